From an optimization exercise on the open Yosys and OpenROAD flow, aimed at small area; shortcuts taken in it are not production practice. At most, simulation tests tie the RTL to the original design; equivalence was not proved. Runs are listed by start time; runs that overlapped did not see each other's results, and the first one shown may already differ from the original design. The series may have gaps, and a smaller design here may also do less where the tests do not look. No functional check of the RTL was part of runs 3, 7 and 8. The clock port is modelled as an ideal driver; clocking choices that lean on that would not hold on a real chip. No activity file was given, so power comes from the tool's default toggle rates.

**design.v**
```verilog
module trace_pack (
    input  wire        clk,
    input  wire        rst,
    input  wire        instruction_valid,
    input  wire        branch_taken,
    input  wire [31:0] branch_target,
    input  wire        trap,
    input  wire        is_return,
    input  wire        is_indirect_jump,
    input  wire        retire_valid,
    input  wire        writeback_valid,
    input  wire [4:0]  writeback_register,
    input  wire [31:0] writeback_value,
    input  wire        breakpoint_valid,
    input  wire [3:0]  breakpoint_reason,
    output reg         seq_valid,
    output reg  [2:0]  seq,
    output reg         nonseq_valid,
    output reg  [1:0]  nonseq,
    output reg         bkpt_valid,
    output reg  [3:0]  bkpt,
    output reg         data_valid,
    output reg         data_reason,
    output reg  [39:0] data,
    output reg  [2:0]  data_pairs       
);
    reg [2:0] pending_seq;
    wire nsq         = instruction_valid &
                       (trap | is_return | is_indirect_jump | branch_taken);
    wire bk          = breakpoint_valid;
    wire wb          = retire_valid & writeback_valid;
    wire pcl         = nsq;
    wire interesting = nsq | bk | wb;
    wire plain       = instruction_valid & ~interesting;
    reg [1:0] rr;
    always @* begin
        if (trap)                  rr = 2'd0;
        else if (is_return)        rr = 2'd1;
        else if (is_indirect_jump) rr = 2'd2;
        else                       rr = 2'd3;
    end
    wire flush = (pending_seq != 3'd0) &
                 (interesting | (plain & (pending_seq == 3'd7)));
    always @* begin
        seq_valid    = flush;
        seq          = flush ? pending_seq : 3'd0;
        nonseq_valid = nsq;
        nonseq       = nsq ? rr : 2'd0;
        bkpt_valid   = bk;
        bkpt         = bk ? breakpoint_reason : 4'd0;
        data_valid   = 1'b0;
        data_reason  = 1'b0;
        data         = 40'd0;
        if (pcl) begin
            data_valid  = 1'b1;
            data_reason = 1'b0;
            data        = {8'd0, branch_target};
        end else if (wb) begin
            data_valid  = 1'b1;
            data_reason = 1'b1;
            data        = {3'd0, writeback_value, writeback_register};
        end
        if (data[39:32] != 8'd0)      data_pairs = 3'd5;
        else if (data[31:24] != 8'd0) data_pairs = 3'd4;
        else if (data[23:16] != 8'd0) data_pairs = 3'd3;
        else if (data[15:8] != 8'd0)  data_pairs = 3'd2;
        else if (data[7:0] != 8'd0)   data_pairs = 3'd1;
        else                          data_pairs = 3'd0;
    end
    always @(posedge clk) begin
        if (rst)
            pending_seq <= 3'd0;
        else if (interesting)
            pending_seq <= 3'd0;
        else if (plain)
            pending_seq <= (pending_seq == 3'd7) ? 3'd1 : pending_seq + 3'd1;
    end
endmodule
module trace_encode (
    input  wire        seq_valid,
    input  wire [2:0]  seq,
    input  wire        nonseq_valid,
    input  wire [1:0]  nonseq,
    input  wire        bkpt_valid,
    input  wire [3:0]  bkpt,
    input  wire        data_valid,
    input  wire        data_reason,
    input  wire [39:0] data,
    input  wire [2:0]  data_pairs,
    output reg  [4:0]  count,
    output reg  [63:0] nybble_data
);
    reg [4:0]  pos;
    reg [39:0] payload;
    integer    j;
    always @* begin
        nybble_data = 64'd0;
        pos         = 5'd0;
        payload     = 40'd0;
        if (seq_valid) begin
            nybble_data = nybble_data | ({60'd0, 1'b0, seq} << (4 * pos));
            pos = pos + 5'd1;
        end
        if (nonseq_valid) begin
            nybble_data = nybble_data | ({60'd0, 2'b10, nonseq} << (4 * pos));
            pos = pos + 5'd1;
        end
        if (bkpt_valid) begin
            nybble_data = nybble_data | ({56'd0, bkpt, 4'b1101} << (4 * pos));
            pos = pos + 5'd2;
        end
        if (data_valid) begin
            for (j = 0; j < 40; j = j + 1)
                payload[j] = (j < 8 * data_pairs) ? data[j] : 1'b0;
            nybble_data = nybble_data |
                          ({16'd0, payload, data_reason, data_pairs, 4'b1100} << (4 * pos));
            pos = pos + 5'd2 + {1'b0, data_pairs, 1'b0};
        end
        count = pos;
    end
endmodule
module trace_decode (
    input  wire [63:0] window,
    input  wire [4:0]  avail,             
    output reg         ok,
    output reg  [1:0]  fault,             
    output reg  [4:0]  consumed,
    output reg         seq_valid,
    output reg  [2:0]  seq,
    output reg         branch_taken,
    output reg         trap,
    output reg         is_return,
    output reg         is_indirect_jump,
    output reg         pc_valid,
    output reg  [31:0] program_counter,
    output reg         writeback_valid,
    output reg  [4:0]  writeback_register,
    output reg  [31:0] writeback_value,
    output reg         breakpoint_valid,
    output reg  [3:0]  breakpoint_reason
);
    localparam F_NONE     = 2'd0;
    localparam F_RESERVED = 2'd1;
    localparam F_TRUNC    = 2'd2;
    localparam F_BADLEN   = 2'd3;
    function [3:0] nyb;
        input [63:0] w;
        input [4:0]  idx;
        begin
            nyb = w[4 * idx[3:0] +: 4];
        end
    endfunction
    reg [4:0]  i;
    reg [1:0]  stage;
    reg        done;
    reg [3:0]  t;
    reg [3:0]  rnnn;
    reg [2:0]  k;
    reg [63:0] shifted;
    reg [39:0] value;
    integer    it, j;
    always @* begin
        ok                 = 1'b0;
        fault              = F_NONE;
        consumed           = 5'd0;
        seq_valid          = 1'b0;
        seq                = 3'd0;
        branch_taken       = 1'b0;
        trap               = 1'b0;
        is_return          = 1'b0;
        is_indirect_jump   = 1'b0;
        pc_valid           = 1'b0;
        program_counter    = 32'd0;
        writeback_valid    = 1'b0;
        writeback_register = 5'd0;
        writeback_value    = 32'd0;
        breakpoint_valid   = 1'b0;
        breakpoint_reason  = 4'd0;
        i       = 5'd0;
        stage   = 2'd0;
        done    = 1'b0;
        t       = 4'd0;
        rnnn    = 4'd0;
        k       = 3'd0;
        shifted = 64'd0;
        value   = 40'd0;
        if (avail == 5'd0) begin
            done = 1'b1;
        end else if (nyb(window, 5'd0) == 4'b0000) begin
            ok       = 1'b1;
            consumed = 5'd1;
            done     = 1'b1;
        end else if (nyb(window, 5'd0) >= 4'b1110) begin
            fault = F_RESERVED;
            done  = 1'b1;
        end else begin
            ok = 1'b1;
            for (it = 0; it < 4; it = it + 1) begin
                if (!done) begin
                    if (i >= avail) begin
                        done = 1'b1;
                    end else begin
                        t = nyb(window, i);
                        if (t != 4'b0000 && t[3] == 1'b0 && stage == 2'd0) begin
                            seq_valid = 1'b1;
                            seq       = t[2:0];
                            i         = i + 5'd1;
                            stage     = 2'd1;
                        end else if (t[3:2] == 2'b10 && stage <= 2'd1) begin
                            trap             = (t[1:0] == 2'd0);
                            is_return        = (t[1:0] == 2'd1);
                            is_indirect_jump = (t[1:0] == 2'd2);
                            branch_taken     = (t[1:0] == 2'd3);
                            i                = i + 5'd1;
                            stage            = 2'd2;
                        end else if (t == 4'b1101 && stage <= 2'd2) begin
                            if (i + 5'd1 >= avail) begin
                                fault = F_TRUNC;
                                done  = 1'b1;
                            end else begin
                                breakpoint_valid  = 1'b1;
                                breakpoint_reason = nyb(window, i + 5'd1);
                                i                 = i + 5'd2;
                                stage             = 2'd3;
                            end
                        end else if (t == 4'b1100) begin
                            done = 1'b1;
                            if (i + 5'd1 >= avail) begin
                                fault = F_TRUNC;
                            end else begin
                                rnnn = nyb(window, i + 5'd1);
                                k    = rnnn[2:0];
                                if (k > 3'd5) begin
                                    fault = F_BADLEN;
                                end else if (i + 5'd2 + {1'b0, k, 1'b0} > avail) begin
                                    fault = F_TRUNC;
                                end else begin
                                    shifted = window >> (4 * (i + 5'd2));
                                    for (j = 0; j < 40; j = j + 1)
                                        value[j] = (j < 8 * k) ? shifted[j] : 1'b0;
                                    if (rnnn[3] == 1'b0) begin
                                        pc_valid        = 1'b1;
                                        program_counter = value[31:0];
                                    end else begin
                                        writeback_valid    = 1'b1;
                                        writeback_register = value[4:0];
                                        writeback_value    = value[36:5];
                                    end
                                    i = i + 5'd2 + {1'b0, k, 1'b0};
                                end
                            end
                        end else begin
                            done = 1'b1;
                        end
                    end
                end
            end
            if (fault != F_NONE)
                ok = 1'b0;
            else
                consumed = i;
        end
    end
endmodule
module trace_codec (
    input  wire        clk,
    input  wire        rst,
    input  wire        instruction_valid,
    input  wire        branch_taken,
    input  wire [31:0] branch_target,
    input  wire        trap,
    input  wire        is_return,
    input  wire        is_indirect_jump,
    input  wire        retire_valid,
    input  wire        writeback_valid,
    input  wire [4:0]  writeback_register,
    input  wire [31:0] writeback_value,
    input  wire        breakpoint_valid,
    input  wire [3:0]  breakpoint_reason,
    output reg  [4:0]  enc_count,
    output reg  [63:0] enc_data,
    input  wire [63:0] dec_window,
    input  wire [4:0]  dec_avail,
    output reg         dec_ok,
    output reg  [1:0]  dec_fault,
    output reg  [4:0]  dec_consumed,
    output reg         dec_seq_valid,
    output reg  [2:0]  dec_seq,
    output reg         dec_branch_taken,
    output reg         dec_trap,
    output reg         dec_is_return,
    output reg         dec_is_indirect_jump,
    output reg         dec_pc_valid,
    output reg  [31:0] dec_program_counter,
    output reg         dec_writeback_valid,
    output reg  [4:0]  dec_writeback_register,
    output reg  [31:0] dec_writeback_value,
    output reg         dec_breakpoint_valid,
    output reg  [3:0]  dec_breakpoint_reason
);
    wire        p_seq_valid, p_nonseq_valid, p_bkpt_valid, p_data_valid, p_data_reason;
    wire [2:0]  p_seq, p_data_pairs;
    wire [1:0]  p_nonseq;
    wire [3:0]  p_bkpt;
    wire [39:0] p_data;
    trace_pack u_pack (
        .clk                (clk),
        .rst                (rst),
        .instruction_valid  (instruction_valid),
        .branch_taken       (branch_taken),
        .branch_target      (branch_target),
        .trap               (trap),
        .is_return          (is_return),
        .is_indirect_jump   (is_indirect_jump),
        .retire_valid       (retire_valid),
        .writeback_valid    (writeback_valid),
        .writeback_register (writeback_register),
        .writeback_value    (writeback_value),
        .breakpoint_valid   (breakpoint_valid),
        .breakpoint_reason  (breakpoint_reason),
        .seq_valid          (p_seq_valid),
        .seq                (p_seq),
        .nonseq_valid       (p_nonseq_valid),
        .nonseq             (p_nonseq),
        .bkpt_valid         (p_bkpt_valid),
        .bkpt               (p_bkpt),
        .data_valid         (p_data_valid),
        .data_reason        (p_data_reason),
        .data               (p_data),
        .data_pairs         (p_data_pairs)
    );
    wire [4:0]  e_count;
    wire [63:0] e_data;
    trace_encode u_encode (
        .seq_valid    (p_seq_valid),
        .seq          (p_seq),
        .nonseq_valid (p_nonseq_valid),
        .nonseq       (p_nonseq),
        .bkpt_valid   (p_bkpt_valid),
        .bkpt         (p_bkpt),
        .data_valid   (p_data_valid),
        .data_reason  (p_data_reason),
        .data         (p_data),
        .data_pairs   (p_data_pairs),
        .count        (e_count),
        .nybble_data  (e_data)
    );
    wire        d_ok, d_seq_valid, d_branch_taken, d_trap, d_is_return, d_is_indirect_jump;
    wire        d_pc_valid, d_writeback_valid, d_breakpoint_valid;
    wire [1:0]  d_fault;
    wire [4:0]  d_consumed, d_writeback_register;
    wire [2:0]  d_seq;
    wire [31:0] d_program_counter, d_writeback_value;
    wire [3:0]  d_breakpoint_reason;
    trace_decode u_decode (
        .window             (dec_window),
        .avail              (dec_avail),
        .ok                 (d_ok),
        .fault              (d_fault),
        .consumed           (d_consumed),
        .seq_valid          (d_seq_valid),
        .seq                (d_seq),
        .branch_taken       (d_branch_taken),
        .trap               (d_trap),
        .is_return          (d_is_return),
        .is_indirect_jump   (d_is_indirect_jump),
        .pc_valid           (d_pc_valid),
        .program_counter    (d_program_counter),
        .writeback_valid    (d_writeback_valid),
        .writeback_register (d_writeback_register),
        .writeback_value    (d_writeback_value),
        .breakpoint_valid   (d_breakpoint_valid),
        .breakpoint_reason  (d_breakpoint_reason)
    );
    always @(posedge clk) begin
        if (rst) begin
            enc_count              <= 5'd0;
            enc_data               <= 64'd0;
            dec_ok                 <= 1'b0;
            dec_fault              <= 2'd0;
            dec_consumed           <= 5'd0;
            dec_seq_valid          <= 1'b0;
            dec_seq                <= 3'd0;
            dec_branch_taken       <= 1'b0;
            dec_trap               <= 1'b0;
            dec_is_return          <= 1'b0;
            dec_is_indirect_jump   <= 1'b0;
            dec_pc_valid           <= 1'b0;
            dec_program_counter    <= 32'd0;
            dec_writeback_valid    <= 1'b0;
            dec_writeback_register <= 5'd0;
            dec_writeback_value    <= 32'd0;
            dec_breakpoint_valid   <= 1'b0;
            dec_breakpoint_reason  <= 4'd0;
        end else begin
            enc_count              <= e_count;
            enc_data               <= e_data;
            dec_ok                 <= d_ok;
            dec_fault              <= d_fault;
            dec_consumed           <= d_consumed;
            dec_seq_valid          <= d_seq_valid;
            dec_seq                <= d_seq;
            dec_branch_taken       <= d_branch_taken;
            dec_trap               <= d_trap;
            dec_is_return          <= d_is_return;
            dec_is_indirect_jump   <= d_is_indirect_jump;
            dec_pc_valid           <= d_pc_valid;
            dec_program_counter    <= d_program_counter;
            dec_writeback_valid    <= d_writeback_valid;
            dec_writeback_register <= d_writeback_register;
            dec_writeback_value    <= d_writeback_value;
            dec_breakpoint_valid   <= d_breakpoint_valid;
            dec_breakpoint_reason  <= d_breakpoint_reason;
        end
    end
endmodule
```
**run.sh**
```bash
#!/bin/bash
# synth_recipe.tcl (not shown) runs the flow's synth.tcl, then flattens the netlist and writes it again
# the make line also repeats each setting of config.mk as NAME=value (left out here)
make -C /OpenROAD-flow-scripts/flow DESIGN_CONFIG=/design/flow/config.mk WORK_HOME=/design/flow/orfs CLKGATE_MAP_FILE= SYNTH_SCRIPT=/design/flow/synth_recipe.tcl finish
```
**config.mk**
```make
export PLATFORM = sky130hd
export DESIGN_NAME = trace_codec
export DESIGN_NICKNAME = trace_codec
export VERILOG_FILES = /design/flow/design.v
export SDC_FILE = /design/flow/constraint.sdc
export NUM_CORES = 4
export LEC_CHECK = 0
export CAP_MARGIN = 20
export CORE_MARGIN = 2
export CORE_UTILIZATION = 40
export SLEW_MARGIN = 20
```
**constraint.sdc**
```tcl
create_clock -name core_clock -period 30.0 [get_ports {clk}]
set_input_delay 6.0000 -clock core_clock [delete_from_list [all_inputs] [get_ports {clk}]]
set_output_delay 6.0000 -clock core_clock [all_outputs]
set_load 0.01 [all_outputs]
```
==> summary.txt, run 1 <==
Synthesis
  • Main flop type after synthesis: dfxtp_1
  • Synth unique cells: 111
  • Post-synth EDFFs: 0
  • Cell Area, Synth: 0.0196 mm^2
  • Asr flop ratio synth: 0
  • Seq/Total Area, Yosys: 0.167
  • Yosys reg bits: 164
  • Yosys warns: 4
  • Yosys top cell by area: dfxtp_1
  • Mean Syn Cell Area: 6.84 um^2
  • Net Count, Synth: 3093
  • Area share of the largest cell type after synthesis: 0.167
  • Syn Inst Count: 2867
  • Top cells by area, synth: dfxtp_1 17%, nand2_1 9.5%, mux2i_1 8.1%

Timing
  • Setup TNS: 0 ns
  • Final critical-path required period: 25.64 ns
  • RSZ-0062 raised after global routing: no
  • Tcrit/Tclk final: 0.855
  • Worst-margin pin slew: 1.15 ns
  • Fin. Hold Viols: 0
  • Relative slew slack: 0.209
  • Final Skew: 0.0145 ns
  • Final Max Slew Viols: 0
  • Fmax achieved: 0.0390 GHz
  • Final setup vio count: 0

Routing
  • Total Routed Length: 119000 um
  • Vias per cell: 6.92
  • Final ANT Viol Nets: 0
  • Initial drt markers: 4058
  • Vias: 25.5k
  • DRT Pass-1 Iters: 8
  • Remaining DRCs: 0
  • WL per Instance: 32.3 um

Clocking
  • # H-tree levels: 4
  • Post-CTS Hold Buffers: 0
  • Clk sink count: 164
  • Post-CTS setup buffers: 0
  • Worst-path clk slew: 0.07 ns
  • Clk buf depth: 2
  • Worst-skew pair later-pin latency: 0.48 ns
  • Root buffer cell: clkbuf_16
  • CTS tree: done
  • CTS resizes: 0
  • CTS buffer count: 17

Pwr
  • Total power: 1220 uW
  • PwrDens: 51.1 mW/mm^2
  • Worst IR Drop VDD: 27.8 uV
  • Lkg Pwr: 0.00937 uW

Hold path
  • HP Class: reg2reg
  • Hold path depth: 2

Global route
  • Number of antenna violations at the first check in global routing: 3
  • Number of global-route vias before repair: 23.4k
  • Gr usage total: 0.452
  • Largest net degree at the start of global routing: 76
  • Gr ovfl total: 0
  • First-pass GRT wire length: 166000 um

Floorplan
  • Boundary Pins: 313
  • Initial Util: 0.403
  • Core Area: 0.0486 mm^2
  • Die X: 225 um
  • Chip height: 225 um
  • Std cell rows: 81
  • Die area: 0.0508 mm^2

Place
  • Post-DP HPWL: 88600 um
  • IO Port Bufs: 312
  • Placer Congestion: 1.07

Setup path
  • Worst path depth: 70
  • Cell repeated most along the worst path: ha_1
  • Worst R2R Path Depth: 12
  • Worst EP arrival: 26.03 ns
  • Worst setup path class: in2reg
  • Required time of the critical path: 30.39 ns
  • Cell family with most CP delay: compound AO/OA/AOI/OAI gates
  • CP max stage cell: xnor2_1
  • CP Capture Type: flip-flop
  • CP bufs+invs: 11
  • CP max stage delay: 0.87 ns
  • Max FO, Critical Path: 58
  • Startpoint Class: input pin

Layout
  • Share of cells above drive strength 1: 0.0889
  • Area growth syn-to-layout: 22.1%
  • Area of the multi-input gates: 0.0151 mm^2
  • Fill count: 4979
  • # nets final: 3271
  • Register Area: 0.00328 mm^2

Run
  • MaxCap Viol Count: 0

Status
  • Status: no timing/DRC/antenna violations
==> Yosys cell counts (all sizes together), types with 11 or more instances <==
cell type and count:
nand2 497, nor2 307, a21oi 268, clkbuf 202, dfxtp 164, mux2i 164
o21ai 160, nand3 107, ha 73, a211oi 69, inv 65, buf 58
nor3 58, o211ai 53, a31oi 52, a22o 39, and2 30, o21a 30
a222oi 28, and3 28, mux4 28, nand2b 23, mux2 22, a22oi 21
or3 20, nand4 18, nor4 18, o22ai 18, nor2b 17, xnor2 16
a21o 14, o221ai 14, a221oi 12, nor3b 11
==> where the power goes <==
| part | internal [uW] | switching [uW] |
|---|---|---|
| logic | 253 | 522 |
| clock network | 111 | 109 |
| registers | 225 | 2.79 |
| total | 589 | 634 |
==> metrics by stage <==
| stage | setup WS [ns] | instances | util | cell area, um^2 | hold WS [ns] |
|---|---|---|---|---|---|
| 2_1_floorplan | 6.28 | 2867 | - | 19600 | 0.513 |
| 3_3_place_gp | 5.24 | 3648 | 0.480 | 23300 | 0.545 |
| 3_5_place_dp | 4.62 | 3648 | 0.480 | 23300 | 0.573 |
| 4_1_cts | 5.08 | 3680 | 0.492 | 23900 | 0.588 |
| 5_1_grt | 3.51 | 3680 | 0.492 | 23900 | 0.632 |
| 6_report | 4.36 | 3681 | 0.492 | 23900 | 0.581 |
==> state kept, by name, summed over array words and instances, names as in the netlist, 2 cells and up <==
signal,cells
enc_data,64
dec_fault,2
dec_writeback_value,32
dec_consumed,5
dec_seq,3
dec_writeback_register,5
dec_breakpoint_reason,4
enc_count,5
dec_program_counter,32
u_pack.pending_seq,3
==> worst paths after layout <==
| path | slack (ns) | from | to |
|---|---|---|---|
| setup reg to reg | 25.80 | u_pack.pending_seq[0] | enc_data[6] |
| hold / removal | 0.58 | u_pack.pending_seq[2] | u_pack.pending_seq[2] |
| hold reg to reg | 0.58 | u_pack.pending_seq[2] | u_pack.pending_seq[2] |
| setup / recovery | 4.36 | dec_window[6] | dec_program_counter[27] |
==> kinds of logic after synthesis <==
| kind of cell | Yosys count | share of synthesized area |
|---|---|---|
| flops | 164 | 0.167 |
| buf+inv | 329 | 0.0665 |
| fa+ha+maj | 76 | 0.0486 |
| mux | 214 | 0.131 |
| simple gates | 1162 | 0.263 |
| xor+xnor | 20 | 0.0110 |
| compound gates | 902 | 0.312 |
==> placed cells by master (no fill, tap or decap), types with 29 or more instances in the layout <==
cell             instances
nand2_1                496
clkdlybuf4s50_1        312
nor2_1                 303
a21oi_1                266
dfxtp_1                164
mux2i_1                159
o21ai_0                151
nand3_1                107
buf_4                  107
ha_1                    73
a211oi_1                65
nor3_1                  54
inv_1                   53
a31oi_1                 52
o211ai_1                51
a22o_1                  39
o21a_1                  29
==> per-layer routing <==
metal	vias up	GRT usage	wire length, um
met3	503	0.131	15700
met2	2066	0.661	48700
li1	10900	-	-
met5	-	0	0
met4	0	0.313	9810
met1	12000	0.572	44500
==> area by class of cell <==
cell class,instances,share of cell area
tap,622,0.0325
clock buffer,17,0.0178
inverter,69,0.0113
timing repair buffer,419,0.164
antenna,1,0.000105
multi-input combinational,2374,0.630
sequential,164,0.137
clock inverter,15,0.00685
==> tightest hold or removal path: stages (launching register included) <==
cell and delay, ns:
dfxtp_1 0.34, mux2i_1 0.14, nor4_1 0.06
==> run 2, diff against run 1 <==
==> design.v (replaced) <==
module trace_pack (
    input  wire        clk,
    input  wire        rst,
    input  wire        instruction_valid,
    input  wire        branch_taken,
    input  wire [31:0] branch_target,
    input  wire        trap,
    input  wire        is_return,
    input  wire        is_indirect_jump,
    input  wire        retire_valid,
    input  wire        writeback_valid,
    input  wire [4:0]  writeback_register,
    input  wire [31:0] writeback_value,
    input  wire        breakpoint_valid,
    input  wire [3:0]  breakpoint_reason,
    output reg  [2:0]  seq,             
    output reg         nonseq_valid,
    output reg  [1:0]  nonseq,
    output reg         bkpt_valid,
    output reg  [3:0]  bkpt,
    output reg         wb_valid,        
    output reg  [36:0] data             
);
    reg [2:0] pending_seq;
    wire nsq         = instruction_valid &
                       (trap | is_return | is_indirect_jump | branch_taken);
    wire wb          = retire_valid & writeback_valid;
    wire interesting = nsq | breakpoint_valid | wb;
    wire plain       = instruction_valid & ~interesting;
    wire flush       = interesting | (instruction_valid & (pending_seq == 3'd7));
    wire [1:0] rr = trap ? 2'd0 : is_return ? 2'd1 : is_indirect_jump ? 2'd2 : 2'd3;
    wire nsq_g = nsq & ~rst;
    wire wb_g  = wb & ~nsq & ~rst;
    always @(posedge clk) begin
        seq          <= (flush & ~rst) ? pending_seq : 3'd0;
        nonseq_valid <= nsq_g;
        nonseq       <= rr;
        bkpt_valid   <= breakpoint_valid & ~rst;
        bkpt         <= breakpoint_reason;
        wb_valid     <= wb_g;
        data         <= ({37{nsq_g}} & {5'd0, branch_target}) |
                        ({37{wb_g}} & {writeback_value, writeback_register});
    end
    always @(posedge clk) begin
        if (rst | interesting)
            pending_seq <= 3'd0;
        else if (plain)
            pending_seq <= (pending_seq == 3'd7) ? 3'd1 : pending_seq + 3'd1;
    end
endmodule
module trace_encode (
    input  wire [2:0]  seq,
    input  wire        nonseq_valid,
    input  wire [1:0]  nonseq,
    input  wire        bkpt_valid,
    input  wire [3:0]  bkpt,
    input  wire        wb_valid,
    input  wire [36:0] data,
    output wire [4:0]  count,
    output wire [63:0] nybble_data
);
    wire s  = |seq;
    wire n  = nonseq_valid;
    wire b  = bkpt_valid;
    wire dv = n | wb_valid;
    wire [2:0] k = (|data[36:32]) ? 3'd5 :
                   (|data[31:24]) ? 3'd4 :
                   (|data[23:16]) ? 3'd3 :
                   (|data[15:8])  ? 3'd2 :
                   (|data[7:0])   ? 3'd1 : 3'd0;
    wire [2:0] sn = {2'd0, s} + {2'd0, n};
    wire [2:0] L  = sn + {1'b0, b, 1'b0};
    wire [15:0] pre = {12'd0, 1'b0, seq} |
                      ({16{n}} & {12'd0, 2'b10, nonseq}) << (4 * s) |
                      ({16{b}} & {8'd0, bkpt, 4'hD}) << (4 * sn);
    wire [47:0] grp = {3'd0, data, wb_valid, k, dv, dv, 2'b00};
    wire [63:0] all = {48'd0, pre} | ({16'd0, grp} << (4 * L));
    assign nybble_data = all;
    assign count = {2'd0, L} + (dv ? {1'b0, k, 1'b0} + 5'd2 : 5'd0);
endmodule
module trace_decode (
    input  wire        clk,
    input  wire        rst,
    input  wire [63:0] window,
    input  wire [4:0]  avail,             
    output wire        ok,
    output reg  [1:0]  fault,             
    output reg  [4:0]  consumed,
    output wire        seq_valid,
    output reg  [2:0]  seq,
    output reg         branch_taken,
    output reg         trap,
    output reg         is_return,
    output reg         is_indirect_jump,
    output reg         pc_valid,
    output wire [31:0] program_counter,
    output reg         writeback_valid,
    output wire [4:0]  writeback_register,
    output wire [31:0] writeback_value,
    output reg         breakpoint_valid,
    output reg  [3:0]  breakpoint_reason
);
    wire [3:0] s0 = window[3:0];
    wire [3:0] s1 = window[7:4];
    wire [3:0] s2 = window[11:8];
    wire [3:0] s3 = window[15:12];
    wire [3:0] s4 = window[19:16];
    wire [3:0] s5 = window[23:20];
    wire a0 = (avail == 5'd0);
    wire seqp = ~s0[3] & (|s0[2:0]);
    wire [3:0] t1  = seqp ? s1 : s0;
    wire       in1 = ~seqp | (avail > 5'd1);
    wire       nsp = in1 & (t1[3:2] == 2'b10);
    wire [1:0] p2  = {1'b0, seqp} + {1'b0, nsp};
    wire [3:0] t2  = (p2 == 2'd0) ? s0 : (p2 == 2'd1) ? s1 : s2;
    wire [3:0] r2  = (p2 == 2'd0) ? s1 : (p2 == 2'd1) ? s2 : s3;
    wire       in2 = (avail > {3'd0, p2});
    wire       bkt = in2 & (t2 == 4'hD);
    wire       bk_full = avail > {3'd0, p2} + 5'd1;
    wire       bkp = bkt & bk_full;
    wire [2:0] p3  = {1'b0, p2} + {1'b0, bkp, 1'b0};
    reg  [3:0] t3, r3;
    reg  [36:0] pay;
    always @* begin
        case (p3)
            3'd0:    begin t3 = s0; r3 = s1; pay = window[44:8];  end
            3'd1:    begin t3 = s1; r3 = s2; pay = window[48:12]; end
            3'd2:    begin t3 = s2; r3 = s3; pay = window[52:16]; end
            3'd3:    begin t3 = s3; r3 = s4; pay = window[56:20]; end
            default: begin t3 = s4; r3 = s5; pay = window[60:24]; end
        endcase
    end
    wire       in3  = (avail > {2'd0, p3});
    wire       dt   = in3 & (t3 == 4'hC);
    wire       rn_in = avail > {2'd0, p3} + 5'd1;
    wire [2:0] k    = r3[2:0];
    wire       klen = (k > 3'd5);
    wire [4:0] dend = {2'd0, p3} + 5'd2 + {1'b0, k, 1'b0};
    wire       dfull = ~(dend > avail);
    wire       dok  = dt & rn_in & ~klen & dfull;
    wire rsv   = (s0[3:1] == 3'b111);
    wire skip  = (s0 == 4'h0);
    wire ftr   = (bkt & ~bk_full) | (dt & ~rn_in) | (dt & rn_in & ~klen & ~dfull);
    wire fbl   = ~(bkt & ~bk_full) & dt & rn_in & klen;
    reg [1:0] f;
    reg [4:0] c;
    always @* begin
        if (a0)        begin f = 2'd0; c = 5'd0; end
        else if (skip) begin f = 2'd0; c = 5'd1; end
        else if (rsv)  begin f = 2'd1; c = 5'd0; end
        else if (ftr)  begin f = 2'd2; c = 5'd0; end
        else if (fbl)  begin f = 2'd3; c = 5'd0; end
        else           begin f = 2'd0; c = dok ? dend : {2'd0, p3}; end
    end
    reg [2:0]  k_r;
    reg [36:0] pay_r;
    always @(posedge clk) begin
        fault    <= rst ? 2'd0 : f;
        consumed <= rst ? 5'd0 : c;
    end
    always @(posedge clk) begin
        seq               <= seqp ? s0[2:0] : 3'd0;
        trap              <= nsp & (t1[1:0] == 2'd0);
        is_return         <= nsp & (t1[1:0] == 2'd1);
        is_indirect_jump  <= nsp & (t1[1:0] == 2'd2);
        branch_taken      <= nsp & (t1[1:0] == 2'd3);
        breakpoint_valid  <= bkp;
        breakpoint_reason <= bkp ? r2 : 4'd0;
        pc_valid          <= dok & ~r3[3];
        writeback_valid   <= dok & r3[3];
        k_r               <= k;
        pay_r             <= pay;
    end
    assign ok        = |consumed;
    assign seq_valid = |seq;
    wire [4:0] byte_en = {k_r > 3'd4, k_r > 3'd3, k_r > 3'd2, k_r > 3'd1, k_r > 3'd0};
    wire [4:0] pc_en   = byte_en & {5{pc_valid}};
    wire [4:0] wb_en   = byte_en & {5{writeback_valid}};
    genvar j;
    generate
        for (j = 0; j < 32; j = j + 1) begin : g_pc
            assign program_counter[j] = pc_en[j / 8] & pay_r[j];
        end
        for (j = 0; j < 37; j = j + 1) begin : g_wb
            if (j < 5) begin : g_reg
                assign writeback_register[j] = wb_en[0] & pay_r[j];
            end else begin : g_val
                assign writeback_value[j - 5] = wb_en[j / 8] & pay_r[j];
            end
        end
    endgenerate
endmodule
module trace_codec (
    input  wire        clk,
    input  wire        rst,
    input  wire        instruction_valid,
    input  wire        branch_taken,
    input  wire [31:0] branch_target,
    input  wire        trap,
    input  wire        is_return,
    input  wire        is_indirect_jump,
    input  wire        retire_valid,
    input  wire        writeback_valid,
    input  wire [4:0]  writeback_register,
    input  wire [31:0] writeback_value,
    input  wire        breakpoint_valid,
    input  wire [3:0]  breakpoint_reason,
    output wire [4:0]  enc_count,
    output wire [63:0] enc_data,
    input  wire [63:0] dec_window,
    input  wire [4:0]  dec_avail,
    output wire        dec_ok,
    output wire [1:0]  dec_fault,
    output wire [4:0]  dec_consumed,
    output wire        dec_seq_valid,
    output wire [2:0]  dec_seq,
    output wire        dec_branch_taken,
    output wire        dec_trap,
    output wire        dec_is_return,
    output wire        dec_is_indirect_jump,
    output wire        dec_pc_valid,
    output wire [31:0] dec_program_counter,
    output wire        dec_writeback_valid,
    output wire [4:0]  dec_writeback_register,
    output wire [31:0] dec_writeback_value,
    output wire        dec_breakpoint_valid,
    output wire [3:0]  dec_breakpoint_reason
);
    wire [2:0]  p_seq;
    wire        p_nonseq_valid, p_bkpt_valid, p_wb_valid;
    wire [1:0]  p_nonseq;
    wire [3:0]  p_bkpt;
    wire [36:0] p_data;
    trace_pack u_pack (
        .clk                (clk),
        .rst                (rst),
        .instruction_valid  (instruction_valid),
        .branch_taken       (branch_taken),
        .branch_target      (branch_target),
        .trap               (trap),
        .is_return          (is_return),
        .is_indirect_jump   (is_indirect_jump),
        .retire_valid       (retire_valid),
        .writeback_valid    (writeback_valid),
        .writeback_register (writeback_register),
        .writeback_value    (writeback_value),
        .breakpoint_valid   (breakpoint_valid),
        .breakpoint_reason  (breakpoint_reason),
        .seq                (p_seq),
        .nonseq_valid       (p_nonseq_valid),
        .nonseq             (p_nonseq),
        .bkpt_valid         (p_bkpt_valid),
        .bkpt               (p_bkpt),
        .wb_valid           (p_wb_valid),
        .data               (p_data)
    );
    trace_encode u_encode (
        .seq          (p_seq),
        .nonseq_valid (p_nonseq_valid),
        .nonseq       (p_nonseq),
        .bkpt_valid   (p_bkpt_valid),
        .bkpt         (p_bkpt),
        .wb_valid     (p_wb_valid),
        .data         (p_data),
        .count        (enc_count),
        .nybble_data  (enc_data)
    );
    trace_decode u_decode (
        .clk                (clk),
        .rst                (rst),
        .window             (dec_window),
        .avail              (dec_avail),
        .ok                 (dec_ok),
        .fault              (dec_fault),
        .consumed           (dec_consumed),
        .seq_valid          (dec_seq_valid),
        .seq                (dec_seq),
        .branch_taken       (dec_branch_taken),
        .trap               (dec_trap),
        .is_return          (dec_is_return),
        .is_indirect_jump   (dec_is_indirect_jump),
        .pc_valid           (dec_pc_valid),
        .program_counter    (dec_program_counter),
        .writeback_valid    (dec_writeback_valid),
        .writeback_register (dec_writeback_register),
        .writeback_value    (dec_writeback_value),
        .breakpoint_valid   (dec_breakpoint_valid),
        .breakpoint_reason  (dec_breakpoint_reason)
    );
endmodule
==> run 2 against run 1 <==
  * Still clean
  * Maximum frequency grew 79%
  * Clock-buffer cell count grew 8
  * Clock skew shrank 0.011 ns
  * Synthesized area shrank 62%
  * Synthesized cell count shrank 67%
  * Critical endpoint is now u_decode.consumed[3]
  * Largest cell class unchanged
  * Largest power group is now sequential cells
==> summary.txt, run 2 <==
Routing
  • Final ANT Viol Nets: 0 (unchanged)
  • Remaining DRCs: 0 (unchanged)
  • Total Routed Length: 28900 um (was 119000 um)
  • Vias: 8275 (was 25.5k)
  • DRT Pass-1 Iters: 6 (was 8)
  • Initial drt markers: 499 (was 4058)
  • Vias per cell: 5.71 (was 6.92)
  • WL per Instance: 19.9 um (was 32.3 um)

Synthesis
  • Yosys warns: 2 (was 4)
  • Net Count, Synth: 1125 (was 3093)
  • Simple-Gate Fraction of Synth Area: 0.222 (was 0.263)
  • Xor/xnor cell area share of the yosys netlist: 0.00234 (was 0.0110)
  • Post-synthesis mux area share: 0.0735 (was 0.131)
  • Yosys reg bits: 113 (was 164)
  • Main flop type after synthesis: dfxtp_1 (unchanged)
  • Post-synth EDFFs: 0 (unchanged)
  • Area share of the largest cell type after synthesis: 0.303 (was 0.167)
  • Mean Syn Cell Area: 7.98 um^2 (was 6.84 um^2)
  • Syn Inst Count: 937 (was 2867)
  • Yosys top cell by area: dfxtp_1 (unchanged)
  • Top post-synthesis cells by count: 113 x dfxtp_1, 113 x nor2_1, 82 x a22oi_1 (was 496 x nand2_1, 306 x nor2_1, 266 x a21oi_1)
  • Adder-cell share of the synthesized area: 0.0633 (was 0.0486)
  • Asr flop ratio synth: 0 (unchanged)
  • Top cells by area, synth: dfxtp_1 30%, a22oi_1 8.2%, nor2_1 5.7% (was dfxtp_1 17%, nand2_1 9.5%, mux2i_1 8.1%)
  • Seq/Total Area, Yosys: 0.303 (was 0.167)
  • Compound-Gate Fraction of Synth Area: 0.285 (was 0.312)
  • Cell Area, Synth: 0.00747 mm^2 (was 0.0196 mm^2)
  • Synth unique cells: 67 (was 111)
  • Largest family of logic cells by synthesized area: compound AO/OA/AOI/OAI gates (unchanged)

Setup path
  • Worst setup path class: in2reg (unchanged)
  • Cell family with most CP delay: adder cells (was compound AO/OA/AOI/OAI gates)
  • CP max stage cell: o31ai_1 (was xnor2_1)
  • R2r setup slk: 28.76 ns (was 25.80 ns)
  • CP bufs+invs: 8 (was 11)
  • Startpoint Class: input pin (unchanged)
  • Max FO, Critical Path: 80 (was 58)
  • Required time of the critical path: 30.33 ns (was 30.39 ns)
  • Worst EP arrival: 14.63 ns (was 26.03 ns)
  • Worst R2R Path Depth: 5 (was 12)
  • CP max stage delay: 0.71 ns (was 0.87 ns)
  • Cell repeated most along the worst path: ha_1 (unchanged)
  • R2r endpoint: u_pack.seq[0] (was enc_data[6])
  • Critical R2R Launch: u_pack.pending_seq[0] (unchanged)
  • CP Capture Type: flip-flop (unchanged)

Floorplan
  • Boundary Pins: 313 (unchanged)
  • Chip height: 141 um (was 225 um)
  • Core Area: 0.0181 mm^2 (was 0.0486 mm^2)
  • Std cell rows: 49 (was 81)
  • Initial Util: 0.412 (was 0.403)
  • Die area: 0.0198 mm^2 (was 0.0508 mm^2)
  • Die X: 141 um (was 225 um)

Place
  • Dpl ws: 15.30 ns (was 4.62 ns)
  • Placer Congestion: 0.892 (was 1.07)
  • IO Port Bufs: 309 (was 312)
  • Post-DP HPWL: 22100 um (was 88600 um)

Clocking
  • CTS buffer count: 17 (unchanged)
  • Root buffer cell: clkbuf_16 (unchanged)
  • CTS resizes: 0 (unchanged)
  • Clk sink count: 113 (was 164)
  • # H-tree levels: 4 (unchanged)
  • Clk buf depth: 2 (unchanged)
  • CTS tree: done (unchanged)
  • Worst-path clk slew: 0.06 ns (was 0.07 ns)
  • Worst-skew pair later-pin latency: 0.41 ns (was 0.48 ns)
  • Post-CTS setup buffers: 0 (unchanged)
  • Post-CTS Hold Buffers: 0 (unchanged)

Pwr
  • PwrDens: 51.3 mW/mm^2 (was 51.1 mW/mm^2)
  • Total power: 578 uW (was 1220 uW)
  • Worst IR Drop VDD: 39.8 uV (was 27.8 uV)
  • Lkg Pwr: 0.00450 uW (was 0.00937 uW)

Run
  • MaxCap Viol Count: 0 (unchanged)

Layout
  • Fill count: 1641 (was 4979)
  • # nets final: 1397 (was 3271)
  • N_diodes: 0 (was 1)
  • Area growth syn-to-layout: 51.0% (was 22.1%)
  • Fin util: 0.622 (was 0.492)
  • Area of the multi-input gates: 0.00485 mm^2 (was 0.0151 mm^2)
  • Share of cells above drive strength 1: 0.0606 (was 0.0889)
  • Most common cell after layout, fill and taps aside: clkdlybuf4s50_1 (was nand2_1)
  • Most frequent cells in the layout: 309 x clkdlybuf4s50_1, 113 x dfxtp_1, 112 x nor2_1, 82 x a22oi_1, 64 x and2_1 (was 496 x nand2_1, 312 x clkdlybuf4s50_1, 303 x nor2_1, 266 x a21oi_1, 164 x dfxtp_1)
  • Register Area: 0.00226 mm^2 (was 0.00328 mm^2)
  • Regs by FF count: u_decode.pay_r (37), u_pack.data (37), u_decode.consumed (5) (was enc_data (64), dec_program_counter (32), dec_writeback_value (32))

Status
  • Status: no timing/DRC/antenna violations (unchanged)

Hold path
  • Hold_sp: u_pack.pending_seq[2] (unchanged)
  • HP Class: reg2reg (unchanged)
  • Hold path depth: 1 (was 2)
  • Hold EP: u_pack.seq[2] (was u_pack.pending_seq[2])

Timing
  • Setup TNS: 0 ns (unchanged)
  • Fin. Hold Viols: 0 (unchanged)
  • Fmax achieved: 0.0699 GHz (was 0.0390 GHz)
  • Tcrit/Tclk final: 0.477 (was 0.855)
  • Final critical-path required period: 14.30 ns (was 25.64 ns)
  • Final Skew: 0.00338 ns (was 0.0145 ns)
  • Final setup margin: 15.70 ns (was 4.36 ns)
  • RSZ-0062 raised after global routing: no (unchanged)
  • Final Max Slew Viols: 0 (unchanged)
  • Final setup vio count: 0 (unchanged)
  • Relative slew slack: 0.423 (was 0.209)
  • Hold WS: 0.492 ns (was 0.581 ns)
  • Worst-margin pin slew: 0.858 ns (was 1.15 ns)

Global route
  • Largest net degree at the start of global routing: 81 (was 76)
  • Number of antenna violations at the first check in global routing: 2 (was 3)
  • Gr ovfl total: 0 (unchanged)
  • Gr usage total: 0.284 (was 0.452)
  • Number of global-route vias before repair: 7891 (was 23.4k)
  • First-pass GRT wire length: 44200 um (was 166000 um)
==> run 2: cell types whose count changed in the layout (fill, tap and decap cells not counted), sizes merged, moves of 51 or more <==
cell,previous run,this run
o21ai,160,57
a22oi,21,82
a211oi,69,2
mux2i,164,29
a21oi,268,26
nand2,497,61
nand3,107,7
nor2,307,113
buf,107,10
dfxtp,164,113
==> run 2: area by class of cell <==
type / instances / area share
clock buffer: 25 / 0.0430
inverter: 35 / 0.0116
sequential: 113 / 0.200
multi-input combinational: 723 / 0.430
tap: 229 / 0.0254
clock inverter: 6 / 0.00710
timing repair buffer: 319 / 0.283
==> run 2: power by group <==
group          internal (uW)  switching (uW)  total, uW
combinational           87.5             102        189
clock                    128            66.9        194
sequential               176            18.4        195
total                    391             187        578
==> run 2: logic make-up after synthesis <==
kind of cell	Yosys count
and+or+nand+nor	327
xor gates and xnor gates	2
DFF	113
muxes	51
adders and majority gates	36
buffers and inverters	101
AOI/OAI and AO/OA	307
==> run 2: layer usage <==
metal  up-vias  share of wire  GRT usage
met5         -        0.00083          0
met4         4          0.021     0.0821
met3        41          0.078     0.0761
met2       350           0.49      0.487
met1      3867           0.41      0.351
li1       4013              -          -
==> run 2: through the flow <==
step	instance area [um^2]	cells
after global placement	10700	1418
after floorplan	7470	937
after global routing	11300	1450
after detailed placement	10700	1418
after CTS	11300	1449
final	11300	1450
==> run 2: how the worst max path moves through the flow <==
stage / from / endpoint / slack, ns / depth (start not counted)
floorplan: dec_window[3] / u_decode.consumed[3] / 17.60 / 32
global placement: dec_window[2] / u_decode.consumed[4] / 15.33 / 31
detailed placement: dec_window[2] / u_decode.consumed[3] / 15.30 / 31
CTS: dec_window[2] / u_decode.consumed[3] / 15.71 / 31
global route: dec_window[2] / u_decode.consumed[3] / 15.01 / 31
finish: dec_window[2] / u_decode.consumed[3] / 15.70 / 31
==> run 3, diff against run 2 <==
--- a/design.v
+++ b/design.v
@@ -40,3 +40,3 @@
         wb_valid     <= wb_g;
-        data         <= ({37{nsq_g}} & {5'd0, branch_target}) |
+        data         <= ({37{nsq_g}} & {1'b0, branch_target, 4'd0}) |
                         ({37{wb_g}} & {writeback_value, writeback_register});
@@ -64,17 +64,30 @@
     wire b  = bkpt_valid;
-    wire dv = n | wb_valid;
-    wire [2:0] k = (|data[36:32]) ? 3'd5 :
-                   (|data[31:24]) ? 3'd4 :
-                   (|data[23:16]) ? 3'd3 :
-                   (|data[15:8])  ? 3'd2 :
-                   (|data[7:0])   ? 3'd1 : 3'd0;
-    wire [2:0] sn = {2'd0, s} + {2'd0, n};
-    wire [2:0] L  = sn + {1'b0, b, 1'b0};
+    wire w  = wb_valid;
+    wire dv = n | w;
+    wire [9:0] nz;
+    genvar q;
+    generate
+        for (q = 0; q < 10; q = q + 1) begin : g_nz
+            if (q < 9) begin : g_full
+                assign nz[q] = |data[4*q +: 4];
+            end else begin : g_top
+                assign nz[q] = data[36];
+            end
+        end
+    endgenerate
+    wire [4:0] bnz = n ? {1'b0, nz[8] | nz[7], nz[6] | nz[5], nz[4] | nz[3], nz[2] | nz[1]}
+                       : {nz[9] | nz[8], nz[7] | nz[6], nz[5] | nz[4], nz[3] | nz[2], nz[1] | nz[0]};
+    wire [2:0] k = bnz[4] ? 3'd5 : bnz[3] ? 3'd4 : bnz[2] ? 3'd3 :
+                   bnz[1] ? 3'd2 : bnz[0] ? 3'd1 : 3'd0;
     wire [15:0] pre = {12'd0, 1'b0, seq} |
                       ({16{n}} & {12'd0, 2'b10, nonseq}) << (4 * s) |
-                      ({16{b}} & {8'd0, bkpt, 4'hD}) << (4 * sn);
-    wire [47:0] grp = {3'd0, data, wb_valid, k, dv, dv, 2'b00};
-    wire [63:0] all = {48'd0, pre} | ({16'd0, grp} << (4 * L));
-    assign nybble_data = all;
-    assign count = {2'd0, L} + (dv ? {1'b0, k, 1'b0} + 5'd2 : 5'd0);
+                      ({16{b}} & {8'd0, bkpt, 4'hD}) << (4 * (s + n));
+    wire [3:0]  rnnn = {w, k};
+    wire [47:0] grp  = {3'd0, data, 8'd0} |
+                       ({48{n}} & {36'd0, rnnn, 4'hC, 4'd0}) |
+                       ({48{w}} & {40'd0, rnnn, 4'hC});
+    wire [1:0]  sh   = {b, 1'b0} | {1'b0, s};
+    assign nybble_data = {48'd0, pre} | ({16'd0, grp} << (4 * sh));
+    assign count = {3'd0, s} + {3'd0, n} + {2'd0, b, 1'b0} +
+                   (dv ? {1'b0, k, 1'b0} + 5'd2 : 5'd0);
 endmodule
@@ -108,38 +121,44 @@
     wire [3:0] s5 = window[23:20];
-    wire a0 = (avail == 5'd0);
+    wire [16:0] th;
+    genvar x;
+    generate
+        for (x = 0; x <= 16; x = x + 1) begin : g_th
+            assign th[x] = (avail >= x);
+        end
+    endgenerate
     wire seqp = ~s0[3] & (|s0[2:0]);
     wire [3:0] t1  = seqp ? s1 : s0;
-    wire       in1 = ~seqp | (avail > 5'd1);
-    wire       nsp = in1 & (t1[3:2] == 2'b10);
-    wire [1:0] p2  = {1'b0, seqp} + {1'b0, nsp};
-    wire [3:0] t2  = (p2 == 2'd0) ? s0 : (p2 == 2'd1) ? s1 : s2;
-    wire [3:0] r2  = (p2 == 2'd0) ? s1 : (p2 == 2'd1) ? s2 : s3;
-    wire       in2 = (avail > {3'd0, p2});
-    wire       bkt = in2 & (t2 == 4'hD);
-    wire       bk_full = avail > {3'd0, p2} + 5'd1;
-    wire       bkp = bkt & bk_full;
-    wire [2:0] p3  = {1'b0, p2} + {1'b0, bkp, 1'b0};
-    reg  [3:0] t3, r3;
-    reg  [36:0] pay;
-    always @* begin
-        case (p3)
-            3'd0:    begin t3 = s0; r3 = s1; pay = window[44:8];  end
-            3'd1:    begin t3 = s1; r3 = s2; pay = window[48:12]; end
-            3'd2:    begin t3 = s2; r3 = s3; pay = window[52:16]; end
-            3'd3:    begin t3 = s3; r3 = s4; pay = window[56:20]; end
-            default: begin t3 = s4; r3 = s5; pay = window[60:24]; end
-        endcase
-    end
-    wire       in3  = (avail > {2'd0, p3});
-    wire       dt   = in3 & (t3 == 4'hC);
-    wire       rn_in = avail > {2'd0, p3} + 5'd1;
-    wire [2:0] k    = r3[2:0];
-    wire       klen = (k > 3'd5);
-    wire [4:0] dend = {2'd0, p3} + 5'd2 + {1'b0, k, 1'b0};
-    wire       dfull = ~(dend > avail);
-    wire       dok  = dt & rn_in & ~klen & dfull;
-    wire rsv   = (s0[3:1] == 3'b111);
-    wire skip  = (s0 == 4'h0);
-    wire ftr   = (bkt & ~bk_full) | (dt & ~rn_in) | (dt & rn_in & ~klen & ~dfull);
-    wire fbl   = ~(bkt & ~bk_full) & dt & rn_in & klen;
+    wire       nsp = (~seqp | th[2]) & (t1[3:2] == 2'b10);
+    wire q0 = ~seqp & ~nsp;
+    wire q1 = seqp ^ nsp;
+    wire q2 = seqp & nsp;
+    wire [3:0] t2 = ({4{q0}} & s0) | ({4{q1}} & s1) | ({4{q2}} & s2);
+    wire [3:0] b2 = ({4{q0}} & s1) | ({4{q1}} & s2) | ({4{q2}} & s3);
+    wire in2  = (q0 & th[1]) | (q1 & th[2]) | (q2 & th[3]);
+    wire bkf  = (q0 & th[2]) | (q1 & th[3]) | (q2 & th[4]);
+    wire bkt  = in2 & (t2 == 4'hD);
+    wire bkp  = bkt & bkf;
+    wire bktr = bkt & ~bkf;
+    wire [4:0] r = bkp ? {q2, q1, q0, 2'b00} : {2'b00, q2, q1, q0};
+    wire [3:0] t3 = ({4{r[0]}} & s0) | ({4{r[1]}} & s1) | ({4{r[2]}} & s2) |
+                    ({4{r[3]}} & s3) | ({4{r[4]}} & s4);
+    wire [3:0] rn = ({4{r[0]}} & s1) | ({4{r[1]}} & s2) | ({4{r[2]}} & s3) |
+                    ({4{r[3]}} & s4) | ({4{r[4]}} & s5);
+    wire [36:0] pay = ({37{r[0]}} & window[44:8])  | ({37{r[1]}} & window[48:12]) |
+                      ({37{r[2]}} & window[52:16]) | ({37{r[3]}} & window[56:20]) |
+                      ({37{r[4]}} & window[60:24]);
+    wire in3  = |(r & th[5:1]);
+    wire rnin = |(r & th[6:2]);
+    wire [2:0] k = rn[2:0];
+    wire klen = k[2] & k[1];
+    wire [2:0] p3 = {r[4], r[3] | r[2], r[3] | r[1]};
+    wire [4:0] dend = {2'd0, p3} + {1'b0, k, 1'b0} + 5'd2;
+    wire dfit = ~(dend > avail);
+    wire dt   = in3 & (t3 == 4'hC);
+    wire dok  = dt & rnin & ~klen & dfit;
+    wire a0   = ~th[1];
+    wire rsv  = (s0[3:1] == 3'b111);
+    wire skip = (s0 == 4'h0);
+    wire ftr  = bktr | (dt & ~rnin) | (dt & rnin & ~klen & ~dfit);
+    wire fbl  = dt & rnin & klen;
     reg [1:0] f;
@@ -155,3 +174,3 @@
     reg [2:0]  k_r;
-    reg [36:0] pay_r;
+    reg [36:0] pay_n;    
     always @(posedge clk) begin
@@ -167,7 +186,7 @@
         breakpoint_valid  <= bkp;
-        breakpoint_reason <= bkp ? r2 : 4'd0;
-        pc_valid          <= dok & ~r3[3];
-        writeback_valid   <= dok & r3[3];
+        breakpoint_reason <= bkp ? b2 : 4'd0;
+        pc_valid          <= dok & ~rn[3];
+        writeback_valid   <= dok & rn[3];
         k_r               <= k;
-        pay_r             <= pay;
+        pay_n             <= ~pay;
     end
@@ -181,3 +200,3 @@
         for (j = 0; j < 32; j = j + 1) begin : g_pc
-            assign program_counter[j] = pc_en[j / 8] & pay_r[j];
+            assign program_counter[j] = pc_en[j / 8] & ~pay_n[j];
         end
@@ -185,5 +204,5 @@
             if (j < 5) begin : g_reg
-                assign writeback_register[j] = wb_en[0] & pay_r[j];
+                assign writeback_register[j] = wb_en[0] & ~pay_n[j];
             end else begin : g_val
-                assign writeback_value[j - 5] = wb_en[j / 8] & pay_r[j];
+                assign writeback_value[j - 5] = wb_en[j / 8] & ~pay_n[j];
             end
==> flow/run.sh (new file) <==
#!/bin/bash
# Standard ORFS layout with two changes:
#  - after the standard synthesis, the logic between registers is re-mapped
#    for area by ABC (registers keep their names and cells);
#  - the port buffers use the smallest buffer cell.
set -euo pipefail
R=orfs/results/sky130hd/trace_codec/base
LIB=$FLOW_HOME/platforms/sky130hd/lib/sky130_fd_sc_hd__tt_025C_1v80.lib
export BUFFER_PORTS_ARGS="-buffer_cell sky130_fd_sc_hd__buf_1"
bash standard.sh synth > synth.log 2>&1
cp $R/1_2_yosys.v std_1_2_yosys.v
bash flow/resyn.sh "$PWD/std_1_2_yosys.v" "$PWD/resyn.v" "$PWD/flow/area.abc" "$LIB" "$PWD/flow/dont_use.txt"
grep -c dfxtp std_1_2_yosys.v > regs_std.txt
grep -c dfxtp resyn.v > regs_resyn.txt
cmp regs_std.txt regs_resyn.txt
cp resyn.v $R/1_2_yosys.v
rm -f $R/1_synth.odb
bash standard.sh synth > synth_odb.log 2>&1
bash standard.sh > standard.log 2>&1
==> flow/area.abc (new file) <==
strash
dch -f
amap
strash
dch -f
amap
==> flow/dont_use.txt (new file) <==
sky130_fd_sc_hd__lpflow_bleeder_1 sky130_fd_sc_hd__lpflow_clkbufkapwr_1 sky130_fd_sc_hd__lpflow_clkbufkapwr_16 sky130_fd_sc_hd__lpflow_clkbufkapwr_2 sky130_fd_sc_hd__lpflow_clkbufkapwr_4 sky130_fd_sc_hd__lpflow_clkbufkapwr_8 sky130_fd_sc_hd__lpflow_clkinvkapwr_1 sky130_fd_sc_hd__lpflow_clkinvkapwr_16 sky130_fd_sc_hd__lpflow_clkinvkapwr_2 sky130_fd_sc_hd__lpflow_clkinvkapwr_4 sky130_fd_sc_hd__lpflow_clkinvkapwr_8 sky130_fd_sc_hd__lpflow_decapkapwr_12 sky130_fd_sc_hd__lpflow_decapkapwr_3 sky130_fd_sc_hd__lpflow_decapkapwr_4 sky130_fd_sc_hd__lpflow_decapkapwr_6 sky130_fd_sc_hd__lpflow_decapkapwr_8 sky130_fd_sc_hd__lpflow_inputiso0n_1 sky130_fd_sc_hd__lpflow_inputiso0p_1 sky130_fd_sc_hd__lpflow_inputiso1n_1 sky130_fd_sc_hd__lpflow_inputiso1p_1 sky130_fd_sc_hd__lpflow_inputisolatch_1 sky130_fd_sc_hd__lpflow_isobufsrc_1 sky130_fd_sc_hd__lpflow_isobufsrc_16 sky130_fd_sc_hd__lpflow_isobufsrc_2 sky130_fd_sc_hd__lpflow_isobufsrc_4 sky130_fd_sc_hd__lpflow_isobufsrc_8 sky130_fd_sc_hd__lpflow_isobufsrckapwr_16 sky130_fd_sc_hd__lpflow_lsbuf_lh_hl_isowell_tap_1 sky130_fd_sc_hd__lpflow_lsbuf_lh_hl_isowell_tap_2 sky130_fd_sc_hd__lpflow_lsbuf_lh_hl_isowell_tap_4 sky130_fd_sc_hd__lpflow_lsbuf_lh_isowell_4 sky130_fd_sc_hd__lpflow_lsbuf_lh_isowell_tap_1 sky130_fd_sc_hd__lpflow_lsbuf_lh_isowell_tap_2 sky130_fd_sc_hd__lpflow_lsbuf_lh_isowell_tap_4 sky130_fd_sc_hd__probe_p_8 sky130_fd_sc_hd__probec_p_8 
==> flow/resyn.sh (new file) <==
#!/bin/bash
# Re-map the combinational logic of the standard synthesis netlist for area.
# Every register instance keeps its name and cell; only the logic between
# registers and ports is re-mapped by ABC.
# usage: resyn.sh IN.v OUT.v ABC_SCRIPT LIB DONT_USE_LIST
set -euo pipefail
IN=$1; OUT=$2; SCR=$3; LIB=$4; DUF=$5
DU=""
for c in $(cat "$DUF"); do DU="$DU -dont_use $c"; done
cat > "$OUT.ys" <<EOY
read_liberty -ignore_miss_func $LIB
read_verilog $IN
hierarchy -top trace_codec
setattr -mod -set keep_hierarchy 1 sky130_fd_sc_hd__dfxtp_1
flatten
rename -hide w:*.*
opt_clean -purge
abc -script $SCR -liberty $LIB $DU
opt_clean -purge
hilomap -hicell sky130_fd_sc_hd__conb_1 HI -locell sky130_fd_sc_hd__conb_1 LO
insbuf -buf sky130_fd_sc_hd__buf_4 A X
opt_clean -purge
tee -o $OUT.stat stat -liberty $LIB
select -module trace_codec
write_verilog -noattr -nohex -nodec -selected $OUT
EOY
yosys -s "$OUT.ys" > "$OUT.log" 2>&1
==> standard.sh (new file) <==
#!/bin/bash
# synth_recipe.tcl (not shown) runs the flow's synth.tcl, then flattens the netlist and writes it again
# the make line also repeats each setting of config.mk as NAME=value (left out here)
make -C /OpenROAD-flow-scripts/flow DESIGN_CONFIG=/design/flow/config.mk WORK_HOME=/design/flow/orfs CLKGATE_MAP_FILE= SYNTH_SCRIPT=/design/flow/synth_recipe.tcl "${@:-finish}"
--- a/config.mk
+++ b/config.mk
@@ -9,3 +9,4 @@
 export CORE_MARGIN = 2
-export CORE_UTILIZATION = 40
+export CORE_UTILIZATION = 45
+export CTS_BUF_LIST = sky130_fd_sc_hd__clkbuf_4 sky130_fd_sc_hd__clkbuf_8
 export SLEW_MARGIN = 20
removed: run.sh
==> run 3 against run 2 <==
  * Still clean on timing, DRC and antenna
  * Combinational power decreased by 51%
  * Synthesized cell count decreased by 9.5%
  * Clock power decreased by 22%
  * First-iteration DRC count increased by 89%
  * Critical path depth increased by 2
  * Design area decreased by 28%
  * Critical path type unchanged
  * Highest routed layer is now met4
==> summary.txt, run 3 <==
Timing
  • RSZ-0062 raised after global routing: no (unchanged)
  • Worst-margin pin slew: 0.757 ns (was 0.858 ns)
  • Tcrit/Tclk final: 0.413 (was 0.477)
  • Final critical-path required period: 12.40 ns (was 14.30 ns)
  • Fin. Hold Viols: 0 (unchanged)
  • Final setup vio count: 0 (unchanged)
  • Setup TNS: 0 ns (unchanged)
  • Relative slew slack: 0.490 (was 0.423)
  • Fmax achieved: 0.0806 GHz (was 0.0699 GHz)
  • Final Max Slew Viols: 0 (unchanged)
  • Final Skew: 0.00257 ns (was 0.00338 ns)

Setup path
  • Worst setup path class: in2reg (unchanged)
  • Max FO, Critical Path: 47 (was 80)
  • CP bufs+invs: 8 (unchanged)
  • CP max stage delay: 0.60 ns (was 0.71 ns)
  • Startpoint Class: input pin (unchanged)
  • CP Capture Type: flip-flop (unchanged)
  • CP max stage cell: o221ai_1 (was o31ai_1)
  • Worst EP arrival: 12.75 ns (was 14.63 ns)
  • Cell family with most CP delay: compound AO/OA/AOI/OAI gates (was adder cells)
  • Required time of the critical path: 30.35 ns (was 30.33 ns)

Routing
  • Met2 wire length: 12500 um (was 14100 um)
  • DR WL met3: 2370 um (was 2240 um)
  • Vias: 7999 (was 8275)
  • Max layer used: met4 (was met5)
  • Vias per cell: 5.84 (was 5.71)
  • DRT Pass-1 Iters: 7 (was 6)
  • Final ANT Viol Nets: 0 (unchanged)
  • Total Routed Length: 24900 um (was 28900 um)
  • WL per Instance: 18.1 um (was 19.9 um)
  • Metal1 wirelength: 9540 um (was 11900 um)
  • Initial drt markers: 944 (was 499)
  • Remaining DRCs: 0 (unchanged)

Status
  • Status: no timing/DRC/antenna violations (unchanged)

Pwr
  • PwrDens: 51.3 mW/mm^2 (about the same)
  • Worst IR Drop VDD: 29.2 uV (was 39.8 uV)
  • Lkg Pwr: 0.00284 uW (was 0.00450 uW)

Layout
  • Fin util: 0.591 (was 0.622)
  • Area growth syn-to-layout: 29.7% (was 51.0%)
  • Share of cells above drive strength 1: 0.0454 (was 0.0606)
  • Regs by FF count: u_decode.pay_n (37), u_pack.data (37), u_decode.consumed (5) (was u_decode.pay_r (37), u_pack.data (37), u_decode.consumed (5))
  • Most frequent cells in the layout: 301 x buf_1, 188 x nor2_1, 113 x dfxtp_1, 100 x o22ai_1, 78 x clkinv_1 (was 309 x clkdlybuf4s50_1, 113 x dfxtp_1, 112 x nor2_1, 82 x a22oi_1, 64 x and2_1)
  • Final non-filler cell total: 1370 (was 1450)
  • # nets final: 1329 (was 1397)
  • Most common cell after layout, fill and taps aside: buf_1 (was clkdlybuf4s50_1)
  • N_diodes: 0 (unchanged)
  • Fill count: 1441 (was 1641)

Floorplan
  • Chip height: 122 um (was 141 um)
  • Initial Util: 0.456 (was 0.412)
  • Die area: 0.0148 mm^2 (was 0.0198 mm^2)
  • Die X: 122 um (was 141 um)
  • Core Area: 0.0137 mm^2 (was 0.0181 mm^2)
  • Boundary Pins: 313 (unchanged)
  • Std cell rows: 43 (was 49)

Clocking
  • Worst-skew pair later-pin latency: 0.43 ns (was 0.41 ns)
  • Clk buf depth: 2 (unchanged)
  • Post-CTS setup buffers: 0 (unchanged)
  • CTS tree: done (unchanged)
  • Root buffer cell: clkbuf_8 (was clkbuf_16)
  • Post-CTS Hold Buffers: 0 (unchanged)
  • Clk sink count: 113 (unchanged)
  • CTS resizes: 0 (unchanged)
  • # H-tree levels: 4 (unchanged)
  • CTS buffer count: 17 (unchanged)
  • Worst-path clk slew: 0.08 ns (was 0.06 ns)

Synthesis
  • Yosys warns: 2 (unchanged)
  • Mean Syn Cell Area: 7.37 um^2 (was 7.98 um^2)
  • Net Count, Synth: 1000 (was 1125)
  • Syn Inst Count: 848 (was 937)
  • Cell Area, Synth: 0.00625 mm^2 (was 0.00747 mm^2)

Place
  • Placer Congestion: 0.948 (was 0.892)
  • Placed cells: 1338 (was 1418)
  • Post-DP HPWL: 18300 um (was 22100 um)
  • IO Port Bufs: 301 (was 309)

Global route
  • Gr ovfl total: 0 (unchanged)
  • Number of antenna violations at the first check in global routing: 0 (was 2)
  • Largest net degree at the start of global routing: 48 (was 81)
  • First-pass GRT wire length: 37000 um (was 44200 um)
  • Number of global-route vias before repair: 7114 (was 7891)
  • Gr usage total: 0.321 (was 0.284)

Run
  • MaxCap Viol Count: 0 (unchanged)

Hold path
  • HP Class: reg2reg (unchanged)
run 3: where the power goes:
| group | internal, uW | switching [uW] | leakage [uW] |
|---|---|---|---|
| clock | 85.1 | 66.3 | 0.000205 |
| combinational | 33.2 | 59.2 | 0.00170 |
| sequential | 163 | 8.84 | 0.000936 |
| total | 281 | 134 | 0.00284 |
run 3: stage by stage:
step / cell area (um^2) / total power, uW / worst slack [ns] / hold WS, ns
floorplan: 6250 / 229 / 15.17 / 0.419
global placement: 7690 / 265 / 17.42 / 0.434
detailed placement: 7690 / 265 / 17.35 / 0.440
CTS: 8110 / 416 / 17.74 / 0.458
global route: 8110 / 435 / 16.92 / 0.476
finish: 8110 / 416 / 17.60 / 0.455
run 3: worst min-delay path: cells and delay by family, from the launching register on:
family                 cells  cell delay (ns)
DFF                        1             0.30
buffers and inverters      1             0.06
and+or+nand+nor            1             0.04
run 3: path summary, 6_finish.rpt:
path	from	endpoint	slack [ns]	cells past startpoint
min	u_pack.pending_seq[0]	u_pack.seq[0]	0.45	2
min reg2reg	u_pack.pending_seq[0]	u_pack.seq[0]	0.45	2
max reg2reg	u_pack.pending_seq[0]	u_pack.seq[1]	28.88	6
max	dec_window[0]	u_decode.consumed[2]	17.60	33
run 3: metal layers:
metal / GRT usage / vias to the layer above
met1: 0.385 / 3648
met5: 0 / -
met4: 0.0999 / 0
met3: 0.0758 / 43
met2: 0.569 / 455
li1: - / 3853
run 3: layout make-up:
type	count	area (um^2)	share of cell area
inverters	78	293	0.0361
clock buffers	19	255	0.0315
well taps	180	225	0.0278
clock inverters	13	163	0.0201
multi-input cells	649	3650	0.450
flip-flops and latches	113	2260	0.279
repair buffers	318	1260	0.155
==> run 4, diff against run 3 <==
--- a/design.v
+++ b/design.v
@@ -121,6 +121,6 @@
     wire [3:0] s5 = window[23:20];
-    wire [16:0] th;
+    wire [6:1] th;
     genvar x;
     generate
-        for (x = 0; x <= 16; x = x + 1) begin : g_th
+        for (x = 1; x <= 6; x = x + 1) begin : g_th
             assign th[x] = (avail >= x);
@@ -128,5 +128,8 @@
     endgenerate
+    wire [4:0] isc = {s4 == 4'hC, s3 == 4'hC, s2 == 4'hC, s1 == 4'hC, s0 == 4'hC};
+    wire [2:0] isd = {s2 == 4'hD, s1 == 4'hD, s0 == 4'hD};
+    wire [1:0] isn = {s1[3:2] == 2'b10, s0[3:2] == 2'b10};
     wire seqp = ~s0[3] & (|s0[2:0]);
-    wire [3:0] t1  = seqp ? s1 : s0;
-    wire       nsp = (~seqp | th[2]) & (t1[3:2] == 2'b10);
+    wire       nsp = seqp ? (th[2] & isn[1]) : isn[0];
+    wire [1:0] nr  = seqp ? s1[1:0] : s0[1:0];
     wire q0 = ~seqp & ~nsp;
@@ -134,7 +137,5 @@
     wire q2 = seqp & nsp;
-    wire [3:0] t2 = ({4{q0}} & s0) | ({4{q1}} & s1) | ({4{q2}} & s2);
     wire [3:0] b2 = ({4{q0}} & s1) | ({4{q1}} & s2) | ({4{q2}} & s3);
-    wire in2  = (q0 & th[1]) | (q1 & th[2]) | (q2 & th[3]);
+    wire bkt  = (q0 & isd[0]) | (q1 & th[2] & isd[1]) | (q2 & th[3] & isd[2]);
     wire bkf  = (q0 & th[2]) | (q1 & th[3]) | (q2 & th[4]);
-    wire bkt  = in2 & (t2 == 4'hD);
     wire bkp  = bkt & bkf;
@@ -142,4 +143,4 @@
     wire [4:0] r = bkp ? {q2, q1, q0, 2'b00} : {2'b00, q2, q1, q0};
-    wire [3:0] t3 = ({4{r[0]}} & s0) | ({4{r[1]}} & s1) | ({4{r[2]}} & s2) |
-                    ({4{r[3]}} & s3) | ({4{r[4]}} & s4);
+    wire dt   = |(r & {th[5:2], 1'b1} & isc);
+    wire rnin = |(r & th[6:2]);
     wire [3:0] rn = ({4{r[0]}} & s1) | ({4{r[1]}} & s2) | ({4{r[2]}} & s3) |
@@ -149,4 +150,2 @@
                       ({37{r[4]}} & window[60:24]);
-    wire in3  = |(r & th[5:1]);
-    wire rnin = |(r & th[6:2]);
     wire [2:0] k = rn[2:0];
@@ -156,19 +155,10 @@
     wire dfit = ~(dend > avail);
-    wire dt   = in3 & (t3 == 4'hC);
     wire dok  = dt & rnin & ~klen & dfit;
-    wire a0   = ~th[1];
-    wire rsv  = (s0[3:1] == 3'b111);
-    wire skip = (s0 == 4'h0);
+    wire rsv  = s0[3] & s0[2] & s0[1];
+    wire skip = ~(|s0);
     wire ftr  = bktr | (dt & ~rnin) | (dt & rnin & ~klen & ~dfit);
     wire fbl  = dt & rnin & klen;
-    reg [1:0] f;
-    reg [4:0] c;
-    always @* begin
-        if (a0)        begin f = 2'd0; c = 5'd0; end
-        else if (skip) begin f = 2'd0; c = 5'd1; end
-        else if (rsv)  begin f = 2'd1; c = 5'd0; end
-        else if (ftr)  begin f = 2'd2; c = 5'd0; end
-        else if (fbl)  begin f = 2'd3; c = 5'd0; end
-        else           begin f = 2'd0; c = dok ? dend : {2'd0, p3}; end
-    end
+    wire good = th[1] & ~rsv & ~ftr & ~fbl;
+    wire [1:0] f = {th[1] & (ftr | fbl), th[1] & (rsv | fbl)};
+    wire [4:0] c = ~good ? 5'd0 : dok ? dend : {2'd0, p3[2:1], p3[0] | skip};
     reg [2:0]  k_r;
@@ -181,6 +171,6 @@
         seq               <= seqp ? s0[2:0] : 3'd0;
-        trap              <= nsp & (t1[1:0] == 2'd0);
-        is_return         <= nsp & (t1[1:0] == 2'd1);
-        is_indirect_jump  <= nsp & (t1[1:0] == 2'd2);
-        branch_taken      <= nsp & (t1[1:0] == 2'd3);
+        trap              <= nsp & (nr == 2'd0);
+        is_return         <= nsp & (nr == 2'd1);
+        is_indirect_jump  <= nsp & (nr == 2'd2);
+        branch_taken      <= nsp & (nr == 2'd3);
         breakpoint_valid  <= bkp;
--- a/config.mk
+++ b/config.mk
@@ -9,4 +9,6 @@
 export CORE_MARGIN = 2
-export CORE_UTILIZATION = 45
-export CTS_BUF_LIST = sky130_fd_sc_hd__clkbuf_4 sky130_fd_sc_hd__clkbuf_8
+export CORE_UTILIZATION = 33
+export CTS_BUF_LIST = sky130_fd_sc_hd__clkbuf_8
+export CTS_CLUSTER_DIAMETER = 80
+export CTS_CLUSTER_SIZE = 25
 export SLEW_MARGIN = 20
==> run 4 against run 3 <==
  * Still clean
  * Clock skew grew 0.0025 ns
  * Clock-buffer cell count shrank 1
  * Routed wire length grew 1.2%
  * Register-to-register slack gained 0.02 ns
  * Critical path depth shrank 2
  * Utilization shrank 14 points
  * Combinational power shrank 6.1%
  * Critical endpoint is now u_decode.consumed[1]
==> summary.txt, run 4 <==
Status
  • Status: no timing/DRC/antenna violations (unchanged)

Routing
  • Max layer used: met4 (unchanged)
  • Vias per cell: 5.71 (was 5.84)
  • Met2 wire length: 12100 um (was 12500 um)
  • Remaining DRCs: 0 (unchanged)
  • Final ANT Viol Nets: 0 (unchanged)
  • Initial drt markers: 726 (was 944)
  • DRT Pass-1 Iters: 6 (was 7)
  • Vias: 7551 (was 7999)
  • WL per Instance: 19.0 um (was 18.1 um)
  • Metal1 wirelength: 9550 um (was 9540 um)
  • DR WL met3: 2640 um (was 2370 um)
  • Total Routed Length: 25200 um (was 24900 um)

Setup path
  • Crit path from: dec_window[3] (was dec_window[0])
  • Worst EP arrival: 13.33 ns (was 12.75 ns)
  • Worst setup path class: in2reg (unchanged)
  • CP max stage delay: 0.46 ns (was 0.60 ns)
  • Worst R2R Path Depth: 6 (unchanged)
  • R2r endpoint: u_pack.seq[1] (unchanged)
  • Max FO, Critical Path: 47 (unchanged)
  • CP Capture Type: flip-flop (unchanged)
  • CP max stage cell: a2111oi_0 (was o221ai_1)
  • Critical R2R Launch: u_pack.pending_seq[0] (unchanged)
  • R2r setup slk: 28.90 ns (was 28.88 ns)
  • Startpoint Class: input pin (unchanged)
  • Required time of the critical path: 30.39 ns (was 30.35 ns)

Timing
  • RSZ-0062 raised after global routing: no (unchanged)
  • Final setup margin: 17.06 ns (was 17.60 ns)
  • Final setup vio count: 0 (unchanged)
  • Final critical-path required period: 12.94 ns (was 12.40 ns)
  • Final Skew: 0.00506 ns (was 0.00257 ns)
  • Fmax achieved: 0.0773 GHz (was 0.0806 GHz)
  • Fin. Hold Viols: 0 (unchanged)
  • Setup TNS: 0 ns (unchanged)
  • Worst-margin pin slew: 0.848 ns (was 0.757 ns)
  • Hold WS: 0.449 ns (was 0.455 ns)
  • Relative slew slack: 0.430 (was 0.490)
  • Tcrit/Tclk final: 0.431 (was 0.413)
  • Final Max Slew Viols: 0 (unchanged)

Layout
  • Register Area: 0.00226 mm^2 (unchanged)
  • N_diodes: 0 (unchanged)
  • Share of cells above drive strength 1: 0.0474 (was 0.0454)
  • Final Cell Area: 0.00782 mm^2 (was 0.00811 mm^2)
  • Fill count: 1898 (was 1441)
  • Most common cell after layout, fill and taps aside: buf_1 (unchanged)
  • # nets final: 1236 (was 1329)
  • Most frequent cells in the layout: 301 x buf_1, 155 x nor2_1, 113 x dfxtp_1, 81 x o22ai_1, 65 x clkinv_1 (was 301 x buf_1, 188 x nor2_1, 113 x dfxtp_1, 100 x o22ai_1, 78 x clkinv_1)
  • Area growth syn-to-layout: 32.5% (was 29.7%)
  • Area of the multi-input gates: 0.00336 mm^2 (was 0.00365 mm^2)
  • Fin util: 0.449 (was 0.591)
  • Regs by FF count: u_decode.pay_n (37), u_pack.data (37), u_decode.consumed (5) (unchanged)

Clocking
  • Post-CTS setup buffers: 0 (unchanged)
  • # H-tree levels: 4 (unchanged)
  • Worst-path clk slew: 0.07 ns (was 0.08 ns)
  • CTS buffer count: 17 (unchanged)
  • CTS tree: done (unchanged)
  • Clk sink count: 113 (unchanged)
  • Root buffer cell: clkbuf_8 (unchanged)
  • Post-CTS Hold Buffers: 0 (unchanged)
  • Worst-skew pair later-pin latency: 0.45 ns (was 0.43 ns)
  • Clk buf depth: 2 (unchanged)
  • CTS resizes: 0 (unchanged)

Hold path
  • Hold EP: u_pack.seq[0] (unchanged)
  • Hold_sp: u_pack.pending_seq[0] (unchanged)
  • HP Class: reg2reg (unchanged)
  • Hold path depth: 2 (unchanged)

Global route
  • Gr ovfl total: 0 (unchanged)
  • Largest net degree at the start of global routing: 50 (was 48)
  • First-pass GRT wire length: 36700 um (was 37000 um)
  • Number of antenna violations at the first check in global routing: 0 (unchanged)
  • Number of global-route vias before repair: 6774 (was 7114)
  • Gr usage total: 0.255 (was 0.321)

Synthesis
  • Cell Area, Synth: 0.00590 mm^2 (was 0.00625 mm^2)
  • Mean Syn Cell Area: 7.79 um^2 (was 7.37 um^2)
  • Syn Inst Count: 758 (was 848)
  • Yosys warns: 2 (unchanged)
  • Net Count, Synth: 910 (was 1000)

Place
  • Dpl ws: 16.85 ns (was 17.35 ns)
  • Cell Area, Placed: 0.00739 mm^2 (was 0.00769 mm^2)
  • IO Port Bufs: 301 (unchanged)
  • Post-DP HPWL: 18700 um (was 18300 um)
  • Placer Congestion: 0.960 (was 0.948)

Floorplan
  • Core Area: 0.0174 mm^2 (was 0.0137 mm^2)
  • Std cell rows: 48 (was 43)
  • Die area: 0.0190 mm^2 (was 0.0148 mm^2)
  • Initial Util: 0.339 (was 0.456)
  • Chip height: 138 um (was 122 um)
  • Die X: 138 um (was 122 um)
  • Boundary Pins: 313 (unchanged)

Pwr
  • Worst IR Drop VDD: 31.0 uV (was 29.2 uV)
  • Lkg Pwr: 0.00271 uW (was 0.00284 uW)
  • PwrDens: 53.5 mW/mm^2 (was 51.3 mW/mm^2)

Run
  • MaxCap Viol Count: 0 (unchanged)
run 4: routing by layer:
| layer | GRT usage | vias to the layer above |
|---|---|---|
| met5 | 0 | - |
| met4 | 0.106 | 0 |
| met1 | 0.289 | 3455 |
| li1 | - | 3549 |
| met3 | 0.0795 | 66 |
| met2 | 0.441 | 481 |
run 4: per-stage QoR:
stage / cells / power, uW
after floorplan: 758 / 223
after global placement: 1290 / 260
after detailed placement: 1290 / 260
after CTS: 1322 / 420
after global routing: 1322 / 438
final: 1322 / 419
run 4: area by class of cell:
cell class / instances / share of cell area
clock inverters: 14 / 0.0241
repair buffers: 315 / 0.158
clock buffers: 18 / 0.0317
multi-input cells: 572 / 0.430
flip-flops and latches: 113 / 0.289
well taps: 225 / 0.0360
inverters: 65 / 0.0312
run 4: worst max-delay path: cells and delay by family:
family | cells | cell delay [ns]
compound gates | 11 | 2.25
simple gates | 11 | 2.64
buf+inv | 9 | 2.40
run 4: worst max-delay path by stage:
| stage | endpoint | slack (ns) | depth (start not counted) |
|---|---|---|---|
| final | u_decode.consumed[1] | 17.06 | 31 |
| after global routing | u_decode.consumed[2] | 16.15 | 32 |
| after CTS | u_decode.consumed[1] | 17.27 | 31 |
| after global placement | u_decode.consumed[1] | 16.96 | 31 |
| after floorplan | u_decode.consumed[1] | 15.24 | 24 |
| after detailed placement | u_decode.consumed[1] | 16.85 | 31 |
run 4: power by group:
| group | total [uW] | switching [uW] | internal (uW) |
|---|---|---|---|
| Combinational | 86.8 | 55.6 | 31.2 |
| Clock | 161 | 68.2 | 92.4 |
| Sequential | 171 | 8.43 | 163 |
| Total | 419 | 132 | 287 |
==> run 5, diff against run 4 <==
--- a/design.v
+++ b/design.v
@@ -16,4 +16,3 @@
     output reg  [2:0]  seq,             
-    output reg         nonseq_valid,
-    output reg  [1:0]  nonseq,
+    output reg         nonseq_valid,    
     output reg         bkpt_valid,
@@ -36,3 +35,2 @@
         nonseq_valid <= nsq_g;
-        nonseq       <= rr;
         bkpt_valid   <= breakpoint_valid & ~rst;
@@ -40,3 +38,3 @@
         wb_valid     <= wb_g;
-        data         <= ({37{nsq_g}} & {1'b0, branch_target, 4'd0}) |
+        data         <= ({37{nsq_g}} & {1'b0, branch_target, 2'd0, rr}) |
                         ({37{wb_g}} & {writeback_value, writeback_register});
@@ -52,4 +50,3 @@
     input  wire [2:0]  seq,
-    input  wire        nonseq_valid,
-    input  wire [1:0]  nonseq,
+    input  wire        nonseq_valid,    
     input  wire        bkpt_valid,
@@ -82,6 +79,6 @@
     wire [15:0] pre = {12'd0, 1'b0, seq} |
-                      ({16{n}} & {12'd0, 2'b10, nonseq}) << (4 * s) |
+                      ({16{n}} & {12'd0, 2'b10, data[1:0]}) << (4 * s) |
                       ({16{b}} & {8'd0, bkpt, 4'hD}) << (4 * (s + n));
     wire [3:0]  rnnn = {w, k};
-    wire [47:0] grp  = {3'd0, data, 8'd0} |
+    wire [47:0] grp  = {3'd0, data[36:2], data[1:0] & {2{~n}}, 8'd0} |
                        ({48{n}} & {36'd0, rnnn, 4'hC, 4'd0}) |
@@ -239,3 +236,2 @@
     wire        p_nonseq_valid, p_bkpt_valid, p_wb_valid;
-    wire [1:0]  p_nonseq;
     wire [3:0]  p_bkpt;
@@ -259,3 +255,2 @@
         .nonseq_valid       (p_nonseq_valid),
-        .nonseq             (p_nonseq),
         .bkpt_valid         (p_bkpt_valid),
@@ -268,3 +263,2 @@
         .nonseq_valid (p_nonseq_valid),
-        .nonseq       (p_nonseq),
         .bkpt_valid   (p_bkpt_valid),
--- a/flow/run.sh
+++ b/flow/run.sh
@@ -1,6 +1,7 @@
 #!/bin/bash
-# Standard ORFS layout with two changes:
+# Standard ORFS layout with these changes:
 #  - after the standard synthesis, the logic between registers is re-mapped
 #    for area by ABC (registers keep their names and cells);
-#  - the port buffers use the smallest buffer cell.
+#  - the port buffers use the smallest buffer cell;
+#  - CTS inserts no dummy loads to balance the clock tree.
 set -euo pipefail
@@ -9,5 +10,19 @@
 export BUFFER_PORTS_ARGS="-buffer_cell sky130_fd_sc_hd__buf_1"
+# CTS buffers: config.mk's CTS_BUF_LIST, else clkbuf_16
+CTS_BUFS=$(sed -n 's/^export CTS_BUF_LIST *= *//p' config.mk)
+CTS_BUFS=${CTS_BUFS:-sky130_fd_sc_hd__clkbuf_16}
+export CTS_ARGS="-sink_clustering_enable -repair_clock_nets -dont_use_dummy_load -buf_list {$CTS_BUFS}"
 bash standard.sh synth > synth.log 2>&1
 cp $R/1_2_yosys.v std_1_2_yosys.v
-bash flow/resyn.sh "$PWD/std_1_2_yosys.v" "$PWD/resyn.v" "$PWD/flow/area.abc" "$LIB" "$PWD/flow/dont_use.txt"
+# try each ABC script, keep the smallest netlist
+best=""
+for s in flow/abc_*.abc; do
+  n=$(basename "$s" .abc)
+  bash flow/resyn.sh "$PWD/std_1_2_yosys.v" "$PWD/resyn_$n.v" "$PWD/$s" "$LIB" "$PWD/flow/dont_use.txt"
+  a=$(grep 'Chip area for module' "resyn_$n.v.stat" | awk '{print $NF}')
+  echo "$n $a" >> resyn_areas.txt
+  if [[ -z "$best" ]] || awk -v a="$a" -v b="$best_a" 'BEGIN{exit !(a < b)}'; then best=$n; best_a=$a; fi
+done
+echo "chosen $best $best_a" >> resyn_areas.txt
+cp "resyn_$best.v" resyn.v
 grep -c dfxtp std_1_2_yosys.v > regs_std.txt
==> flow/abc_a.abc (new file) <==
strash
dch -f
amap
strash
dch -f
amap
==> flow/abc_b.abc (new file) <==
strash
balance
rewrite -z
refactor -z
rewrite -z
balance
dch -f
amap
strash
dch -f
amap
==> flow/abc_c.abc (new file) <==
strash
dch -f
map -a
strash
dch -f
amap
==> flow/abc_d.abc (new file) <==
strash
dch -f
amap
--- a/config.mk
+++ b/config.mk
@@ -10,5 +10,2 @@
 export CORE_UTILIZATION = 33
-export CTS_BUF_LIST = sky130_fd_sc_hd__clkbuf_8
-export CTS_CLUSTER_DIAMETER = 80
-export CTS_CLUSTER_SIZE = 25
 export SLEW_MARGIN = 20
removed: flow/area.abc
==> run 5 against run 4 <==
  * Combinational power rose by 3.7%
  * Utilization fell by 1.2 points
  * Sequential power barely moved
  * Power fell by 13%
  * Design area fell by 3.4%
  * Highest routed layer unchanged
  * First-iteration DRC count fell by 32%
  * Synthesized area fell by 0.95%
==> summary.txt, run 5 <==
Status
  • Status: no timing/DRC/antenna violations (unchanged)

Synthesis
  • Syn Inst Count: 784 (was 758)
  • Net Count, Synth: 936 (was 910)
  • Mean Syn Cell Area: 7.46 um^2 (was 7.79 um^2)
  • Cell Area, Synth: 0.00585 mm^2 (was 0.00590 mm^2)
  • Yosys warns: 2 (unchanged)

Clocking
  • Worst-skew pair later-pin latency: 0.35 ns (was 0.45 ns)
  • Post-CTS setup buffers: 0 (unchanged)
  • Worst-path clk slew: 0.07 ns (about the same)
  • Post-CTS Hold Buffers: 0 (unchanged)
  • CTS tree: done (unchanged)
  • Clk buf depth: 2 (unchanged)
  • Clk sink count: 111 (was 113)
  • CTS buffer count: 9 (was 17)
  • # H-tree levels: 3 (was 4)
  • Root buffer cell: clkbuf_16 (was clkbuf_8)
  • CTS resizes: 0 (unchanged)

Routing
  • Max layer used: met4 (unchanged)
  • Initial drt markers: 496 (was 726)
  • DR WL met3: 2160 um (was 2640 um)
  • Final ANT Viol Nets: 0 (unchanged)
  • DRT Pass-1 Iters: 5 (was 6)
  • Vias: 7405 (was 7551)
  • WL per Instance: 17.9 um (was 19.0 um)
  • Total Routed Length: 23800 um (was 25200 um)
  • Vias per cell: 5.58 (was 5.71)
  • Metal1 wirelength: 9390 um (was 9550 um)
  • Met2 wire length: 11700 um (was 12100 um)
  • Remaining DRCs: 0 (unchanged)

Pwr
  • Worst IR Drop VDD: 25.3 uV (was 31.0 uV)
  • Lkg Pwr: 0.00259 uW (was 0.00271 uW)
  • PwrDens: 48.2 mW/mm^2 (was 53.5 mW/mm^2)
  • Total power: 364 uW (was 419 uW)

Floorplan
  • Core Area: 0.0173 mm^2 (was 0.0174 mm^2)
  • Chip height: 137 um (was 138 um)
  • Boundary Pins: 313 (unchanged)
  • Die X: 137 um (was 138 um)
  • Die area: 0.0188 mm^2 (was 0.0190 mm^2)
  • Std cell rows: 48 (unchanged)
  • Initial Util: 0.338 (was 0.339)

Global route
  • Number of global-route vias before repair: 6558 (was 6774)
  • Largest net degree at the start of global routing: 52 (was 50)
  • Gr usage total: 0.240 (was 0.255)
  • First-pass GRT wire length: 34700 um (was 36700 um)
  • Number of antenna violations at the first check in global routing: 0 (unchanged)
  • Gr ovfl total: 0 (unchanged)

Place
  • Dpl ws: 18.46 ns (was 16.85 ns)
  • Placer Congestion: 0.902 (was 0.960)
  • Placed cells: 1317 (was 1290)
  • IO Port Bufs: 301 (unchanged)
  • Post-DP HPWL: 18000 um (was 18700 um)

Run
  • MaxCap Viol Count: 0 (unchanged)

Setup path
  • CP Capture Type: flip-flop (unchanged)
  • Cell repeated most along the worst path: nor2_1
  • Worst setup path class: in2reg (unchanged)
  • Startpoint Class: input pin (unchanged)
  • CP max stage delay: 0.47 ns (was 0.46 ns)
  • Required time of the critical path: 30.24 ns (was 30.39 ns)
  • CP max stage cell: nor2_1 (was a2111oi_0)
  • Max FO, Critical Path: 24 (was 47)
  • Worst EP arrival: 11.58 ns (was 13.33 ns)

Timing
  • RSZ-0062 raised after global routing: no (unchanged)
  • Final setup margin: 18.66 ns (was 17.06 ns)
  • Fin. Hold Viols: 0 (unchanged)
  • Tcrit/Tclk final: 0.378 (was 0.431)
  • Final critical-path required period: 11.34 ns (was 12.94 ns)
  • Final Skew: 0.00429 ns (was 0.00506 ns)
  • Fmax achieved: 0.0882 GHz (was 0.0773 GHz)
  • Worst-margin pin slew: 0.887 ns (was 0.848 ns)
  • Final setup vio count: 0 (unchanged)
  • Relative slew slack: 0.404 (was 0.430)
  • Setup TNS: 0 ns (unchanged)
  • Final Max Slew Viols: 0 (unchanged)

Layout
  • Share of cells above drive strength 1: 0.0254 (was 0.0474)
  • Most frequent cells in the layout: 301 x buf_1, 176 x nor2_1, 115 x o22ai_1, 111 x dfxtp_1, 90 x clkinv_1 (was 301 x buf_1, 155 x nor2_1, 113 x dfxtp_1, 81 x o22ai_1, 65 x clkinv_1)
  • Final non-filler cell total: 1326 (was 1322)
  • N_diodes: 0 (unchanged)
  • Regs by FF count: u_decode.pay_n (37), u_pack.data (37), u_decode.consumed (5) (unchanged)
  • Most common cell after layout, fill and taps aside: buf_1 (unchanged)
  • # nets final: 1255 (was 1236)
  • Fin util: 0.437 (was 0.449)
  • Area growth syn-to-layout: 29.2% (was 32.5%)

Hold path
  • HP Class: reg2reg (unchanged)
==> run 5: changes by cell type in the layout (fill, tap and decap cells not counted), moves of 17 or more <==
cell | before | now
a222oi_1 | 20 | 2
a22oi_1 | 32 | 9
o21a_1 | 22 | 5
clkbuf_8 | 18 | 0
clkinv_1 | 65 | 90
o22ai_1 | 81 | 115
nor3_1 | 19 | 40
nor2_1 | 155 | 176
a221oi_1 | 13 | 38
==> run 5: layout make-up <==
class | instances | area (um^2)
fill | 1865 | 9740
multi-input combinational | 575 | 3250
sequential | 111 | 2220
timing repair buffer | 316 | 1240
inverter | 90 | 338
tap | 225 | 282
clock buffer | 9 | 225
==> run 5: critical path, delay by kind of cell <==
kind,cells,cell delay (ns)
buffers and inverters,6,1.29
and+or+nand+nor,10,1.94
AOI/OAI and AO/OA,11,2.35
==> run 5: path summary, 6_finish.rpt <==
kind | start | end | slack [ns] | cells past startpoint
max | dec_avail[4] | u_decode.consumed[0] | 18.66 | 27
min | u_pack.pending_seq[2] | u_pack.seq[2] | 0.47 | 2
max reg2reg | u_pack.pending_seq[1] | u_pack.seq[0] | 28.99 | 4
min reg2reg | u_pack.pending_seq[2] | u_pack.seq[2] | 0.47 | 2
==> run 5: through the flow <==
step | cell area [um^2] | hold WS [ns]
2_1_floorplan | 5850 | 0.431
3_3_place_gp | 7330 | 0.450
3_5_place_dp | 7330 | 0.451
4_1_cts | 7550 | 0.468
5_1_grt | 7550 | 0.492
6_report | 7550 | 0.468
==> run 5: per-layer routing <==
layer | GRT usage | vias up
met4 | 0.0882 | 0
li1 | - | 3550
met5 | 0 | -
met3 | 0.0515 | 42
met1 | 0.279 | 3401
met2 | 0.430 | 412
==> run 5: power by group <==
group          leakage [uW]  switching [uW]  internal (uW)
sequential         0.000920            9.39            161
clock              0.000111            51.3           53.2
combinational       0.00156            57.8           32.2
total               0.00259             118            246
==> run 6, diff against run 5 <==
==> flow/abc_e.abc (new file) <==
strash
 dch -f
 amap
 strash
 dch -f
 amap
 strash
 dch -f
 amap
 strash
 dch -f
 amap
==> flow/abc_f.abc (new file) <==
strash
 dc2
 dch -f
 amap
 strash
 dc2
 dch -f
 amap
==> flow/abc_g.abc (new file) <==
strash
 dch -f
 amap -m
 strash
 dch -f
 amap -m
--- a/config.mk
+++ b/config.mk
@@ -7,5 +7,5 @@
 export LEC_CHECK = 0
-export CAP_MARGIN = 20
+export CAP_MARGIN = 0
 export CORE_MARGIN = 2
 export CORE_UTILIZATION = 33
-export SLEW_MARGIN = 20
+export SLEW_MARGIN = 0
==> run 6 against run 5 <==
  * Critical path depth unchanged
  * Global-route usage down 0.057 points
  * Die area down 0.25%
  * Highest routed layer unchanged
  * Register-to-register slack worse by 0.04 ns
  * Non-clock buffer count down 2
  * Still clean
  * Sequential cell count unchanged
  * Clock-buffer cell count unchanged
  * Largest cell class unchanged
==> summary.txt, run 6 <==
Pwr
  • Internal power: 245 uW (was 246 uW)
  • Reg power frac: 0.471 (was 0.466)
  • Gate power share: 0.247 (about the same)
  • Clock network fraction of total power: 0.282 (was 0.287)
  • Lkg Pwr: 0.00259 uW (about the same)
  • Total power: 361 uW (was 364 uW)
  • Sw Pwr: 116 uW (was 118 uW)
  • Sw Share: 0.320 (was 0.325)
  • Worst IR Drop VDD: 28.1 uV (was 25.3 uV)
  • PwrDens: 47.9 mW/mm^2 (was 48.2 mW/mm^2)

Hold path
  • HP Class: reg2reg (unchanged)

Timing
  • Setup TNS: 0 ns (unchanged)
  • Relative slew slack: 0.254 (was 0.404)
  • Final critical-path required period: 11.14 ns (was 11.34 ns)
  • Final Skew: 0.000637 ns (was 0.00429 ns)
  • Fmax achieved: 0.0898 GHz (was 0.0882 GHz)
  • Fin. Hold Viols: 0 (unchanged)
  • Final Max Slew Viols: 0 (unchanged)
  • RSZ-0062 raised after global routing: no (unchanged)
  • Worst-margin pin slew: 1.11 ns (was 0.887 ns)
  • Tcrit/Tclk final: 0.371 (was 0.378)
  • Final setup vio count: 0 (unchanged)

Clocking
  • CTS tree: done (unchanged)
  • Clk sink count: 111 (unchanged)
  • CTS buffer count: 9 (unchanged)
  • Worst-path clk slew: 0.06 ns (was 0.07 ns)
  • CTS resizes: 0 (unchanged)
  • Post-CTS setup buffers: 0 (unchanged)
  • # H-tree levels: 3 (unchanged)
  • Worst-skew pair later-pin latency: 0.33 ns (was 0.35 ns)
  • Post-CTS Hold Buffers: 0 (unchanged)
  • Root buffer cell: clkbuf_16 (unchanged)
  • Clk buf depth: 2 (unchanged)

Layout
  • Final non-filler cell total: 1325 (was 1326)
  • Regs by FF count: u_decode.pay_n (37), u_pack.data (37), u_decode.consumed (5) (unchanged)
  • # nets final: 1254 (was 1255)
  • Most common cell after layout, fill and taps aside: buf_1 (unchanged)
  • Fill count: 1874 (was 1865)
  • N_diodes: 0 (unchanged)
  • Area growth syn-to-layout: 29.1% (was 29.2%)
  • Most frequent cells in the layout: 301 x buf_1, 176 x nor2_1, 123 x o22ai_1, 111 x dfxtp_1, 94 x clkinv_1 (was 301 x buf_1, 176 x nor2_1, 115 x o22ai_1, 111 x dfxtp_1, 90 x clkinv_1)
  • Share of cells above drive strength 1: 0.0255 (was 0.0254)

Status
  • Status: no timing/DRC/antenna violations (unchanged)

Synthesis
  • Cell Area, Synth: 0.00583 mm^2 (was 0.00585 mm^2)
  • Syn Inst Count: 785 (was 784)
  • Mean Syn Cell Area: 7.43 um^2 (was 7.46 um^2)
  • Net Count, Synth: 937 (was 936)
  • Yosys warns: 2 (unchanged)

Floorplan
  • Core Area: 0.0173 mm^2 (unchanged)
  • Chip height: 137 um (about the same)
  • Initial Util: 0.337 (was 0.338)
  • Std cell rows: 48 (unchanged)
  • Die area: 0.0188 mm^2 (about the same)
  • Boundary Pins: 313 (unchanged)
  • Die X: 137 um (about the same)

Global route
  • First-pass GRT wire length: 35300 um (was 34700 um)
  • Gr usage total: 0.239 (was 0.240)
  • Gr ovfl total: 0 (unchanged)
  • Largest net degree at the start of global routing: 50 (was 52)
  • Number of antenna violations at the first check in global routing: 0 (unchanged)
  • Number of global-route vias before repair: 6754 (was 6558)

Routing
  • Vias per cell: 5.56 (was 5.58)
  • DRT Pass-1 Iters: 5 (unchanged)
  • Remaining DRCs: 0 (unchanged)
  • Vias: 7363 (was 7405)
  • Total Routed Length: 23500 um (was 23800 um)
  • Initial drt markers: 696 (was 496)
  • Final ANT Viol Nets: 0 (unchanged)
  • WL per Instance: 17.7 um (was 17.9 um)

Place
  • IO Port Bufs: 301 (unchanged)
  • Placed cells: 1316 (was 1317)
  • Placer Congestion: 0.903 (was 0.902)
  • Post-DP HPWL: 17700 um (was 18000 um)

Setup path
  • Cell family with most CP delay: simple AND/OR/NAND/NOR gates (was compound AO/OA/AOI/OAI gates)
  • Required time of the critical path: 30.25 ns (was 30.24 ns)
  • Worst setup path class: in2reg (unchanged)
  • CP max stage cell: o21ai_0 (was nor2_1)
  • Startpoint Class: input pin (unchanged)
  • Worst EP arrival: 11.39 ns (was 11.58 ns)
  • Max FO, Critical Path: 49 (was 24)
  • Cell repeated most along the worst path: nor2_1 (unchanged)
  • CP max stage delay: 0.53 ns (was 0.47 ns)
  • CP bufs+invs: 8 (was 6)
  • CP Capture Type: flip-flop (unchanged)

Run
  • MaxCap Viol Count: 0 (unchanged)
run 6: metal layers:
metal	GRT usage	part of all wire	vias up
li1	-	-	3547
met1	0.294	0.41	3415
met2	0.409	0.48	362
met3	0.0563	0.091	39
met4	0.0819	0.023	0
met5	0	0	-
run 6: worst min-delay path, cell delays in order (launching register included):
cell and delay (ns):
dfxtp_1 0.32, clkinv_1 0.06, nor2_1 0.04
run 6: path summary, 6_finish.rpt:
path	to	cells after the start	from	slack (ns)
worst max-delay path	u_decode.consumed[1]	27	dec_avail[4]	18.86
worst min-delay path	u_pack.seq[2]	2	u_pack.pending_seq[2]	0.46
worst max register to register	u_pack.seq[0]	4	u_pack.pending_seq[1]	28.95
worst min register to register	u_pack.seq[2]	2	u_pack.pending_seq[2]	0.46
run 6: area by class of cell:
cell class / count / area (um^2) / share of cell area
multi-input combinational: 572 / 3220 / 0.428
sequential: 111 / 2220 / 0.295
timing repair buffer: 314 / 1230 / 0.163
inverter: 94 / 353 / 0.0468
tap: 225 / 282 / 0.0374
clock buffer: 9 / 225 / 0.0299
run 6: power by group through the flow:
stage          Combinational (uW)  Clock [uW]  Sequential (uW)
2_1_floorplan                54.4           0              171
3_3_place_gp                 87.5           0              173
3_5_place_dp                 87.7           0              173
4_1_cts                      88.2         106              170
5_1_grt                      98.5         111              171
6_report                     89.0         102              170
run 6: stage by stage:
stage           util  setup WS [ns]  area (um^2)  hold slack, ns
2_1_floorplan      -          18.26         5830           0.431
4_1_cts        0.435          18.92         7530           0.460
3_5_place_dp   0.422          18.58         7310           0.452
5_1_grt        0.435          18.22         7530           0.482
3_3_place_gp   0.422          18.69         7310           0.448
6_report       0.435          18.86         7530           0.459
==> run 7, diff against run 6 <==
--- a/design.v
+++ b/design.v
@@ -118,9 +118,10 @@
     wire [3:0] s5 = window[23:20];
-    wire [6:1] th;
-    genvar x;
-    generate
-        for (x = 1; x <= 6; x = x + 1) begin : g_th
-            assign th[x] = (avail >= x);
-        end
-    endgenerate
+    wire [4:0] av = avail;
+    wire       a43 = av[4] | av[3];
+    wire [6:1] th = {a43 | (av[2] & av[1]),
+                     a43 | (av[2] & (av[1] | av[0])),
+                     a43 | av[2],
+                     a43 | av[2] | (av[1] & av[0]),
+                     a43 | av[2] | av[1],
+                     a43 | av[2] | av[1] | av[0]};
     wire [4:0] isc = {s4 == 4'hC, s3 == 4'hC, s2 == 4'hC, s1 == 4'hC, s0 == 4'hC};
--- a/flow/run.sh
+++ b/flow/run.sh
@@ -5,3 +5,4 @@
 #  - the port buffers use the smallest buffer cell;
-#  - CTS inserts no dummy loads to balance the clock tree.
+#  - CTS inserts no dummy loads to balance the clock tree, and afterwards
+#    each clock buffer is downsized where the clock slews allow it.
 set -euo pipefail
@@ -13,2 +14,3 @@
 CTS_BUFS=${CTS_BUFS:-sky130_fd_sc_hd__clkbuf_16}
+export POST_CTS_TCL="$PWD/flow/post_cts.tcl"
 export CTS_ARGS="-sink_clustering_enable -repair_clock_nets -dont_use_dummy_load -buf_list {$CTS_BUFS}"
==> flow/post_cts.tcl (new file) <==
set pc_small "sky130_fd_sc_hd__clkbuf_8"
set pc_limit 0.105
proc pc_worst_clk_slew {} {
  set w 0
  foreach pin [get_pins -hierarchical */CLK] {
    set s [get_property $pin slew_max]
    if {$s > $w} { set w $s }
  }
  return $w
}
estimate_parasitics -placement
puts "post_cts: worst clock slew before [pc_worst_clk_slew]"
set pc_bufs {}
foreach inst [[ord::get_db_block] getInsts] {
  if {[string match "clkbuf_*" [$inst getName]] && [[$inst getMaster] getName] ne $pc_small} {
    lappend pc_bufs [$inst getName]
  }
}
# leaves first (longer names), the root last
set pc_bufs [lsort -decreasing -command {apply {{a b} {expr {[string length $a] - [string length $b]}}}} $pc_bufs]
foreach name $pc_bufs {
  set inst [get_cells $name]
  set old [get_property [get_lib_cells -of_objects $inst] name]
  replace_cell $inst $pc_small
  estimate_parasitics -placement
  set w [pc_worst_clk_slew]
  if {$w > $pc_limit} {
    replace_cell $inst $old
    estimate_parasitics -placement
    puts "post_cts: keep $name as $old ($w)"
  } else {
    puts "post_cts: $name -> $pc_small ($w)"
  }
}
puts "post_cts: worst clock slew after [pc_worst_clk_slew]"
detailed_placement
check_placement -verbose
==> run 7 against run 6 <==
  * Combinational power decreased by 4.4%
  * Clock skew up 0.012 ns
  * First-iteration DRC count up 17%
  * Synthesized cell count down 0.25%
  * Utilization is 0.36 points lower
  * Synthesized area is 0.92% higher
  * Non-clock buffer count unchanged
  * Maximum frequency fell by 15%
  * Sequential power barely moved
==> summary.txt, run 7 <==
Timing
  • RSZ-0062 raised after global routing: no (unchanged)
  • Final critical-path required period: 13.14 ns (was 11.14 ns)
  • Final setup vio count: 0 (unchanged)
  • Final Skew: 0.0122 ns (was 0.000637 ns)
  • Fin. Hold Viols: 0 (unchanged)
  • Relative slew slack: 0.301 (was 0.254)
  • Setup TNS: 0 ns (unchanged)
  • Final Max Slew Viols: 0 (unchanged)
  • Hold WS: 0.444 ns (was 0.459 ns)
  • Fmax achieved: 0.0761 GHz (was 0.0898 GHz)
  • Worst-margin pin slew: 1.04 ns (was 1.11 ns)
  • Tcrit/Tclk final: 0.438 (was 0.371)

Floorplan
  • Die X: 138 um (was 137 um)
  • Boundary Pins: 313 (unchanged)
  • Initial Util: 0.339 (was 0.337)
  • Die area: 0.0189 mm^2 (was 0.0188 mm^2)
  • Std cell rows: 48 (unchanged)
  • Core Area: 0.0174 mm^2 (was 0.0173 mm^2)
  • Chip height: 138 um (was 137 um)

Global route
  • GRT Max-Usage Layer: met2 (unchanged)
  • Number of global-route vias before repair: 6763 (was 6754)
  • Met1 usage: 0.321 (was 0.294)
  • First-pass GRT wire length: 36300 um (was 35300 um)
  • Number of antenna violations at the first check in global routing: 1 (was 0)
  • Largest net degree at the start of global routing: 51 (was 50)
  • Met2 Usage GRT: 0.404 (was 0.409)
  • Gr ovfl total: 0 (unchanged)
  • Met3 Usage GRT: 0.0596 (was 0.0563)
  • Gr usage total: 0.246 (was 0.239)

Routing
  • Final ANT Viol Nets: 0 (unchanged)
  • Initial drt markers: 811 (was 696)
  • Vias per cell: 5.72 (was 5.56)
  • DRT Pass-1 Iters: 6 (was 5)
  • Total Routed Length: 24200 um (was 23500 um)
  • WL per Instance: 18.3 um (was 17.7 um)
  • Remaining DRCs: 0 (unchanged)
  • Vias: 7578 (was 7363)

Status
  • Status: no timing/DRC/antenna violations (unchanged)

Pwr
  • Lkg Pwr: 0.00254 uW (was 0.00259 uW)
  • Clock network fraction of total power: 0.233 (was 0.282)
  • Reg power frac: 0.510 (was 0.471)
  • Gate power share: 0.257 (was 0.247)
  • PwrDens: 44.1 mW/mm^2 (was 47.9 mW/mm^2)
  • Total power: 331 uW (was 361 uW)
  • Sw Share: 0.334 (was 0.320)
  • Worst IR Drop VDD: 26.7 uV (was 28.1 uV)
  • Sw Pwr: 111 uW (was 116 uW)
  • Internal power: 220 uW (was 245 uW)

Run
  • MaxCap Viol Count: 0 (unchanged)

Setup path
  • CP max stage cell: clkinv_1 (was o21ai_0)
  • Max FO, Critical Path: 50 (was 49)
  • CP Capture Point: u_decode.pc_valid (was u_decode.consumed[1])
  • CP bufs+invs: 9 (was 8)
  • Startpoint Class: input pin (unchanged)
  • CP Capture Type: flip-flop (unchanged)
  • Critical R2R Launch: u_pack.pending_seq[1] (unchanged)
  • R2r endpoint: u_pack.seq[0] (unchanged)
  • Worst R2R Path Depth: 4 (unchanged)
  • Worst setup path class: in2reg (unchanged)
  • CP max stage delay: 0.87 ns (was 0.53 ns)
  • Worst path depth: 27 (unchanged)
  • Worst EP arrival: 13.44 ns (was 11.39 ns)
  • Cell repeated most along the worst path: clkinv_1 (was nor2_1)
  • Crit path from: dec_window[3] (was dec_avail[4])
  • Required time of the critical path: 30.30 ns (was 30.25 ns)
  • R2r setup slk: 28.96 ns (was 28.95 ns)
  • Cell family with most CP delay: buffers and inverters (was simple AND/OR/NAND/NOR gates)

Layout
  • # nets final: 1252 (was 1254)
  • Most frequent cells in the layout: 301 x buf_1, 172 x nor2_1, 115 x o22ai_1, 111 x dfxtp_1, 72 x clkinv_1 (was 301 x buf_1, 176 x nor2_1, 123 x o22ai_1, 111 x dfxtp_1, 94 x clkinv_1)
  • Most common cell after layout, fill and taps aside: buf_1 (unchanged)
  • Regs by FF count: u_decode.pay_n (37), u_pack.data (37), u_decode.consumed (5) (unchanged)
  • Fin util: 0.432 (was 0.435)
  • Share of cells above drive strength 1: 0.0246 (was 0.0255)
  • Area growth syn-to-layout: 27.3% (was 29.1%)

Hold path
  • HP Class: reg2reg (unchanged)

Clocking
  • Clk sink count: 111 (unchanged)
  • Worst-skew pair later-pin latency: 0.37 ns (was 0.33 ns)
  • Worst-path clk slew: 0.09 ns (was 0.06 ns)
  • CTS tree: done (unchanged)

Synthesis
  • Cell Area, Synth: 0.00589 mm^2 (was 0.00583 mm^2)
  • Yosys warns: 2 (unchanged)
  • Mean Syn Cell Area: 7.52 um^2 (was 7.43 um^2)
  • Net Count, Synth: 935 (was 937)
  • Syn Inst Count: 783 (was 785)

Place
  • Placer Congestion: 0.916 (was 0.903)
  • IO Port Bufs: 301 (unchanged)
  • Post-DP HPWL: 18300 um (was 17700 um)
[run 7: area by class of cell]
type | count | area (um^2)
Tap cell | 225 | 282
Timing Repair Buffer | 314 | 1230
Fill cell | 1867 | 9860
Sequential cell | 111 | 2220
Inverter | 72 | 270
Clock buffer | 9 | 135
Antenna cell | 1 | 2.50
Multi-Input combinational cell | 592 | 3360
[run 7: per-layer routing]
metal | up-vias | wire length (um) | share of wire
met3 | 45 | 2230 | 0.092
met2 | 422 | 11400 | 0.47
met4 | 0 | 602 | 0.025
li1 | 3596 | - | -
met5 | - | 0 | 0
met1 | 3515 | 9980 | 0.41
[run 7: worst min-delay path by stage]
stage | slack, ns | cells after the start | end | start
after detailed placement | 0.45 | 2 | u_pack.seq[2] | u_pack.pending_seq[2]
after floorplan | 0.43 | 2 | u_pack.seq[2] | u_pack.pending_seq[2]
after global routing | 0.47 | 2 | u_pack.seq[2] | u_pack.pending_seq[2]
after global placement | 0.45 | 2 | u_pack.seq[2] | u_pack.pending_seq[2]
final | 0.44 | 2 | u_pack.seq[2] | u_pack.pending_seq[2]
[run 7: worst register-to-register path, stage by stage, from the launching register on]
cell,delay (ns)
dfxtp_1,0.34
clkinv_1,0.12
nor3_1,0.24
o21ai_0,0.16
nor2b_1,0.13
[run 7: per-stage QoR]
| step | instance area [um^2] | setup WS (ns) | instances |
|---|---|---|---|
| after global routing | 7490 | 15.99 | 1323 |
| after detailed placement | 7360 | 16.65 | 1314 |
| after global placement | 7360 | 16.63 | 1314 |
| after floorplan | 5890 | 15.14 | 783 |
| final | 7500 | 16.86 | 1324 |
[run 7: power by group through the flow]
stage | registers, uW | clock network, uW | logic, uW
global placement | 172 | 0 | 83.5
floorplan | 169 | 0 | 51.2
global route | 170 | 84.9 | 93.9
finish | 169 | 77.0 | 85.1
detailed placement | 172 | 0 | 83.4
==> run 8, diff against run 7 <==
--- a/config.mk
+++ b/config.mk
@@ -9,3 +9,4 @@
 export CORE_MARGIN = 2
-export CORE_UTILIZATION = 33
+export CORE_UTILIZATION = 40
+export PLACE_DENSITY = 0.7
 export SLEW_MARGIN = 0
==> run 8 against run 7 <==
  * Still clean
  * Clock power fell by 2%
  * Sequential share of layout area grew 0.21 points
  * Routed wire length decreased by 5.4%
  * Combinational power down 0.7%
  * Non-clock buffer count stayed put
  * Design area down 0.72%
  * Synthesized cell count unchanged
  * Worst setup slack better by 0.064 ns
  * Via count rose by 0.92%
  * Power fell by 0.67%
  * Worst hold slack better by 0.017 ns
  * Largest power group unchanged
==> summary.txt, run 8 <==
Place
  • IO Port Bufs: 301 (unchanged)
  • Placed cells: 1273 (was 1314)
  • Placer Congestion: 0.925 (was 0.916)
  • Post-DP HPWL: 17400 um (was 18300 um)
  • Cell Area, Placed: 0.00731 mm^2 (was 0.00736 mm^2)

Timing
  • Final Max Slew Viols: 0 (unchanged)
  • Final setup vio count: 0 (unchanged)
  • Relative slew slack: 0.317 (was 0.301)
  • Fmax achieved: 0.0765 GHz (was 0.0761 GHz)
  • Tcrit/Tclk final: 0.436 (was 0.438)
  • Setup TNS: 0 ns (unchanged)
  • Hold WS: 0.461 ns (was 0.444 ns)
  • Worst-margin pin slew: 1.02 ns (was 1.04 ns)
  • Final Skew: 0.00547 ns (was 0.0122 ns)
  • Fin. Hold Viols: 0 (unchanged)
  • Final critical-path required period: 13.07 ns (was 13.14 ns)
  • RSZ-0062 raised after global routing: no (unchanged)

Setup path
  • Critical R2R Launch: u_pack.pending_seq[1] (unchanged)
  • CP max stage cell: clkinv_1 (unchanged)
  • R2r endpoint: u_pack.seq[0] (unchanged)
  • Startpoint Class: input pin (unchanged)
  • Worst setup path class: in2reg (unchanged)
  • Max FO, Critical Path: 50 (unchanged)
  • CP max stage delay: 0.87 ns (about the same)
  • Worst R2R Path Depth: 4 (unchanged)
  • Worst EP arrival: 13.36 ns (was 13.44 ns)
  • Crit path from: dec_window[3] (unchanged)
  • Required time of the critical path: 30.29 ns (was 30.30 ns)
  • R2r setup slk: 28.92 ns (was 28.96 ns)
  • Cell repeated most along the worst path: clkinv_1 (unchanged)
  • CP Capture Type: flip-flop (unchanged)

Run
  • MaxCap Viol Count: 0 (unchanged)

Synthesis
  • Cell Area, Synth: 0.00589 mm^2 (unchanged)
  • Syn Inst Count: 783 (unchanged)
  • Yosys warns: 2 (unchanged)
  • Mean Syn Cell Area: 7.52 um^2 (unchanged)
  • Net Count, Synth: 935 (unchanged)

Hold path
  • HP Class: reg2reg (unchanged)
  • Hold_sp: u_pack.pending_seq[2] (unchanged)
  • Hold path depth: 2 (unchanged)
  • Hold EP: u_pack.seq[2] (unchanged)

Pwr
  • Lkg Pwr: 0.00254 uW (about the same)
  • PwrDens: 44.1 mW/mm^2 (about the same)
  • Worst IR Drop VDD: 29.5 uV (was 26.7 uV)

Global route
  • First-pass GRT wire length: 35300 um (was 36300 um)
  • Gr usage total: 0.275 (was 0.246)
  • Gr ovfl total: 0 (unchanged)
  • Number of global-route vias before repair: 6850 (was 6763)
  • Number of antenna violations at the first check in global routing: 0 (was 1)
  • Largest net degree at the start of global routing: 51 (unchanged)

Clocking
  • CTS tree: done (unchanged)
  • Worst-skew pair later-pin latency: 0.36 ns (was 0.37 ns)
  • Clk sink count: 111 (unchanged)
  • Worst-path clk slew: 0.10 ns (was 0.09 ns)

Routing
  • Vias: 7648 (was 7578)
  • Total Routed Length: 22900 um (was 24200 um)
  • Remaining DRCs: 0 (unchanged)
  • Vias per cell: 5.97 (was 5.72)
  • WL per Instance: 17.9 um (was 18.3 um)
  • DRT Pass-1 Iters: 5 (was 6)
  • Final ANT Viol Nets: 0 (unchanged)
  • Initial drt markers: 1001 (was 811)

Layout
  • Most frequent cells in the layout: 301 x buf_1, 172 x nor2_1, 115 x o22ai_1, 111 x dfxtp_1, 72 x clkinv_1 (unchanged)
  • Fin util: 0.514 (was 0.432)
  • Regs by FF count: u_decode.pay_n (37), u_pack.data (37), u_decode.consumed (5) (unchanged)
  • Share of cells above drive strength 1: 0.0246 (unchanged)
  • Most common cell after layout, fill and taps aside: buf_1 (unchanged)
  • N_diodes: 0 (was 1)
  • Final non-filler cell total: 1282 (was 1324)
  • # nets final: 1252 (unchanged)
  • Area growth syn-to-layout: 26.4% (was 27.3%)
  • Final Cell Area: 0.00744 mm^2 (was 0.00750 mm^2)

Floorplan
  • Initial Util: 0.407 (was 0.339)
  • Std cell rows: 44 (was 48)
  • Boundary Pins: 313 (unchanged)
  • Core Area: 0.0145 mm^2 (was 0.0174 mm^2)
  • Chip height: 125 um (was 138 um)
  • Die area: 0.0157 mm^2 (was 0.0189 mm^2)
  • Die X: 125 um (was 138 um)

Status
  • Status: no timing/DRC/antenna violations (unchanged)
[run 8: changes by cell type in the layout (fill, tap and decap cells not counted)]
cell and delta:
diode_2 -1
[run 8: area by class of cell]
class                   instances  area, um^2
fillers                      1531        7040
flip-flops and latches        111        2220
inverters                      72         270
multi-input cells             592        3360
repair buffers                314        1230
clock buffers                   9         135
well taps                     184         230
[run 8: report_power, final]
| group | internal [uW] | leakage [uW] | switching, uW |
|---|---|---|---|
| Combinational | 30.4 | 0.00155 | 54.1 |
| Sequential | 160 | 0.000920 | 8.78 |
| Clock | 30.0 | 0.0000698 | 45.5 |
| Total | 220 | 0.00254 | 108 |
[run 8: routing by layer]
metal / vias to the layer above / track usage / wire length, um / share of wire
met1: 3551 / 0.353 / 9470 / 0.41
met4: 0 / 0.0843 / 525 / 0.023
met2: 461 / 0.457 / 10800 / 0.47
met3: 43 / 0.0668 / 2110 / 0.092
li1: 3593 / - / - / -
met5: - / 0 / 0 / 0
[run 8: how the worst max path moves through the flow]
| stage | endpoint | cells after the start |
|---|---|---|
| final | u_decode.consumed[2] | 27 |
| after global routing | u_decode.consumed[0] | 27 |
| after detailed placement | u_decode.consumed[0] | 27 |
| after global placement | u_decode.consumed[0] | 27 |
| after floorplan | u_decode.consumed[1] | 24 |
[run 8: critical path: cells and delay by family]
kind / cells / cell delay (ns)
buffers and inverters: 9 / 3.03
AOI/OAI and AO/OA: 10 / 2.37
and+or+nand+nor: 8 / 1.92
[run 8: through the flow]
step,worst slack [ns],power (uW)
2_1_floorplan,15.14,221
3_3_place_gp,16.77,254
3_5_place_dp,16.79,254
5_1_grt,16.17,346
6_report,16.93,329
==> run 9, diff against run 8 <==
--- a/design.v
+++ b/design.v
@@ -118,10 +118,9 @@
     wire [3:0] s5 = window[23:20];
-    wire [4:0] av = avail;
-    wire       a43 = av[4] | av[3];
-    wire [6:1] th = {a43 | (av[2] & av[1]),
-                     a43 | (av[2] & (av[1] | av[0])),
-                     a43 | av[2],
-                     a43 | av[2] | (av[1] & av[0]),
-                     a43 | av[2] | av[1],
-                     a43 | av[2] | av[1] | av[0]};
+    wire [6:1] th;
+    genvar x;
+    generate
+        for (x = 1; x <= 6; x = x + 1) begin : g_th
+            assign th[x] = (avail >= x);
+        end
+    endgenerate
     wire [4:0] isc = {s4 == 4'hC, s3 == 4'hC, s2 == 4'hC, s1 == 4'hC, s0 == 4'hC};
--- a/config.mk
+++ b/config.mk
@@ -9,4 +9,3 @@
 export CORE_MARGIN = 2
-export CORE_UTILIZATION = 40
-export PLACE_DENSITY = 0.7
+export CORE_UTILIZATION = 33
 export SLEW_MARGIN = 0
==> run 9 against run 8 <==
  * Critical path depth unchanged
  * Die area grew 19%
  * Design area stayed put
  * Global-route usage is 3.6 points lower
  * Maximum frequency increased by 18%
  * Largest cell class unchanged
  * Worst setup slack better by 1.9 ns
  * Critical endpoint is now u_decode.consumed[1]
  * Worst hold slack gained 0.00092 ns
  * Synthesized cell count up 0.26%
  * Still clean on timing, DRC and antenna
  * Via count fell by 3.6%
  * Power grew 2.1%
  * Synthesized area down 0.91%
  * Largest power group unchanged
==> summary.txt, run 9 <==
Floorplan
  • Die area: 0.0188 mm^2 (was 0.0157 mm^2)
  • Std cell rows: 48 (was 44)
  • Initial Util: 0.337 (was 0.407)
  • Boundary Pins: 313 (unchanged)
  • Die X: 137 um (was 125 um)
  • Core Area: 0.0173 mm^2 (was 0.0145 mm^2)
  • Chip height: 137 um (was 125 um)

Routing
  • Total Routed Length: 23500 um (was 22900 um)
  • Remaining DRCs: 0 (unchanged)
  • Vias per cell: 5.56 (was 5.97)
  • WL per Instance: 17.7 um (was 17.9 um)
  • Initial drt markers: 673 (was 1001)
  • DRT Pass-1 Iters: 5 (unchanged)
  • Vias: 7373 (was 7648)
  • Final ANT Viol Nets: 0 (unchanged)

Synthesis
  • Net Count, Synth: 937 (was 935)
  • Mean Syn Cell Area: 7.43 um^2 (was 7.52 um^2)
  • Cell Area, Synth: 0.00583 mm^2 (was 0.00589 mm^2)
  • Syn Inst Count: 785 (was 783)
  • Yosys warns: 2 (unchanged)

Timing
  • Fin. Hold Viols: 0 (unchanged)
  • Final setup vio count: 0 (unchanged)
  • Final Skew: 0.000529 ns (was 0.00547 ns)
  • RSZ-0062 raised after global routing: no (unchanged)
  • Tcrit/Tclk final: 0.371 (was 0.436)
  • Relative slew slack: 0.255 (was 0.317)
  • Fmax achieved: 0.0899 GHz (was 0.0765 GHz)
  • Hold WS: 0.462 ns (was 0.461 ns)
  • Final critical-path required period: 11.12 ns (was 13.07 ns)
  • Worst-margin pin slew: 1.11 ns (was 1.02 ns)
  • Setup TNS: 0 ns (unchanged)
  • Final Max Slew Viols: 0 (unchanged)

Global route
  • First-pass GRT wire length: 35300 um (about the same)
  • Number of antenna violations at the first check in global routing: 0 (unchanged)
  • Gr usage total: 0.239 (was 0.275)
  • Gr ovfl total: 0 (unchanged)
  • Number of global-route vias before repair: 6751 (was 6850)
  • Largest net degree at the start of global routing: 50 (was 51)

Layout
  • N_diodes: 0 (unchanged)
  • Fill count: 1886 (was 1531)
  • Final Cell Area: 0.00744 mm^2 (unchanged)
  • Area growth syn-to-layout: 27.6% (was 26.4%)
  • Most common cell after layout, fill and taps aside: buf_1 (unchanged)
  • Share of cells above drive strength 1: 0.0255 (was 0.0246)
  • Regs by FF count: u_decode.pay_n (37), u_pack.data (37), u_decode.consumed (5) (unchanged)
  • Fin util: 0.430 (was 0.514)
  • # nets final: 1254 (was 1252)
  • Most frequent cells in the layout: 301 x buf_1, 176 x nor2_1, 123 x o22ai_1, 111 x dfxtp_1, 94 x clkinv_1 (was 301 x buf_1, 172 x nor2_1, 115 x o22ai_1, 111 x dfxtp_1, 72 x clkinv_1)

Clocking
  • CTS tree: done (unchanged)
  • Worst-skew pair later-pin latency: 0.36 ns (about the same)
  • Worst-path clk slew: 0.09 ns (was 0.10 ns)
  • Clk sink count: 111 (unchanged)

Pwr
  • PwrDens: 45.1 mW/mm^2 (was 44.1 mW/mm^2)
  • Lkg Pwr: 0.00255 uW (was 0.00254 uW)
  • Worst IR Drop VDD: 28.2 uV (was 29.5 uV)

Status
  • Status: no timing/DRC/antenna violations (unchanged)

Place
  • Placer Congestion: 0.903 (was 0.925)
  • IO Port Bufs: 301 (unchanged)
  • Post-DP HPWL: 17700 um (was 17400 um)
  • Cell Area, Placed: 0.00731 mm^2 (unchanged)

Setup path
  • Worst EP arrival: 11.41 ns (was 13.36 ns)
  • Max FO, Critical Path: 49 (was 50)
  • Worst setup path class: in2reg (unchanged)
  • Required time of the critical path: 30.28 ns (was 30.29 ns)
  • CP max stage delay: 0.54 ns (was 0.87 ns)
  • Crit path from: dec_avail[4] (was dec_window[3])
  • CP Capture Point: u_decode.consumed[1] (was u_decode.consumed[2])
  • Startpoint Class: input pin (unchanged)
  • CP max stage cell: o21ai_0 (was clkinv_1)
  • Cell repeated most along the worst path: nor2_1 (was clkinv_1)
  • R2r setup slk: 28.95 ns (was 28.92 ns)
  • Worst R2R Path Depth: 4 (unchanged)
  • CP Capture Type: flip-flop (unchanged)
  • Critical R2R Launch: u_pack.pending_seq[1] (unchanged)
  • R2r endpoint: u_pack.seq[0] (unchanged)

Run
  • MaxCap Viol Count: 0 (unchanged)

Hold path
  • HP Class: reg2reg (unchanged)
[run 9: layout make-up]
cell class	instances	area, um^2	area share
Inverter	94	353	0.0474
Timing Repair Buffer	314	1230	0.165
Tap cell	225	282	0.0378
Multi-Input combinational cell	572	3220	0.433
Sequential cell	111	2220	0.299
Clock buffer	9	135	0.0182
[run 9: critical path: cells and delay by family]
kind,cells,cell delay (ns)
and+or+nand+nor,11,1.95
AOI/OAI and AO/OA,8,1.85
buffers and inverters,8,1.58
[run 9: through the flow]
step                instances  setup slack [ns]  power (uW)
floorplan                 785             18.26         225
global placement         1316             18.69         261
detailed placement       1316             18.58         261
global route             1325             18.26         354
finish                   1325             18.88         336
[run 9: worst min path at each step]
stage	from	end	slack, ns	depth (start not counted)
2_1_floorplan	u_pack.pending_seq[2]	u_pack.seq[2]	0.43	2
3_3_place_gp	u_pack.pending_seq[2]	u_pack.seq[2]	0.45	2
3_5_place_dp	u_pack.pending_seq[2]	u_pack.seq[2]	0.45	2
5_1_grt	u_pack.pending_seq[2]	u_pack.seq[2]	0.49	2
6_report	u_pack.pending_seq[2]	u_pack.seq[2]	0.46	2
[run 9: per-layer routing]
metal	wire, um	track usage
met5	0	0
met4	537	0.0819
met3	2050	0.0563
met2	11200	0.409
met1	9710	0.294
[run 9: power by group]
part | internal (uW) | total [uW] | leakage, uW | switching (uW)
sequential | 160 | 170 | 0.000920 | 9.74
clock | 30.0 | 76.3 | 0.0000698 | 46.3
combinational | 31.8 | 89.1 | 0.00156 | 57.3
total | 222 | 336 | 0.00255 | 113
==> run 10, diff against run 9 <==
--- a/config.mk
+++ b/config.mk
@@ -10,2 +10,3 @@
 export CORE_UTILIZATION = 33
+export GPL_TIMING_DRIVEN = 0
 export SLEW_MARGIN = 0
==> run 10 against run 9 <==
  * Still clean on timing, DRC and antenna
  * Maximum frequency down 7.1%
  * First-iteration DRC count fell by 18%
  * Clock skew increased by 0.012 ns
  * Power up 1.9%
  * Synthesized cell count did not move
  * Final cell count is 0.45% higher
  * Via count rose by 1.7%
  * Largest power group unchanged
==> summary.txt, run 10 <==
Global route
  • Gr usage total: 0.243 (was 0.239)
  • Number of global-route vias before repair: 6776 (was 6751)
  • Largest net degree at the start of global routing: 49 (was 50)
  • First-pass GRT wire length: 35700 um (was 35300 um)
  • Gr ovfl total: 0 (unchanged)
  • Number of antenna violations at the first check in global routing: 1 (was 0)

Synthesis
  • Net Count, Synth: 937 (unchanged)
  • Mean Syn Cell Area: 7.43 um^2 (unchanged)
  • Cell Area, Synth: 0.00583 mm^2 (unchanged)
  • Syn Inst Count: 785 (unchanged)
  • Yosys warns: 2 (unchanged)

Routing
  • Max layer used: met4 (unchanged)
  • Vias per cell: 5.63 (was 5.56)
  • WL per Instance: 17.8 um (was 17.7 um)
  • Vias: 7497 (was 7373)
  • Remaining DRCs: 0 (unchanged)
  • DRT Pass-1 Iters: 5 (unchanged)
  • Initial drt markers: 552 (was 673)
  • Met2 wire length: 11300 um (was 11200 um)
  • Metal1 wirelength: 9570 um (was 9710 um)
  • Final ANT Viol Nets: 0 (unchanged)
  • Total Routed Length: 23700 um (was 23500 um)
  • DR WL met3: 2200 um (was 2050 um)

Floorplan
  • Die X: 137 um (unchanged)
  • Chip height: 137 um (unchanged)
  • Boundary Pins: 313 (unchanged)
  • Core Area: 0.0173 mm^2 (unchanged)
  • Die area: 0.0188 mm^2 (unchanged)
  • Std cell rows: 48 (unchanged)
  • Initial Util: 0.337 (unchanged)

Setup path
  • Worst R2R Path Depth: 4 (unchanged)
  • R2r setup slk: 28.93 ns (was 28.95 ns)
  • Worst EP arrival: 12.26 ns (was 11.41 ns)
  • Required time of the critical path: 30.28 ns (about the same)
  • Startpoint Class: input pin (unchanged)
  • Worst setup path class: in2reg (unchanged)
  • CP Capture Type: flip-flop (unchanged)
  • Max FO, Critical Path: 38 (was 49)
  • Critical R2R Launch: u_pack.pending_seq[1] (unchanged)
  • R2r endpoint: u_pack.seq[0] (unchanged)

Timing
  • Fmax achieved: 0.0835 GHz (was 0.0899 GHz)
  • Final Skew: 0.0123 ns (was 0.000529 ns)
  • Tcrit/Tclk final: 0.399 (was 0.371)
  • Hold WS: 0.459 ns (was 0.462 ns)
  • Fin. Hold Viols: 0 (unchanged)
  • Worst-margin pin slew: 1.36 ns (was 1.11 ns)
  • Final setup vio count: 0 (unchanged)
  • Relative slew slack: 0.0831 (was 0.255)
  • Final setup margin: 18.02 ns (was 18.88 ns)
  • RSZ-0062 raised after global routing: no (unchanged)
  • Final critical-path required period: 11.98 ns (was 11.12 ns)
  • Final Max Slew Viols: 0 (unchanged)
  • Setup TNS: 0 ns (unchanged)

Clocking
  • Worst-skew pair later-pin latency: 0.38 ns (was 0.36 ns)
  • Clk sink count: 111 (unchanged)
  • Worst-path clk slew: 0.09 ns (about the same)
  • CTS tree: done (unchanged)

Place
  • IO Port Bufs: 301 (unchanged)
  • Dpl ws: 17.80 ns (was 18.58 ns)
  • Post-DP HPWL: 18300 um (was 17700 um)
  • Placer Congestion: 0.894 (was 0.903)

Layout
  • Regs by FF count: u_decode.pay_n (37), u_pack.data (37), u_decode.consumed (5) (unchanged)
  • Register Area: 0.00222 mm^2 (unchanged)
  • Most frequent cells in the layout: 301 x buf_1, 176 x nor2_1, 123 x o22ai_1, 111 x dfxtp_1, 94 x clkinv_1 (unchanged)
  • Area of the multi-input gates: 0.00322 mm^2 (unchanged)
  • Fill count: 1886 (unchanged)
  • Area growth syn-to-layout: 29.6% (was 27.6%)
  • Share of cells above drive strength 1: 0.0299 (was 0.0255)
  • Most common cell after layout, fill and taps aside: buf_1 (unchanged)
  • # nets final: 1259 (was 1254)

Hold path
  • Hold path depth: 2 (unchanged)
  • Hold_sp: u_pack.pending_seq[2] (unchanged)
  • Hold EP: u_pack.seq[2] (unchanged)
  • HP Class: reg2reg (unchanged)

Pwr
  • Total power: 342 uW (was 336 uW)
  • Lkg Pwr: 0.00261 uW (was 0.00255 uW)
  • Worst IR Drop VDD: 25.8 uV (was 28.2 uV)
  • PwrDens: 45.2 mW/mm^2 (was 45.1 mW/mm^2)

Run
  • MaxCap Viol Count: 0 (unchanged)

Status
  • Status: no timing/DRC/antenna violations (unchanged)
[run 10: cell type report]
type,count,area share
inverters,94,0.0467
flip-flops and latches,111,0.294
well taps,225,0.0372
repair buffers,311,0.168
multi-input cells,572,0.426
plain buffers,8,0.00795
clock buffers,9,0.0194
diodes,1,0.000331
[run 10: where the power goes]
group	switching, uW	internal [uW]
Sequential	10.6	160
Combinational	57.0	32.7
Clock	48.3	32.9
Total	116	226
[run 10: how the worst max path moves through the flow]
stage	slack, ns	depth (start not counted)	to	start
after global placement	15.03	25	u_decode.consumed[1]	dec_avail[3]
after global routing	17.43	26	u_decode.consumed[1]	dec_avail[4]
after detailed placement	17.80	26	u_decode.consumed[1]	dec_avail[4]
final	18.02	26	u_decode.consumed[1]	dec_avail[3]
after floorplan	18.26	24	u_decode.consumed[1]	dec_avail[3]
[run 10: critical path, stage by stage]
cell and delay, ns:
buf_1 0.07, clkinv_1 0.06, nand2_1 0.09, nor2_1 0.28
clkinv_1 0.25, nor2_1 0.22, nor2_1 0.07, o21ai_0 0.26
clkinv_1 0.13, nor2_1 0.22, nor2_1 0.13, nand3_2 0.30
buf_12 0.25, clkinv_1 0.86, o21ai_0 0.90, o22ai_1 0.18
nor2_1 0.20, nor2_1 0.09, nor2_1 0.22, a21oi_1 0.10
o22ai_1 0.12, a31oi_1 0.05, a221oi_1 0.28, nor2b_1 0.34
clkinv_1 0.21, a221oi_1 0.37
[run 10: layer usage]
metal,vias up,track usage
li1,3566,-
met2,422,0.410
met4,0,0.0979
met1,3459,0.300
met5,-,0
met3,50,0.0537
[run 10: through the flow]
step / util / cells / instance area [um^2]
after floorplan: - / 785 / 5830
after global placement: 0.419 / 1311 / 7240
after detailed placement: 0.428 / 1321 / 7410
after global routing: 0.437 / 1330 / 7560
final: 0.437 / 1331 / 7560
==> run 11, diff against run 10 <==
--- a/flow/run.sh
+++ b/flow/run.sh
@@ -18,3 +18,11 @@
 cp $R/1_2_yosys.v std_1_2_yosys.v
-# try each ABC script, keep the smallest netlist
+# try each ABC script (four at a time), keep the smallest netlist
+i=0
+for s in flow/abc_*.abc; do
+  n=$(basename "$s" .abc)
+  bash flow/resyn.sh "$PWD/std_1_2_yosys.v" "$PWD/resyn_$n.v" "$PWD/$s" "$LIB" "$PWD/flow/dont_use.txt" &
+  i=$((i + 1))
+  if (( i % 4 == 0 )); then wait; fi
+done
+wait
 best=""
@@ -22,4 +30,4 @@
   n=$(basename "$s" .abc)
-  bash flow/resyn.sh "$PWD/std_1_2_yosys.v" "$PWD/resyn_$n.v" "$PWD/$s" "$LIB" "$PWD/flow/dont_use.txt"
-  a=$(grep 'Chip area for module' "resyn_$n.v.stat" | awk '{print $NF}')
+  a=$(grep 'Chip area for module' "resyn_$n.v.stat" 2>/dev/null | awk '{print $NF}' || true)
+  if [[ -z "$a" ]]; then continue; fi
   echo "$n $a" >> resyn_areas.txt
@@ -29,4 +37,4 @@
 cp "resyn_$best.v" resyn.v
-grep -c dfxtp std_1_2_yosys.v > regs_std.txt
-grep -c dfxtp resyn.v > regs_resyn.txt
+grep -E '^ *sky130_fd_sc_hd__df' std_1_2_yosys.v | sort > regs_std.txt
+grep -E '^ *sky130_fd_sc_hd__df' resyn.v | sort > regs_resyn.txt
 cmp regs_std.txt regs_resyn.txt
==> flow/abc_h.abc (new file) <==
strash
 dch -f
 amap -F 4 -A 8
 strash
 dch -f
 amap -F 4 -A 8
 strash
 dch -f
 amap -F 4 -A 8
 strash
 dch -f
 amap -F 4 -A 8
==> flow/abc_i.abc (new file) <==
strash
 dch -f
 amap -F 4 -A 8
 strash
 dch -f
 amap -F 4 -A 8
==> flow/abc_j.abc (new file) <==
strash
dch -f
amap -F 4 -A 8
strash
dch -f
amap -F 4 -A 8
strash
dch -f
amap -F 4 -A 8
strash
dch -f
amap -F 4 -A 8
strash
dch -f
amap -F 4 -A 8
strash
dch -f
amap -F 4 -A 8
strash
dch -f
amap -F 4 -A 8
strash
dch -f
amap -F 4 -A 8
==> flow/abc_k.abc (new file) <==
strash
dch -f
amap -F 4 -A 8
strash
dch -f
amap -F 4 -A 8
strash
dch -f
amap -F 4 -A 8
strash
dc2
dch -f
amap -F 4 -A 8
strash
dch -f
amap -F 4 -A 8
strash
dch -f
amap -F 4 -A 8
strash
dch -f
amap -F 4 -A 8
==> flow/abc_l.abc (new file) <==
strash
dch -f
amap -F 2 -A 4
strash
dch -f
amap -F 2 -A 4
strash
dch -f
amap -F 2 -A 4
strash
dch -f
amap -F 2 -A 4
strash
dch -f
amap -F 2 -A 4
strash
dch -f
amap -F 2 -A 4
--- a/config.mk
+++ b/config.mk
@@ -10,3 +10,2 @@
 export CORE_UTILIZATION = 33
-export GPL_TIMING_DRIVEN = 0
 export SLEW_MARGIN = 0
==> run 11 against run 10 <==
  * Clock-buffer cell count unchanged
  * Critical path type unchanged
  * Utilization is 0.87 points lower
  * Still clean on timing, DRC and antenna
  * Largest power group unchanged
  * Register-to-register slack got worse by 0.06 ns
  * Final cell count decreased by 5.9%
  * Sequential share of layout area grew 0.91 points
==> summary.txt, run 11 <==
Floorplan
  • Chip height: 136 um (was 137 um)
  • Die area: 0.0184 mm^2 (was 0.0188 mm^2)
  • Boundary Pins: 313 (unchanged)
  • Initial Util: 0.335 (was 0.337)
  • Core Area: 0.0171 mm^2 (was 0.0173 mm^2)
  • Std cell rows: 48 (unchanged)
  • Die X: 136 um (was 137 um)

Setup path
  • Critical R2R Launch: u_pack.pending_seq[0] (was u_pack.pending_seq[1])
  • R2r setup slk: 28.87 ns (was 28.93 ns)
  • Worst R2R Path Depth: 5 (was 4)
  • Required time of the critical path: 30.32 ns (was 30.28 ns)
  • CP Capture Type: flip-flop (unchanged)
  • R2r endpoint: u_pack.seq[0] (unchanged)
  • Startpoint Class: input pin (unchanged)
  • Max FO, Critical Path: 42 (was 38)
  • Worst EP arrival: 13.09 ns (was 12.26 ns)
  • Worst setup path class: in2reg (unchanged)

Routing
  • Vias: 7238 (was 7497)
  • Initial drt markers: 785 (was 552)
  • Vias per cell: 5.78 (was 5.63)
  • Final ANT Viol Nets: 0 (unchanged)
  • WL per Instance: 18.7 um (was 17.8 um)
  • DRT Pass-1 Iters: 5 (unchanged)
  • Total Routed Length: 23500 um (was 23700 um)
  • Remaining DRCs: 0 (unchanged)

Clocking
  • Clk sink count: 111 (unchanged)
  • Worst-path clk slew: 0.09 ns (about the same)
  • Worst-skew pair later-pin latency: 0.38 ns (about the same)
  • CTS tree: done (unchanged)

Layout
  • Area growth syn-to-layout: 28.0% (was 29.6%)
  • Fin util: 0.428 (was 0.437)
  • Final Cell Area: 0.00733 mm^2 (was 0.00756 mm^2)
  • Regs by FF count: u_decode.pay_n (37), u_pack.data (37), u_decode.consumed (5) (unchanged)
  • Share of cells above drive strength 1: 0.0244 (was 0.0299)
  • Most common cell after layout, fill and taps aside: buf_1 (unchanged)
  • # nets final: 1180 (was 1259)
  • Most frequent cells in the layout: 301 x buf_1, 141 x nor2_1, 111 x dfxtp_1, 85 x o22ai_1, 58 x clkinv_1 (was 301 x buf_1, 176 x nor2_1, 123 x o22ai_1, 111 x dfxtp_1, 94 x clkinv_1)

Timing
  • Relative slew slack: 0.265 (was 0.0831)
  • Final Skew: 0.0129 ns (was 0.0123 ns)
  • Final Max Slew Viols: 0 (unchanged)
  • Setup TNS: 0 ns (unchanged)
  • Fin. Hold Viols: 0 (unchanged)
  • Hold WS: 0.446 ns (was 0.459 ns)
  • Tcrit/Tclk final: 0.426 (was 0.399)
  • Final critical-path required period: 12.77 ns (was 11.98 ns)
  • RSZ-0062 raised after global routing: no (unchanged)
  • Fmax achieved: 0.0783 GHz (was 0.0835 GHz)
  • Worst-margin pin slew: 1.10 ns (was 1.36 ns)
  • Final setup vio count: 0 (unchanged)

Pwr
  • Sw Share: 0.336 (was 0.339)
  • PwrDens: 45.9 mW/mm^2 (was 45.2 mW/mm^2)
  • Internal power: 223 uW (was 226 uW)
  • Sw Pwr: 113 uW (was 116 uW)
  • Worst IR Drop VDD: 25.1 uV (was 25.8 uV)
  • Lkg Pwr: 0.00253 uW (was 0.00261 uW)
  • Reg power frac: 0.505 (was 0.500)
  • Clock network fraction of total power: 0.229 (was 0.237)
  • Gate power share: 0.266 (was 0.262)

Global route
  • Largest net degree at the start of global routing: 50 (was 49)
  • Gr ovfl total: 0 (unchanged)
  • Number of antenna violations at the first check in global routing: 1 (unchanged)
  • First-pass GRT wire length: 35400 um (was 35700 um)
  • Gr usage total: 0.245 (was 0.243)
  • Number of global-route vias before repair: 6644 (was 6776)

Synthesis
  • Cell Area, Synth: 0.00573 mm^2 (was 0.00583 mm^2)
  • Syn Inst Count: 712 (was 785)
  • Net Count, Synth: 864 (was 937)
  • Yosys warns: 2 (unchanged)
  • Mean Syn Cell Area: 8.05 um^2 (was 7.43 um^2)

Hold path
  • HP Class: reg2reg (unchanged)
  • Hold EP: u_pack.seq[1] (was u_pack.seq[2])
  • Hold path depth: 2 (unchanged)
  • Hold_sp: u_pack.pending_seq[1] (was u_pack.pending_seq[2])

Place
  • Post-DP HPWL: 17500 um (was 18300 um)
  • IO Port Bufs: 301 (unchanged)
  • Cell Area, Placed: 0.00719 mm^2 (was 0.00741 mm^2)
  • Placer Congestion: 0.907 (was 0.894)

Run
  • MaxCap Viol Count: 0 (unchanged)

Status
  • Status: no timing/DRC/antenna violations (unchanged)
==> run 11: cell types whose count changed in the layout (fill, tap and decap cells not counted), sizes merged, moves of 4 or more <==
cell     change
a2111oi      -6
a21boi       +4
a21oi        -9
a221oi      -26
a222oi      +30
a22oi       +34
buf          -6
clkinv      -36
nor2        -35
nor3        -16
o21a        +21
o22ai       -38
o31ai        +4
or4          -4
==> run 11: how the worst max path moves through the flow <==
stage,from,end,cells after the start
floorplan,dec_avail[4],u_decode.consumed[2],24
global placement,dec_avail[4],u_decode.consumed[2],27
detailed placement,dec_avail[4],u_decode.consumed[2],27
global route,dec_avail[4],u_decode.consumed[3],28
finish,dec_avail[4],u_decode.consumed[2],27
==> run 11: critical path: stages <==
cell and delay, ns:
buf_1 0.12, nor3_1 0.42, clkinv_1 0.24, nor2_1 0.44
clkinv_1 0.20, o21ai_0 0.17, nor4b_1 0.11, nor2b_1 0.16
nor2_1 0.16, nor2_1 0.09, nand2_1 0.07, buf_4 0.40
clkinv_1 0.16, nand2_1 0.39, clkinv_1 1.00, a222oi_1 0.59
o21ai_0 0.25, o21ai_0 0.30, o21ai_0 0.16, o21ai_0 0.32
o22ai_1 0.13, a31oi_1 0.16, o221ai_1 0.17, clkinv_1 0.07
o32ai_1 0.08, nor3_1 0.43, o221a_1 0.27
==> run 11: through the flow <==
| stage | cells | worst slack (ns) | total power [uW] |
|---|---|---|---|
| after floorplan | 712 | 17.49 | 223 |
| after global placement | 1242 | 17.03 | 261 |
| after detailed placement | 1242 | 17.01 | 261 |
| after global routing | 1251 | 16.52 | 355 |
| final | 1252 | 17.23 | 337 |
==> run 11: final cells by class <==
cell class	count	area, um^2
multi-input cells	535	3250
clock buffers	9	135
diodes	1	2.50
fillers	1840	9790
repair buffers	313	1220
well taps	225	282
inverters	58	218
flip-flops and latches	111	2220
==> run 11: power by group through the flow <==
stage | logic, uW | clock network, uW | registers [uW]
after floorplan | 52.7 | 0 | 171
after global placement | 87.9 | 0 | 173
after detailed placement | 87.8 | 0 | 173
after global routing | 98.2 | 85.4 | 171
final | 89.4 | 77.1 | 170
==> run 11: metal layers <==
| metal | routed length (um) | GRT usage |
|---|---|---|
| met5 | 0 | 0 |
| met4 | 525 | 0.0856 |
| met3 | 2150 | 0.0542 |
| met2 | 10800 | 0.389 |
| met1 | 9970 | 0.327 |
==> run 12, diff against run 11 <==
--- a/flow/post_cts.tcl
+++ b/flow/post_cts.tcl
@@ -1,3 +1,3 @@
-set pc_small "sky130_fd_sc_hd__clkbuf_8"
-set pc_limit 0.105
+set pc_smaller {sky130_fd_sc_hd__clkbuf_4 sky130_fd_sc_hd__clkbuf_8}
+set pc_limit 0.112
 proc pc_worst_clk_slew {} {
@@ -14,3 +14,3 @@
 foreach inst [[ord::get_db_block] getInsts] {
-  if {[string match "clkbuf_*" [$inst getName]] && [[$inst getMaster] getName] ne $pc_small} {
+  if {[string match "clkbuf_*" [$inst getName]]} {
     lappend pc_bufs [$inst getName]
@@ -23,11 +23,14 @@
   set old [get_property [get_lib_cells -of_objects $inst] name]
-  replace_cell $inst $pc_small
-  estimate_parasitics -placement
-  set w [pc_worst_clk_slew]
-  if {$w > $pc_limit} {
+  foreach cell $pc_smaller {
+    if {$cell eq $old} { break }
+    replace_cell $inst $cell
+    estimate_parasitics -placement
+    set w [pc_worst_clk_slew]
+    if {$w <= $pc_limit} {
+      puts "post_cts: $name $old -> $cell ($w)"
+      break
+    }
     replace_cell $inst $old
     estimate_parasitics -placement
-    puts "post_cts: keep $name as $old ($w)"
-  } else {
-    puts "post_cts: $name -> $pc_small ($w)"
+    puts "post_cts: $name stays $old, not $cell ($w)"
   }
==> run 12 against run 11 <==
  * Via count rose by 0.53%
  * Sequential power barely moved
  * Power fell by 0.51%
  * Clock-buffer cell count did not move
  * Combinational power barely moved
  * Critical endpoint unchanged
  * Largest cell class unchanged
  * Highest routed layer unchanged
==> summary.txt, run 12 <==
Status
  • Status: no timing/DRC/antenna violations (unchanged)

Floorplan
  • Die area: 0.0184 mm^2 (unchanged)
  • Boundary Pins: 313 (unchanged)
  • Chip height: 136 um (unchanged)
  • Initial Util: 0.335 (unchanged)
  • Core Area: 0.0171 mm^2 (unchanged)
  • Std cell rows: 48 (unchanged)
  • Die X: 136 um (unchanged)

Timing
  • Fin. Hold Viols: 0 (unchanged)
  • Fmax achieved: 0.0789 GHz (was 0.0783 GHz)
  • Final critical-path required period: 12.67 ns (was 12.77 ns)
  • Final Max Slew Viols: 0 (unchanged)
  • RSZ-0062 raised after global routing: no (unchanged)
  • Final setup vio count: 0 (unchanged)
  • Tcrit/Tclk final: 0.422 (was 0.426)
  • Final setup margin: 17.33 ns (was 17.23 ns)
  • Setup TNS: 0 ns (unchanged)
  • Worst-margin pin slew: 1.10 ns (about the same)
  • Relative slew slack: 0.263 (was 0.265)
  • Final Skew: 0.0122 ns (was 0.0129 ns)

Setup path
  • Worst setup path class: in2reg (unchanged)
  • Critical R2R Launch: u_pack.pending_seq[0] (unchanged)
  • Required time of the critical path: 30.42 ns (was 30.32 ns)
  • R2r setup slk: 28.87 ns (about the same)
  • CP Capture Type: flip-flop (unchanged)
  • R2r endpoint: u_pack.seq[0] (unchanged)
  • Startpoint Class: input pin (unchanged)
  • Worst EP arrival: 13.09 ns (about the same)
  • Worst R2R Path Depth: 5 (unchanged)
  • Max FO, Critical Path: 42 (unchanged)

Layout
  • Area growth syn-to-layout: 27.8% (was 28.0%)
  • Most frequent cells in the layout: 301 x buf_1, 141 x nor2_1, 111 x dfxtp_1, 85 x o22ai_1, 58 x clkinv_1 (unchanged)
  • # nets final: 1180 (unchanged)
  • Share of cells above drive strength 1: 0.0244 (unchanged)
  • Regs by FF count: u_decode.pay_n (37), u_pack.data (37), u_decode.consumed (5) (unchanged)
  • Most common cell after layout, fill and taps aside: buf_1 (unchanged)

Pwr
  • PwrDens: 45.7 mW/mm^2 (was 45.9 mW/mm^2)
  • Lkg Pwr: 0.00253 uW (about the same)
  • Worst IR Drop VDD: 25.0 uV (was 25.1 uV)

Place
  • Dpl ws: 17.01 ns (unchanged)
  • IO Port Bufs: 301 (unchanged)
  • Placer Congestion: 0.907 (unchanged)
  • Post-DP HPWL: 17500 um (unchanged)

Run
  • MaxCap Viol Count: 0 (unchanged)

Synthesis
  • Net Count, Synth: 864 (unchanged)
  • Yosys warns: 2 (unchanged)
  • Syn Inst Count: 712 (unchanged)
  • Mean Syn Cell Area: 8.05 um^2 (unchanged)
  • Cell Area, Synth: 0.00573 mm^2 (unchanged)

Routing
  • Initial drt markers: 783 (was 785)
  • Remaining DRCs: 0 (unchanged)
  • Vias per cell: 5.81 (was 5.78)
  • Total Routed Length: 23500 um (about the same)
  • Vias: 7276 (was 7238)
  • DRT Pass-1 Iters: 7 (was 5)
  • WL per Instance: 18.7 um (about the same)
  • Final ANT Viol Nets: 0 (unchanged)

Clocking
  • Worst-path clk slew: 0.09 ns (about the same)
  • Clk sink count: 111 (unchanged)
  • Worst-skew pair later-pin latency: 0.47 ns (was 0.38 ns)
  • CTS tree: done (unchanged)

Hold path
  • Hold EP: u_pack.seq[1] (unchanged)
  • Hold path depth: 2 (unchanged)
  • HP Class: reg2reg (unchanged)
  • Hold_sp: u_pack.pending_seq[1] (unchanged)

Global route
  • Gr ovfl total: 0 (unchanged)
  • Number of antenna violations at the first check in global routing: 1 (unchanged)
  • First-pass GRT wire length: 35400 um (unchanged)
  • Number of global-route vias before repair: 6644 (unchanged)
  • Gr usage total: 0.245 (unchanged)
  • Largest net degree at the start of global routing: 50 (unchanged)
==> run 12: metal layers <==
metal	part of all wire	vias up	GRT usage	wire length (um)
met1	0.42	3378	0.327	9940
li1	-	3397	-	-
met2	0.46	456	0.389	10700
met5	0	-	0	0
met4	0.025	0	0.0856	580
met3	0.094	45	0.0542	2210
==> run 12: report_power, final <==
part	internal, uW	total [uW]	switching, uW
clock network	28.1	75.3	47.2
logic	33.0	89.5	56.5
registers	160	170	9.74
total	221	335	113
==> run 12: worst max path at each step <==
stage               depth (start not counted)  slack, ns                   end         start
floorplan                                  24      17.49  u_decode.consumed[2]  dec_avail[4]
global placement                           27      17.03  u_decode.consumed[2]  dec_avail[4]
detailed placement                         27      17.01  u_decode.consumed[2]  dec_avail[4]
global route                               28      16.64  u_decode.consumed[3]  dec_avail[4]
finish                                     27      17.33  u_decode.consumed[2]  dec_avail[4]
==> run 12: layout make-up <==
cell class,instances,area [um^2]
repair buffers,313,1220
fillers,1842,9790
multi-input cells,535,3250
well taps,225,282
diodes,1,2.50
inverters,58,218
flip-flops and latches,111,2220
clock buffers,9,129
==> run 12: worst max-delay path, cell delays in order <==
cell and delay, ns:
buf_1 0.12, nor3_1 0.42, clkinv_1 0.24, nor2_1 0.44, clkinv_1 0.20, o21ai_0 0.17, nor4b_1 0.11, nor2b_1 0.16
nor2_1 0.16, nor2_1 0.09, nand2_1 0.07, buf_4 0.40, clkinv_1 0.16, nand2_1 0.38, clkinv_1 0.99, a222oi_1 0.59
o21ai_0 0.25, o21ai_0 0.30, o21ai_0 0.16, o21ai_0 0.32, o22ai_1 0.13, a31oi_1 0.16, o221ai_1 0.17, clkinv_1 0.07
o32ai_1 0.08, nor3_1 0.43, o221a_1 0.27
==> run 12: per-stage QoR <==
step | power [uW] | hold slack, ns | instances | util | instance area (um^2)
global placement | 261 | 0.446 | 1242 | 0.420 | 7190
finish | 335 | 0.447 | 1252 | 0.428 | 7320
detailed placement | 261 | 0.450 | 1242 | 0.420 | 7190
floorplan | 223 | 0.433 | 712 | - | 5730
global route | 353 | 0.480 | 1251 | 0.428 | 7320
==> run 13, diff against run 12 <==
--- a/flow/run.sh
+++ b/flow/run.sh
@@ -18,16 +18,29 @@
 cp $R/1_2_yosys.v std_1_2_yosys.v
-# try each ABC script (four at a time), keep the smallest netlist
+# a second starting point for the re-mapping: the same standard synthesis
+# with ORFS's area script for ABC (same registers, other logic structure)
+sed "s#WORK_HOME=$PWD/orfs #WORK_HOME=$PWD/orfs_area ABC_AREA=1 #" standard.sh > standard_area.sh
+if grep -q orfs_area standard_area.sh && bash standard_area.sh synth > synth_area.log 2>&1; then
+  cp orfs_area/results/sky130hd/trace_codec/base/1_2_yosys.v area_1_2_yosys.v || true
+fi
+# try each ABC script on each starting point (four at a time), keep the
+# smallest netlist
 i=0
-for s in flow/abc_*.abc; do
-  n=$(basename "$s" .abc)
-  bash flow/resyn.sh "$PWD/std_1_2_yosys.v" "$PWD/resyn_$n.v" "$PWD/$s" "$LIB" "$PWD/flow/dont_use.txt" &
-  i=$((i + 1))
-  if (( i % 4 == 0 )); then wait; fi
+for src in std area; do
+  [[ -f ${src}_1_2_yosys.v ]] || continue
+  for s in flow/abc_*.abc; do
+    n=${src}_$(basename "$s" .abc)
+    bash flow/resyn.sh "$PWD/${src}_1_2_yosys.v" "$PWD/resyn_$n.v" "$PWD/$s" "$LIB" "$PWD/flow/dont_use.txt" &
+    i=$((i + 1))
+    if (( i % 4 == 0 )); then wait; fi
+  done
 done
 wait
+grep -E '^ *sky130_fd_sc_hd__df' std_1_2_yosys.v | sort > regs_std.txt
 best=""
-for s in flow/abc_*.abc; do
-  n=$(basename "$s" .abc)
-  a=$(grep 'Chip area for module' "resyn_$n.v.stat" 2>/dev/null | awk '{print $NF}' || true)
-  if [[ -z "$a" ]]; then continue; fi
+for f in resyn_*.v.stat; do
+  n=${f#resyn_}; n=${n%.v.stat}
+  a=$(grep 'Chip area for module' "$f" 2>/dev/null | awk '{print $NF}' || true)
+  if [[ -z "$a" || ! -s "resyn_$n.v" ]]; then continue; fi
+  grep -E '^ *sky130_fd_sc_hd__df' "resyn_$n.v" | sort > "regs_$n.txt" || true
+  if ! cmp -s regs_std.txt "regs_$n.txt"; then echo "$n registers differ" >> resyn_areas.txt; continue; fi
   echo "$n $a" >> resyn_areas.txt
@@ -36,4 +49,3 @@
 echo "chosen $best $best_a" >> resyn_areas.txt
-cp "resyn_$best.v" resyn.v
-grep -E '^ *sky130_fd_sc_hd__df' std_1_2_yosys.v | sort > regs_std.txt
+if [[ -n "$best" ]]; then cp "resyn_$best.v" resyn.v; else cp std_1_2_yosys.v resyn.v; fi
 grep -E '^ *sky130_fd_sc_hd__df' resyn.v | sort > regs_resyn.txt
==> run 13 against run 12 <==
  * Utilization up 0.36 points
  * Final cell count up 0.16%
  * First-iteration DRC count down 32%
  * Combinational power down 14%
  * Synthesized cell count up 1.4%
  * Design area down 1.6%
  * Clock skew down 0.0081 ns
  * Die area down 1.0%
  * Register-to-register slack about the same
  * Synthesized area down 1.1%
  * Clock-buffer cell count unchanged
  * Sequential share of layout area up 0.50 points
  * Critical path type unchanged
  * Largest power group unchanged
==> summary.txt, run 13 <==
Clocking
  • CTS tree: done (unchanged)
  • Worst-skew pair later-pin latency: 0.46 ns (was 0.47 ns)
  • Worst-path clk slew: 0.11 ns (was 0.09 ns)
  • Clk sink count: 111 (unchanged)

Timing
  • Final Skew: 0.00412 ns (was 0.0122 ns)
  • Fmax achieved: 0.0833 GHz (was 0.0789 GHz)
  • Final critical-path required period: 12.00 ns (was 12.67 ns)
  • Relative slew slack: 0.183 (was 0.263)
  • Final Max Slew Viols: 0 (unchanged)
  • Worst-margin pin slew: 1.21 ns (was 1.10 ns)
  • Hold WS: 0.462 ns (was 0.447 ns)
  • RSZ-0062 raised after global routing: no (unchanged)
  • Final setup vio count: 0 (unchanged)
  • Setup TNS: 0 ns (unchanged)
  • Tcrit/Tclk final: 0.400 (was 0.422)
  • Fin. Hold Viols: 0 (unchanged)

Layout
  • N_diodes: 0 (was 1)
  • Register Area: 0.00222 mm^2 (unchanged)
  • Most frequent cells in the layout: 301 x buf_1, 139 x nor2_1, 113 x o22ai_1, 111 x dfxtp_1, 88 x clkinv_1 (was 301 x buf_1, 141 x nor2_1, 111 x dfxtp_1, 85 x o22ai_1, 58 x clkinv_1)
  • # nets final: 1188 (was 1180)
  • Area growth syn-to-layout: 27.2% (was 27.8%)
  • Fill count: 1793 (was 1842)
  • Share of cells above drive strength 1: 0.0203 (was 0.0244)
  • Regs by FF count: u_decode.pay_n (37), u_pack.data (37), u_decode.consumed (5) (unchanged)
  • Area of the multi-input gates: 0.00306 mm^2 (was 0.00325 mm^2)
  • Most common cell after layout, fill and taps aside: buf_1 (unchanged)
  • Final Cell Area: 0.00721 mm^2 (was 0.00732 mm^2)

Floorplan
  • Chip height: 135 um (was 136 um)
  • Std cell rows: 47 (was 48)
  • Initial Util: 0.339 (was 0.335)
  • Die area: 0.0182 mm^2 (was 0.0184 mm^2)
  • Boundary Pins: 313 (unchanged)
  • Die X: 135 um (was 136 um)
  • Core Area: 0.0167 mm^2 (was 0.0171 mm^2)

Place
  • Post-DP HPWL: 17400 um (was 17500 um)
  • Cell Area, Placed: 0.00710 mm^2 (was 0.00719 mm^2)
  • Placer Congestion: 0.930 (was 0.907)
  • IO Port Bufs: 301 (unchanged)

Setup path
  • CP max stage delay: 0.77 ns (was 0.99 ns)
  • CP max stage cell: clkinv_1 (unchanged)
  • Worst EP arrival: 12.34 ns (was 13.09 ns)
  • Max FO, Critical Path: 27 (was 42)
  • Required time of the critical path: 30.34 ns (was 30.42 ns)
  • Cell repeated most along the worst path: clkinv_1
  • CP bufs+invs: 10 (was 7)
  • Startpoint Class: input pin (unchanged)
  • CP Capture Type: flip-flop (unchanged)
  • Worst setup path class: in2reg (unchanged)
  • Cell family with most CP delay: buffers and inverters (was compound AO/OA/AOI/OAI gates)

Synthesis
  • Cell Area, Synth: 0.00567 mm^2 (was 0.00573 mm^2)
  • Syn Inst Count: 722 (was 712)
  • Net Count, Synth: 874 (was 864)
  • Mean Syn Cell Area: 7.85 um^2 (was 8.05 um^2)
  • Yosys warns: 2 (unchanged)

Routing
  • Met2 wire length: 11600 um (was 10700 um)
  • Final ANT Viol Nets: 0 (unchanged)
  • Total Routed Length: 23000 um (was 23500 um)
  • Remaining DRCs: 0 (unchanged)
  • Vias: 7043 (was 7276)
  • WL per Instance: 18.3 um (was 18.7 um)
  • DR WL met3: 2030 um (was 2210 um)
  • Metal1 wirelength: 8940 um (was 9940 um)
  • Max layer used: met5 (was met4)
  • DRT Pass-1 Iters: 8 (was 7)
  • Vias per cell: 5.62 (was 5.81)
  • Initial drt markers: 533 (was 783)

Global route
  • Number of global-route vias before repair: 6521 (was 6644)
  • Number of antenna violations at the first check in global routing: 1 (unchanged)
  • Largest net degree at the start of global routing: 46 (was 50)
  • First-pass GRT wire length: 34000 um (was 35400 um)
  • Gr usage total: 0.239 (was 0.245)
  • Gr ovfl total: 0 (unchanged)

Pwr
  • Lkg Pwr: 0.00240 uW (was 0.00253 uW)
  • Worst IR Drop VDD: 18.2 uV (was 25.0 uV)
  • PwrDens: 43.8 mW/mm^2 (was 45.7 mW/mm^2)

Status
  • Status: no timing/DRC/antenna violations (unchanged)

Run
  • MaxCap Viol Count: 0 (unchanged)

Hold path
  • HP Class: reg2reg (unchanged)
==> run 13: power by group <==
part	switching, uW	leakage [uW]	internal [uW]
sequential	9.02	0.000920	159
combinational	48.5	0.00143	28.3
clock	46.1	0.0000595	23.9
total	104	0.00240	212
==> run 13: cell type report <==
cell class	instances	share of cell area
Multi-Input combinational cell	515	0.425
Sequential cell	111	0.308
Timing Repair Buffer	311	0.167
Inverter	88	0.0458
Tap cell	220	0.0382
Clock buffer	9	0.0155
==> run 13: worst paths after layout <==
path | endpoint | slack (ns) | depth (start not counted) | from
setup / recovery | u_decode.consumed[1] | 18.00 | 31 | dec_avail[4]
hold / removal | u_pack.seq[1] | 0.46 | 2 | u_pack.pending_seq[1]
setup reg to reg | u_pack.seq[0] | 28.87 | 6 | u_pack.pending_seq[1]
hold reg to reg | u_pack.seq[1] | 0.46 | 2 | u_pack.pending_seq[1]
==> run 13: worst register-to-register path: cells and delay by family, from the launching register on <==
family                 cells  cell delay [ns]
AND/OR/NAND/NOR            3             0.40
buffers and inverters      2             0.18
flip-flops                 1             0.34
AO/OA/AOI/OAI              1             0.15
==> run 13: per-stage QoR <==
stage               std cells   util  total power [uW]  setup WS (ns)
floorplan                 722      -               215          18.65
global placement         1245  0.425               247          17.65
detailed placement       1245  0.425               247          17.72
global route             1254  0.432               332          17.32
finish                   1254  0.432               315          18.00
==> run 13: layer usage <==
metal,up-vias,GRT usage
met4,2,0.0764
li1,3362,-
met2,383,0.443
met1,3267,0.274
met3,29,0.0469
met5,-,0
==> run 14, diff against run 13 <==
--- a/design.v
+++ b/design.v
@@ -100,6 +100,6 @@
     output reg  [2:0]  seq,
-    output reg         branch_taken,
-    output reg         trap,
-    output reg         is_return,
-    output reg         is_indirect_jump,
+    output wire        branch_taken,
+    output wire        trap,
+    output wire        is_return,
+    output wire        is_indirect_jump,
     output reg         pc_valid,
@@ -161,2 +161,4 @@
     reg [2:0]  k_r;
+    reg        nsq_valid;
+    reg [1:0]  nsq_reason;
     reg [36:0] pay_n;    
@@ -168,6 +170,4 @@
         seq               <= seqp ? s0[2:0] : 3'd0;
-        trap              <= nsp & (nr == 2'd0);
-        is_return         <= nsp & (nr == 2'd1);
-        is_indirect_jump  <= nsp & (nr == 2'd2);
-        branch_taken      <= nsp & (nr == 2'd3);
+        nsq_valid         <= nsp;
+        nsq_reason        <= nr;
         breakpoint_valid  <= bkp;
@@ -180,2 +180,6 @@
     assign ok        = |consumed;
+    assign trap             = nsq_valid & (nsq_reason == 2'd0);
+    assign is_return        = nsq_valid & (nsq_reason == 2'd1);
+    assign is_indirect_jump = nsq_valid & (nsq_reason == 2'd2);
+    assign branch_taken     = nsq_valid & (nsq_reason == 2'd3);
     assign seq_valid = |seq;
==> run 14 against run 13 <==
  * Clock skew is 0.0029 ns higher
  * Die area fell by 1.2%
  * Still clean on timing, DRC and antenna
  * Synthesized area is 1.2% lower
  * Clock power down 2%
  * Largest cell class unchanged
  * Critical path type unchanged
  * Routed wire length grew 0.13%
==> summary.txt, run 14 <==
Status
  • Status: no timing/DRC/antenna violations (unchanged)

Setup path
  • Worst EP arrival: 11.81 ns (was 12.34 ns)
  • Worst setup path class: in2reg (unchanged)
  • Required time of the critical path: 30.37 ns (was 30.34 ns)
  • CP Capture Type: flip-flop (unchanged)
  • Max FO, Critical Path: 22 (was 27)
  • Startpoint Class: input pin (unchanged)
  • R2r setup slk: 28.97 ns (was 28.87 ns)

Floorplan
  • Die area: 0.0180 mm^2 (was 0.0182 mm^2)
  • Initial Util: 0.338 (was 0.339)
  • Die X: 134 um (was 135 um)
  • Core Area: 0.0166 mm^2 (was 0.0167 mm^2)
  • Chip height: 134 um (was 135 um)
  • Boundary Pins: 313 (unchanged)
  • Std cell rows: 47 (unchanged)

Run
  • MaxCap Viol Count: 0 (unchanged)

Routing
  • DRT Pass-1 Iters: 10 (was 8)
  • Initial drt markers: 1090 (was 533)
  • WL per Instance: 18.2 um (was 18.3 um)
  • Remaining DRCs: 0 (unchanged)
  • Final ANT Viol Nets: 0 (unchanged)
  • Vias per cell: 5.70 (was 5.62)
  • Vias: 7220 (was 7043)
  • Total Routed Length: 23000 um (about the same)

Layout
  • Most frequent cells in the layout: 301 x buf_1, 139 x nor2_1, 110 x dfxtp_1, 80 x o22ai_1, 76 x clkinv_1 (was 301 x buf_1, 139 x nor2_1, 113 x o22ai_1, 111 x dfxtp_1, 88 x clkinv_1)
  • # nets final: 1199 (was 1188)
  • Area of the multi-input gates: 0.00307 mm^2 (was 0.00306 mm^2)
  • Share of cells above drive strength 1: 0.0239 (was 0.0203)
  • Final Cell Area: 0.00716 mm^2 (was 0.00721 mm^2)
  • Area growth syn-to-layout: 27.8% (was 27.2%)
  • Most common cell after layout, fill and taps aside: buf_1 (unchanged)
  • Register Area: 0.00220 mm^2 (was 0.00222 mm^2)
  • Fill count: 1843 (was 1793)
  • Regs by FF count: u_decode.pay_n (37), u_pack.data (37), u_decode.consumed (5) (unchanged)
  • Fin util: 0.432 (about the same)

Global route
  • Gr usage total: 0.245 (was 0.239)
  • Largest net degree at the start of global routing: 51 (was 46)
  • Number of global-route vias before repair: 6546 (was 6521)
  • Gr ovfl total: 0 (unchanged)
  • First-pass GRT wire length: 34800 um (was 34000 um)
  • Number of antenna violations at the first check in global routing: 1 (unchanged)

Synthesis
  • Yosys warns: 2 (unchanged)
  • Cell Area, Synth: 0.00560 mm^2 (was 0.00567 mm^2)
  • Syn Inst Count: 732 (was 722)
  • Mean Syn Cell Area: 7.65 um^2 (was 7.85 um^2)
  • Net Count, Synth: 884 (was 874)

Pwr
  • Lkg Pwr: 0.00242 uW (was 0.00240 uW)
  • Worst IR Drop VDD: 24.4 uV (was 18.2 uV)
  • PwrDens: 45.0 mW/mm^2 (was 43.8 mW/mm^2)
  • Total power: 322 uW (was 315 uW)

Timing
  • Tcrit/Tclk final: 0.381 (was 0.400)
  • Final setup vio count: 0 (unchanged)
  • Setup TNS: 0 ns (unchanged)
  • Relative slew slack: 0.315 (was 0.183)
  • Fmax achieved: 0.0874 GHz (was 0.0833 GHz)
  • RSZ-0062 raised after global routing: no (unchanged)
  • Final Max Slew Viols: 0 (unchanged)
  • Fin. Hold Viols: 0 (unchanged)
  • Final Skew: 0.00699 ns (was 0.00412 ns)
  • Worst-margin pin slew: 1.02 ns (was 1.21 ns)
  • Final critical-path required period: 11.44 ns (was 12.00 ns)

Clocking
  • Worst-path clk slew: 0.09 ns (was 0.11 ns)
  • CTS tree: done (unchanged)
  • Clk sink count: 110 (was 111)
  • Worst-skew pair later-pin latency: 0.48 ns (was 0.46 ns)

Place
  • Post-DP HPWL: 17500 um (was 17400 um)
  • Placer Congestion: 0.944 (was 0.930)
  • IO Port Bufs: 301 (unchanged)
  • Cell Area, Placed: 0.00704 mm^2 (was 0.00710 mm^2)

Hold path
  • HP Class: reg2reg (unchanged)
==> run 14: critical path, cell delays in order <==
cell and delay (ns):
buf_1 0.18, nor2_1 0.08, nor3_1 0.35, clkinv_1 0.17, nor2_1 0.31, clkinv_1 0.21, nand4_1 0.17, nor2_1 0.08
a311oi_1 0.35, nor2b_1 0.25, clkinv_1 0.21, nor2_2 0.06, nor3_2 0.14, buf_4 0.29, clkinv_1 0.55, o21ai_0 0.49
o21ai_0 0.17, o21ai_0 0.27, nand2_1 0.15, clkinv_1 0.11, nor2_1 0.04, o311ai_0 0.51, clkinv_1 0.24, nand2_1 0.15
nor2_1 0.05, a21oi_1 0.16, nor2_1 0.05
==> run 14: layout make-up <==
class                           count  area share
Multi-Input combinational cell    538       0.429
Sequential cell                   110       0.308
Timing Repair Buffer              312       0.169
Inverter                           76      0.0399
Tap cell                          220      0.0385
Clock buffer                        9      0.0156
Antenna cell                        1    0.000350
==> run 14: metrics by stage <==
step | instances | setup WS [ns] | hold WS (ns)
6_report | 1266 | 18.56 | 0.458
5_1_grt | 1266 | 17.87 | 0.479
3_5_place_dp | 1256 | 18.14 | 0.457
3_3_place_gp | 1256 | 18.12 | 0.451
2_1_floorplan | 732 | 17.81 | 0.432
==> run 14: where the power goes <==
part	internal, uW	total, uW	switching, uW
Combinational	29.2	84.2	55.0
Clock	23.8	68.4	44.6
Sequential	160	170	9.93
Total	213	322	110
==> run 14: path summary, 6_finish.rpt <==
kind                               from              endpoint  depth (start not counted)
setup / recovery          dec_window[3]  u_decode.consumed[2]                         27
hold / removal    u_pack.pending_seq[2]         u_pack.seq[2]                          2
setup reg to reg  u_pack.pending_seq[1]         u_pack.seq[0]                          4
hold reg to reg   u_pack.pending_seq[2]         u_pack.seq[2]                          2
==> run 14: per-layer routing <==
metal  wire, um  vias to the layer above  part of all wire  global-route usage
met4        377                        0             0.016              0.0725
met2      10700                      441              0.47               0.397
met1       9740                     3340              0.42               0.328
met3       2160                       31             0.094              0.0514
li1           -                     3408                 -                   -
met5          0                        -                 0                   0
==> run 15, diff against run 14 <==
--- a/config.mk
+++ b/config.mk
@@ -9,3 +9,4 @@
 export CORE_MARGIN = 2
-export CORE_UTILIZATION = 33
+export CORE_UTILIZATION = 45
+export PLACE_DENSITY = 0.75
 export SLEW_MARGIN = 0
==> run 15 against run 14 <==
  * Largest power group unchanged
  * Critical path type unchanged
  * Die area fell by 26%
  * Design area shrank 1.1%
  * Highest routed layer unchanged
  * Critical path depth fell by 1
==> summary.txt, run 15 <==
Hold path
  • HP Class: reg2reg (unchanged)
  • Hold_sp: u_pack.pending_seq[2] (unchanged)
  • Hold path depth: 2 (unchanged)

Pwr
  • Sw Share: 0.335 (was 0.340)
  • Sw Pwr: 107 uW (was 110 uW)
  • Worst IR Drop VDD: 21.5 uV (was 24.4 uV)
  • PwrDens: 45.2 mW/mm^2 (was 45.0 mW/mm^2)
  • Reg power frac: 0.531 (was 0.526)
  • Clock network fraction of total power: 0.210 (was 0.212)
  • Lkg Pwr: 0.00242 uW (about the same)
  • Internal power: 212 uW (was 213 uW)
  • Gate power share: 0.259 (was 0.261)

Layout
  • Share of cells above drive strength 1: 0.0221 (was 0.0239)
  • Fin util: 0.587 (was 0.432)
  • Most frequent cells in the layout: 301 x buf_1, 139 x nor2_1, 110 x dfxtp_1, 80 x o22ai_1, 76 x clkinv_1 (unchanged)
  • Most common cell after layout, fill and taps aside: buf_1 (unchanged)
  • Regs by FF count: u_decode.pay_n (37), u_pack.data (37), u_decode.consumed (5) (unchanged)
  • Fill count: 1201 (was 1843)
  • Area growth syn-to-layout: 26.4% (was 27.8%)
  • # nets final: 1197 (was 1199)

Routing
  • Remaining DRCs: 0 (unchanged)
  • DRT Pass-1 Iters: 8 (was 10)
  • WL per Instance: 17.8 um (was 18.2 um)
  • Vias: 7260 (was 7220)
  • Vias per cell: 5.99 (was 5.70)
  • Initial drt markers: 1173 (was 1090)
  • Total Routed Length: 21600 um (was 23000 um)
  • Final ANT Viol Nets: 0 (unchanged)

Timing
  • Worst-margin pin slew: 1.08 ns (was 1.02 ns)
  • Tcrit/Tclk final: 0.370 (was 0.381)
  • RSZ-0062 raised after global routing: no (unchanged)
  • Final Max Slew Viols: 0 (unchanged)
  • Final setup margin: 18.91 ns (was 18.56 ns)
  • Relative slew slack: 0.276 (was 0.315)
  • Fin. Hold Viols: 0 (unchanged)
  • Fmax achieved: 0.0902 GHz (was 0.0874 GHz)
  • Setup TNS: 0 ns (unchanged)
  • Final setup vio count: 0 (unchanged)
  • Final critical-path required period: 11.09 ns (was 11.44 ns)
  • Final Skew: 0.00997 ns (was 0.00699 ns)

Setup path
  • Required time of the critical path: 30.35 ns (was 30.37 ns)
  • Worst path depth: 26 (was 27)
  • Worst R2R Path Depth: 4 (unchanged)
  • CP bufs+invs: 7 (was 8)
  • Worst setup path class: in2reg (unchanged)
  • Crit path from: dec_window[3] (unchanged)
  • Critical R2R Launch: u_pack.pending_seq[1] (unchanged)
  • CP max stage cell: o311ai_0 (was clkinv_1)
  • CP max stage delay: 0.53 ns (was 0.55 ns)
  • Max FO, Critical Path: 22 (unchanged)
  • Cell family with most CP delay: compound AO/OA/AOI/OAI gates (was buffers and inverters)
  • Worst EP arrival: 11.44 ns (was 11.81 ns)
  • CP Capture Type: flip-flop (unchanged)
  • Startpoint Class: input pin (unchanged)

Floorplan
  • Die area: 0.0133 mm^2 (was 0.0180 mm^2)
  • Die X: 116 um (was 134 um)
  • Core Area: 0.0121 mm^2 (was 0.0166 mm^2)
  • Chip height: 116 um (was 134 um)
  • Boundary Pins: 313 (unchanged)
  • Initial Util: 0.464 (was 0.338)
  • Std cell rows: 40 (was 47)

Status
  • Status: no timing/DRC/antenna violations (unchanged)

Place
  • Dpl ws: 18.50 ns (was 18.14 ns)
  • Placer Congestion: 0.953 (was 0.944)
  • IO Port Bufs: 301 (unchanged)
  • Post-DP HPWL: 16500 um (was 17500 um)

Global route
  • First-pass GRT wire length: 31700 um (was 34800 um)
  • Number of global-route vias before repair: 6196 (was 6546)
  • Gr ovfl total: 0 (unchanged)
  • Number of antenna violations at the first check in global routing: 1 (unchanged)
  • Gr usage total: 0.303 (was 0.245)
  • Largest net degree at the start of global routing: 51 (unchanged)

Synthesis
  • Yosys warns: 2 (unchanged)
  • Mean Syn Cell Area: 7.65 um^2 (unchanged)
  • Net Count, Synth: 884 (unchanged)
  • Cell Area, Synth: 0.00560 mm^2 (unchanged)
  • Syn Inst Count: 732 (unchanged)

Clocking
  • Worst-skew pair later-pin latency: 0.47 ns (was 0.48 ns)
  • Clk sink count: 110 (unchanged)
  • CTS tree: done (unchanged)
  • Worst-path clk slew: 0.09 ns (about the same)

Run
  • MaxCap Viol Count: 0 (unchanged)
## run 15: layer usage
layer / track usage / wire, um / up-vias
li1: - / - / 3390
met1: 0.395 / 8650 / 3284
met2: 0.478 / 9910 / 524
met3: 0.0910 / 2490 / 62
met4: 0.108 / 567 / 0
met5: 0 / 0 / -
## run 15: layout make-up
class / instances / area (um^2) / area share
antenna: 1 / 2.50 / 0.000354
clock buffer: 9 / 111 / 0.0157
inverter: 76 / 285 / 0.0403
multi-input combinational: 538 / 3070 / 0.434
sequential: 110 / 2200 / 0.311
tap: 168 / 210 / 0.0297
timing repair buffer: 310 / 1200 / 0.169
## run 15: worst paths after layout
check / endpoint / slack [ns]
max: u_decode.consumed[2] / 18.91
min: u_pack.seq[2] / 0.46
max reg2reg: u_pack.seq[0] / 28.91
min reg2reg: u_pack.seq[2] / 0.46
## run 15: worst min-delay path, stage by stage, from the launching register on
cell	delay, ns
dfxtp_1	0.33
clkinv_1	0.06
nor2_1	0.04
## run 15: through the flow
| stage | area (um^2) | hold slack (ns) | power, uW | instances |
|---|---|---|---|---|
| floorplan | 5600 | 0.432 | 219 | 732 |
| global placement | 6960 | 0.454 | 253 | 1202 |
| detailed placement | 6960 | 0.455 | 253 | 1202 |
| global route | 7070 | 0.488 | 335 | 1211 |
| finish | 7080 | 0.464 | 320 | 1212 |
## run 15: power by group through the flow
| stage | sequential, uW | combinational [uW] | clock [uW] |
|---|---|---|---|
| 2_1_floorplan | 170 | 48.7 | 0 |
| 3_3_place_gp | 173 | 80.1 | 0 |
| 3_5_place_dp | 173 | 80.2 | 0 |
| 5_1_grt | 171 | 90.1 | 74.4 |
| 6_report | 170 | 82.7 | 67.2 |
==> run 16, diff against run 15 <==
--- a/config.mk
+++ b/config.mk
@@ -9,4 +9,3 @@
 export CORE_MARGIN = 2
-export CORE_UTILIZATION = 45
-export PLACE_DENSITY = 0.75
+export CORE_UTILIZATION = 25
 export SLEW_MARGIN = 0
==> run 16 against run 15 <==
  * Still clean
  * Worst hold slack improved by 0.0040 ns
  * Power rose by 2.4%
  * First-iteration DRC count fell by 12%
  * Global-route usage fell by 12 points
  * Sequential share of layout area fell by 0.67 points
==> summary.txt, run 16 <==
Timing
  • Fin. Hold Viols: 0 (unchanged)
  • Relative slew slack: 0.338 (was 0.276)
  • Final Max Slew Viols: 0 (unchanged)
  • Setup TNS: 0 ns (unchanged)
  • Worst-margin pin slew: 0.988 ns (was 1.08 ns)
  • RSZ-0062 raised after global routing: no (unchanged)
  • Tcrit/Tclk final: 0.390 (was 0.370)
  • Final setup vio count: 0 (unchanged)
  • Fmax achieved: 0.0854 GHz (was 0.0902 GHz)
  • Final critical-path required period: 11.71 ns (was 11.09 ns)
  • Final Skew: 0.00156 ns (was 0.00997 ns)

Setup path
  • CP max stage delay: 0.55 ns (was 0.53 ns)
  • CP Capture Type: flip-flop (unchanged)
  • CP max stage cell: clkinv_1 (was o311ai_0)
  • Startpoint Class: input pin (unchanged)
  • Max FO, Critical Path: 22 (unchanged)
  • Worst setup path class: in2reg (unchanged)
  • Worst EP arrival: 11.96 ns (was 11.44 ns)
  • Required time of the critical path: 30.25 ns (was 30.35 ns)

Pwr
  • PwrDens: 45.3 mW/mm^2 (was 45.2 mW/mm^2)
  • Lkg Pwr: 0.00242 uW (about the same)
  • Worst IR Drop VDD: 23.6 uV (was 21.5 uV)

Floorplan
  • Die area: 0.0236 mm^2 (was 0.0133 mm^2)
  • Core Area: 0.0219 mm^2 (was 0.0121 mm^2)
  • Boundary Pins: 313 (unchanged)
  • Chip height: 154 um (was 116 um)
  • Std cell rows: 54 (was 40)
  • Initial Util: 0.256 (was 0.464)
  • Die X: 154 um (was 116 um)

Layout
  • Final Cell Area: 0.00723 mm^2 (was 0.00708 mm^2)
  • Register Area: 0.00220 mm^2 (unchanged)
  • Fin util: 0.330 (was 0.587)
  • N_diodes: 0 (was 1)
  • Share of cells above drive strength 1: 0.0221 (unchanged)
  • # nets final: 1197 (unchanged)
  • Most common cell after layout, fill and taps aside: buf_1 (unchanged)
  • Fill count: 2450 (was 1201)
  • Area of the multi-input gates: 0.00307 mm^2 (unchanged)
  • Area growth syn-to-layout: 29.2% (was 26.4%)
  • Regs by FF count: u_decode.pay_n (37), u_pack.data (37), u_decode.consumed (5) (unchanged)
  • Most frequent cells in the layout: 301 x buf_1, 139 x nor2_1, 110 x dfxtp_1, 80 x o22ai_1, 76 x clkinv_1 (unchanged)

Global route
  • Number of antenna violations at the first check in global routing: 1 (unchanged)
  • Gr ovfl total: 0 (unchanged)
  • Largest net degree at the start of global routing: 51 (unchanged)
  • First-pass GRT wire length: 35800 um (was 31700 um)
  • Number of global-route vias before repair: 6659 (was 6196)
  • Gr usage total: 0.188 (was 0.303)

Place
  • Post-DP HPWL: 18100 um (was 16500 um)
  • Placer Congestion: 0.900 (was 0.953)
  • Cell Area, Placed: 0.00710 mm^2 (was 0.00696 mm^2)
  • IO Port Bufs: 301 (unchanged)

Clocking
  • Worst-path clk slew: 0.08 ns (was 0.09 ns)
  • Clk sink count: 110 (unchanged)
  • Worst-skew pair later-pin latency: 0.36 ns (was 0.47 ns)
  • CTS tree: done (unchanged)

Synthesis
  • Net Count, Synth: 884 (unchanged)
  • Mean Syn Cell Area: 7.65 um^2 (unchanged)
  • Syn Inst Count: 732 (unchanged)
  • Yosys warns: 2 (unchanged)
  • Cell Area, Synth: 0.00560 mm^2 (unchanged)

Run
  • MaxCap Viol Count: 0 (unchanged)

Status
  • Status: no timing/DRC/antenna violations (unchanged)

Routing
  • Remaining DRCs: 0 (unchanged)
  • Vias per cell: 5.39 (was 5.99)
  • Final ANT Viol Nets: 0 (unchanged)
  • Initial drt markers: 1028 (was 1173)
  • DRT Pass-1 Iters: 10 (was 8)
  • Vias: 7134 (was 7260)
  • WL per Instance: 17.7 um (was 17.8 um)
  • Total Routed Length: 23400 um (was 21600 um)

Hold path
  • HP Class: reg2reg (unchanged)
[run 16: metal layers]
metal / global-route usage / share of wire
met5: 0 / 0
met4: 0.0594 / 0.018
met3: 0.0386 / 0.084
met2: 0.316 / 0.48
met1: 0.240 / 0.42
[run 16: path summary, 6_finish.rpt]
check	endpoint	start	slack, ns	cells after the start
min reg2reg	u_pack.seq[2]	u_pack.pending_seq[2]	0.47	2
min	u_pack.seq[2]	u_pack.pending_seq[2]	0.47	2
max	u_decode.consumed[2]	dec_window[3]	18.29	27
max reg2reg	u_pack.seq[0]	u_pack.pending_seq[1]	28.96	4
[run 16: worst max-delay path: cells and delay by family]
| kind | cells | cell delay [ns] |
|---|---|---|
| AND/OR/NAND/NOR | 13 | 2.03 |
| buffers and inverters | 8 | 2.01 |
| AO/OA/AOI/OAI | 6 | 1.91 |
[run 16: layout make-up]
class / instances / area share
repair buffers: 310 / 0.166
multi-input cells: 538 / 0.424
well taps: 280 / 0.0484
inverters: 76 / 0.0394
clock buffers: 9 / 0.0178
flip-flops and latches: 110 / 0.304
[run 16: where the power goes]
group          switching (uW)  internal [uW]  total, uW
Clock                    45.3           28.6       73.9
Sequential               10.3            160        170
Combinational            54.4           29.0       83.5
[run 16: through the flow]
stage / power [uW] / instances / hold slack (ns) / setup WS (ns)
2_1_floorplan: 219 / 732 / 0.432 / 17.81
3_3_place_gp: 255 / 1314 / 0.452 / 18.08
3_5_place_dp: 255 / 1314 / 0.456 / 18.01
5_1_grt: 344 / 1323 / 0.489 / 17.66
6_report: 327 / 1323 / 0.468 / 18.29

[what the ideal ports hide]
In the flow no input, the clock included, has a driving cell. The finished layouts below were timed again as built, in two steps. Step 1 assumes that a clkbuf_16 drives the clock port and a buf_2 every other input. Step 2, shift: input delay + t, output delay - t, t = (earliest + latest rising clock arrival at the registers) / 2. This alone moves slack from input paths to output paths. Three values: no drivers, after step 1, after step 2; two values: the first two.
| run | t, ns | setup slack, ns | latest minus earliest clock arrival (ns) | worst data-port slew with drivers (ns) | cell pins on the clock port's net |
|---|---|---|---|---|---|
| run 1 | 0.518 | 4.358 / 4.383 / 3.866 | 0.021 / 0.021 | 0.06 | 1 |
| run 2 | 0.451 | 15.701 / 15.724 / 15.274 | 0.013 / 0.013 | 0.08 | 1 |
| run 3 | 0.470 | 17.598 / 17.614 / 17.144 | 0.008 / 0.009 | 0.07 | 1 |
| run 4 | 0.490 | 17.058 / 17.070 / 16.579 | 0.017 / 0.017 | 0.07 | 1 |
| run 5 | 0.394 | 18.661 / 18.685 / 18.290 | 0.030 / 0.031 | 0.06 | 1 |
| run 6 | 0.386 | 18.861 / 18.871 / 18.485 | 0.027 / 0.027 | 0.07 | 1 |
| run 7 | 0.418 | 16.865 / 16.884 / 16.465 | 0.034 / 0.035 | 0.07 | 1 |
| run 8 | 0.406 | 16.928 / 16.941 / 16.535 | 0.022 / 0.022 | 0.07 | 1 |
| run 9 | 0.406 | 18.877 / 18.880 / 18.473 | 0.026 / 0.025 | 0.07 | 1 |
| run 10 | 0.413 | 18.022 / 18.018 / 17.605 | 0.020 / 0.020 | 0.07 | 1 |
| run 11 | 0.413 | 17.233 / 17.225 / 16.812 | 0.020 / 0.020 | 0.07 | 1 |
| run 12 | 0.508 | 17.334 / 17.323 / 16.816 | 0.019 / 0.019 | 0.07 | 1 |
| run 13 | 0.502 | 17.997 / 17.994 / 17.492 | 0.026 / 0.027 | 0.07 | 1 |
| run 14 | 0.519 | 18.559 / 18.572 / 18.053 | 0.026 / 0.026 | 0.07 | 1 |
| run 15 | 0.497 | 18.910 / 18.919 / 18.422 | 0.019 / 0.019 | 0.05 | 1 |
| run 16 | 0.409 | 18.287 / 18.301 / 17.892 | 0.030 / 0.030 | 0.06 | 1 |
After both steps setup and hold are still met in every run listed. For run 12, which loses most, drivers alone change the setup slack by -0.011 ns; drivers and shift together by -0.518 ns.
